Context: an optimization exercise on an open-source flow, tuned for small area, a short achievable clock period and few clock cycles. The choices shown serve that exercise and are no tape-out recipe. In this exercise RTL edits were held to simulation tests only and were not proved equivalent to the original. Order is by start time. A run may have started before the one above it ended, and the first run may already hold edits. The series may have gaps, and a smaller design here may also do less where the tests do not look. Power and IR drop assume default switching activity.

==> flow/design.v <==
module crc16_byte (
    input  wire [15:0] crc_in,
    input  wire [7:0]  data,
    output wire [15:0] crc_out
);
    wire [15:0] c0 = crc_in ^ {8'h00, data};
    wire [15:0] c1 = c0[0] ? ((c0 >> 1) ^ 16'hA001) : (c0 >> 1);
    wire [15:0] c2 = c1[0] ? ((c1 >> 1) ^ 16'hA001) : (c1 >> 1);
    wire [15:0] c3 = c2[0] ? ((c2 >> 1) ^ 16'hA001) : (c2 >> 1);
    wire [15:0] c4 = c3[0] ? ((c3 >> 1) ^ 16'hA001) : (c3 >> 1);
    wire [15:0] c5 = c4[0] ? ((c4 >> 1) ^ 16'hA001) : (c4 >> 1);
    wire [15:0] c6 = c5[0] ? ((c5 >> 1) ^ 16'hA001) : (c5 >> 1);
    wire [15:0] c7 = c6[0] ? ((c6 >> 1) ^ 16'hA001) : (c6 >> 1);
    wire [15:0] c8 = c7[0] ? ((c7 >> 1) ^ 16'hA001) : (c7 >> 1);
    assign crc_out = c8;
endmodule
module modbus_rtu (
    input  wire        clk,
    input  wire        rst,
    input  wire        tick,
    input  wire        rx_valid,
    input  wire [7:0]  rx_data,
    input  wire        tx_ready,
    input  wire        bus_sel,
    input  wire        bus_we,
    input  wire [1:0]  bus_size,
    input  wire [11:0] bus_addr,
    input  wire [31:0] bus_wdata,
    output reg         done,
    output reg  [31:0] bus_rdata,
    output reg         bus_err,
    output reg         tx_valid,
    output reg  [7:0]  tx_data,
    output wire        irq,
    output wire        rx_enable
);
    localparam CAP = 64;                  
    localparam [31:0] ID_VALUE = 32'h4D42_5207;
    localparam [2:0] S_OFF  = 3'd0,
                     S_INIT = 3'd1,
                     S_IDLE = 3'd2,
                     S_RECV = 3'd3,
                     S_WAIT = 3'd4,
                     S_EMIT = 3'd5;
    localparam [1:0] W_CRC_RX = 2'd0,
                     W_CRC_TX = 2'd1,
                     W_FRAME  = 2'd2;
    reg [2:0]  state;
    reg        rd_rdy, crc_ok, txie, abandon;
    reg        f_tx_done, f_noise, f_rx_ovf, f_drop, f_cmd_err, f_cfg_err;
    reg [13:0] irq_en;                    
    reg [15:0] t15, t35;
    reg        tmr15_en, tmr35_en;
    reg [15:0] tmr15_cnt, tmr35_cnt;
    reg [7:0]  rxb [0:CAP-1];
    reg [7:0]  txb [0:CAP-1];
    reg [6:0]  rx_len, tx_len, tx_cur;
    reg [15:0] crc;
    reg [31:0] st_rx, st_tx, st_noise, st_ovf, st_drop;
    reg        busy;
    reg [1:0]  wkind;
    reg [6:0]  widx, wend;
    reg [15:0] wcrc;
    wire held = (state == S_WAIT) && rd_rdy;
    assign rx_enable = (state == S_INIT) || (state == S_IDLE) ||
                       (state == S_RECV) || (state == S_WAIT);
    wire [31:0] status = {18'd0, f_cfg_err, f_cmd_err, f_drop, f_rx_ovf, f_noise,
                          f_tx_done, abandon, rx_enable, txie, crc_ok, rd_rdy, state};
    assign irq = |(status[13:0] & irq_en & 14'h3F08);
    function [31:0] sat_inc(input [31:0] v);
        sat_inc = (v == 32'hFFFF_FFFF) ? v : v + 32'd1;
    endfunction
    wire go      = !busy;
    wire do_bus  = go && bus_sel;
    wire do_rx   = go && !bus_sel && rx_valid;
    wire do_tick = go && !bus_sel && !rx_valid && tick;
    wire do_txr  = go && !bus_sel && !rx_valid && !tick && tx_ready;
    wire [7:0] bidx    = bus_addr[9:2];
    wire       a_rxbuf = (bus_addr[11:8] == 4'h4);
    wire       a_txbuf = (bus_addr[11:8] == 4'h8);
    wire       a_low   = (bus_addr[11:8] == 4'h0);
    wire       a_reg   = a_low && (bus_addr[7:0] <= 8'h30 ||
                                   (bus_addr[7:0] >= 8'h40 && bus_addr[7:0] <= 8'h50));
    wire       a_ro    = a_low && (bus_addr[7:0] == 8'h00 || bus_addr[7:0] == 8'h18 ||
                                   bus_addr[7:0] == 8'h1C || bus_addr[7:0] == 8'h20 ||
                                   bus_addr[7:0] == 8'h24 || bus_addr[7:0] == 8'h28 ||
                                   bus_addr[7:0] >= 8'h40);
    wire       legal   = (bus_size == 2'd2) && (bus_addr[1:0] == 2'b00) &&
                         (a_reg || a_rxbuf || a_txbuf) &&
                         !(bus_we && (a_ro || a_rxbuf));
    reg [31:0] rd_value;
    always @(*) begin
        rd_value = 32'd0;
        if (a_rxbuf)
            rd_value = ({1'b0, bidx} < {2'b0, rx_len}) ? {24'd0, rxb[bidx[5:0]]} : 32'd0;
        else if (a_txbuf)
            rd_value = {24'd0, txb[bidx[5:0]]};
        else
            case (bus_addr[7:0])
                8'h00: rd_value = ID_VALUE;
                8'h04: rd_value = status;
                8'h08: rd_value = {18'd0, irq_en & 14'h3F08};
                8'h10: rd_value = {16'd0, t15};
                8'h14: rd_value = {16'd0, t35};
                8'h18: rd_value = {25'd0, rx_len};
                8'h1C: rd_value = {25'd0, tx_len};
                8'h20: rd_value = {25'd0, tx_cur};
                8'h24: rd_value = {15'd0, tmr15_en, tmr15_cnt};
                8'h28: rd_value = {15'd0, tmr35_en, tmr35_cnt};
                8'h2C: rd_value = {16'd0, crc};
                8'h40: rd_value = st_rx;
                8'h44: rd_value = st_tx;
                8'h48: rd_value = st_noise;
                8'h4C: rd_value = st_ovf;
                8'h50: rd_value = st_drop;
                default: rd_value = 32'd0;
            endcase
    end
    wire [7:0] cmd_op  = bus_wdata[7:0];
    wire [8:0] cmd_n   = bus_wdata[24:16];
    wire       cmd_bad = (|(bus_wdata & 32'hFE00_FF00)) || (cmd_op > 8'h08) ||
                         ((cmd_op == 8'h00 || cmd_op == 8'h01 || cmd_op == 8'h02 ||
                           cmd_op == 8'h03 || cmd_op == 8'h05 || cmd_op == 8'h08) &&
                          cmd_n != 9'd0);
    wire        exp15      = tmr15_en && (tmr15_cnt == 16'd1);
    wire        exp35      = tmr35_en && (tmr35_cnt == 16'd1);
    wire [2:0]  state_t15  = (exp15 && state == S_RECV) ? S_WAIT : state;
    wire [7:0]  wbyte = (wkind == W_CRC_TX) ? txb[widx[5:0]] : rxb[widx[5:0]];
    wire [15:0] wcrc_next;
    crc16_byte u_crc_walk (.crc_in(wcrc), .data(wbyte), .crc_out(wcrc_next));
    wire [15:0] crc_data_next;
    crc16_byte u_crc_data (.crc_in(crc), .data(bus_wdata[7:0]), .crc_out(crc_data_next));
    wire [6:0]  rx_len_m1 = rx_len - 7'd1;
    wire [6:0]  rx_len_m2 = rx_len - 7'd2;
    wire [15:0] rx_trailer = {rxb[rx_len_m1[5:0]], rxb[rx_len_m2[5:0]]};
    integer i;
    always @(posedge clk) begin
        if (rst) begin
            state     <= S_OFF;
            rd_rdy    <= 1'b0;
            crc_ok    <= 1'b0;
            txie      <= 1'b0;
            abandon   <= 1'b0;
            f_tx_done <= 1'b0;
            f_noise   <= 1'b0;
            f_rx_ovf  <= 1'b0;
            f_drop    <= 1'b0;
            f_cmd_err <= 1'b0;
            f_cfg_err <= 1'b0;
            irq_en    <= 14'd0;
            t15       <= 16'd0;
            t35       <= 16'd0;
            tmr15_en  <= 1'b0;
            tmr15_cnt <= 16'd0;
            tmr35_en  <= 1'b0;
            tmr35_cnt <= 16'd0;
            rx_len    <= 7'd0;
            tx_len    <= 7'd0;
            tx_cur    <= 7'd0;
            crc       <= 16'hFFFF;
            st_rx     <= 32'd0;
            st_tx     <= 32'd0;
            st_noise  <= 32'd0;
            st_ovf    <= 32'd0;
            st_drop   <= 32'd0;
            for (i = 0; i < CAP; i = i + 1) begin
                rxb[i] <= 8'd0;
                txb[i] <= 8'd0;
            end
            busy      <= 1'b0;
            wkind     <= W_CRC_RX;
            widx      <= 7'd0;
            wend      <= 7'd0;
            wcrc      <= 16'hFFFF;
            done      <= 1'b0;
            bus_rdata <= 32'd0;
            bus_err   <= 1'b0;
            tx_valid  <= 1'b0;
            tx_data   <= 8'd0;
        end else begin
            done     <= 1'b0;
            tx_valid <= 1'b0;
            if (busy) begin
                if (widx == wend) begin
                    busy <= 1'b0;
                    done <= 1'b1;
                    if (wkind == W_FRAME)
                        crc_ok <= (wcrc == rx_trailer);
                    else
                        crc <= wcrc;
                end else begin
                    wcrc <= wcrc_next;
                    widx <= widx + 7'd1;
                end
            end
            if (do_bus) begin
                done      <= 1'b1;
                bus_err   <= !legal;
                bus_rdata <= (legal && !bus_we) ? rd_value : 32'd0;
                if (legal && bus_we) begin
                    if (a_txbuf) begin
                        if (state == S_EMIT) f_cmd_err <= 1'b1;
                        else txb[bidx[5:0]] <= bus_wdata[7:0];
                    end else case (bus_addr[7:0])
                        8'h04: begin
                            if (bus_wdata[8])  f_tx_done <= 1'b0;
                            if (bus_wdata[9])  f_noise   <= 1'b0;
                            if (bus_wdata[10]) f_rx_ovf  <= 1'b0;
                            if (bus_wdata[11]) f_drop    <= 1'b0;
                            if (bus_wdata[12]) f_cmd_err <= 1'b0;
                            if (bus_wdata[13]) f_cfg_err <= 1'b0;
                        end
                        8'h08: irq_en <= bus_wdata[13:0] & 14'h3F08;
                        8'h10: if (state == S_OFF) t15 <= bus_wdata[15:0];
                               else f_cmd_err <= 1'b1;
                        8'h14: if (state == S_OFF) t35 <= bus_wdata[15:0];
                               else f_cmd_err <= 1'b1;
                        8'h2C: crc <= bus_wdata[15:0];
                        8'h30: crc <= crc_data_next;
                        8'h0C: begin
                            if (cmd_bad) f_cmd_err <= 1'b1;
                            else case (cmd_op)
                                8'h01: begin  
                                    if (state != S_OFF) f_cmd_err <= 1'b1;
                                    else if (!(t15 >= 16'd1 && t15 < t35)) f_cfg_err <= 1'b1;
                                    else begin
                                        state     <= S_INIT;
                                        rx_len    <= 7'd0;
                                        rd_rdy    <= 1'b0;
                                        crc_ok    <= 1'b0;
                                        abandon   <= 1'b0;
                                        tx_len    <= 7'd0;
                                        tx_cur    <= 7'd0;
                                        txie      <= 1'b0;
                                        tmr15_en  <= 1'b0;
                                        tmr15_cnt <= 16'd0;
                                        tmr35_en  <= 1'b1;
                                        tmr35_cnt <= t35;
                                    end
                                end
                                8'h02: begin  
                                    if (state != S_OFF) begin
                                        state     <= S_OFF;
                                        rx_len    <= 7'd0;
                                        rd_rdy    <= 1'b0;
                                        crc_ok    <= 1'b0;
                                        abandon   <= 1'b0;
                                        tx_len    <= 7'd0;
                                        tx_cur    <= 7'd0;
                                        txie      <= 1'b0;
                                        tmr15_en  <= 1'b0;
                                        tmr15_cnt <= 16'd0;
                                        tmr35_en  <= 1'b0;
                                        tmr35_cnt <= 16'd0;
                                    end
                                end
                                8'h03: begin  
                                    if (!held) f_cmd_err <= 1'b1;
                                    else begin
                                        rd_rdy <= 1'b0;
                                        crc_ok <= 1'b0;
                                        rx_len <= 7'd0;
                                        state  <= S_IDLE;
                                    end
                                end
                                8'h04: begin  
                                    if (!held || cmd_n < 9'd1 || cmd_n > CAP) f_cmd_err <= 1'b1;
                                    else begin
                                        rd_rdy <= 1'b0;
                                        crc_ok <= 1'b0;
                                        rx_len <= 7'd0;
                                        tx_len <= cmd_n[6:0];
                                        tx_cur <= 7'd0;
                                        txie   <= 1'b1;
                                        state  <= S_EMIT;
                                    end
                                end
                                8'h05: crc <= 16'hFFFF;  
                                8'h06: begin  
                                    if (cmd_n > {2'b0, rx_len}) f_cmd_err <= 1'b1;
                                    else begin
                                        busy  <= 1'b1;
                                        done  <= 1'b0;
                                        wkind <= W_CRC_RX;
                                        widx  <= 7'd0;
                                        wend  <= cmd_n[6:0];
                                        wcrc  <= 16'hFFFF;
                                    end
                                end
                                8'h07: begin  
                                    if (cmd_n > CAP) f_cmd_err <= 1'b1;
                                    else begin
                                        busy  <= 1'b1;
                                        done  <= 1'b0;
                                        wkind <= W_CRC_TX;
                                        widx  <= 7'd0;
                                        wend  <= cmd_n[6:0];
                                        wcrc  <= 16'hFFFF;
                                    end
                                end
                                8'h08: begin  
                                    st_rx    <= 32'd0;
                                    st_tx    <= 32'd0;
                                    st_noise <= 32'd0;
                                    st_ovf   <= 32'd0;
                                    st_drop  <= 32'd0;
                                end
                                default: ;  
                            endcase
                        end
                        default: ;
                    endcase
                end
            end
            if (do_rx) begin
                done <= 1'b1;
                case (state)
                    S_INIT: begin
                        tmr35_en  <= 1'b1;
                        tmr35_cnt <= t35;
                    end
                    S_IDLE: begin
                        rxb[0]    <= rx_data;
                        rx_len    <= 7'd1;
                        tmr15_en  <= 1'b1;
                        tmr15_cnt <= t15;
                        tmr35_en  <= 1'b1;
                        tmr35_cnt <= t35;
                        state     <= S_RECV;
                    end
                    S_RECV: begin
                        if (rx_len < CAP) begin
                            rxb[rx_len[5:0]] <= rx_data;
                            rx_len    <= rx_len + 7'd1;
                            tmr15_en  <= 1'b1;
                            tmr15_cnt <= t15;
                            tmr35_en  <= 1'b1;
                            tmr35_cnt <= t35;
                        end else begin
                            rx_len    <= 7'd0;
                            tmr15_en  <= 1'b0;
                            tmr15_cnt <= 16'd0;
                            tmr35_en  <= 1'b0;
                            tmr35_cnt <= 16'd0;
                            state     <= S_IDLE;
                            f_rx_ovf  <= 1'b1;
                            st_ovf    <= sat_inc(st_ovf);
                        end
                    end
                    S_WAIT: begin
                        if (rd_rdy) begin
                            f_drop  <= 1'b1;
                            st_drop <= sat_inc(st_drop);
                        end else begin
                            abandon   <= 1'b1;
                            rx_len    <= 7'd0;
                            tmr35_en  <= 1'b1;
                            tmr35_cnt <= t35;
                            f_noise   <= 1'b1;
                            st_noise  <= sat_inc(st_noise);
                        end
                    end
                    default: ;  
                endcase
            end
            if (do_tick) begin
                done <= 1'b1;
                if (tmr15_en) begin
                    tmr15_cnt <= tmr15_cnt - 16'd1;
                    if (exp15) tmr15_en <= 1'b0;
                end
                if (tmr35_en) begin
                    tmr35_cnt <= tmr35_cnt - 16'd1;
                    if (exp35) tmr35_en <= 1'b0;
                end
                state <= state_t15;
                if (exp35) begin
                    case (state_t15)
                        S_INIT: state <= S_IDLE;
                        S_WAIT: begin
                            if (abandon) begin
                                abandon <= 1'b0;
                                rx_len  <= 7'd0;
                                state   <= S_IDLE;
                            end else begin
                                rd_rdy <= 1'b1;
                                st_rx  <= sat_inc(st_rx);
                                if (rx_len >= 7'd4) begin
                                    crc_ok <= 1'b0;
                                    busy   <= 1'b1;
                                    done   <= 1'b0;
                                    wkind  <= W_FRAME;
                                    widx   <= 7'd0;
                                    wend   <= rx_len - 7'd2;
                                    wcrc   <= 16'hFFFF;
                                end else begin
                                    crc_ok <= 1'b0;
                                end
                            end
                        end
                        S_EMIT: begin
                            state     <= S_IDLE;
                            rx_len    <= 7'd0;
                            f_tx_done <= 1'b1;
                            st_tx     <= sat_inc(st_tx);
                        end
                        default: ;
                    endcase
                end
            end
            if (do_txr) begin
                done <= 1'b1;
                if (state == S_EMIT && txie) begin
                    if (tx_cur < tx_len) begin
                        tx_valid <= 1'b1;
                        tx_data  <= txb[tx_cur[5:0]];
                        tx_cur   <= tx_cur + 7'd1;
                    end else begin
                        txie      <= 1'b0;
                        tmr35_en  <= 1'b1;
                        tmr35_cnt <= t35;
                    end
                end
            end
        end
    end
endmodule
==> flow/run.sh <==
#!/bin/bash
# synth_recipe.tcl (not shown) runs the flow's synth.tcl, then flattens the netlist and writes it again
# the make line also repeats each setting of config.mk as NAME=value (left out here)
make -C /OpenROAD-flow-scripts/flow DESIGN_CONFIG=/design/flow/config.mk WORK_HOME=/design/flow/orfs CLKGATE_MAP_FILE= SYNTH_SCRIPT=/design/flow/synth_recipe.tcl finish
==> flow/config.mk <==
export PLATFORM = sky130hd
export DESIGN_NAME = modbus_rtu
export DESIGN_NICKNAME = modbus_rtu
export VERILOG_FILES = /design/flow/design.v
export SDC_FILE = /design/flow/constraint.sdc
export NUM_CORES = 4
export LEC_CHECK = 0
export CAP_MARGIN = 20
export CORE_MARGIN = 2
export CORE_UTILIZATION = 40
export SLEW_MARGIN = 20
==> flow/constraint.sdc <==
create_clock -name core_clock -period 10.0 [get_ports {clk}]
set_input_delay 2.0000 -clock core_clock [delete_from_list [all_inputs] [get_ports {clk}]]
set_output_delay 2.0000 -clock core_clock [all_outputs]
set_load 0.01 [all_outputs]
==> results of run 1 <==
worst min-delay path by stage:
stage / startpoint / to / slack, ps / depth (start not counted)
global placement: bus_rdata[14] / bus_rdata[14] / 440 / 2
global route: bus_rdata[9] / bus_rdata[9] / 490 / 2
finish: bus_rdata[14] / bus_rdata[14] / 450 / 2
floorplan: irq_en[8] / irq_en[8] / 440 / 2
CTS: bus_rdata[14] / bus_rdata[14] / 460 / 2
detailed placement: bus_rdata[14] / bus_rdata[14] / 450 / 2
routing by layer:
layer,global-route usage,up-vias
li1,-,27010
met1,0.3908,34440
met2,0.4427,5177
met3,0.08968,887
met4,0.1607,26
met5,0,-
stage by stage:
step / setup slack, ps / hold WS, ps / power, mW
after global placement: 3421 / 444.0 / 7.841
after detailed placement: 3483 / 449.3 / 7.863
after global routing: 3624 / 487.0 / 14.41
after CTS: 4032 / 457.8 / 14.12
after floorplan: 4712 / 443.9 / 7.328
final: 3622 / 454.9 / 14.15
area by class of cell:
| cell class | instances | area (um^2) | area share |
|---|---|---|---|
| Clock inverter | 91 | 1202 | 0.01233 |
| Inverter | 56 | 210.2 | 0.002155 |
| Antenna cell | 14 | 35.03 | 0.0003591 |
| Tap cell | 2871 | 3592 | 0.03682 |
| Clock buffer | 205 | 4409 | 0.04520 |
| Sequential cell | 1383 | 37970 | 0.3892 |
| Multi-Input combinational cell | 4908 | 47750 | 0.4895 |
| Timing Repair Buffer | 276 | 2380 | 0.02439 |
power by group:
group,switching (mW),leakage [nW],internal [mW],total [mW]
logic,0.731,15.8,0.545,1.28
clock network,2.64,2.71,3.71,6.35
registers,0.200,13.1,6.32,6.52
total,3.57,31.6,10.6,14.1
worst max-delay path, stage by stage, from the launching register on:
cell and delay, ps:
dfxtp_4 790, buf_12 420, buf_4 510, mux4_2 570, a221oi_1 420, o21ai_0 400, a221oi_1 1150, a31oi_1 450
xnor2_2 270, xnor2_1 320, xor3_1 440, xor3_1 210, and2_1 140, o21ai_2 50
logic make-up after synthesis:
kind of cell,synth area share
simple gates,0.1570
xor+xnor,0.01125
buf+inv,0.03156
fa+ha+maj,0.007367
compound gates,0.07130
mux,0.2920
flops,0.4295
synthesized netlist by cell type (21+ instances only):
cell,count,area [um^2]
and2_1,985,6162
buf_2,64,320.3
a221oi_1,62,543.0
edfxtp_1,1024,30750
buf_1,74,277.8
nand2b_1,21,131.4
or2_2,147,919.6
a31oi_1,51,319.1
nor2b_1,34,212.7
ha_1,52,650.6
nand3_1,139,695.7
or3_1,35,219.0
clkbuf_1,412,1546
o21ai_0,143,715.7
a21oi_1,304,1521
dfxtp_1,359,7187
o211ai_1,23,172.7
mux2i_1,96,960.9
inv_1,54,202.7
a22oi_1,130,975.9
nor3_1,157,785.8
a211oi_1,48,360.4
a311oi_1,21,183.9
and3_1,62,387.9
xor2_1,36,315.3
buf_4,23,172.7
nor2_1,488,1832
nand4_1,54,337.8
nand3b_1,27,202.7
nor4_1,29,181.4
xnor2_1,62,543.0
mux4_2,1076,24230
nand2_1,358,1344
a21o_1,22,165.2
a22o_1,26,227.7
==> summary.md, run 1 <==
| Metric | Value |
|---|---|
| Static Leak | 31.62 nW |
| Iteration-0 DRC Markers | 10670 |
| RSZ-0062 raised after global routing | false |
| Post-synthesis cell type count | 88 |
| CTS root buf | clkbuf_16 |
| I/O Buffers | 105 |
| CTS Hold Buffers Added | 0 |
| DP Area | 91900 um^2 |
| Initial antenna violation count | 33 |
| Crit path kind | reg -> reg |
| Die Wd | 473.9 um |
| Routed wl met2 | 150.7 mm |
| Post-Synthesis Cells | 6940 |
| H-tree Lvls | 4 |
| Total number of vias | 67540 |
| Total iterations of the first detailed-routing run | 13 |
| Total wire length | 339.9 mm |
| Via density per instance | 6.889 |
| Grt ovf | 0 |
| Die Span Y | 473.9 um |
| Min Tclk post-route | 6378 ps |
| Post-DR wirelength/cell | 34.67 um |
| CTS tree | done |
| Origin of the critical flop-to-flop path | widx[0] |
| Setup TNS | 0 ps |
| Largest net degree at the start of global routing | 130 |
| Worst-Margin Slew | 1269 ps |
| Sink Count | 1383 |
| Post-synth EDFFs | 1024 |
| Clock Latency Late Sink | 870 ps |
| Clock Skew | 63.03 ps |
| Max cap viols | 0 |
| DRC errors left | 0 |
| Required @ worst endpoint | 10710 ps |
| VDD IR max | 0.1302 mV |
| Initial Util | 0.4023 |
| Worst setup SP type | flop |
| Global-route usage over all layers | 0.2978 |
| Met3 WL post-DR | 44.01 mm |
| Syn Std Cell Area | 88320 um^2 |
| Clock transition at the registers of the reported paths | 60 ps |
| Critical path capture point | wcrc[0] |
| RR Endpoint | wcrc[0] |
| Setup-failing EPs final | 0 |
| Post-synthesis sequential area ratio | 0.4295 |
| Pwr per Cell Area | 145.0 nW/um^2 |
| Flops & latches, synth | 1383 |
| Max clock buf depth | 3 |
| YS warnings | 1 |
| Placer Congestion | 1.005 |
| Final Util | 0.4444 |
| Post-CTS Setup Inserts | 0 |
| Cells on worst reg2reg path | 13 |
| Net Count, Synth | 7053 |
| Final hold violation count | 0 |
| Max_slew headroom | 0.1543 |
| Final nets | 6900 |
| Post-CTS sizing | 0 |
| Non-filler cells, final | 9804 |
| FILL cells | 19600 |
| Top layer in use | met5 |
| Commonest non-fill, non-tap cell in the layout | mux4_2 |
| Status | no timing/DRC/antenna violations |
| CP arrival | 7080 ps |
| Reg2reg setup slack | 3620 ps |
| Synth-to-Final Area Change | 10.46% |
| Final cycle utilization of the critical path | 0.6378 |
| Crit. Startpoint | widx[0] |
| CP Max Fanout | 43 |
| Top-Level Pins | 106 |
| Finished Cell Area | 97550 um^2 |
| Detailed placer's ending HPWL | 233.8 mm |
| Synthesized area per cell | 12.73 um^2 |
| Worst Setup End Kind | flop |
| Dominant synthesized flop cell | edfxtp_1 |
| Async S/R FF share, synth | 0 |
| Placed Instances | 9494 |
| Max-slew violations | 0 |
| Most frequent cells in the layout | 1076 x mux4_2, 1024 x edfxtp_1, 984 x and2_1, 480 x nor2_1, 358 x nand2_1 |
| # rows | 172 |
| Cts bufs inserted | 162 |
| Wl on met1 | 124.1 mm |
| Fraction of layout cells with a size suffix above 1 | 0.2497 |
| Regs by FF count | rxb x512, txb x512 |
| Vias in the first global route | 63490 |
| Max Clk Rate | 156.8 MHz |
| Wire length of the first global-routing pass | 481.5 mm |
| Routed Antenna Nets | 0 |
| Die area | 224600 um^2 |
| Worst Hold Class | reg -> reg |
| Core ar. | 219500 um^2 |
Testbench counts, summed over its fixed seeds: cycles 15,470.
==> run 2, diff against run 1 <==
--- a/flow/design.v
+++ b/flow/design.v
@@ -29,6 +29,6 @@
     output reg         done,
-    output reg  [31:0] bus_rdata,
+    output wire [31:0] bus_rdata,
     output reg         bus_err,
     output reg         tx_valid,
-    output reg  [7:0]  tx_data,
+    output wire [7:0]  tx_data,
     output wire        irq,
@@ -36,3 +36,2 @@
 );
-    localparam CAP = 64;                  
     localparam [31:0] ID_VALUE = 32'h4D42_5207;
@@ -44,5 +43,2 @@
                      S_EMIT = 3'd5;
-    localparam [1:0] W_CRC_RX = 2'd0,
-                     W_CRC_TX = 2'd1,
-                     W_FRAME  = 2'd2;
     reg [2:0]  state;
@@ -50,3 +46,4 @@
     reg        f_tx_done, f_noise, f_rx_ovf, f_drop, f_cmd_err, f_cfg_err;
-    reg [13:0] irq_en;                    
+    reg        ie3;                       
+    reg [5:0]  ie_hi;                     
     reg [15:0] t15, t35;
@@ -54,4 +51,4 @@
     reg [15:0] tmr15_cnt, tmr35_cnt;
-    reg [7:0]  rxb [0:CAP-1];
-    reg [7:0]  txb [0:CAP-1];
+    reg [511:0] rxb;                      
+    reg [511:0] txb;                      
     reg [6:0]  rx_len, tx_len, tx_cur;
@@ -59,6 +56,9 @@
     reg [31:0] st_rx, st_tx, st_noise, st_ovf, st_drop;
-    reg        busy;
-    reg [1:0]  wkind;
-    reg [6:0]  widx, wend;
-    reg [15:0] wcrc;
+    reg [15:0] rc2;
+    reg [7:0]  rba, rbb;
+    reg [6:0]  tk;
+    reg [15:0] tkc;
+    reg        busy, wtx;
+    reg [5:0]  aq, wlast;
+    reg        rd_rx, rd_tx, rd_reg;
     wire held = (state == S_WAIT) && rd_rdy;
@@ -66,7 +66,7 @@
                        (state == S_RECV) || (state == S_WAIT);
-    wire [31:0] status = {18'd0, f_cfg_err, f_cmd_err, f_drop, f_rx_ovf, f_noise,
+    wire [13:0] status = {f_cfg_err, f_cmd_err, f_drop, f_rx_ovf, f_noise,
                           f_tx_done, abandon, rx_enable, txie, crc_ok, rd_rdy, state};
-    assign irq = |(status[13:0] & irq_en & 14'h3F08);
+    assign irq = |({status[13:8], status[3]} & {ie_hi, ie3});
     function [31:0] sat_inc(input [31:0] v);
-        sat_inc = (v == 32'hFFFF_FFFF) ? v : v + 32'd1;
+        sat_inc = (&v) ? v : v + 32'd1;
     endfunction
@@ -77,3 +77,3 @@
     wire do_txr  = go && !bus_sel && !rx_valid && !tick && tx_ready;
-    wire [7:0] bidx    = bus_addr[9:2];
+    wire [5:0] bidx    = bus_addr[7:2];
     wire       a_rxbuf = (bus_addr[11:8] == 4'h4);
@@ -90,30 +90,4 @@
                          !(bus_we && (a_ro || a_rxbuf));
-    reg [31:0] rd_value;
-    always @(*) begin
-        rd_value = 32'd0;
-        if (a_rxbuf)
-            rd_value = ({1'b0, bidx} < {2'b0, rx_len}) ? {24'd0, rxb[bidx[5:0]]} : 32'd0;
-        else if (a_txbuf)
-            rd_value = {24'd0, txb[bidx[5:0]]};
-        else
-            case (bus_addr[7:0])
-                8'h00: rd_value = ID_VALUE;
-                8'h04: rd_value = status;
-                8'h08: rd_value = {18'd0, irq_en & 14'h3F08};
-                8'h10: rd_value = {16'd0, t15};
-                8'h14: rd_value = {16'd0, t35};
-                8'h18: rd_value = {25'd0, rx_len};
-                8'h1C: rd_value = {25'd0, tx_len};
-                8'h20: rd_value = {25'd0, tx_cur};
-                8'h24: rd_value = {15'd0, tmr15_en, tmr15_cnt};
-                8'h28: rd_value = {15'd0, tmr35_en, tmr35_cnt};
-                8'h2C: rd_value = {16'd0, crc};
-                8'h40: rd_value = st_rx;
-                8'h44: rd_value = st_tx;
-                8'h48: rd_value = st_noise;
-                8'h4C: rd_value = st_ovf;
-                8'h50: rd_value = st_drop;
-                default: rd_value = 32'd0;
-            endcase
-    end
+    wire       wr_ok   = do_bus && legal && bus_we;
+    wire       txw     = wr_ok && a_txbuf && (state != S_EMIT);
     wire [7:0] cmd_op  = bus_wdata[7:0];
@@ -124,2 +98,45 @@
                           cmd_n != 9'd0);
+    wire [7:0] rx_rd = rxb[{aq, 3'b000} +: 8];
+    wire [7:0] tx_rd = txb[{aq, 3'b000} +: 8];
+    reg [31:0] reg_value;
+    always @(*) begin
+        case (aq)
+            6'h00: reg_value = ID_VALUE;
+            6'h01: reg_value = {18'd0, status};
+            6'h02: reg_value = {18'd0, ie_hi, 4'd0, ie3, 3'd0};
+            6'h04: reg_value = {16'd0, t15};
+            6'h05: reg_value = {16'd0, t35};
+            6'h06: reg_value = {25'd0, rx_len};
+            6'h07: reg_value = {25'd0, tx_len};
+            6'h08: reg_value = {25'd0, tx_cur};
+            6'h09: reg_value = {15'd0, tmr15_en, tmr15_cnt};
+            6'h0A: reg_value = {15'd0, tmr35_en, tmr35_cnt};
+            6'h0B: reg_value = {16'd0, crc};
+            6'h10: reg_value = st_rx;
+            6'h11: reg_value = st_tx;
+            6'h12: reg_value = st_noise;
+            6'h13: reg_value = st_ovf;
+            6'h14: reg_value = st_drop;
+            default: reg_value = 32'd0;
+        endcase
+    end
+    assign bus_rdata = ({32{rd_rx}}  & {24'd0, rx_rd}) |
+                       ({32{rd_tx}}  & {24'd0, tx_rd}) |
+                       ({32{rd_reg}} & reg_value);
+    assign tx_data   = tx_rd;
+    wire [7:0]  wbyte = wtx ? tx_rd : rx_rd;
+    wire [15:0] crc_nx;
+    crc16_byte u_crc (.crc_in(crc), .data(busy ? wbyte : bus_wdata[7:0]), .crc_out(crc_nx));
+    wire [15:0] tkc_nx, tkc_first;
+    crc16_byte u_tkc   (.crc_in(tkc),      .data(bus_wdata[7:0]), .crc_out(tkc_nx));
+    crc16_byte u_tkc0  (.crc_in(16'hFFFF), .data(bus_wdata[7:0]), .crc_out(tkc_first));
+    wire [15:0] rc2_nx;
+    crc16_byte u_rc2 (.crc_in(rc2), .data(rba), .crc_out(rc2_nx));
+    wire [6:0]  rx_len_m2 = rx_len - 7'd2;
+    wire        rx_from_c = (rx_len >= 7'd2) && (cmd_n[6:0] >= rx_len_m2);
+    wire [6:0]  rx_sidx   = rx_from_c ? rx_len_m2 : 7'd0;
+    wire [15:0] rx_scrc   = rx_from_c ? rc2 : 16'hFFFF;
+    wire        tx_from_c = (cmd_n[6:0] >= tk);
+    wire [6:0]  tx_sidx   = tx_from_c ? tk : 7'd0;
+    wire [15:0] tx_scrc   = tx_from_c ? tkc : 16'hFFFF;
     wire        exp15      = tmr15_en && (tmr15_cnt == 16'd1);
@@ -127,11 +144,15 @@
     wire [2:0]  state_t15  = (exp15 && state == S_RECV) ? S_WAIT : state;
-    wire [7:0]  wbyte = (wkind == W_CRC_TX) ? txb[widx[5:0]] : rxb[widx[5:0]];
-    wire [15:0] wcrc_next;
-    crc16_byte u_crc_walk (.crc_in(wcrc), .data(wbyte), .crc_out(wcrc_next));
-    wire [15:0] crc_data_next;
-    crc16_byte u_crc_data (.crc_in(crc), .data(bus_wdata[7:0]), .crc_out(crc_data_next));
-    wire [6:0]  rx_len_m1 = rx_len - 7'd1;
-    wire [6:0]  rx_len_m2 = rx_len - 7'd2;
-    wire [15:0] rx_trailer = {rxb[rx_len_m1[5:0]], rxb[rx_len_m2[5:0]]};
-    integer i;
+    wire       rxw    = do_rx && ((state == S_IDLE) || (state == S_RECV && !rx_len[6]));
+    wire [7:0] txw_d  = bus_wdata[7:0] & {8{~rst}};
+    genvar g;
+    generate
+        for (g = 0; g < 64; g = g + 1) begin : g_buf
+            always @(posedge clk)
+                if (rxw && rx_len[5:0] == g)
+                    rxb[8*g +: 8] <= rx_data;
+            always @(posedge clk)
+                if (rst || (txw && bidx == g))
+                    txb[8*g +: 8] <= txw_d;
+        end
+    endgenerate
     always @(posedge clk) begin
@@ -149,3 +170,4 @@
             f_cfg_err <= 1'b0;
-            irq_en    <= 14'd0;
+            ie3       <= 1'b0;
+            ie_hi     <= 6'd0;
             t15       <= 16'd0;
@@ -165,16 +187,17 @@
             st_drop   <= 32'd0;
-            for (i = 0; i < CAP; i = i + 1) begin
-                rxb[i] <= 8'd0;
-                txb[i] <= 8'd0;
-            end
+            rc2       <= 16'hFFFF;
+            rba       <= 8'd0;
+            rbb       <= 8'd0;
+            tk        <= 7'd0;
+            tkc       <= 16'hFFFF;
             busy      <= 1'b0;
-            wkind     <= W_CRC_RX;
-            widx      <= 7'd0;
-            wend      <= 7'd0;
-            wcrc      <= 16'hFFFF;
+            wtx       <= 1'b0;
+            aq        <= 6'd0;
+            wlast     <= 6'd0;
+            rd_rx     <= 1'b0;
+            rd_tx     <= 1'b0;
+            rd_reg    <= 1'b0;
             done      <= 1'b0;
-            bus_rdata <= 32'd0;
             bus_err   <= 1'b0;
             tx_valid  <= 1'b0;
-            tx_data   <= 8'd0;
         end else begin
@@ -183,12 +206,8 @@
             if (busy) begin
-                if (widx == wend) begin
+                crc <= crc_nx;
+                if (aq == wlast) begin
                     busy <= 1'b0;
                     done <= 1'b1;
-                    if (wkind == W_FRAME)
-                        crc_ok <= (wcrc == rx_trailer);
-                    else
-                        crc <= wcrc;
                 end else begin
-                    wcrc <= wcrc_next;
-                    widx <= widx + 7'd1;
+                    aq <= aq + 6'd1;
                 end
@@ -196,9 +215,23 @@
             if (do_bus) begin
-                done      <= 1'b1;
-                bus_err   <= !legal;
-                bus_rdata <= (legal && !bus_we) ? rd_value : 32'd0;
-                if (legal && bus_we) begin
+                done    <= 1'b1;
+                bus_err <= !legal;
+                aq      <= bidx;
+                rd_rx   <= legal && !bus_we && a_rxbuf && ({1'b0, bidx} < rx_len);
+                rd_tx   <= legal && !bus_we && a_txbuf;
+                rd_reg  <= legal && !bus_we && a_low;
+                if (wr_ok) begin
                     if (a_txbuf) begin
                         if (state == S_EMIT) f_cmd_err <= 1'b1;
-                        else txb[bidx[5:0]] <= bus_wdata[7:0];
+                        else begin
+                            if ({1'b0, bidx} == tk) begin
+                                tk  <= tk + 7'd1;
+                                tkc <= tkc_nx;
+                            end else if (bidx == 6'd0) begin
+                                tk  <= 7'd1;
+                                tkc <= tkc_first;
+                            end else if ({1'b0, bidx} < tk) begin
+                                tk  <= 7'd0;
+                                tkc <= 16'hFFFF;
+                            end
+                        end
                     end else case (bus_addr[7:0])
@@ -212,3 +245,6 @@
                         end
-                        8'h08: irq_en <= bus_wdata[13:0] & 14'h3F08;
+                        8'h08: begin
+                            ie3   <= bus_wdata[3];
+                            ie_hi <= bus_wdata[13:8];
+                        end
                         8'h10: if (state == S_OFF) t15 <= bus_wdata[15:0];
@@ -218,3 +254,3 @@
                         8'h2C: crc <= bus_wdata[15:0];
-                        8'h30: crc <= crc_data_next;
+                        8'h30: crc <= crc_nx;
                         8'h0C: begin
@@ -266,3 +302,3 @@
                                 8'h04: begin  
-                                    if (!held || cmd_n < 9'd1 || cmd_n > CAP) f_cmd_err <= 1'b1;
+                                    if (!held || cmd_n < 9'd1 || cmd_n > 9'd64) f_cmd_err <= 1'b1;
                                     else begin
@@ -281,8 +317,10 @@
                                     else begin
-                                        busy  <= 1'b1;
-                                        done  <= 1'b0;
-                                        wkind <= W_CRC_RX;
-                                        widx  <= 7'd0;
-                                        wend  <= cmd_n[6:0];
-                                        wcrc  <= 16'hFFFF;
+                                        crc <= rx_scrc;
+                                        if (cmd_n[6:0] != rx_sidx) begin
+                                            busy  <= 1'b1;
+                                            done  <= 1'b0;
+                                            wtx   <= 1'b0;
+                                            aq    <= rx_sidx[5:0];
+                                            wlast <= cmd_n[5:0] - 6'd1;
+                                        end
                                     end
@@ -290,10 +328,12 @@
                                 8'h07: begin  
-                                    if (cmd_n > CAP) f_cmd_err <= 1'b1;
+                                    if (cmd_n > 9'd64) f_cmd_err <= 1'b1;
                                     else begin
-                                        busy  <= 1'b1;
-                                        done  <= 1'b0;
-                                        wkind <= W_CRC_TX;
-                                        widx  <= 7'd0;
-                                        wend  <= cmd_n[6:0];
-                                        wcrc  <= 16'hFFFF;
+                                        crc <= tx_scrc;
+                                        if (cmd_n[6:0] != tx_sidx) begin
+                                            busy  <= 1'b1;
+                                            done  <= 1'b0;
+                                            wtx   <= 1'b1;
+                                            aq    <= tx_sidx[5:0];
+                                            wlast <= cmd_n[5:0] - 6'd1;
+                                        end
                                     end
@@ -316,2 +356,7 @@
                 done <= 1'b1;
+                if (rxw) begin
+                    rbb <= rx_data;
+                    rba <= rbb;
+                    rc2 <= (rx_len >= 7'd2) ? rc2_nx : 16'hFFFF;
+                end
                 case (state)
@@ -322,3 +367,2 @@
                     S_IDLE: begin
-                        rxb[0]    <= rx_data;
                         rx_len    <= 7'd1;
@@ -331,4 +375,3 @@
                     S_RECV: begin
-                        if (rx_len < CAP) begin
-                            rxb[rx_len[5:0]] <= rx_data;
+                        if (!rx_len[6]) begin
                             rx_len    <= rx_len + 7'd1;
@@ -387,13 +430,3 @@
                                 st_rx  <= sat_inc(st_rx);
-                                if (rx_len >= 7'd4) begin
-                                    crc_ok <= 1'b0;
-                                    busy   <= 1'b1;
-                                    done   <= 1'b0;
-                                    wkind  <= W_FRAME;
-                                    widx   <= 7'd0;
-                                    wend   <= rx_len - 7'd2;
-                                    wcrc   <= 16'hFFFF;
-                                end else begin
-                                    crc_ok <= 1'b0;
-                                end
+                                crc_ok <= (rx_len >= 7'd4) && (rc2 == {rbb, rba});
                             end
@@ -412,2 +445,3 @@
                 done <= 1'b1;
+                aq   <= tx_cur[5:0];
                 if (state == S_EMIT && txie) begin
@@ -415,3 +449,2 @@
                         tx_valid <= 1'b1;
-                        tx_data  <= txb[tx_cur[5:0]];
                         tx_cur   <= tx_cur + 7'd1;
==> run 2 against run 1 <==
  * Still clean
  * Total power decreased by 11%
  * Cell area decreased by 27%
  * Final cell count decreased by 26%
  * Via count decreased by 34%
  * Clock-buffer cell count decreased by 19
  * Synthesized cell count decreased by 27%
  * Global-route usage decreased by 5.4 points
  * Highest routed layer unchanged
==> summary.md, run 2 <==
| Metric | Value |
|---|---|
| Routed Antenna Nets | 0 (unchanged) |
| Post-CTS sizing | 0 (unchanged) |
| Post-DR wirelength/cell | 27.86 um (-20%) |
| Synth top cells by count | 1024 x edfxtp_1, 445 x nand2_1, 442 x nor2_1 |
| Die area | 162000 um^2 (-28%) |
| CP arrival | 5420 ps (-1660 ps) |
| Core ar. | 158000 um^2 (-28%) |
| Vias in the first global route | 41830 (-34%) |
| Crit path kind | reg -> out |
| I/O Buffers | 105 (unchanged) |
| CTS root buf | clkbuf_16 |
| Via density per instance | 6.166 (-10%) |
| Final WS setup | 2584 ps (-1039 ps) |
| Post-Synthesis Cells | 5057 (-27%) |
| Cts bufs inserted | 145 (-10%) |
| Total wire length | 202.8 mm (-40%) |
| FILL cells | 14110 (-28%) |
| Status | no timing/DRC/antenna violations |
| Regs by FF count | rxb x512, txb x512 |
| Die Wd | 402.5 um (-15%) |
| Placer Congestion | 0.9915 (-1.3%) |
| CP Max Fanout | 32 (-26%) |
| Final hold violation count | 0 (unchanged) |
| Pwr per Cell Area | 177.4 nW/um^2 (+22%) |
| Post-synthesis cell type count | 85 (-3.4%) |
| # rows | 146 (-15%) |
| Max-slew violations | 0 (unchanged) |
| Worst Hold Class | reg -> reg |
| CTS tree | done |
| Wire length of the first global-routing pass | 292.1 mm (-39%) |
| Clock Skew | 36.71 ps (-26.32 ps) |
| Dominant synthesized flop cell | edfxtp_1 |
| Worst setup SP type | flop |
| Worst Setup End Kind | output pin |
| Grt ovf | 0 (unchanged) |
| Sink Count | 1382 (-0.072%) |
| Required @ worst endpoint | 8000 ps (-2710 ps) |
| YS warnings | 1 (unchanged) |
| Synth-to-Final Area Change | 12.16% |
| VDD IR max | 0.1550 mV (+19%) |
| Clock Latency Late Sink | 810 ps (-60 ps) |
| Placed Instances | 7012 (-26%) |
| Commonest non-fill, non-tap cell in the layout | edfxtp_1 |
| Min Tclk post-route | 7416 ps (+1039 ps) |
| Reg2reg setup slack | 4250 ps (+630 ps) |
| DP Area | 66710 um^2 (-27%) |
| Final nets | 5236 (-24%) |
| Hold slack | 466.6 ps (+11.76 ps) |
| Non-filler cells, final | 7277 (-26%) |
| Fraction of layout cells with a size suffix above 1 | 0.1248 (-0.1249) |
| Iteration-0 DRC Markers | 6184 (-42%) |
| Initial antenna violation count | 17 (-48%) |
| Post-synth EDFFs | 1024 (unchanged) |
| Synthesized area per cell | 12.56 um^2 (-1.3%) |
| Static Leak | 22.96 nW (-27%) |
| Post-synthesis sequential area ratio | 0.5969 (+0.1674) |
| Net Count, Synth | 5206 (-26%) |
| Top-Level Pins | 106 (unchanged) |
| Post-CTS Setup Inserts | 0 (unchanged) |
| H-tree Lvls | 4 (unchanged) |
| RSZ-0062 raised after global routing | false |
| Max cap viols | 0 (unchanged) |
| Setup-failing EPs final | 0 (unchanged) |
| Area leader, netlist | edfxtp_1 |
| Total number of vias | 44870 (-34%) |
| Max clock buf depth | 3 (unchanged) |
| Initial Util | 0.4020 (about the same) |
| Die Span Y | 402.5 um (-15%) |
| Clock transition at the registers of the reported paths | 60 ps (about the same) |
| Async S/R FF share, synth | 0 (unchanged) |
| Finished Cell Area | 71240 um^2 (-27%) |
| Cell with the most instances after synthesis | edfxtp_1 |
| DRC errors left | 0 (unchanged) |
| Worst-Margin Slew | 1179 ps (-90.03 ps) |
| Post-Place Worst Slack | 3069 ps (-413.7 ps) |
| Max Clk Rate | 134.8 MHz (-14%) |
| Post-synth top area share | 0.4841 (+0.1359) |
| Flops & latches, synth | 1382 (-0.072%) |
| Most frequent cells in the layout | 1024 x edfxtp_1, 445 x nand2_1, 431 x nor2_1, 354 x dfxtp_1, 300 x a21oi_1 |
| Final cycle utilization of the critical path | 0.7416 (+0.1039) |
| Syn Std Cell Area | 63520 um^2 (-28%) |
| Global-route usage over all layers | 0.2440 (-0.05380) |
| CTS Hold Buffers Added | 0 (unchanged) |
| Max_slew headroom | 0.2033 (+0.04895) |
| Total iterations of the first detailed-routing run | 6 (-7) |
| Ranking of synthesized cells by area | edfxtp_1 48%, dfxtp_1 11%, mux4_2 8.7% |
| Largest net degree at the start of global routing | 96 (-26%) |
| Detailed placer's ending HPWL | 137.7 mm (-41%) |
| Setup TNS | 0 ps (unchanged) |
run 2: area by class of cell:
cell class / count / area [um^2] / share of cell area
inverter: 85 / 320.3 / 0.004496
multi-input combinational: 3265 / 24040 / 0.3375
sequential: 1382 / 37930 / 0.5323
tap: 2072 / 2592 / 0.03639
clock buffer: 186 / 3874 / 0.05437
antenna: 5 / 12.51 / 0.0001756
clock inverter: 74 / 634.4 / 0.008904
timing repair buffer: 208 / 1842 / 0.02585
run 2: logic make-up (layout without fill, tap and decap cells):
kind of cell / after synthesis / in the layout / share of synthesized area
compound gates: 1151 / 1151 / 0.1208
xor+xnor: 134 / 134 / 0.01917
fa+ha+maj: 88 / 88 / 0.01733
buf+inv: 410 / 553 / 0.02765
flops: 1382 / 1382 / 0.5969
mux: 361 / 361 / 0.1056
other cells: 0 / 5 / 0
simple gates: 1531 / 1531 / 0.1126
run 2: final timing paths:
kind | depth (start not counted) | startpoint | to
worst max-delay path | 12 | aq[5] | bus_rdata[7]
worst min-delay path | 2 | rba[7] | rba[7]
worst max register to register | 13 | aq[0] | crc[0]
worst min register to register | 2 | rba[7] | rba[7]
run 2: metrics by stage:
step,power (mW),util
after floorplan,7.086,-
after global placement,7.510,0.4219
after detailed placement,7.526,0.4222
after CTS,12.69,0.4507
after global routing,12.96,0.4508
final,12.64,0.4509
run 2: worst max-delay path, stage by stage (launching register included):
cell	delay, ps
dfxtp_1	440
buf_4	300
nor2_1	400
buf_4	270
and3_1	820
nor3_1	150
nand2_1	120
o21ai_2	50
buf_4	270
a21oi_1	660
a21oi_1	100
o31ai_1	310
clkdlybuf4s50_1	700
run 2: metal layers:
metal | wire, um | global-route usage | vias up | share of wire
met4 | 8442 | 0.09636 | 16 | 0.042
li1 | - | - | 19650 | -
met5 | 108 | 0 | - | 0.00053
met2 | 90640 | 0.3691 | 2234 | 0.45
met3 | 19720 | 0.05821 | 411 | 0.097
met1 | 83850 | 0.3392 | 22560 | 0.41
run 2: power by group:
group | internal (mW) | switching [mW] | total, mW | leakage (nW)
clock network | 2.85 | 2.37 | 5.22 | 2.20
registers | 6.34 | 0.0549 | 6.40 | 12.4
logic | 0.364 | 0.655 | 1.02 | 8.34
total | 9.56 | 3.08 | 12.6 | 23.0
Testbench counts for the RTL of run 2, summed over its fixed seeds: cycles 10,758.
==> run 3, diff against run 2 <==
==> flow/design.v (replaced) <==
module crc16_byte (
    input  wire [15:0] crc_in,
    input  wire [7:0]  data,
    output wire [15:0] crc_out
);
    wire [15:0] c0 = crc_in ^ {8'h00, data};
    wire [15:0] c1 = c0[0] ? ((c0 >> 1) ^ 16'hA001) : (c0 >> 1);
    wire [15:0] c2 = c1[0] ? ((c1 >> 1) ^ 16'hA001) : (c1 >> 1);
    wire [15:0] c3 = c2[0] ? ((c2 >> 1) ^ 16'hA001) : (c2 >> 1);
    wire [15:0] c4 = c3[0] ? ((c3 >> 1) ^ 16'hA001) : (c3 >> 1);
    wire [15:0] c5 = c4[0] ? ((c4 >> 1) ^ 16'hA001) : (c4 >> 1);
    wire [15:0] c6 = c5[0] ? ((c5 >> 1) ^ 16'hA001) : (c5 >> 1);
    wire [15:0] c7 = c6[0] ? ((c6 >> 1) ^ 16'hA001) : (c6 >> 1);
    wire [15:0] c8 = c7[0] ? ((c7 >> 1) ^ 16'hA001) : (c7 >> 1);
    assign crc_out = c8;
endmodule
module modbus_rtu (
    input  wire        clk,
    input  wire        rst,
    input  wire        tick,
    input  wire        rx_valid,
    input  wire [7:0]  rx_data,
    input  wire        tx_ready,
    input  wire        bus_sel,
    input  wire        bus_we,
    input  wire [1:0]  bus_size,
    input  wire [11:0] bus_addr,
    input  wire [31:0] bus_wdata,
    output reg         done,
    output reg  [31:0] bus_rdata,
    output reg         bus_err,
    output reg         tx_valid,
    output reg  [7:0]  tx_data,
    output wire        irq,
    output wire        rx_enable
);
    localparam [31:0] ID_VALUE = 32'h4D42_5207;
    localparam [2:0] S_OFF  = 3'd0,
                     S_INIT = 3'd1,
                     S_IDLE = 3'd2,
                     S_RECV = 3'd3,
                     S_WAIT = 3'd4,
                     S_EMIT = 3'd5;
    reg [2:0]  state;
    reg        rd_rdy, crc_ok, txie, abandon;
    reg        f_tx_done, f_noise, f_rx_ovf, f_drop, f_cmd_err, f_cfg_err;
    reg        ie3;                       
    reg [5:0]  ie_hi;                     
    reg [15:0] t15, t35;
    reg        tmr15_en, tmr35_en;
    reg [15:0] tmr15_cnt, tmr35_cnt;
    reg [511:0] rxb;                      
    reg [511:0] txb;                      
    reg [6:0]  rx_len, tx_len, tx_cur;
    reg [15:0] crc;
    reg [31:0] st_rx, st_tx, st_noise, st_ovf, st_drop;
    reg [15:0] rc2;
    reg [7:0]  rba, rbb;
    reg [6:0]  tk;
    reg [15:0] tkc;
    reg        busy, wtx, wv;
    reg [5:0]  aq;
    reg [6:0]  wn;                        
    reg [7:0]  wb;
    reg        rdslow;
    wire held = (state == S_WAIT) && rd_rdy;
    assign rx_enable = (state == S_INIT) || (state == S_IDLE) ||
                       (state == S_RECV) || (state == S_WAIT);
    wire [13:0] status = {f_cfg_err, f_cmd_err, f_drop, f_rx_ovf, f_noise,
                          f_tx_done, abandon, rx_enable, txie, crc_ok, rd_rdy, state};
    assign irq = |({status[13:8], status[3]} & {ie_hi, ie3});
    wire [31:0] rxev_sel = (state == S_RECV) ? st_ovf : (rd_rdy ? st_drop : st_noise);
    wire [31:0] rxev_inc = (&rxev_sel) ? rxev_sel : rxev_sel + 32'd1;
    wire [31:0] tkev_sel = (state == S_EMIT) ? st_tx : st_rx;
    wire [31:0] tkev_inc = (&tkev_sel) ? tkev_sel : tkev_sel + 32'd1;
    wire go      = !busy && !wv && !rdslow;
    wire do_bus  = go && bus_sel;
    wire do_rx   = go && !bus_sel && rx_valid;
    wire do_tick = go && !bus_sel && !rx_valid && tick;
    wire do_txr  = go && !bus_sel && !rx_valid && !tick && tx_ready;
    wire [5:0] bidx    = bus_addr[7:2];
    wire       a_rxbuf = (bus_addr[11:8] == 4'h4);
    wire       a_txbuf = (bus_addr[11:8] == 4'h8);
    wire       a_low   = (bus_addr[11:8] == 4'h0);
    wire       a_reg   = a_low && (bus_addr[7:0] <= 8'h30 ||
                                   (bus_addr[7:0] >= 8'h40 && bus_addr[7:0] <= 8'h50));
    wire       a_ro    = a_low && (bus_addr[7:0] == 8'h00 || bus_addr[7:0] == 8'h18 ||
                                   bus_addr[7:0] == 8'h1C || bus_addr[7:0] == 8'h20 ||
                                   bus_addr[7:0] == 8'h24 || bus_addr[7:0] == 8'h28 ||
                                   bus_addr[7:0] >= 8'h40);
    wire       legal   = (bus_size == 2'd2) && (bus_addr[1:0] == 2'b00) &&
                         (a_reg || a_rxbuf || a_txbuf) &&
                         !(bus_we && (a_ro || a_rxbuf));
    wire       wr_ok   = do_bus && legal && bus_we;
    wire       txw     = wr_ok && a_txbuf && (state != S_EMIT);
    wire [7:0] cmd_op  = bus_wdata[7:0];
    wire [8:0] cmd_n   = bus_wdata[24:16];
    wire       w_hi0   = (bus_wdata[31:25] == 7'd0) && (bus_wdata[15:8] == 8'd0);
    wire       w_n0    = (cmd_n == 9'd0);
    wire       c_nop   = w_hi0 && w_n0 && (cmd_op == 8'h00);
    wire       c_start = w_hi0 && w_n0 && (cmd_op == 8'h01);
    wire       c_stop  = w_hi0 && w_n0 && (cmd_op == 8'h02);
    wire       c_rel   = w_hi0 && w_n0 && (cmd_op == 8'h03);
    wire       c_txs   = w_hi0 &&         (cmd_op == 8'h04);
    wire       c_init  = w_hi0 && w_n0 && (cmd_op == 8'h05);
    wire       c_crx   = w_hi0 &&         (cmd_op == 8'h06);
    wire       c_ctx   = w_hi0 &&         (cmd_op == 8'h07);
    wire       c_clr   = w_hi0 && w_n0 && (cmd_op == 8'h08);
    wire       cmd_bad = !(c_nop || c_start || c_stop || c_rel || c_txs ||
                           c_init || c_crx || c_ctx || c_clr);
    wire        emit   = (state == S_EMIT);
    wire        ahold  = busy || rdslow;
    wire [63:0] bdec   = 64'd1 << bidx;
    wire [5:0]  ri     = ahold ? aq : tx_cur[5:0];
    wire [63:0] rdec   = 64'd1 << ri;
    wire [63:0] rx_sel = ({64{!busy}} & bdec) | ({64{busy}} & rdec);
    wire [63:0] tx_sel = ({64{!ahold && !emit}} & bdec) | ({64{ahold || emit}} & rdec);
    reg [7:0] rx_rd, tx_rd;
    integer k;
    always @(*) begin
        rx_rd = 8'd0;
        tx_rd = 8'd0;
        for (k = 0; k < 64; k = k + 1) begin
            rx_rd = rx_rd | (rxb[8*k +: 8] & {8{rx_sel[k]}});
            tx_rd = tx_rd | (txb[8*k +: 8] & {8{tx_sel[k]}});
        end
    end
    reg [31:0] rd_value;
    always @(*) begin
        rd_value = 32'd0;
        if (a_rxbuf)
            rd_value = ({1'b0, bidx} < rx_len) ? {24'd0, rx_rd} : 32'd0;
        else if (a_txbuf)
            rd_value = {24'd0, tx_rd};
        else
            case (bus_addr[7:0])
                8'h00: rd_value = ID_VALUE;
                8'h04: rd_value = {18'd0, status};
                8'h08: rd_value = {18'd0, ie_hi, 4'd0, ie3, 3'd0};
                8'h10: rd_value = {16'd0, t15};
                8'h14: rd_value = {16'd0, t35};
                8'h18: rd_value = {25'd0, rx_len};
                8'h1C: rd_value = {25'd0, tx_len};
                8'h20: rd_value = {25'd0, tx_cur};
                8'h24: rd_value = {15'd0, tmr15_en, tmr15_cnt};
                8'h28: rd_value = {15'd0, tmr35_en, tmr35_cnt};
                8'h2C: rd_value = {16'd0, crc};
                8'h40: rd_value = st_rx;
                8'h44: rd_value = st_tx;
                8'h48: rd_value = st_noise;
                8'h4C: rd_value = st_ovf;
                8'h50: rd_value = st_drop;
                default: rd_value = 32'd0;
            endcase
    end
    wire [15:0] crc_nx;
    crc16_byte u_crc (.crc_in(crc), .data(wv ? wb : bus_wdata[7:0]), .crc_out(crc_nx));
    wire [15:0] tkc_nx, tkc_first;
    crc16_byte u_tkc   (.crc_in(tkc),      .data(bus_wdata[7:0]), .crc_out(tkc_nx));
    crc16_byte u_tkc0  (.crc_in(16'hFFFF), .data(bus_wdata[7:0]), .crc_out(tkc_first));
    wire [15:0] rc2_nx;
    crc16_byte u_rc2 (.crc_in(rc2), .data(rba), .crc_out(rc2_nx));
    wire [6:0]  rx_len_m1 = rx_len - 7'd1;
    wire [6:0]  rx_len_m2 = rx_len - 7'd2;
    wire        rx_ge2    = (rx_len >= 7'd2);
    wire        rn_m2     = rx_ge2 && (cmd_n[6:0] == rx_len_m2);
    wire        rx_from_c = rx_ge2 && (rn_m2 || cmd_n[6:0] == rx_len_m1 ||
                                       cmd_n[6:0] == rx_len);
    wire        rx_now    = rn_m2 || w_n0;
    wire [6:0]  rx_sidx   = rx_from_c ? rx_len_m2 : 7'd0;
    wire [15:0] rx_scrc   = rx_from_c ? rc2 : 16'hFFFF;
    wire        rx_nbad   = (cmd_n > {2'b0, rx_len});
    wire        tx_from_c = (cmd_n[6:0] >= tk);
    wire        tx_now    = (cmd_n[6:0] == tk) || w_n0;
    wire [6:0]  tx_sidx   = tx_from_c ? tk : 7'd0;
    wire [15:0] tx_scrc   = tx_from_c ? tkc : 16'hFFFF;
    wire        n_gt64    = (cmd_n[8:7] != 2'd0) || (cmd_n[6] && cmd_n[5:0] != 6'd0);
    wire        exp15      = tmr15_en && (tmr15_cnt == 16'd1);
    wire        exp35      = tmr35_en && (tmr35_cnt == 16'd1);
    wire [2:0]  state_t15  = (exp15 && state == S_RECV) ? S_WAIT : state;
    wire       rxw    = do_rx && ((state == S_IDLE) || (state == S_RECV && !rx_len[6]));
    wire [7:0] txw_d  = bus_wdata[7:0] & {8{~rst}};
    genvar g;
    generate
        for (g = 0; g < 64; g = g + 1) begin : g_buf
            always @(posedge clk)
                if (rxw && rx_len[5:0] == g)
                    rxb[8*g +: 8] <= rx_data;
            always @(posedge clk)
                if (rst || (txw && bidx == g))
                    txb[8*g +: 8] <= txw_d;
        end
    endgenerate
    always @(posedge clk) begin
        if (rst) begin
            state     <= S_OFF;
            rd_rdy    <= 1'b0;
            crc_ok    <= 1'b0;
            txie      <= 1'b0;
            abandon   <= 1'b0;
            f_tx_done <= 1'b0;
            f_noise   <= 1'b0;
            f_rx_ovf  <= 1'b0;
            f_drop    <= 1'b0;
            f_cmd_err <= 1'b0;
            f_cfg_err <= 1'b0;
            ie3       <= 1'b0;
            ie_hi     <= 6'd0;
            t15       <= 16'd0;
            t35       <= 16'd0;
            tmr15_en  <= 1'b0;
            tmr15_cnt <= 16'd0;
            tmr35_en  <= 1'b0;
            tmr35_cnt <= 16'd0;
            rx_len    <= 7'd0;
            tx_len    <= 7'd0;
            tx_cur    <= 7'd0;
            crc       <= 16'hFFFF;
            st_rx     <= 32'd0;
            st_tx     <= 32'd0;
            st_noise  <= 32'd0;
            st_ovf    <= 32'd0;
            st_drop   <= 32'd0;
            rc2       <= 16'hFFFF;
            rba       <= 8'd0;
            rbb       <= 8'd0;
            tk        <= 7'd0;
            tkc       <= 16'hFFFF;
            busy      <= 1'b0;
            wtx       <= 1'b0;
            wv        <= 1'b0;
            wb        <= 8'd0;
            rdslow    <= 1'b0;
            aq        <= 6'd0;
            wn        <= 7'd0;
            done      <= 1'b0;
            bus_rdata <= 32'd0;
            bus_err   <= 1'b0;
            tx_valid  <= 1'b0;
            tx_data   <= 8'd0;
        end else begin
            done     <= 1'b0;
            tx_valid <= 1'b0;
            if (wv) begin
                crc <= crc_nx;
                if (!busy) begin
                    wv   <= 1'b0;
                    done <= 1'b1;
                end
            end
            if (busy) begin
                wb <= wtx ? tx_rd : rx_rd;
                wv <= 1'b1;
                if ({1'b0, aq} + 7'd1 == wn) busy <= 1'b0;
                else             aq   <= aq + 6'd1;
            end
            if (rdslow) begin
                rdslow    <= 1'b0;
                done      <= 1'b1;
                bus_rdata <= {24'd0, tx_rd};
            end
            if (do_rx) begin
                done <= 1'b1;
                if (rxw) begin
                    rbb <= rx_data;
                    rba <= rbb;
                    rc2 <= (rx_len >= 7'd2) ? rc2_nx : 16'hFFFF;
                end
                case (state)
                    S_INIT: begin
                        tmr35_en  <= 1'b1;
                        tmr35_cnt <= t35;
                    end
                    S_IDLE: begin
                        rx_len    <= 7'd1;
                        tmr15_en  <= 1'b1;
                        tmr15_cnt <= t15;
                        tmr35_en  <= 1'b1;
                        tmr35_cnt <= t35;
                        state     <= S_RECV;
                    end
                    S_RECV: begin
                        if (!rx_len[6]) begin
                            rx_len    <= rx_len + 7'd1;
                            tmr15_en  <= 1'b1;
                            tmr15_cnt <= t15;
                            tmr35_en  <= 1'b1;
                            tmr35_cnt <= t35;
                        end else begin
                            rx_len    <= 7'd0;
                            tmr15_en  <= 1'b0;
                            tmr15_cnt <= 16'd0;
                            tmr35_en  <= 1'b0;
                            tmr35_cnt <= 16'd0;
                            state     <= S_IDLE;
                            f_rx_ovf  <= 1'b1;
                            st_ovf <= rxev_inc;
                        end
                    end
                    S_WAIT: begin
                        if (rd_rdy) begin
                            f_drop  <= 1'b1;
                            st_drop <= rxev_inc;
                        end else begin
                            abandon   <= 1'b1;
                            rx_len    <= 7'd0;
                            tmr35_en  <= 1'b1;
                            tmr35_cnt <= t35;
                            f_noise   <= 1'b1;
                            st_noise <= rxev_inc;
                        end
                    end
                    default: ;  
                endcase
            end
            if (do_tick) begin
                done <= 1'b1;
                if (tmr15_en) begin
                    tmr15_cnt <= tmr15_cnt - 16'd1;
                    if (exp15) tmr15_en <= 1'b0;
                end
                if (tmr35_en) begin
                    tmr35_cnt <= tmr35_cnt - 16'd1;
                    if (exp35) tmr35_en <= 1'b0;
                end
                state <= state_t15;
                if (exp35) begin
                    case (state_t15)
                        S_INIT: state <= S_IDLE;
                        S_WAIT: begin
                            if (abandon) begin
                                abandon <= 1'b0;
                                rx_len  <= 7'd0;
                                state   <= S_IDLE;
                            end else begin
                                rd_rdy <= 1'b1;
                                st_rx <= tkev_inc;
                                crc_ok <= (rx_len >= 7'd4) && (rc2 == {rbb, rba});
                            end
                        end
                        S_EMIT: begin
                            state     <= S_IDLE;
                            rx_len    <= 7'd0;
                            f_tx_done <= 1'b1;
                            st_tx <= tkev_inc;
                        end
                        default: ;
                    endcase
                end
            end
            if (do_txr) begin
                done <= 1'b1;
                if (state == S_EMIT && txie) begin
                    if (tx_cur < tx_len) begin
                        tx_valid <= 1'b1;
                        tx_data  <= tx_rd;
                        tx_cur   <= tx_cur + 7'd1;
                    end else begin
                        txie      <= 1'b0;
                        tmr35_en  <= 1'b1;
                        tmr35_cnt <= t35;
                    end
                end
            end
            if (do_bus) begin
                done      <= 1'b1;
                bus_err   <= !legal;
                bus_rdata <= (legal && !bus_we) ? rd_value : 32'd0;
                if (legal && !bus_we && a_txbuf && emit) begin
                    done   <= 1'b0;
                    rdslow <= 1'b1;
                    aq     <= bidx;
                end
                if (wr_ok) begin
                    if (a_txbuf) begin
                        if (state == S_EMIT) f_cmd_err <= 1'b1;
                        else begin
                            if ({1'b0, bidx} == tk) begin
                                tk  <= tk + 7'd1;
                                tkc <= tkc_nx;
                            end else if (bidx == 6'd0) begin
                                tk  <= 7'd1;
                                tkc <= tkc_first;
                            end else if ({1'b0, bidx} < tk) begin
                                tk  <= 7'd0;
                                tkc <= 16'hFFFF;
                            end
                        end
                    end else case (bus_addr[7:0])
                        8'h04: begin
                            if (bus_wdata[8])  f_tx_done <= 1'b0;
                            if (bus_wdata[9])  f_noise   <= 1'b0;
                            if (bus_wdata[10]) f_rx_ovf  <= 1'b0;
                            if (bus_wdata[11]) f_drop    <= 1'b0;
                            if (bus_wdata[12]) f_cmd_err <= 1'b0;
                            if (bus_wdata[13]) f_cfg_err <= 1'b0;
                        end
                        8'h08: begin
                            ie3   <= bus_wdata[3];
                            ie_hi <= bus_wdata[13:8];
                        end
                        8'h10: if (state == S_OFF) t15 <= bus_wdata[15:0];
                               else f_cmd_err <= 1'b1;
                        8'h14: if (state == S_OFF) t35 <= bus_wdata[15:0];
                               else f_cmd_err <= 1'b1;
                        8'h2C: crc <= bus_wdata[15:0];
                        8'h30: crc <= crc_nx;
                        8'h0C: begin
                            if (cmd_bad) f_cmd_err <= 1'b1;
                            if (c_start) begin
                                if (state != S_OFF) f_cmd_err <= 1'b1;
                                else if (!(t15 >= 16'd1 && t15 < t35)) f_cfg_err <= 1'b1;
                                else begin
                                    state     <= S_INIT;
                                    rx_len    <= 7'd0;
                                    rd_rdy    <= 1'b0;
                                    crc_ok    <= 1'b0;
                                    abandon   <= 1'b0;
                                    tx_len    <= 7'd0;
                                    tx_cur    <= 7'd0;
                                    txie      <= 1'b0;
                                    tmr15_en  <= 1'b0;
                                    tmr15_cnt <= 16'd0;
                                    tmr35_en  <= 1'b1;
                                    tmr35_cnt <= t35;
                                end
                            end
                            if (c_stop && state != S_OFF) begin
                                state     <= S_OFF;
                                rx_len    <= 7'd0;
                                rd_rdy    <= 1'b0;
                                crc_ok    <= 1'b0;
                                abandon   <= 1'b0;
                                tx_len    <= 7'd0;
                                tx_cur    <= 7'd0;
                                txie      <= 1'b0;
                                tmr15_en  <= 1'b0;
                                tmr15_cnt <= 16'd0;
                                tmr35_en  <= 1'b0;
                                tmr35_cnt <= 16'd0;
                            end
                            if (c_rel) begin
                                if (!held) f_cmd_err <= 1'b1;
                                else begin
                                    rd_rdy <= 1'b0;
                                    crc_ok <= 1'b0;
                                    rx_len <= 7'd0;
                                    state  <= S_IDLE;
                                end
                            end
                            if (c_txs) begin
                                if (!held || w_n0 || n_gt64) f_cmd_err <= 1'b1;
                                else begin
                                    rd_rdy <= 1'b0;
                                    crc_ok <= 1'b0;
                                    rx_len <= 7'd0;
                                    tx_len <= cmd_n[6:0];
                                    tx_cur <= 7'd0;
                                    txie   <= 1'b1;
                                    state  <= S_EMIT;
                                end
                            end
                            if (c_init) crc <= 16'hFFFF;
                            if (c_crx) begin
                                if (rx_nbad) f_cmd_err <= 1'b1;
                                else begin
                                    crc <= rx_scrc;
                                    if (!rx_now) begin
                                        busy <= 1'b1;
                                        done <= 1'b0;
                                        wtx  <= 1'b0;
                                        aq   <= rx_sidx[5:0];
                                        wn   <= cmd_n[6:0];
                                    end
                                end
                            end
                            if (c_ctx) begin
                                if (n_gt64) f_cmd_err <= 1'b1;
                                else begin
                                    crc <= tx_scrc;
                                    if (!tx_now) begin
                                        busy <= 1'b1;
                                        done <= 1'b0;
                                        wtx  <= 1'b1;
                                        aq   <= tx_sidx[5:0];
                                        wn   <= cmd_n[6:0];
                                    end
                                end
                            end
                            if (c_clr) begin
                                st_rx    <= 32'd0;
                                st_tx    <= 32'd0;
                                st_noise <= 32'd0;
                                st_ovf   <= 32'd0;
                                st_drop  <= 32'd0;
                            end
                        end
                        default: ;
                    endcase
                end
            end
        end
    end
endmodule
--- a/flow/config.mk
+++ b/flow/config.mk
@@ -10,2 +10,3 @@
 export CORE_UTILIZATION = 40
+export SETUP_SLACK_MARGIN = 5
 export SLEW_MARGIN = 20
==> run 3 against run 2 <==
  * Global-route usage grew 20 points
  * First-iteration DRC count is 79% higher
  * Sequential power rose by 3%
  * Combinational power is 39% lower
  * Largest power group unchanged
==> summary.md, run 3 <==
| Metric | Value |
|---|---|
| Status | no timing/DRC/antenna violations |
| Post-synth EDFFs | 1024 (unchanged) |
| Synth top cells by count | 1024 x edfxtp_1, 570 x nor2_1, 499 x nand2_1 |
| Net Count, Synth | 6004 (+15%) |
| Clock Latency Late Sink | 850 ps (+40 ps) |
| Hold Path End | st_rx[22] |
| Largest net degree at the start of global routing | 95 (-1.0%) |
| Post-synthesis cell type count | 105 (+24%) |
| Hold Crit Start | st_rx[22] |
| Hold slack | 475.6 ps (+8.953 ps) |
| Static Leak | 25.72 nW (+12%) |
| Total wire length | 381.1 mm (+88%) |
| Final cycle utilization of the critical path | 0.5138 (-0.2278) |
| Flops & latches, synth | 1430 (+3.5%) |
| Regs by FF count | rxb x512, txb x512 |
| Max clock buf depth | 3 (unchanged) |
| Detailed placer's ending HPWL | 272.8 mm (+98%) |
| Compound-cell area share of the yosys netlist | 0.1944 (+0.07361) |
| Mux contribution to synthesized area | 0.01890 (-0.08666) |
| Die area | 168800 um^2 (+4.2%) |
| Final WS setup | 4862 ps (+2278 ps) |
| Sink Count | 1430 (+3.5%) |
| Main combinational cell family by area after synthesis | compound AO/OA/AOI/OAI gates |
| YS warnings | 1 (unchanged) |
| Origin of the critical flop-to-flop path | rdslow |
| CP Max Fanout | 23 (-28%) |
| Initial antenna violation count | 27 (+10) |
| Total number of vias | 59880 (+33%) |
| Max cap viols | 0 (unchanged) |
| Core ar. | 164600 um^2 (+4.2%) |
| Area leader, netlist | edfxtp_1 |
| Pwr per Cell Area | 168.6 nW/um^2 (-4.9%) |
| Routed Antenna Nets | 0 (unchanged) |
| DRC errors left | 0 (unchanged) |
| CTS root buf | clkbuf_16 |
| Total iterations of the first detailed-routing run | 9 (+3) |
| Async S/R FF share, synth | 0 (unchanged) |
| Setup-failing EPs final | 0 (unchanged) |
| I/O Buffers | 105 (unchanged) |
| Max-slew violations | 0 (unchanged) |
| Cts bufs inserted | 159 (+9.7%) |
| Commonest non-fill, non-tap cell in the layout | edfxtp_1 |
| Synth-to-Final Area Change | 18.03% |
| Max Clk Rate | 194.6 MHz (+44%) |
| Max_slew headroom | 0.1477 (-0.05558) |
| Required @ worst endpoint | 10710 ps (+2710 ps) |
| Post-synthesis adder-cell area fraction | 0.01466 (-0.002671) |
| Reg area | 38890 um^2 (+2.5%) |
| Top layer in use | met5 |
| Post-Place Worst Slack | 2288 ps (-781.3 ps) |
| Min Tclk post-route | 5138 ps (-2278 ps) |
| RSZ-0062 raised after global routing | true |
| DP Area | 71900 um^2 (+7.8%) |
| FILL cells | 15030 (+6.5%) |
| Post-synth top area share | 0.4644 (-0.01970) |
| Post-Synthesis Cells | 5867 (+16%) |
| Crit path kind | in -> reg |
| Most frequent cells in the layout | 1024 x edfxtp_1, 489 x nand2_1, 483 x a22oi_1, 472 x nor2_1, 401 x dfxtp_1 |
| Initial Util | 0.4023 (about the same) |
| Post-DR wirelength/cell | 44.75 um (+61%) |
| Clock Skew | 55.13 ps (+18.42 ps) |
| Via density per instance | 7.031 (+14%) |
| H-tree Lvls | 4 (unchanged) |
| Xor and xnor fraction of the mapped netlist area | 0.02619 (+0.007024) |
| CTS Hold Buffers Added | 0 (unchanged) |
| Final Util | 0.4748 (+0.02389) |
| RR Endpoint | wb[6] |
| Die Span Y | 410.9 um (+2.1%) |
| Setup TNS | 0 ps (unchanged) |
| Placer Congestion | 1.108 (+12%) |
| Global-route usage over all layers | 0.4408 (+0.1968) |
| Simple-gate share of the synthesized area | 0.1342 (+0.02159) |
| Crit. Startpoint | bus_addr[3] |
| VDD IR max | 0.1767 mV (+14%) |
| Syn Std Cell Area | 66220 um^2 (+4.2%) |
| Iteration-0 DRC Markers | 11070 (+79%) |
| Met3 WL post-DR | 43.40 mm (+120%) |
| Worst Hold Class | reg -> reg |
| Final hold violation count | 0 (unchanged) |
| Cells on worst reg2reg path | 13 (unchanged) |
| Post-synthesis sequential area ratio | 0.5871 (-0.009783) |
| Wl on met1 | 142.8 mm (+70%) |
| Top-Level Pins | 106 (unchanged) |
| Cell with the most instances after synthesis | edfxtp_1 |
| Finished Cell Area | 78150 um^2 (+9.7%) |
| Ranking of synthesized cells by area | edfxtp_1 46%, dfxtp_1 12%, a22oi_1 5.5% |
| Clock transition at the registers of the reported paths | 60 ps (about the same) |
| Worst setup SP type | primary input |
| Reg2reg setup slack | 5030 ps (+780 ps) |
| Multi-input gate area | 26990 um^2 (+12%) |
| Worst-Margin Slew | 1277 ps (+98.60 ps) |
| Final nets | 6314 (+21%) |
| Die Wd | 410.9 um (+2.1%) |
| Fraction of layout cells with a size suffix above 1 | 0.1479 (+0.02305) |
| Synthesized area per cell | 11.29 um^2 (-10%) |
| CTS tree | done |
| WHS Path Cells | 2 (unchanged) |
| Dominant synthesized flop cell | edfxtp_1 |
| Vias in the first global route | 54040 (+29%) |
| Grt ovf | 0 (unchanged) |
| Worst Setup End Kind | flop |
| # rows | 149 (+2.1%) |
| CP arrival | 5850 ps (+430 ps) |
| Routed wl met2 | 163.3 mm (+80%) |
| Wire length of the first global-routing pass | 500.9 mm (+71%) |
==> run 3: cell types whose count changed in the layout (fill, tap and decap cells not counted), moves of 58 or more <==
| cell | delta |
|---|---|
| a22oi_1 | +386 |
| buf_4 | +252 |
| mux4_2 | -246 |
| nand4_1 | +71 |
| a31oi_1 | -62 |
| nand3_1 | +58 |
==> run 3: power by group <==
| part | total, mW | internal, mW | switching (mW) |
|---|---|---|---|
| clock network | 5.98 | 3.34 | 2.64 |
| registers | 6.58 | 6.53 | 0.0465 |
| logic | 0.626 | 0.150 | 0.477 |
| total | 13.2 | 10.0 | 3.16 |
==> run 3: final cells by class <==
class | instances | area share
antenna | 17 | 0.0005443
clock inverter | 90 | 0.01242
tap | 2189 | 0.03504
multi-input combinational | 4040 | 0.3454
timing repair buffer | 477 | 0.05081
sequential | 1430 | 0.4976
clock buffer | 204 | 0.05490
inverter | 69 | 0.003330
==> run 3: per-layer routing <==
| layer | GRT usage | up-vias |
|---|---|---|
| li1 | - | 23750 |
| met1 | 0.5615 | 30210 |
| met2 | 0.6515 | 4812 |
| met3 | 0.1212 | 1098 |
| met4 | 0.3022 | 8 |
| met5 | 0 | - |
==> run 3: stage by stage <==
step	power (mW)	std cells
after global routing	13.44	8504
after CTS	13.16	8485
after detailed placement	7.280	8175
after global placement	7.271	8173
after floorplan	6.925	5867
final	13.18	8516
==> run 3: critical path: stages <==
cell and delay (ps):
buf_2 220, buf_4 260, nor2b_2 170, buf_4 270
nand2_1 230, o32ai_2 110, buf_4 230, a22oi_1 910
nand4_1 450, nor4_2 390, buf_4 270, a2bb2oi_1 170
o211ai_1 110
==> run 3: worst max-delay path by stage <==
stage	to	slack (ps)	cells past startpoint
floorplan	txb[100]	5010	9
global placement	st_tx[28]	2450	8
finish	bus_rdata[0]	4860	13
CTS	st_tx[7]	4950	10
global route	tmr35_cnt[10]	4990	10
detailed placement	st_noise[28]	2290	8
==> run 3: kinds of logic after synthesis <==
group / count (synthesis)
and+or+nand+nor: 1852
AOI/OAI and AO/OA: 1787
DFF: 1430
buffers and inverters: 399
xor gates and xnor gates: 198
muxes: 123
adders and majority gates: 78
==> run 3: what timing repair did <==
item,4_1_cts,5_1_grt
hold endpoints to repair,0,0
setup buffers,14,11
gates resized for setup,103,39
pin swaps,15,13
cloned,2,0
endpoints found under the setup margin,879,405
Testbench counts for the RTL of run 3, summed over its fixed seeds: cycles 10,758.
==> run 4, diff against run 3 <==
--- a/flow/design.v
+++ b/flow/design.v
@@ -115,3 +115,4 @@
     wire [63:0] rdec   = 64'd1 << ri;
-    wire [63:0] rx_sel = ({64{!busy}} & bdec) | ({64{busy}} & rdec);
+    wire [63:0] rx_live = ~(64'hFFFF_FFFF_FFFF_FFFF << rx_len);
+    wire [63:0] rx_sel = rx_live & (({64{!busy}} & bdec) | ({64{busy}} & rdec));
     wire [63:0] tx_sel = ({64{!ahold && !emit}} & bdec) | ({64{ahold || emit}} & rdec);
@@ -127,30 +128,31 @@
     end
-    reg [31:0] rd_value;
+    wire       rd_base = (bus_size == 2'd2) && (bus_addr[1:0] == 2'b00) && !bus_we;
+    wire       rd_rxb  = rd_base && a_rxbuf;
+    wire       rd_txb  = rd_base && a_txbuf;
+    wire       rd_reg  = rd_base && a_low;
+    reg [31:0] reg_value;
     always @(*) begin
-        rd_value = 32'd0;
-        if (a_rxbuf)
-            rd_value = ({1'b0, bidx} < rx_len) ? {24'd0, rx_rd} : 32'd0;
-        else if (a_txbuf)
-            rd_value = {24'd0, tx_rd};
-        else
             case (bus_addr[7:0])
-                8'h00: rd_value = ID_VALUE;
-                8'h04: rd_value = {18'd0, status};
-                8'h08: rd_value = {18'd0, ie_hi, 4'd0, ie3, 3'd0};
-                8'h10: rd_value = {16'd0, t15};
-                8'h14: rd_value = {16'd0, t35};
-                8'h18: rd_value = {25'd0, rx_len};
-                8'h1C: rd_value = {25'd0, tx_len};
-                8'h20: rd_value = {25'd0, tx_cur};
-                8'h24: rd_value = {15'd0, tmr15_en, tmr15_cnt};
-                8'h28: rd_value = {15'd0, tmr35_en, tmr35_cnt};
-                8'h2C: rd_value = {16'd0, crc};
-                8'h40: rd_value = st_rx;
-                8'h44: rd_value = st_tx;
-                8'h48: rd_value = st_noise;
-                8'h4C: rd_value = st_ovf;
-                8'h50: rd_value = st_drop;
-                default: rd_value = 32'd0;
+                8'h00: reg_value = ID_VALUE;
+                8'h04: reg_value = {18'd0, status};
+                8'h08: reg_value = {18'd0, ie_hi, 4'd0, ie3, 3'd0};
+                8'h10: reg_value = {16'd0, t15};
+                8'h14: reg_value = {16'd0, t35};
+                8'h18: reg_value = {25'd0, rx_len};
+                8'h1C: reg_value = {25'd0, tx_len};
+                8'h20: reg_value = {25'd0, tx_cur};
+                8'h24: reg_value = {15'd0, tmr15_en, tmr15_cnt};
+                8'h28: reg_value = {15'd0, tmr35_en, tmr35_cnt};
+                8'h2C: reg_value = {16'd0, crc};
+                8'h40: reg_value = st_rx;
+                8'h44: reg_value = st_tx;
+                8'h48: reg_value = st_noise;
+                8'h4C: reg_value = st_ovf;
+                8'h50: reg_value = st_drop;
+                default: reg_value = 32'd0;
             endcase
     end
+    wire [31:0] rd_value = ({32{rd_rxb}} & {24'd0, rx_rd}) |
+                           ({32{rd_txb}} & {24'd0, tx_rd}) |
+                           ({32{rd_reg}} & reg_value);
     wire [15:0] crc_nx;
@@ -367,3 +369,3 @@
                 bus_err   <= !legal;
-                bus_rdata <= (legal && !bus_we) ? rd_value : 32'd0;
+                bus_rdata <= rd_value;
                 if (legal && !bus_we && a_txbuf && emit) begin
--- a/flow/config.mk
+++ b/flow/config.mk
@@ -10,2 +10,4 @@
 export CORE_UTILIZATION = 40
+export CTS_CLUSTER_DIAMETER = 70
+export CTS_CLUSTER_SIZE = 24
 export SETUP_SLACK_MARGIN = 5
==> run 4 against run 3 <==
  * Combinational power fell by 13%
  * Worst hold slack got worse by 9.6 ps
  * Largest cell class unchanged
  * Global-route usage fell by 9.9 points
  * Utilization fell by 1.5 points
  * Clock skew rose by 6.4 ps
==> summary.md, run 4 <==
| Metric | Value |
|---|---|
| Final cycle utilization of the critical path | 0.5175 (+0.003663) |
| Iteration-0 DRC Markers | 10120 (-8.6%) |
| Top-Level Pins | 106 (unchanged) |
| Setup-failing EPs final | 0 (unchanged) |
| Most frequent cells in the layout | 1024 x edfxtp_1, 589 x nand2_1, 432 x nor2_1, 400 x dfxtp_1, 322 x o21ai_0 |
| Worst setup SP type | primary input |
| Hold Crit Start | bus_rdata[15] |
| Required @ worst endpoint | 10620 ps (-90 ps) |
| Initial antenna violation count | 13 (-52%) |
| Total number of vias | 56590 (-5.5%) |
| Max-slew violations | 0 (unchanged) |
| Min Tclk post-route | 5175 ps (+36.63 ps) |
| Grt ovf | 0 (unchanged) |
| Final nets | 6232 (-1.3%) |
| Top layer in use | met5 |
| Comb power frac | 0.046 (-0.002) |
| Placer Congestion | 1.064 (-4.0%) |
| Largest net degree at the start of global routing | 83 (-13%) |
| VDD IR max | 0.1554 mV (-12%) |
| Max_slew headroom | 0.1506 (+0.002908) |
| Pint | 8.825 mW (-12%) |
| Routed wl met2 | 127.0 mm (-22%) |
| CTS Hold Buffers Added | 0 (unchanged) |
| Regs by FF count | rxb x512, txb x512 |
| Sink Count | 1430 (unchanged) |
| Sequential power share | 0.556 (+0.057) |
| Cells on worst reg2reg path | 12 (-1) |
| Die Span Y | 410.1 um (-0.19%) |
| Switching power | 2.990 mW (-5.4%) |
| FILL cells | 15230 (+1.3%) |
| Met3 WL post-DR | 37.60 mm (-13%) |
| Post-synth top area share | 0.4662 (+0.001797) |
| Wl on met1 | 112.5 mm (-21%) |
| Clock transition at the registers of the reported paths | 80 ps (+20 ps) |
| Core ar. | 164400 um^2 (-0.11%) |
| Area leader, netlist | edfxtp_1 |
| Post-synth EDFFs | 1024 (unchanged) |
| Global-route usage over all layers | 0.3415 (-0.09931) |
| Wire length of the first global-routing pass | 409.5 mm (-18%) |
| Post-DR wirelength/cell | 35.36 um (-21%) |
| # rows | 149 (unchanged) |
| CTS tree | done |
| Clock Latency Late Sink | 800 ps (-50 ps) |
| Worst Hold Class | reg -> reg |
| CTS root buf | clkbuf_16 |
| Synth-to-Final Area Change | 14.56% |
| WHS Path Cells | 2 (unchanged) |
| CP Max Fanout | 23 (unchanged) |
| Net Count, Synth | 6104 (+1.7%) |
| Detailed placer's ending HPWL | 207.0 mm (-24%) |
| Sw frac | 0.2531 (+0.01317) |
| Max cap viols | 0 (unchanged) |
| Commonest non-fill, non-tap cell in the layout | edfxtp_1 |
| Post-synthesis sequential area ratio | 0.5894 (+0.002272) |
| Hold Path End | bus_rdata[15] |
| Die area | 168200 um^2 (-0.38%) |
| Dominant synthesized flop cell | edfxtp_1 |
| I/O Buffers | 105 (unchanged) |
| Worst Setup End Kind | flop |
| Post-Synthesis Cells | 5969 (+1.7%) |
| Fraction of layout cells with a size suffix above 1 | 0.1292 (-0.01861) |
| Ranking of synthesized cells by area | edfxtp_1 47%, dfxtp_1 12%, nand2_1 3.4% |
| Synth top cells by count | 1024 x edfxtp_1, 599 x nand2_1, 508 x nor2_1 |
| Max Clk Rate | 193.2 MHz (-0.71%) |
| Routed Antenna Nets | 0 (unchanged) |
| Synthesized area per cell | 11.05 um^2 (-2.1%) |
| Initial Util | 0.4012 (-0.001096) |
| Static Leak | 24.53 nW (-4.7%) |
| RR Endpoint | wb[0] |
| Setup TNS | 0 ps (unchanged) |
| Vias in the first global route | 52010 (-3.7%) |
| Flops & latches, synth | 1430 (unchanged) |
| RSZ-0062 raised after global routing | true |
| Post-synthesis cell type count | 98 (-6.7%) |
| YS warnings | 1 (unchanged) |
| Post-Place Worst Slack | 3009 ps (+720.9 ps) |
| Total wire length | 296.2 mm (-22%) |
| Async S/R FF share, synth | 0 (unchanged) |
| Max clock buf depth | 3 (unchanged) |
| Syn Std Cell Area | 65960 um^2 (-0.39%) |
| Final hold violation count | 0 (unchanged) |
| Cell with the most instances after synthesis | edfxtp_1 |
| CP arrival | 5800 ps (-50 ps) |
| DRC errors left | 0 (unchanged) |
| Clock Power Share | 0.398 (-0.055) |
| Total iterations of the first detailed-routing run | 10 (+1) |
| Reg2reg setup slack | 4940 ps (-90 ps) |
| Cts bufs inserted | 103 (-35%) |
| Final WS setup | 4825 ps (-36.63 ps) |
| Status | no timing/DRC/antenna violations |
| Crit path kind | in -> reg |
| Worst-Margin Slew | 1264 ps (-13.51 ps) |
| Clock Skew | 61.57 ps (+6.443 ps) |
| H-tree Lvls | 3 (-1) |
| Pwr per Cell Area | 156.4 nW/um^2 (-7.3%) |
| Via density per instance | 6.757 (-3.9%) |
| Origin of the critical flop-to-flop path | busy |
| Die Wd | 410.1 um (-0.19%) |
==> run 4: cells by family after synthesis <==
| group | share of synthesized area |
|---|---|
| and+or+nand+nor | 0.1543 |
| muxes | 0.01449 |
| AOI/OAI and AO/OA | 0.1768 |
| adders and majority gates | 0.01419 |
| xor gates and xnor gates | 0.02379 |
| DFF | 0.5894 |
| buffers and inverters | 0.02699 |
==> run 4: how the worst max path moves through the flow <==
| stage | from | depth (start not counted) | slack, ps | endpoint |
|---|---|---|---|---|
| global placement | bus_addr[6] | 7 | 2060 | txb[499] |
| CTS | bus_sel | 8 | 4740 | st_rx[4] |
| detailed placement | bus_addr[4] | 9 | 3010 | tmr35_cnt[13] |
| floorplan | bus_addr[2] | 10 | 5050 | txb[152] |
| finish | bus_addr[5] | 12 | 4820 | wb[2] |
| global route | bus_addr[5] | 12 | 4960 | wb[5] |
==> run 4: power groups by stage <==
stage / logic, mW / clock network [mW] / registers, mW
detailed placement: 0.497 / 0 / 6.70
global placement: 0.493 / 0 / 6.70
finish: 0.544 / 4.70 / 6.57
CTS: 0.516 / 4.71 / 6.57
floorplan: 0.210 / 0 / 6.69
global route: 0.553 / 4.92 / 6.58
==> run 4: layer usage <==
metal  vias up  track usage
li1      23440            -
met1     27940       0.4588
met2      4324       0.5108
met3       876      0.08644
met4        12       0.1728
met5         -            0
==> run 4: area by class of cell <==
cell class | count | area, um^2 | area share
diodes | 5 | 12.51 | 0.0001656
flip-flops and latches | 1430 | 38880 | 0.5146
clock inverters | 80 | 1064 | 0.01407
inverters | 88 | 331.6 | 0.004388
well taps | 2189 | 2739 | 0.03624
multi-input cells | 4082 | 26610 | 0.3521
clock buffers | 110 | 2645 | 0.03500
repair buffers | 392 | 3284 | 0.04346
==> run 4: worst max-delay path, cell delays in order <==
cell,delay (ps)
clkdlybuf4s50_1,510
buf_12,180
nor2b_1,60
buf_4,180
nand3_4,190
o32ai_1,130
buf_4,250
a222oi_1,990
nand4bb_1,260
or4_4,640
nor3_2,240
o32ai_1,120
==> run 4: repair_timing <==
action | CTS | global route
pin swaps | 10 | 13
resized for setup | 176 | 69
gates cloned | 2 | 0
setup buffers | 15 | 17
endpoints found under the setup margin | 1088 | 474
==> run 4: per-stage QoR <==
| step | instances | power (mW) | cell area [um^2] | util | hold slack, ps |
|---|---|---|---|---|---|
| finish | 8376 | 11.82 | 75570 | 0.4596 | 466.0 |
| detailed placement | 8147 | 7.201 | 70610 | 0.4294 | 444.0 |
| global route | 8373 | 12.06 | 75560 | 0.4595 | 483.9 |
| global placement | 8144 | 7.193 | 70550 | 0.4291 | 440.4 |
| floorplan | 5969 | 6.898 | 65960 | - | 427.0 |
| CTS | 8354 | 11.79 | 75120 | 0.4568 | 463.0 |
Testbench counts for the RTL of run 4, summed over its fixed seeds: cycles 10,758.
==> run 5, diff against run 4 <==
--- a/flow/design.v
+++ b/flow/design.v
@@ -77,5 +77,5 @@
     wire do_bus  = go && bus_sel;
-    wire do_rx   = go && !bus_sel && rx_valid;
-    wire do_tick = go && !bus_sel && !rx_valid && tick;
-    wire do_txr  = go && !bus_sel && !rx_valid && !tick && tx_ready;
+    wire do_rx   = go && rx_valid;
+    wire do_tick = go && tick;
+    wire do_txr  = go && tx_ready;
     wire [5:0] bidx    = bus_addr[7:2];
@@ -84,13 +84,19 @@
     wire       a_low   = (bus_addr[11:8] == 4'h0);
-    wire       a_reg   = a_low && (bus_addr[7:0] <= 8'h30 ||
-                                   (bus_addr[7:0] >= 8'h40 && bus_addr[7:0] <= 8'h50));
-    wire       a_ro    = a_low && (bus_addr[7:0] == 8'h00 || bus_addr[7:0] == 8'h18 ||
-                                   bus_addr[7:0] == 8'h1C || bus_addr[7:0] == 8'h20 ||
-                                   bus_addr[7:0] == 8'h24 || bus_addr[7:0] == 8'h28 ||
-                                   bus_addr[7:0] >= 8'h40);
-    wire       legal   = (bus_size == 2'd2) && (bus_addr[1:0] == 2'b00) &&
-                         (a_reg || a_rxbuf || a_txbuf) &&
-                         !(bus_we && (a_ro || a_rxbuf));
-    wire       wr_ok   = do_bus && legal && bus_we;
-    wire       txw     = wr_ok && a_txbuf && (state != S_EMIT);
+    wire [7:0] ba      = bus_addr[7:0];
+    wire       a_reg   = a_low && (ba <= 8'h30 || (ba >= 8'h40 && ba <= 8'h50));
+    wire       a_wr    = a_low && (ba == 8'h04 || ba == 8'h08 || ba == 8'h0C || ba == 8'h10 ||
+                                   ba == 8'h14 || ba == 8'h2C || ba == 8'h30);
+    wire       aligned = (bus_size == 2'd2) && (bus_addr[1:0] == 2'b00);
+    wire       legal   = aligned && (bus_we ? (a_wr || a_txbuf)
+                                            : (a_reg || a_rxbuf || a_txbuf));
+    wire       w_base  = do_bus && bus_we && (bus_size == 2'd2);
+    wire       w_stat  = w_base && (bus_addr == 12'h004);
+    wire       w_ien   = w_base && (bus_addr == 12'h008);
+    wire       w_cmd   = w_base && (bus_addr == 12'h00C);
+    wire       w_t15   = w_base && (bus_addr == 12'h010);
+    wire       w_t35   = w_base && (bus_addr == 12'h014);
+    wire       w_crcv  = w_base && (bus_addr == 12'h02C);
+    wire       w_crcd  = w_base && (bus_addr == 12'h030);
+    wire       w_txb   = w_base && a_txbuf && (bus_addr[1:0] == 2'b00);
+    wire       txw     = w_txb && (state != S_EMIT);
     wire [7:0] cmd_op  = bus_wdata[7:0];
@@ -182,3 +188,5 @@
     wire [2:0]  state_t15  = (exp15 && state == S_RECV) ? S_WAIT : state;
-    wire       rxw    = do_rx && ((state == S_IDLE) || (state == S_RECV && !rx_len[6]));
+    wire       rx_app = go && ((state == S_IDLE) || (state == S_RECV && !rx_len[6]));
+    wire       rxw    = rx_valid && rx_app;
+    wire [63:0] rx_arm = {64{rx_app}} & (64'd1 << rx_len[5:0]);
     wire [7:0] txw_d  = bus_wdata[7:0] & {8{~rst}};
@@ -188,3 +196,3 @@
             always @(posedge clk)
-                if (rxw && rx_len[5:0] == g)
+                if (rx_valid && rx_arm[g])
                     rxb[8*g +: 8] <= rx_data;
@@ -375,37 +383,40 @@
                 end
-                if (wr_ok) begin
-                    if (a_txbuf) begin
-                        if (state == S_EMIT) f_cmd_err <= 1'b1;
-                        else begin
-                            if ({1'b0, bidx} == tk) begin
-                                tk  <= tk + 7'd1;
-                                tkc <= tkc_nx;
-                            end else if (bidx == 6'd0) begin
-                                tk  <= 7'd1;
-                                tkc <= tkc_first;
-                            end else if ({1'b0, bidx} < tk) begin
-                                tk  <= 7'd0;
-                                tkc <= 16'hFFFF;
-                            end
-                        end
-                    end else case (bus_addr[7:0])
-                        8'h04: begin
-                            if (bus_wdata[8])  f_tx_done <= 1'b0;
-                            if (bus_wdata[9])  f_noise   <= 1'b0;
-                            if (bus_wdata[10]) f_rx_ovf  <= 1'b0;
-                            if (bus_wdata[11]) f_drop    <= 1'b0;
-                            if (bus_wdata[12]) f_cmd_err <= 1'b0;
-                            if (bus_wdata[13]) f_cfg_err <= 1'b0;
-                        end
-                        8'h08: begin
-                            ie3   <= bus_wdata[3];
-                            ie_hi <= bus_wdata[13:8];
+                if (w_txb) begin
+                    if (state == S_EMIT) f_cmd_err <= 1'b1;
+                    else begin
+                        if ({1'b0, bidx} == tk) begin
+                            tk  <= tk + 7'd1;
+                            tkc <= tkc_nx;
+                        end else if (bidx == 6'd0) begin
+                            tk  <= 7'd1;
+                            tkc <= tkc_first;
+                        end else if ({1'b0, bidx} < tk) begin
+                            tk  <= 7'd0;
+                            tkc <= 16'hFFFF;
                         end
-                        8'h10: if (state == S_OFF) t15 <= bus_wdata[15:0];
-                               else f_cmd_err <= 1'b1;
-                        8'h14: if (state == S_OFF) t35 <= bus_wdata[15:0];
-                               else f_cmd_err <= 1'b1;
-                        8'h2C: crc <= bus_wdata[15:0];
-                        8'h30: crc <= crc_nx;
-                        8'h0C: begin
+                    end
+                end
+                if (w_stat) begin
+                    if (bus_wdata[8])  f_tx_done <= 1'b0;
+                    if (bus_wdata[9])  f_noise   <= 1'b0;
+                    if (bus_wdata[10]) f_rx_ovf  <= 1'b0;
+                    if (bus_wdata[11]) f_drop    <= 1'b0;
+                    if (bus_wdata[12]) f_cmd_err <= 1'b0;
+                    if (bus_wdata[13]) f_cfg_err <= 1'b0;
+                end
+                if (w_ien) begin
+                    ie3   <= bus_wdata[3];
+                    ie_hi <= bus_wdata[13:8];
+                end
+                if (w_t15) begin
+                    if (state == S_OFF) t15 <= bus_wdata[15:0];
+                    else f_cmd_err <= 1'b1;
+                end
+                if (w_t35) begin
+                    if (state == S_OFF) t35 <= bus_wdata[15:0];
+                    else f_cmd_err <= 1'b1;
+                end
+                if (w_crcv) crc <= bus_wdata[15:0];
+                if (w_crcd) crc <= crc_nx;
+                if (w_cmd) begin
                             if (cmd_bad) f_cmd_err <= 1'b1;
@@ -498,5 +509,2 @@
                             end
-                        end
-                        default: ;
-                    endcase
                 end
==> flow/flow/run.sh (new file) <==
#!/bin/bash
set -euo pipefail
export SETUP_SLACK_MARGIN=5.75
bash standard.sh > standard.log 2>&1
==> flow/standard.sh (new file) <==
#!/bin/bash
# synth_recipe.tcl (not shown) runs the flow's synth.tcl, then flattens the netlist and writes it again
# the make line also repeats each setting of config.mk as NAME=value (left out here)
make -C /OpenROAD-flow-scripts/flow DESIGN_CONFIG=/design/flow/config.mk WORK_HOME=/design/flow/orfs CLKGATE_MAP_FILE= SYNTH_SCRIPT=/design/flow/synth_recipe.tcl "${@:-finish}"
--- a/flow/config.mk
+++ b/flow/config.mk
@@ -12,3 +12,2 @@
 export CTS_CLUSTER_SIZE = 24
-export SETUP_SLACK_MARGIN = 5
 export SLEW_MARGIN = 20
removed: flow/run.sh
==> run 5 against run 4 <==
  * Still clean
  * Maximum frequency up 12%
  * Combinational power up 25%
  * Die area about the same
  * Synthesized cell count up 0.57%
  * Via count up 2.3%
  * Sequential power about the same
  * Worst hold slack better by 5.4 ps
  * Wire length down 1.6%
  * Non-clock buffer count up 167
  * Total power up 1.5%
  * Critical path type unchanged
==> summary.md, run 5 <==
| Metric | Value |
|---|---|
| Wire length of the first global-routing pass | 404.9 mm (-1.1%) |
| Global-route usage over all layers | 0.3337 (-0.007809) |
| Final WS setup | 5376 ps (+551.5 ps) |
| DP Area | 71380 um^2 (+1.1%) |
| YS warnings | 1 (unchanged) |
| Post-synth top area share | 0.4661 (about the same) |
| Die area | 168200 um^2 (about the same) |
| Total number of vias | 57920 (+2.3%) |
| Fraction of layout cells with a size suffix above 1 | 0.1906 (+0.06135) |
| # rows | 149 (unchanged) |
| Origin of the critical flop-to-flop path | rdslow |
| Required @ worst endpoint | 10740 ps (+120 ps) |
| Post-synthesis cell type count | 87 (-11%) |
| Cell with the most instances after synthesis | edfxtp_1 |
| Most frequent cells in the layout | 1024 x edfxtp_1, 563 x nand2_1, 396 x dfxtp_1, 367 x nor2_1, 343 x buf_4 |
| Async S/R FF share, synth | 0 (unchanged) |
| Max_slew headroom | 0.2005 (+0.04991) |
| VDD IR max | 0.2000 mV (+29%) |
| Grt ovf | 0 (unchanged) |
| Max-slew violations | 0 (unchanged) |
| Synth-to-Final Area Change | 21.59% |
| Top-Level Pins | 106 (unchanged) |
| Clock transition at the registers of the reported paths | 100 ps (+20 ps) |
| Worst Setup End Kind | flop |
| Hold Crit Start | wn[1] |
| Iteration-0 DRC Markers | 10520 (+3.9%) |
| Max Clk Rate | 216.3 MHz (+12%) |
| Sink Count | 1430 (unchanged) |
| Min Tclk post-route | 4624 ps (-551.5 ps) |
| Vias in the first global route | 53050 (+2.0%) |
| Pwr per Cell Area | 149.4 nW/um^2 (-4.4%) |
| Area leader, netlist | edfxtp_1 |
| Clock Latency Late Sink | 840 ps (+40 ps) |
| Post-Synthesis Cells | 6003 (+0.57%) |
| Non-filler cells, final | 8595 (+2.6%) |
| Flops & latches, synth | 1430 (unchanged) |
| CP Max Fanout | 8 (-65%) |
| CTS root buf | clkbuf_16 |
| Via density per instance | 6.738 (-0.27%) |
| Post-Place Worst Slack | 3006 ps (-3.210 ps) |
| Post-DR wirelength/cell | 33.91 um (-4.1%) |
| Worst-Margin Slew | 1188 ps (-75.31 ps) |
| Status | no timing/DRC/antenna violations |
| Final nets | 6457 (+3.6%) |
| CTS tree | done |
| DRC errors left | 0 (unchanged) |
| Power Total | 11.99 mW (+1.5%) |
| Die Span Y | 410.1 um (about the same) |
| Total wire length | 291.5 mm (-1.6%) |
| Final Util | 0.4879 (+0.02828) |
| Finished Cell Area | 80220 um^2 (+6.2%) |
| Initial antenna violation count | 6 (-7) |
| Core ar. | 164400 um^2 (unchanged) |
| Routed Antenna Nets | 0 (unchanged) |
| Final cycle utilization of the critical path | 0.4624 (-0.05515) |
| Static Leak | 26.50 nW (+8.1%) |
| CTS Hold Buffers Added | 0 (unchanged) |
| Setup-failing EPs final | 0 (unchanged) |
| Hold slack | 471.4 ps (+5.418 ps) |
| Synthesized area per cell | 10.99 um^2 (-0.54%) |
| Commonest non-fill, non-tap cell in the layout | edfxtp_1 |
| Cts bufs inserted | 101 (-1.9%) |
| Regs by FF count | rxb x512, txb x512 |
| Worst Hold Class | reg -> reg |
| Ranking of synthesized cells by area | edfxtp_1 47%, dfxtp_1 12%, nand2_1 3.5% |
| Worst setup SP type | primary input |
| Total iterations of the first detailed-routing run | 9 (-1) |
| Post-synthesis sequential area ratio | 0.5893 (about the same) |
| CP arrival | 5360 ps (-440 ps) |
| Synth top cells by count | 1024 x edfxtp_1, 622 x nand2_1, 459 x nor2_1 |
| Dominant synthesized flop cell | edfxtp_1 |
| Placed Instances | 8155 (+0.098%) |
| Net Count, Synth | 6140 (+0.59%) |
| H-tree Lvls | 3 (unchanged) |
| Clock Skew | 79.51 ps (+17.94 ps) |
| RSZ-0062 raised after global routing | true |
| Post-synth EDFFs | 1024 (unchanged) |
| I/O Buffers | 105 (unchanged) |
| Die Wd | 410.1 um (about the same) |
| Initial Util | 0.4012 (about the same) |
| Setup TNS | 0 ps (unchanged) |
| Crit path kind | in -> reg |
| Crit. Startpoint | bus_addr[7] |
| Max clock buf depth | 3 (unchanged) |
| Final hold violation count | 0 (unchanged) |
| Max cap viols | 0 (unchanged) |
| Placer Congestion | 1.031 (-3.0%) |
| Syn Std Cell Area | 65980 um^2 (about the same) |
| Detailed placer's ending HPWL | 196.4 mm (-5.1%) |
| Largest net degree at the start of global routing | 80 (-3.6%) |
run 5: cell count changes after synthesis, sizes merged, moves of 24 or more:
cell    before  now
a21oi      290  324
a222oi      72   43
a22oi      287  214
and3        45   72
nor2       508  460
o21ai      346  408
o31ai       13   44
or3         53   29
run 5: where the power goes:
part / leakage [nW] / switching, mW / internal [mW] / total (mW)
Combinational: 11.9 / 0.467 / 0.212 / 0.679
Sequential: 12.8 / 0.0640 / 6.53 / 6.59
Clock: 1.77 / 2.51 / 2.21 / 4.72
run 5: cell families after synthesis:
family,after synthesis,share of synthesized area
AND/OR/NAND/NOR,2046,0.1522
adder cells (fa/ha/maj),76,0.01441
buffers and inverters,447,0.02649
AO/OA/AOI/OAI,1706,0.1756
multiplexers,110,0.01688
flip-flops,1430,0.5893
XOR/XNOR,188,0.02518
run 5: critical path, cell delays in order:
cell and delay, ps:
buf_12 80, buf_12 100, bufbuf_16 250, buf_4 150, nor2b_4 100, nand2_2 170
nor2_1 210, o21ai_0 380, nand4_1 170, a221oi_2 370, nand4_1 460, or3_4 570
a221o_1 300
run 5: path summary, 6_finish.rpt:
path	to	slack, ps	cells past startpoint
max	wb[2]	5380	13
min reg2reg	wn[1]	470	2
max reg2reg	wb[2]	5450	12
min	wn[1]	470	2
run 5: final cells by class:
| cell class | instances | area [um^2] |
|---|---|---|
| clock inverters | 77 | 1119 |
| well taps | 2189 | 2739 |
| diodes | 5 | 12.51 |
| clock buffers | 107 | 2571 |
| multi-input cells | 4130 | 28800 |
| repair buffers | 559 | 5688 |
| flip-flops and latches | 1430 | 38900 |
| inverters | 98 | 395.4 |
| fillers | 14710 | 84210 |
run 5: metal layers:
metal | part of all wire | GRT usage | vias up
met5 | 0.00014 | 0 | -
met4 | 0.077 | 0.1978 | 6
met3 | 0.13 | 0.08092 | 1066
met2 | 0.43 | 0.4970 | 4617
met1 | 0.37 | 0.4411 | 28320
li1 | - | - | 23900
run 5: what timing repair did:
action	in CTS	in global routing
resized for setup	411	234
cloned	12	3
setup buffers	145	91
pin swaps	86	87
setup endpoints to repair	1260	749
hold endpoints to repair	0	0
Testbench counts for the RTL of run 5, summed over its fixed seeds: cycles 10,758.
==> run 6, diff against run 5 <==
--- a/flow/design.v
+++ b/flow/design.v
@@ -66,4 +66,4 @@
     wire held = (state == S_WAIT) && rd_rdy;
-    assign rx_enable = (state == S_INIT) || (state == S_IDLE) ||
-                       (state == S_RECV) || (state == S_WAIT);
+    reg rxen;
+    assign rx_enable = rxen;
     wire [13:0] status = {f_cfg_err, f_cmd_err, f_drop, f_rx_ovf, f_noise,
@@ -206,2 +206,3 @@
             state     <= S_OFF;
+            rxen      <= 1'b0;
             rd_rdy    <= 1'b0;
@@ -352,2 +353,3 @@
                             state     <= S_IDLE;
+                            rxen      <= 1'b1;
                             rx_len    <= 7'd0;
@@ -427,2 +429,3 @@
                                     state     <= S_INIT;
+                                    rxen      <= 1'b1;
                                     rx_len    <= 7'd0;
@@ -442,2 +445,3 @@
                                 state     <= S_OFF;
+                                rxen      <= 1'b0;
                                 rx_len    <= 7'd0;
@@ -473,2 +477,3 @@
                                     state  <= S_EMIT;
+                                    rxen   <= 1'b0;
                                 end
==> run 6 against run 5 <==
  * Setup slack better by 10 ps
  * Die area is 2.7% lower
  * Critical path depth stayed put
  * Critical path type unchanged
  * Critical endpoint is now bus_rdata[1]
  * Largest power group unchanged
  * Highest routed layer unchanged
==> summary.md, run 6 <==
| Metric | Value |
|---|---|
| Post-DR wirelength/cell | 34.42 um (+1.5%) |
| Iteration-0 DRC Markers | 9911 (-5.8%) |
| Syn Std Cell Area | 64200 um^2 (-2.7%) |
| Worst-Margin Slew | 1151 ps (-36.89 ps) |
| Wire length of the first global-routing pass | 382.0 mm (-5.7%) |
| Max_slew headroom | 0.2324 (+0.03190) |
| Ranking of synthesized cells by area | edfxtp_1 48%, dfxtp_1 13%, a22oi_1 4.2% |
| Vias in the first global route | 49430 (-6.8%) |
| Max cap viols | 0 (unchanged) |
| Post-synth EDFFs | 1024 (unchanged) |
| Async S/R FF share, synth | 0 (unchanged) |
| Simple-gate share of the synthesized area | 0.1302 (-0.02202) |
| FILL cells | 14170 (-3.7%) |
| Synth-to-Final Area Change | 21.01% |
| Reg area | 38910 um^2 (about the same) |
| Crit. Startpoint | bus_addr[2] |
| CP arrival | 5200 ps (-160 ps) |
| Net Count, Synth | 5743 (-6.5%) |
| Sequential power share | 0.580 (+0.030) |
| Finished Cell Area | 77690 um^2 (-3.2%) |
| Post-synthesis sequential area ratio | 0.6059 (+0.01664) |
| YS warnings | 1 (unchanged) |
| Die Span Y | 404.6 um (-1.3%) |
| Compound-cell area share of the yosys netlist | 0.1829 (+0.007264) |
| Synth top cells by count | 1024 x edfxtp_1, 565 x nand2_1, 479 x nor2_1 |
| Initial Util | 0.4012 (about the same) |
| Multi-input gate area | 27360 um^2 (-5.0%) |
| Dominant synthesized flop cell | edfxtp_1 |
| Hold Crit Start | bus_rdata[12] |
| Global-route usage over all layers | 0.3262 (-0.007510) |
| Max Clk Rate | 216.8 MHz (+0.22%) |
| Core ar. | 160000 um^2 (-2.7%) |
| Area leader, netlist | edfxtp_1 |
| Origin of the critical flop-to-flop path | busy |
| Largest net degree at the start of global routing | 76 (-5.0%) |
| CP Max Fanout | 6 (-2) |
| VDD IR max | 0.1895 mV (-5.3%) |
| CTS Hold Buffers Added | 0 (unchanged) |
| Setup-failing EPs final | 0 (unchanged) |
| Max-slew violations | 0 (unchanged) |
| Die area | 163700 um^2 (-2.7%) |
| Xor and xnor fraction of the mapped netlist area | 0.02520 (about the same) |
| Regs by FF count | rxb x512, txb x512 |
| Clock Latency Late Sink | 800 ps (-40 ps) |
| DP Area | 68550 um^2 (-4.0%) |
| Worst setup SP type | primary input |
| Mux contribution to synthesized area | 0.01405 (-0.002826) |
| Grt ovf | 0 (unchanged) |
| Total number of vias | 54380 (-6.1%) |
| Sw frac | 0.2450 (-0.008756) |
| Crit path kind | in -> reg |
| CTS root buf | clkbuf_16 |
| Cell with the most instances after synthesis | edfxtp_1 |
| Required @ worst endpoint | 10590 ps (-150 ps) |
| Pint | 8.605 mW (-3.8%) |
| Clock Power Share | 0.363 (-0.031) |
| Clock Skew | 68.15 ps (-11.37 ps) |
| Pwr per Cell Area | 146.7 nW/um^2 (-1.8%) |
| Post-synthesis cell type count | 99 (+14%) |
| DRC errors left | 0 (unchanged) |
| CTS tree | done |
| Setup TNS | 0 ps (unchanged) |
| Via density per instance | 6.742 (about the same) |
| H-tree Lvls | 3 (unchanged) |
| Max clock buf depth | 3 (unchanged) |
| Crit path max-delay family | simple AND/OR/NAND/NOR gates |
| Worst Setup End Kind | flop |
| Synthesized area per cell | 11.45 um^2 (+4.2%) |
| Comb power frac | 0.057 (about the same) |
| Min Tclk post-route | 4613 ps (-10.34 ps) |
| Post-Place Worst Slack | 3086 ps (+80.09 ps) |
| Clock transition at the registers of the reported paths | 80 ps (-20 ps) |
| Post-synthesis adder-cell area fraction | 0.01481 (+0.0003994) |
| Fraction of layout cells with a size suffix above 1 | 0.1975 (+0.006896) |
| Cts bufs inserted | 89 (-12%) |
| Total iterations of the first detailed-routing run | 8 (-1) |
| Worst Hold Class | reg -> reg |
| Post-Synthesis Cells | 5606 (-6.6%) |
| Die Wd | 404.6 um (-1.3%) |
| Final hold violation count | 0 (unchanged) |
| Commonest non-fill, non-tap cell in the layout | edfxtp_1 |
| # rows | 147 (-1.3%) |
| Top-Level Pins | 106 (unchanged) |
| Total wire length | 277.7 mm (-4.7%) |
| Switching power | 2.793 mW (-8.2%) |
| Main combinational cell family by area after synthesis | compound AO/OA/AOI/OAI gates |
| CP cell instances | buf_12 -> buf_12 -> nor4b_4 -> nand2_2 -> nor2_4 -> or2_4 -> a222oi_1 -> and3_1 -> nand4_1 -> nor4_4 -> buf_6 -> o211a_4 -> a21oi_2 |
| Final nets | 6050 (-6.3%) |
| Placer Congestion | 0.9843 (-4.5%) |
| Post-synth top area share | 0.4790 (+0.01292) |
| Critical path buffers and inverters | 3 (-1) |
| Slowest-stage cell, CP | a222oi_1 |
| Most used cell along the critical path | buf_12 |
| Final cycle utilization of the critical path | 0.4613 (-0.001034) |
| Detailed placer's ending HPWL | 184.3 mm (-6.2%) |
| Final WS setup | 5387 ps (+10.34 ps) |
| I/O Buffers | 105 (unchanged) |
| Flops & latches, synth | 1431 (+0.070%) |
| CP max stage delay | 920 ps (+350 ps) |
| RSZ-0062 raised after global routing | true |
| Sink Count | 1431 (+0.070%) |
| Status | no timing/DRC/antenna violations |
| Most frequent cells in the layout | 1024 x edfxtp_1, 490 x nand2_1, 400 x dfxtp_1, 382 x nor2_1, 344 x a22oi_1 |
| Routed Antenna Nets | 0 (unchanged) |
| Initial antenna violation count | 8 (+2) |
| Static Leak | 25.20 nW (-4.9%) |
[run 6: cell types whose count changed after synthesis, sizes merged, moves of 33 or more]
cell	previous run	this run
a221oi	64	101
a22o	76	109
a22oi	214	363
a32oi	38	2
and2	65	32
clkbuf	286	251
nand2	622	566
nand3	184	144
nand4	156	96
o21ai	408	281
o31ai	44	10
[run 6: kinds of logic after synthesis]
logic type / count (synthesis)
muxes: 89
xor gates and xnor gates: 180
AOI/OAI and AO/OA: 1657
buffers and inverters: 416
and+or+nand+nor: 1757
adders and majority gates: 76
DFF: 1431
[run 6: what timing repair did]
action	4_1_cts	5_1_grt
pin swaps	134	94
setup buffers	150	84
setup endpoints to repair	1194	855
resized for setup	634	215
gates cloned	16	15
endpoints found under the hold margin	0	0
[run 6: layout make-up]
class | instances | share of cell area
Antenna cell | 1 | 0.00003221
Clock buffer | 93 | 0.02886
Clock inverter | 65 | 0.01013
Inverter | 74 | 0.003704
Multi-Input combinational cell | 3770 | 0.3522
Sequential cell | 1431 | 0.5008
Tap cell | 2086 | 0.03360
Timing Repair Buffer | 547 | 0.07066
[run 6: through the flow]
stage	hold slack, ps	util	power [mW]	std cells
6_report	463.7	0.4855	11.40	8067
5_1_grt	482.8	0.4855	11.62	8066
4_1_cts	467.7	0.4740	11.32	7967
3_5_place_dp	456.7	0.4284	7.206	7643
3_3_place_gp	446.9	0.4277	7.201	7638
2_1_floorplan	441.1	-	6.920	5606
[run 6: final timing paths]
kind | endpoint | slack, ps | depth (start not counted)
worst max-delay path | bus_rdata[1] | 5390 | 13
worst min-delay path | bus_rdata[12] | 460 | 2
worst max register to register | bus_rdata[1] | 5440 | 13
worst min register to register | bus_rdata[12] | 460 | 2
[run 6: worst min-delay path, cell delays in order (launching register included)]
cell and delay (ps):
dfxtp_1 320, nand2_1 50, a21oi_1 50
[run 6: layer usage]
| layer | global-route usage | routed length [um] | share of wire | vias to the layer above |
|---|---|---|---|---|
| li1 | - | - | - | 22410 |
| met1 | 0.4526 | 106800 | 0.38 | 27000 |
| met2 | 0.4749 | 116800 | 0.42 | 4231 |
| met3 | 0.08451 | 37880 | 0.14 | 732 |
| met4 | 0.1540 | 16050 | 0.058 | 8 |
| met5 | 0.0002974 | 50 | 0.00018 | - |
[run 6: power groups by stage]
stage / Combinational [mW] / Sequential [mW] / Clock, mW
after CTS: 0.586 / 6.60 / 4.13
after global routing: 0.664 / 6.62 / 4.34
after detailed placement: 0.468 / 6.74 / 0
final: 0.653 / 6.61 / 4.14
after floorplan: 0.224 / 6.70 / 0
after global placement: 0.462 / 6.74 / 0
Testbench counts for the RTL of run 6, summed over its fixed seeds: cycles 10,758.
==> run 7, diff against run 6 <==
==> flow/flow/run.sh (replaced) <==
#!/bin/bash
set -euo pipefail
export SETUP_SLACK_MARGIN=5.5
bash standard.sh > standard.log 2>&1
==> run 7 against run 6 <==
  * Still clean
  * Global-route usage down 1.9 points
  * Total power decreased by 0.61%
  * Non-clock buffer count is 84 lower
  * First-iteration DRC count down 5.8%
  * Wire length fell by 5.7%
  * Critical path depth decreased by 7
  * Clock power barely moved
  * Via count decreased by 1.7%
  * Critical path type unchanged
  * Register-to-register slack got worse by 50 ps
==> summary.md, run 7 <==
| Metric | Value |
|---|---|
| Post-synth top area share | 0.4790 (unchanged) |
| Dominant synthesized flop cell | edfxtp_1 |
| RSZ-0062 raised after global routing | true |
| CP max stage delay | 950 ps (+30 ps) |
| Core ar. | 160000 um^2 (unchanged) |
| Most frequent cells in the layout | 1024 x edfxtp_1, 519 x nand2_1, 426 x nor2_1, 400 x dfxtp_1, 355 x a22oi_1 |
| Synth-to-Final Area Change | 15.95% |
| Worst Setup End Kind | flop |
| Vias in the first global route | 48490 (-1.9%) |
| Commonest non-fill, non-tap cell in the layout | edfxtp_1 |
| Grt ovf | 0 (unchanged) |
| Setup TNS | 0 ps (unchanged) |
| Die area | 163700 um^2 (unchanged) |
| Origin of the critical flop-to-flop path | state[1] |
| YS warnings | 1 (unchanged) |
| Max-slew violations | 0 (unchanged) |
| Post-synth EDFFs | 1024 (unchanged) |
| Global-route usage over all layers | 0.3072 (-0.01902) |
| Wire length of the first global-routing pass | 363.4 mm (-4.9%) |
| Cell with the most instances after synthesis | edfxtp_1 |
| Reg2reg setup slack | 5390 ps (-50 ps) |
| Die Span Y | 404.6 um (unchanged) |
| Required @ worst endpoint | 10370 ps (-220 ps) |
| Iteration-0 DRC Markers | 9338 (-5.8%) |
| Synthesized area per cell | 11.45 um^2 (unchanged) |
| Pint | 8.601 mW (about the same) |
| Routed Antenna Nets | 0 (unchanged) |
| Static Leak | 24.00 nW (-4.8%) |
| Flops & latches, synth | 1431 (unchanged) |
| Regs by FF count | rxb x512, txb x512 |
| # rows | 147 (unchanged) |
| Cells on worst reg2reg path | 12 (-1) |
| Net Count, Synth | 5743 (unchanged) |
| H-tree Lvls | 3 (unchanged) |
| Final cycle utilization of the critical path | 0.4701 (+0.008778) |
| Crit path kind | in -> reg |
| Switching power | 2.729 mW (-2.3%) |
| Post-DR wirelength/cell | 32.82 um (-4.7%) |
| RR Endpoint | wb[4] |
| I/O Buffers | 105 (unchanged) |
| Sink Count | 1431 (unchanged) |
| Clock Power Share | 0.368 (+0.005) |
| Max cap viols | 0 (unchanged) |
| Final nets | 5964 (-1.4%) |
| Total iterations of the first detailed-routing run | 10 (+2) |
| Synth top cells by count | 1024 x edfxtp_1, 565 x nand2_1, 479 x nor2_1 |
| Largest net degree at the start of global routing | 90 (+18%) |
| CTS tree | done |
| Comb power frac | 0.051 (-0.006) |
| Sw frac | 0.2408 (-0.004195) |
| Detailed placer's ending HPWL | 175.6 mm (-4.7%) |
| Max_slew headroom | 0.1892 (-0.04321) |
| Pwr per Cell Area | 152.2 nW/um^2 (+3.7%) |
| Total number of vias | 53480 (-1.7%) |
| ANT cells | 0 (-1) |
| Placer Congestion | 1.015 (+3.1%) |
| Clock Latency Late Sink | 780 ps (-20 ps) |
| Async S/R FF share, synth | 0 (unchanged) |
| Post-synthesis sequential area ratio | 0.6059 (unchanged) |
| CP cell instances | clkdlybuf4s50_1 -> and2_1 -> nand2_1 -> a21oi_4 -> nand3_1 -> nor2_2 |
| Worst-Margin Slew | 1212 ps (+60.34 ps) |
| Hold Path End | rba[1] |
| Min Tclk post-route | 4701 ps (+87.78 ps) |
| Post-synthesis cell type count | 99 (unchanged) |
| Critical path buffers and inverters | 1 (-2) |
| Initial antenna violation count | 10 (+2) |
| CP arrival | 5080 ps (-120 ps) |
| VDD IR max | 0.1873 mV (-1.1%) |
| Cts bufs inserted | 90 (+1.1%) |
| Hold slack | 470.7 ps (+6.955 ps) |
| Post-Synthesis Cells | 5606 (unchanged) |
| Area leader, netlist | edfxtp_1 |
| Clock transition at the registers of the reported paths | 90 ps (about the same) |
| Syn Std Cell Area | 64200 um^2 (unchanged) |
| CP Max Fanout | 8 (+2) |
| Hold Crit Start | rba[1] |
| Finished Cell Area | 74440 um^2 (-4.2%) |
| Fraction of layout cells with a size suffix above 1 | 0.1478 (-0.04974) |
| Worst Hold Class | reg -> reg |
| Final hold violation count | 0 (unchanged) |
| Max Clk Rate | 212.7 MHz (-1.9%) |
| Setup-failing EPs final | 0 (unchanged) |
| Max clock buf depth | 3 (unchanged) |
| Slowest-stage cell, CP | nor2_2 |
| Status | no timing/DRC/antenna violations |
| Via density per instance | 6.701 (-0.60%) |
| Sequential power share | 0.581 (about the same) |
| Total wire length | 261.9 mm (-5.7%) |
| DP Area | 68670 um^2 (+0.17%) |
| Ranking of synthesized cells by area | edfxtp_1 48%, dfxtp_1 13%, a22oi_1 4.2% |
| Top-Level Pins | 106 (unchanged) |
| Initial Util | 0.4012 (unchanged) |
| WHS Path Cells | 2 (unchanged) |
| Clock Skew | 58.86 ps (-9.288 ps) |
| Die Wd | 404.6 um (unchanged) |
| DRC errors left | 0 (unchanged) |
| Crit path max-delay family | simple AND/OR/NAND/NOR gates |
| CTS root buf | clkbuf_16 |
| Worst setup SP type | primary input |
[run 7: area by class of cell]
class	instances	area [um^2]
inverters	74	284.0
clock buffers	103	2364
multi-input cells	3767	25440
well taps	2086	2610
clock inverters	57	710.7
flip-flops and latches	1431	38910
fillers	14640	85580
repair buffers	463	4119
[run 7: kinds of logic after synthesis]
logic type               after synthesis  share of synthesized area
AND/OR/NAND/NOR                     1757                     0.1302
AO/OA/AOI/OAI                       1657                     0.1829
adder cells (fa/ha/maj)               76                    0.01481
flip-flops                          1431                     0.6059
XOR/XNOR                             180                    0.02520
buffers and inverters                416                    0.02701
multiplexers                          89                    0.01405
[run 7: worst min-delay path, stage by stage (launching register included)]
cell and delay, ps:
dfxtp_1 320, nand2_1 50, a21oi_1 50
[run 7: through the flow]
| step | worst slack, ps | utilization | power [mW] | std cells |
|---|---|---|---|---|
| 3_5_place_dp | 3086 | 0.4291 | 7.193 | 7696 |
| 2_1_floorplan | 5243 | - | 6.909 | 5606 |
| 5_1_grt | 5374 | 0.4652 | 11.54 | 7981 |
| 3_3_place_gp | 3166 | 0.4289 | 7.180 | 7694 |
| 6_report | 5299 | 0.4652 | 11.33 | 7981 |
| 4_1_cts | 5483 | 0.4582 | 11.28 | 7921 |
[run 7: worst max path at each step]
stage | end | start | slack (ps) | cells past startpoint
global route | aq[2] | bus_wdata[7] | 5370 | 14
floorplan | wb[0] | bus_addr[4] | 5240 | 13
CTS | wb[0] | rdslow | 5480 | 11
detailed placement | st_tx[31] | bus_addr[2] | 3090 | 10
finish | rxb[266] | rx_valid | 5300 | 6
global placement | st_tx[31] | bus_addr[2] | 3170 | 10
[run 7: power groups by stage]
| stage | Clock, mW | Sequential [mW] | Combinational [mW] |
|---|---|---|---|
| detailed placement | 0 | 6.72 | 0.478 |
| global placement | 0 | 6.71 | 0.471 |
| global route | 4.36 | 6.60 | 0.583 |
| finish | 4.17 | 6.58 | 0.574 |
| CTS | 4.17 | 6.58 | 0.533 |
| floorplan | 0 | 6.70 | 0.212 |
[run 7: timing repair]
action | 4_1_cts | 5_1_grt
setup buffers | 56 | 51
hold endpoints to repair | 0 | 0
cloned | 9 | 8
hold buffers | 0 | 0
gates resized for setup | 278 | 141
setup endpoints to repair | 896 | 674
pin swaps | 68 | 55
[run 7: metal layers]
metal  track usage  vias up  part of all wire
met5             0        -           0.00040
met4        0.1426       16             0.055
met3       0.07425      742              0.13
met2        0.4557     4022              0.43
met1        0.4233    26490              0.38
li1              -    22210                 -
==> run 8, diff against run 7 <==
--- a/flow/design.v
+++ b/flow/design.v
@@ -29,6 +29,6 @@
     output reg         done,
-    output reg  [31:0] bus_rdata,
+    output wire [31:0] bus_rdata,
     output reg         bus_err,
     output reg         tx_valid,
-    output reg  [7:0]  tx_data,
+    output wire [7:0]  tx_data,
     output wire        irq,
@@ -63,3 +63,4 @@
     reg [6:0]  wn;                        
-    reg [7:0]  wb;
+    reg [7:0]  rp0, rp1, rp2, rp3;
+    reg [23:0] rhi;
     reg        rdslow;
@@ -122,18 +123,10 @@
     wire [63:0] rx_live = ~(64'hFFFF_FFFF_FFFF_FFFF << rx_len);
-    wire [63:0] rx_sel = rx_live & (({64{!busy}} & bdec) | ({64{busy}} & rdec));
-    wire [63:0] tx_sel = ({64{!ahold && !emit}} & bdec) | ({64{ahold || emit}} & rdec);
-    reg [7:0] rx_rd, tx_rd;
-    integer k;
-    always @(*) begin
-        rx_rd = 8'd0;
-        tx_rd = 8'd0;
-        for (k = 0; k < 64; k = k + 1) begin
-            rx_rd = rx_rd | (rxb[8*k +: 8] & {8{rx_sel[k]}});
-            tx_rd = tx_rd | (txb[8*k +: 8] & {8{tx_sel[k]}});
-        end
-    end
-    wire       rd_base = (bus_size == 2'd2) && (bus_addr[1:0] == 2'b00) && !bus_we;
+    wire       rd_base = do_bus && (bus_size == 2'd2) && (bus_addr[1:0] == 2'b00) && !bus_we;
     wire       rd_rxb  = rd_base && a_rxbuf;
-    wire       rd_txb  = rd_base && a_txbuf;
+    wire       rd_txb  = rd_base && a_txbuf && !emit;
     wire       rd_reg  = rd_base && a_low;
+    wire       rx_wk   = busy && !wtx;
+    wire       tx_rg   = (busy && wtx) || rdslow || (emit && do_txr);
+    wire [63:0] rx_sel = rx_live & (({64{rd_rxb}} & bdec) | ({64{rx_wk}} & rdec));
+    wire [63:0] tx_sel = ({64{rd_txb}} & bdec) | ({64{tx_rg}} & rdec);
     reg [31:0] reg_value;
@@ -160,7 +153,25 @@
     end
-    wire [31:0] rd_value = ({32{rd_rxb}} & {24'd0, rx_rd}) |
-                           ({32{rd_txb}} & {24'd0, tx_rd}) |
-                           ({32{rd_reg}} & reg_value);
+    wire [31:0] reg_rd = {32{rd_reg}} & reg_value;
+    reg [7:0] part [0:3];
+    integer k, q;
+    always @(*) begin
+        for (q = 0; q < 4; q = q + 1) begin
+            part[q] = 8'd0;
+            for (k = 16 * q; k < 16 * q + 16; k = k + 1)
+                part[q] = part[q] | (rxb[8*k +: 8] & {8{rx_sel[k]}})
+                                  | (txb[8*k +: 8] & {8{tx_sel[k]}});
+        end
+    end
+    wire [7:0] rd_byte = rp0 | rp1 | rp2 | rp3;
+    assign bus_rdata = {rhi, rd_byte};
+    assign tx_data   = rd_byte;
+    always @(posedge clk) begin
+        rp0 <= part[0] | reg_rd[7:0];
+        rp1 <= part[1];
+        rp2 <= part[2];
+        rp3 <= part[3];
+        rhi <= reg_rd[31:8];
+    end
     wire [15:0] crc_nx;
-    crc16_byte u_crc (.crc_in(crc), .data(wv ? wb : bus_wdata[7:0]), .crc_out(crc_nx));
+    crc16_byte u_crc (.crc_in(crc), .data(wv ? rd_byte : bus_wdata[7:0]), .crc_out(crc_nx));
     wire [15:0] tkc_nx, tkc_first;
@@ -242,3 +253,2 @@
             wv        <= 1'b0;
-            wb        <= 8'd0;
             rdslow    <= 1'b0;
@@ -247,6 +257,4 @@
             done      <= 1'b0;
-            bus_rdata <= 32'd0;
             bus_err   <= 1'b0;
             tx_valid  <= 1'b0;
-            tx_data   <= 8'd0;
         end else begin
@@ -262,3 +270,2 @@
             if (busy) begin
-                wb <= wtx ? tx_rd : rx_rd;
                 wv <= 1'b1;
@@ -270,3 +277,2 @@
                 done      <= 1'b1;
-                bus_rdata <= {24'd0, tx_rd};
             end
@@ -367,3 +373,2 @@
                         tx_valid <= 1'b1;
-                        tx_data  <= tx_rd;
                         tx_cur   <= tx_cur + 7'd1;
@@ -379,3 +384,2 @@
                 bus_err   <= !legal;
-                bus_rdata <= rd_value;
                 if (legal && !bus_we && a_txbuf && emit) begin
==> flow/flow/run.sh (replaced) <==
#!/bin/bash
set -euo pipefail
export SETUP_SLACK_MARGIN=6
export BUFFER_PORTS_ARGS="-buffer_cell sky130_fd_sc_hd__buf_4"
bash standard.sh > standard.log 2>&1
==> run 8 against run 7 <==
  * Final cell count rose by 1.0%
  * Clock-buffer cell count up 13
  * Clock skew is 21 ps higher
  * Cell area is 3.6% higher
  * Synthesized cell count rose by 1.2%
  * Setup slack better by 450 ps
  * Combinational power is 29% lower
  * Sequential share of layout area shrank 1.6 points
  * First-iteration DRC count fell by 1.9%
  * Sequential power is 0.6% higher
  * Utilization is 1.5 points higher
  * Largest power group unchanged
==> summary.md, run 8 <==
| Metric | Value |
|---|---|
| Top-Level Pins | 106 (unchanged) |
| Syn Std Cell Area | 64520 um^2 (+0.50%) |
| RSZ-0062 raised after global routing | true |
| Vias in the first global route | 48570 (+0.17%) |
| Hold Crit Start | rba[7] |
| Crit path max-delay family | buffers and inverters |
| Post-synthesis sequential area ratio | 0.6054 (about the same) |
| Sink Count | 1439 (+0.56%) |
| Power Total | 11.60 mW (+2.4%) |
| Flops & latches, synth | 1439 (+0.56%) |
| Final WS setup | 5754 ps (+454.5 ps) |
| VDD IR max | 0.1753 mV (-6.4%) |
| Static Leak | 24.22 nW (+0.94%) |
| Most frequent cells in the layout | 1024 x edfxtp_1, 454 x nand2_1, 399 x dfxtp_1, 364 x a22oi_1, 278 x nor2_1 |
| Worst-Margin Slew | 1172 ps (-39.83 ps) |
| Global-route usage over all layers | 0.3005 (-0.006631) |
| Pint | 8.837 mW (+2.7%) |
| Post-Synthesis Cells | 5672 (+1.2%) |
| Worst setup SP type | primary input |
| Post-Place Worst Slack | 3910 ps (+823.8 ps) |
| Synth-to-Final Area Change | 19.47% |
| Grt ovf | 0 (unchanged) |
| Die Wd | 405.6 um (+0.25%) |
| CTS root buf | clkbuf_16 |
| Worst Setup End Kind | flop |
| Detailed placer's ending HPWL | 175.2 mm (-0.19%) |
| # rows | 147 (unchanged) |
| Wire length of the first global-routing pass | 360.3 mm (-0.85%) |
| CP max stage delay | 840 ps (-110 ps) |
| Most used cell along the critical path | buf_4 |
| Hold slack | 471.9 ps (+1.170 ps) |
| RR Endpoint | rp0[5] |
| Synthesized area per cell | 11.37 um^2 (-0.67%) |
| DRC errors left | 0 (unchanged) |
| Clock Skew | 80.21 ps (+21.35 ps) |
| WHS Path Cells | 2 (unchanged) |
| Status | no timing/DRC/antenna violations |
| Area leader, netlist | edfxtp_1 |
| Largest net degree at the start of global routing | 93 (+3.3%) |
| Post-synth EDFFs | 1024 (unchanged) |
| Die area | 164500 um^2 (+0.49%) |
| Ranking of synthesized cells by area | edfxtp_1 48%, dfxtp_1 13%, a22oi_1 5.5% |
| Cells on worst reg2reg path | 10 (-2) |
| Critical path buffers and inverters | 4 (+3) |
| Slowest-stage cell, CP | buf_6 |
| Total number of vias | 53430 (-0.10%) |
| Sw frac | 0.2383 (-0.002552) |
| Commonest non-fill, non-tap cell in the layout | edfxtp_1 |
| Max-slew violations | 0 (unchanged) |
| Required @ worst endpoint | 10300 ps (-70 ps) |
| Async S/R FF share, synth | 0 (unchanged) |
| Initial Util | 0.4023 (+0.001069) |
| Final nets | 5950 (-0.23%) |
| Clock Power Share | 0.394 (+0.026) |
| Via density per instance | 6.626 (-1.1%) |
| Comb power frac | 0.035 (-0.016) |
| Min Tclk post-route | 4246 ps (-454.5 ps) |
| Sequential power share | 0.571 (-0.010) |
| Finished Cell Area | 77080 um^2 (+3.6%) |
| Core ar. | 160400 um^2 (+0.23%) |
| Hold Path End | rba[7] |
| Pwr per Cell Area | 150.5 nW/um^2 (-1.1%) |
| Net Count, Synth | 5810 (+1.2%) |
| Worst Hold Class | reg -> reg |
| Total wire length | 255.7 mm (-2.4%) |
| I/O Buffers | 105 (unchanged) |
| Iteration-0 DRC Markers | 9161 (-1.9%) |
| Max_slew headroom | 0.2187 (+0.02954) |
| Clock transition at the registers of the reported paths | 90 ps (about the same) |
| Die Span Y | 405.6 um (+0.25%) |
| H-tree Lvls | 3 (unchanged) |
| CP arrival | 4540 ps (-540 ps) |
| Synth top cells by count | 1024 x edfxtp_1, 478 x nand2_1, 472 x a22oi_1 |
| CP cell instances | buf_4 -> clkinv_2 -> buf_4 -> buf_6 -> nand2_1 |
| Regs by FF count | rxb x512, txb x512 |
| Origin of the critical flop-to-flop path | rx_len[6] |
| Post-synthesis cell type count | 100 (+1.0%) |
| Post-DR wirelength/cell | 31.71 um (-3.4%) |
| CTS Hold Buffers Added | 0 (unchanged) |
| Placer Congestion | 1.006 (-0.82%) |
| Dominant synthesized flop cell | edfxtp_1 |
| Cell with the most instances after synthesis | edfxtp_1 |
| CTS tree | done |
| Switching power | 2.765 mW (+1.3%) |
| YS warnings | 2 (+1) |
| Max cap viols | 0 (unchanged) |
| Crit path kind | in -> reg |
| Max Clk Rate | 235.5 MHz (+11%) |
| Initial antenna violation count | 20 (+10) |
| Routed Antenna Nets | 0 (unchanged) |
| Setup TNS | 0 ps (unchanged) |
| DP Area | 69100 um^2 (+0.63%) |
| Fraction of layout cells with a size suffix above 1 | 0.2060 (+0.05828) |
| Clock Latency Late Sink | 790 ps (about the same) |
| Total iterations of the first detailed-routing run | 7 (-3) |
| Setup-failing EPs final | 0 (unchanged) |
| CP Max Fanout | 65 (+57) |
| Max clock buf depth | 3 (unchanged) |
| Reg2reg setup slack | 5830 ps (+440 ps) |
| Final cycle utilization of the critical path | 0.4246 (-0.04545) |
| Final hold violation count | 0 (unchanged) |
| Post-synth top area share | 0.4766 (-0.002369) |
| Cts bufs inserted | 98 (+8.9%) |
## run 8: changes by cell type in the layout (fill, tap and decap cells not counted), sizes merged, moves of 52 or more
| cell | change |
|---|---|
| nor3 | +52 |
| a211oi | -64 |
| nand3 | +57 |
| clkdlybuf4s50 | -69 |
| nand2 | -90 |
| a22oi | +109 |
| o32ai | -56 |
| nor2 | -65 |
| o21ai | +96 |
## run 8: how the worst max path moves through the flow
stage	startpoint	endpoint	cells past startpoint	slack [ps]
5_1_grt	rst	txb[138]	5	5770
6_report	rst	txb[138]	5	5750
4_1_cts	rx_len[1]	rp0[5]	11	5810
2_1_floorplan	rst	txb[0]	4	5390
3_5_place_dp	bus_addr[0]	rp1[0]	9	3910
3_3_place_gp	bus_addr[0]	rp1[0]	9	3850
## run 8: worst register-to-register path, cell delays in order, from the launching register on
cell	delay [ps]
dfxtp_1	300
buf_4	270
clkinv_2	460
nand2_1	400
nor2_2	560
a22oi_2	320
buf_12	220
a22oi_1	170
nand4_1	450
a2111o_1	480
or4_1	420
## run 8: logic make-up (layout without fill, tap and decap cells)
family | Yosys count | count (layout) | share of synthesized area
AND/OR/NAND/NOR | 1763 | 1765 | 0.1357
buffers and inverters | 414 | 637 | 0.02550
flip-flops | 1439 | 1439 | 0.6054
adder cells (fa/ha/maj) | 79 | 79 | 0.01524
multiplexers | 86 | 86 | 0.01350
other | 0 | 7 | 0
XOR/XNOR | 181 | 181 | 0.02523
AO/OA/AOI/OAI | 1710 | 1710 | 0.1794
## run 8: area by class of cell
type                            instances  area (um^2)
Clock buffer                          116         2561
Tap cell                             2160         2703
Inverter                               75        300.3
Fill cell                           14350        83300
Antenna cell                            7        17.52
Clock inverter                         69        997.2
Timing Repair Buffer                  377         3846
Multi-Input combinational cell       3821        27570
Sequential cell                      1439        39090
## run 8: power by group through the flow
stage          logic [mW]  registers (mW)  clock network (mW)
2_1_floorplan       0.185            6.73                   0
3_3_place_gp        0.360            6.75                   0
3_5_place_dp        0.365            6.76                   0
4_1_cts             0.385            6.62                4.60
5_1_grt             0.425            6.63                4.79
6_report            0.410            6.62                4.57
## run 8: repair_timing
| action | in CTS | in global routing |
|---|---|---|
| cloned | 10 | 3 |
| resized for setup | 392 | 189 |
| setup endpoints to repair | 1279 | 1052 |
| setup buffers | 81 | 72 |
| pin swaps | 68 | 94 |
## run 8: stage by stage
stage,util,instances
2_1_floorplan,-,5672
3_3_place_gp,0.4307,7704
3_5_place_dp,0.4308,7706
4_1_cts,0.4693,7982
5_1_grt,0.4805,8059
6_report,0.4806,8064
## run 8: layer usage
metal  part of all wire  up-vias  global-route usage  wire, um
met5            0.00029        -                   0        74
met4              0.045       12              0.1105     11530
met3               0.12      610             0.06983     31470
met2               0.43     3715              0.4390    108900
met1               0.41    26740              0.4334    103700
li1                   -    22350                   -         -
Testbench counts for the RTL of run 8, summed over its fixed seeds: cycles 10,758.
==> run 9, diff against run 8 <==
==> flow/flow/run.sh (replaced) <==
#!/bin/bash
set -euo pipefail
export SETUP_SLACK_MARGIN=5.75
export BUFFER_PORTS_ARGS="-buffer_cell sky130_fd_sc_hd__buf_4"
bash standard.sh > standard.log 2>&1
==> run 9 against run 8 <==
  * Highest routed layer unchanged
  * Largest cell class unchanged
  * Utilization shrank 2.2 points
  * Flip-flop and latch count is the same
  * Combinational power shrank 2%
  * Maximum frequency shrank 3.7%
  * Non-clock buffer count shrank 85
  * Via count shrank 1.9%
  * Clock skew grew 12 ps
  * Clock-buffer cell count shrank 1
  * Synthesized area is the same
  * Clock power is essentially flat
  * Critical path type unchanged
  * Largest power group unchanged
==> summary.md, run 9 <==
| Metric | Value |
|---|---|
| Status | no timing/DRC/antenna violations |
| Static Leak | 23.23 nW (-4.1%) |
| Cell with the most instances after synthesis | edfxtp_1 |
| CTS Hold Buffers Added | 0 (unchanged) |
| Area leader, netlist | edfxtp_1 |
| Placer Congestion | 0.9896 (-1.7%) |
| Pwr per Cell Area | 157.6 nW/um^2 (+4.7%) |
| Post-DR wirelength/cell | 32.14 um (+1.4%) |
| CP arrival | 4810 ps (+270 ps) |
| I/O Buffers | 105 (unchanged) |
| Final nets | 5867 (-1.4%) |
| Hold Path End | rba[7] |
| Clock Skew | 91.80 ps (+11.59 ps) |
| Finished Cell Area | 73580 um^2 (-4.5%) |
| # rows | 147 (unchanged) |
| Crit path kind | in -> reg |
| Global-route usage over all layers | 0.3010 (+0.0004978) |
| Max cap viols | 0 (unchanged) |
| Initial Util | 0.4023 (unchanged) |
| Total number of vias | 52410 (-1.9%) |
| H-tree Lvls | 3 (unchanged) |
| Regs by FF count | rxb x512, txb x512 |
| Final WS setup | 5589 ps (-164.4 ps) |
| Die Span Y | 405.6 um (unchanged) |
| Max clock buf depth | 3 (unchanged) |
| Iteration-0 DRC Markers | 8674 (-5.3%) |
| Origin of the critical flop-to-flop path | state[1] |
| Synthesized area per cell | 11.37 um^2 (unchanged) |
| Vias in the first global route | 48700 (+0.28%) |
| Total wire length | 256.4 mm (+0.28%) |
| Final Util | 0.4588 (-0.02184) |
| Via density per instance | 6.570 (-0.84%) |
| Final cycle utilization of the critical path | 0.4411 (+0.01644) |
| Dominant synthesized flop cell | edfxtp_1 |
| Synth top cells by count | 1024 x edfxtp_1, 478 x nand2_1, 472 x a22oi_1 |
| Synth-to-Final Area Change | 14.05% |
| Max-slew violations | 0 (unchanged) |
| Syn Std Cell Area | 64520 um^2 (unchanged) |
| Routed Antenna Nets | 0 (unchanged) |
| CP Max Fanout | 32 (-51%) |
| Initial antenna violation count | 19 (-5.0%) |
| Setup-failing EPs final | 0 (unchanged) |
| Post-synthesis cell type count | 100 (unchanged) |
| Worst Setup End Kind | flop |
| Wire length of the first global-routing pass | 359.8 mm (-0.13%) |
| Final hold violation count | 0 (unchanged) |
| Clock transition at the registers of the reported paths | 90 ps (about the same) |
| Reg2reg setup slack | 5870 ps (+40 ps) |
| Largest net degree at the start of global routing | 93 (unchanged) |
| Post-synth top area share | 0.4766 (unchanged) |
| Hold Crit Start | rba[7] |
| Post-Place Worst Slack | 3494 ps (-415.8 ps) |
| RR Endpoint | st_tx[24] |
| Total iterations of the first detailed-routing run | 7 (unchanged) |
| Clock Latency Late Sink | 790 ps (about the same) |
| Most frequent cells in the layout | 1024 x edfxtp_1, 465 x nand2_1, 462 x a22oi_1, 411 x dfxtp_1, 342 x nor2_1 |
| Commonest non-fill, non-tap cell in the layout | edfxtp_1 |
| Post-synthesis sequential area ratio | 0.6054 (unchanged) |
| Async S/R FF share, synth | 0 (unchanged) |
| Worst-Margin Slew | 1293 ps (+121.2 ps) |
| WHS Path Cells | 2 (unchanged) |
| Sink Count | 1439 (unchanged) |
| CTS root buf | clkbuf_16 |
| Detailed placer's ending HPWL | 177.6 mm (+1.4%) |
| Die area | 164500 um^2 (unchanged) |
| DP Area | 68070 um^2 (-1.5%) |
| Post-Synthesis Cells | 5672 (unchanged) |
| Ranking of synthesized cells by area | edfxtp_1 48%, dfxtp_1 13%, a22oi_1 5.5% |
| Grt ovf | 0 (unchanged) |
| Net Count, Synth | 5810 (unchanged) |
| Min Tclk post-route | 4411 ps (+164.4 ps) |
| Cells on worst reg2reg path | 9 (-1) |
| Worst setup SP type | primary input |
| Worst Hold Class | reg -> reg |
| Setup TNS | 0 ps (unchanged) |
| Required @ worst endpoint | 10400 ps (+100 ps) |
| Core ar. | 160400 um^2 (unchanged) |
| Fraction of layout cells with a size suffix above 1 | 0.1413 (-0.06473) |
| VDD IR max | 0.1344 mV (-23%) |
| DRC errors left | 0 (unchanged) |
| Crit. Startpoint | rx_valid |
| Die Wd | 405.6 um (unchanged) |
| RSZ-0062 raised after global routing | true |
| Post-synth EDFFs | 1024 (unchanged) |
| YS warnings | 2 (unchanged) |
| CTS tree | done |
| Max Clk Rate | 226.7 MHz (-3.7%) |
| Flops & latches, synth | 1439 (unchanged) |
| Cts bufs inserted | 100 (+2.0%) |
| Top-Level Pins | 106 (unchanged) |
| Max_slew headroom | 0.1361 (-0.08265) |
==> run 9: area by class of cell <==
type / instances / area (um^2)
diodes: 7 / 17.52
clock buffers: 115 / 2610
clock inverters: 68 / 970.9
fillers: 14660 / 86800
inverters: 75 / 284.0
multi-input cells: 3821 / 25450
flip-flops and latches: 1439 / 39060
well taps: 2160 / 2703
repair buffers: 292 / 2477
==> run 9: worst max path at each step <==
| stage | cells after the start | to |
|---|---|---|
| floorplan | 4 | txb[0] |
| global placement | 6 | txb[88] |
| detailed placement | 8 | tk[6] |
| CTS | 6 | txb[133] |
| global route | 7 | rxb[185] |
| finish | 7 | rxb[191] |
==> run 9: power breakdown <==
| group | internal (mW) | switching [mW] | leakage (nW) |
|---|---|---|---|
| clock | 2.17 | 2.40 | 1.71 |
| sequential | 6.56 | 0.0701 | 12.9 |
| combinational | 0.0918 | 0.309 | 8.64 |
==> run 9: kinds of logic after synthesis <==
| family | synth area share |
|---|---|
| fa+ha+maj | 0.01524 |
| xor+xnor | 0.02523 |
| compound gates | 0.1794 |
| simple gates | 0.1357 |
| flops | 0.6054 |
| buf+inv | 0.02550 |
| mux | 0.01350 |
==> run 9: metrics by stage <==
stage          power (mW)  std cells  hold slack (ps)
2_1_floorplan       6.898       5672            435.2
3_3_place_gp        7.133       7715            449.0
3_5_place_dp        7.132       7726            458.1
4_1_cts             11.60       7923            468.2
5_1_grt             11.84       7970            483.5
6_report            11.59       7977            472.5
==> run 9: critical path, stage by stage <==
cell and delay, ps:
buf_4 160, and3_1 510, nand3_1 130, buf_4 330, nor2_1 370, nand3_1 270
nor2_1 970
==> run 9: metal layers <==
layer | up-vias | wire (um) | GRT usage
met5 | - | 57 | 0
met4 | 10 | 13660 | 0.1362
met3 | 646 | 29780 | 0.06711
met2 | 3586 | 112000 | 0.4542
met1 | 26030 | 100900 | 0.4134
li1 | 22140 | - | -
==> run 9: repair_timing <==
item                                    in CTS  in global routing
pin swaps                                   14                 25
gates cloned                                 0                  3
endpoints found under the setup margin    1004                717
resized for setup                          241                 68
setup buffers                               14                 41
==> run 10, diff against run 9 <==
==> flow/flow/run.sh (replaced) <==
#!/bin/bash
set -euo pipefail
export SETUP_SLACK_MARGIN=6
export BUFFER_PORTS_ARGS="-buffer_cell sky130_fd_sc_hd__buf_4"
bash standard.sh > standard.log 2>&1
--- a/flow/config.mk
+++ b/flow/config.mk
@@ -9,3 +9,3 @@
 export CORE_MARGIN = 2
-export CORE_UTILIZATION = 40
+export CORE_UTILIZATION = 45
 export CTS_CLUSTER_DIAMETER = 70
==> run 10 against run 9 <==
  * Critical path depth grew 3
  * Clock power grew 2%
  * Worst hold slack lost 1.7 ps
  * Still clean
  * Largest cell class unchanged
  * Maximum frequency grew 4.3%
  * Global-route usage grew 4.0 points
  * Final cell count shrank 2.3%
==> summary.md, run 10 <==
| Metric | Value |
|---|---|
| # rows | 138 (-6.1%) |
| Fraction of layout cells with a size suffix above 1 | 0.2089 (+0.06764) |
| Setup-failing EPs final | 0 (unchanged) |
| Top layer in use | met5 |
| Post-Synthesis Cells | 5672 (unchanged) |
| Min Tclk post-route | 4228 ps (-183.4 ps) |
| Reg2reg setup slack | 5830 ps (-40 ps) |
| Hold Path End | rba[1] |
| CP max stage delay | 570 ps (-400 ps) |
| Worst Setup End Kind | flop |
| I/O Buffers | 105 (unchanged) |
| Required @ worst endpoint | 10650 ps (+250 ps) |
| Total number of vias | 53130 (+1.4%) |
| Max clock buf depth | 3 (unchanged) |
| Via density per instance | 6.816 (+3.7%) |
| Max cap viols | 0 (unchanged) |
| Max-slew violations | 0 (unchanged) |
| Async S/R FF share, synth | 0 (unchanged) |
| Post-synthesis cell type count | 100 (unchanged) |
| Post-synth top area share | 0.4766 (unchanged) |
| DP Area | 68710 um^2 (+0.95%) |
| DRC errors left | 0 (unchanged) |
| Sink Count | 1439 (unchanged) |
| CP arrival | 4880 ps (+70 ps) |
| Critical path buffers and inverters | 2 (unchanged) |
| Worst Hold Class | reg -> reg |
| Synth top cells by count | 1024 x edfxtp_1, 478 x nand2_1, 472 x a22oi_1 |
| Clock transition at the registers of the reported paths | 90 ps (about the same) |
| Hold Crit Start | rba[1] |
| Syn Std Cell Area | 64520 um^2 (unchanged) |
| Met3 WL post-DR | 34.15 mm (+15%) |
| Total wire length | 258.5 mm (+0.85%) |
| Synthesized area per cell | 11.37 um^2 (unchanged) |
| Status | no timing/DRC/antenna violations |
| Crit. Startpoint | bus_addr[6] |
| Final cycle utilization of the critical path | 0.4228 (-0.01834) |
| Static Leak | 24.23 nW (+4.3%) |
| Initial Util | 0.4546 (+0.05230) |
| Placer Congestion | 1.002 (+1.3%) |
| Die Wd | 382.6 um (-5.7%) |
| Cells on worst reg2reg path | 10 (+1) |
| Cts bufs inserted | 103 (+3.0%) |
| Core ar. | 141900 um^2 (-12%) |
| Detailed placer's ending HPWL | 175.8 mm (-1.0%) |
| Post-synth EDFFs | 1024 (unchanged) |
| Crit path max-delay family | simple AND/OR/NAND/NOR gates |
| Die area | 146400 um^2 (-11%) |
| Routed wl met2 | 110.4 mm (-1.4%) |
| Final hold violation count | 0 (unchanged) |
| VDD IR max | 0.1946 mV (+45%) |
| Wire length of the first global-routing pass | 363.2 mm (+0.95%) |
| FILL cells | 12150 (-17%) |
| Synth-to-Final Area Change | 18.81% |
| Grt ovf | 0 (unchanged) |
| Max_slew headroom | 0.1258 (-0.01027) |
| Regs by FF count | rxb x512, txb x512 |
| Worst-Margin Slew | 1311 ps (+18.21 ps) |
| Top-Level Pins | 106 (unchanged) |
| Wl on met1 | 102.9 mm (+2.0%) |
| Power Total | 11.70 mW (+0.94%) |
| Finished Cell Area | 76650 um^2 (+4.2%) |
| CP cell instances | buf_8 -> or4b_4 -> nor2_1 -> buf_4 -> a32oi_2 -> nor2_4 -> a22oi_2 -> nand4_1 -> a2111o_1 -> or4_1 |
| Net Count, Synth | 5810 (unchanged) |
| Initial antenna violation count | 24 (+5) |
| Dominant synthesized flop cell | edfxtp_1 |
| Pwr per Cell Area | 152.7 nW/um^2 (-3.1%) |
| Post-synthesis sequential area ratio | 0.6054 (unchanged) |
| Slowest-stage cell, CP | a2111o_1 |
| Worst setup SP type | primary input |
| Final nets | 5952 (+1.4%) |
| CP Max Fanout | 28 (-13%) |
| Max Clk Rate | 236.5 MHz (+4.3%) |
| Most frequent cells in the layout | 1024 x edfxtp_1, 443 x nand2_1, 399 x dfxtp_1, 367 x a22oi_1, 287 x buf_4 |
| YS warnings | 2 (unchanged) |
| Clock Latency Late Sink | 780 ps (about the same) |
| Area leader, netlist | edfxtp_1 |
| Crit path kind | in -> reg |
| Routed Antenna Nets | 0 (unchanged) |
| Total iterations of the first detailed-routing run | 9 (+2) |
| Ranking of synthesized cells by area | edfxtp_1 48%, dfxtp_1 13%, a22oi_1 5.5% |
| H-tree Lvls | 3 (unchanged) |
| CTS tree | done |
| Cell with the most instances after synthesis | edfxtp_1 |
| RSZ-0062 raised after global routing | true |
| Iteration-0 DRC Markers | 8068 (-7.0%) |
| Clock Skew | 58.15 ps (-33.65 ps) |
| Flops & latches, synth | 1439 (unchanged) |
| Setup TNS | 0 ps (unchanged) |
| Global-route usage over all layers | 0.3415 (+0.04045) |
| Largest net degree at the start of global routing | 93 (unchanged) |
| Origin of the critical flop-to-flop path | rx_len[0] |
| Commonest non-fill, non-tap cell in the layout | edfxtp_1 |
| RR Endpoint | rp0[5] |
| Post-DR wirelength/cell | 33.17 um (+3.2%) |
| CTS root buf | clkbuf_16 |
| Die Span Y | 382.6 um (-5.7%) |
| WHS Path Cells | 2 (unchanged) |
| Vias in the first global route | 48660 (-0.086%) |
## run 10: cell counts after synthesis
Identical to the previous run, type by type.
## run 10: cells by family after synthesis
logic type      after synthesis  share of synthesized area
compound gates             1710                     0.1794
buf+inv                     414                    0.02550
flops                      1439                     0.6054
simple gates               1763                     0.1357
fa+ha+maj                    79                    0.01524
mux                          86                    0.01350
xor+xnor                    181                    0.02523
## run 10: layout make-up
class	instances	area (um^2)	area share
multi-input combinational	3824	27720	0.3616
sequential	1439	39080	0.5099
timing repair buffer	371	3531	0.04606
clock inverter	79	992.2	0.01294
clock buffer	113	2656	0.03465
inverter	75	295.3	0.003852
tap	1890	2365	0.03085
antenna	4	10.01	0.0001306
## run 10: repair_timing
item / in CTS / in global routing
gates cloned: 10 / 2
setup buffers: 90 / 71
endpoints found under the setup margin: 1181 / 688
pin swaps: 85 / 99
hold buffers: 0 / 0
gates resized for setup: 378 / 197
## run 10: worst min-delay path, stage by stage (launching register included)
cell and delay [ps]:
dfxtp_1 320, nand2_1 50, a21oi_1 50
## run 10: how the worst max path moves through the flow
stage	to	cells after the start
global placement	rp1[7]	8
finish	rp0[5]	10
CTS	rp1[7]	8
global route	rp0[5]	14
floorplan	txb[0]	4
detailed placement	rp1[7]	8
## run 10: report_power, final
part           switching, mW  internal [mW]
sequential            0.0703           6.56
clock                   2.45           2.20
combinational          0.319          0.110
## run 10: metal layers
layer / global-route usage / vias up
li1: - / 22380
met1: 0.4780 / 26540
met2: 0.4955 / 3565
met3: 0.1074 / 634
met4: 0.1263 / 12
met5: 0 / -
## run 10: through the flow
| step | hold WS [ps] | worst slack (ps) | instances | utilization |
|---|---|---|---|---|
| floorplan | 435.2 | 5392 | 5672 | - |
| global placement | 453.8 | 3875 | 7424 | 0.4839 |
| finish | 470.8 | 5772 | 7795 | 0.5401 |
| CTS | 472.7 | 5843 | 7718 | 0.5282 |
| detailed placement | 462.1 | 4066 | 7426 | 0.4841 |
| global route | 495.2 | 5790 | 7791 | 0.5400 |
==> run 11, diff against run 10 <==
==> flow/flow/run.sh (replaced) <==
#!/bin/bash
set -euo pipefail
export SETUP_SLACK_MARGIN=5.75
export BUFFER_PORTS_ARGS="-buffer_cell sky130_fd_sc_hd__buf_4"
bash standard.sh > standard.log 2>&1
==> run 11 against run 10 <==
  * Critical path depth rose by 2
  * Clock-buffer cell count is 2 lower
  * Clock power shrank 2%
  * Wire length fell by 2.2%
  * Clock skew shrank 8.7 ps
  * Utilization is 2.3 points lower
  * Worst hold slack lost 0.51 ps
  * Via count is 1.8% lower
  * Largest cell class unchanged
  * Largest power group unchanged
==> summary.md, run 11 <==
| Metric | Value |
|---|---|
| Status | no timing/DRC/antenna violations |
| Synth-to-Final Area Change | 13.85% |
| # rows | 138 (unchanged) |
| Total iterations of the first detailed-routing run | 7 (-2) |
| Origin of the critical flop-to-flop path | rdslow |
| Initial antenna violation count | 18 (-25%) |
| Area leader, netlist | edfxtp_1 |
| Iteration-0 DRC Markers | 8075 (+0.087%) |
| CTS Hold Buffers Added | 0 (unchanged) |
| Setup-failing EPs final | 0 (unchanged) |
| Core ar. | 141900 um^2 (unchanged) |
| Grt ovf | 0 (unchanged) |
| WHS Path Cells | 2 (unchanged) |
| Final Util | 0.5175 (-0.02253) |
| Worst setup SP type | primary input |
| CP arrival | 5010 ps (+130 ps) |
| CTS root buf | clkbuf_16 |
| Wire length of the first global-routing pass | 358.2 mm (-1.4%) |
| Total number of vias | 52200 (-1.8%) |
| Pwr per Cell Area | 157.9 nW/um^2 (+3.4%) |
| Total wire length | 253.0 mm (-2.2%) |
| DRC errors left | 0 (unchanged) |
| VDD IR max | 0.1705 mV (-12%) |
| Cells on worst reg2reg path | 9 (-1) |
| Reg2reg setup slack | 5720 ps (-110 ps) |
| RSZ-0062 raised after global routing | true |
| Post-synth top area share | 0.4766 (unchanged) |
| Flops & latches, synth | 1439 (unchanged) |
| Via density per instance | 6.779 (-0.54%) |
| Global-route usage over all layers | 0.3361 (-0.005383) |
| Cell with the most instances after synthesis | edfxtp_1 |
| Fraction of layout cells with a size suffix above 1 | 0.1462 (-0.06277) |
| Hold Path End | rba[0] |
| Setup TNS | 0 ps (unchanged) |
| Final cycle utilization of the critical path | 0.4373 (+0.01455) |
| Post-synth EDFFs | 1024 (unchanged) |
| Cts bufs inserted | 102 (-0.97%) |
| Min Tclk post-route | 4373 ps (+145.5 ps) |
| Max clock buf depth | 3 (unchanged) |
| Clock Latency Late Sink | 770 ps (about the same) |
| Die Span Y | 382.6 um (unchanged) |
| Worst Hold Class | reg -> reg |
| Hold slack | 470.3 ps (-0.5130 ps) |
| Max cap viols | 0 (unchanged) |
| CTS tree | done |
| H-tree Lvls | 3 (unchanged) |
| Hold Crit Start | rba[0] |
| Async S/R FF share, synth | 0 (unchanged) |
| Post-synthesis sequential area ratio | 0.6054 (unchanged) |
| Post-synthesis cell type count | 100 (unchanged) |
| YS warnings | 2 (unchanged) |
| FILL cells | 12400 (+2.1%) |
| Syn Std Cell Area | 64520 um^2 (unchanged) |
| Most frequent cells in the layout | 1024 x edfxtp_1, 466 x nand2_1, 463 x a22oi_1, 412 x dfxtp_1, 327 x nor2_1 |
| Routed Antenna Nets | 0 (unchanged) |
| Regs by FF count | rxb x512, txb x512 |
| Post-Synthesis Cells | 5672 (unchanged) |
| Dominant synthesized flop cell | edfxtp_1 |
| Ranking of synthesized cells by area | edfxtp_1 48%, dfxtp_1 13%, a22oi_1 5.5% |
| Max_slew headroom | 0.2048 (+0.07902) |
| Initial Util | 0.4546 (unchanged) |
| Net Count, Synth | 5810 (unchanged) |
| Power Total | 11.60 mW (-0.88%) |
| Worst-Margin Slew | 1190 ps (-121.6 ps) |
| Vias in the first global route | 48120 (-1.1%) |
| Worst Setup End Kind | flop |
| Max-slew violations | 0 (unchanged) |
| Placer Congestion | 0.9944 (-0.79%) |
| Final hold violation count | 0 (unchanged) |
| Die Wd | 382.6 um (unchanged) |
| Top-Level Pins | 106 (unchanged) |
| Detailed placer's ending HPWL | 175.5 mm (-0.14%) |
| Clock transition at the registers of the reported paths | 90 ps (about the same) |
| I/O Buffers | 105 (unchanged) |
| Crit. Startpoint | bus_sel |
| Crit path kind | in -> reg |
| Post-DR wirelength/cell | 32.85 um (-0.95%) |
| Die area | 146400 um^2 (unchanged) |
| Synthesized area per cell | 11.37 um^2 (unchanged) |
| Largest net degree at the start of global routing | 71 (-24%) |
| Synth top cells by count | 1024 x edfxtp_1, 478 x nand2_1, 472 x a22oi_1 |
| Sink Count | 1439 (unchanged) |
| Static Leak | 23.30 nW (-3.8%) |
| RR Endpoint | rp1[2] |
| Clock Skew | 49.42 ps (-8.726 ps) |
| Commonest non-fill, non-tap cell in the layout | edfxtp_1 |
| Max Clk Rate | 228.7 MHz (-3.3%) |
| Final nets | 5862 (-1.5%) |
| Required @ worst endpoint | 10640 ps (about the same) |
| CP Max Fanout | 17 (-39%) |
[run 11: worst max path at each step]
stage	to	slack, ps	depth (start not counted)
2_1_floorplan	txb[0]	5390	4
3_3_place_gp	rp0[4]	4090	8
3_5_place_dp	txb[419]	4160	6
4_1_cts	rp0[5]	5710	11
5_1_grt	rp1[2]	5620	12
6_report	rp1[2]	5630	12
[run 11: critical path: stages]
cell      delay (ps)
buf_4            120
nor4b_4          120
buf_6            190
nand4_1          170
buf_12           150
buf_12           150
o32a_1           200
a21oi_2          130
a22o_1           300
a221oi_2         230
nand4_1          520
or4_1            690
[run 11: timing repair]
action | 4_1_cts | 5_1_grt
resized for setup | 244 | 101
setup buffers | 10 | 44
endpoints found under the setup margin | 996 | 653
cloned | 1 | 1
pin swaps | 15 | 38
[run 11: per-stage QoR]
stage	instances	instance area, um^2	setup WS [ps]
2_1_floorplan	5672	64800	5392
3_3_place_gp	7449	67640	4086
3_5_place_dp	7454	67700	4157
4_1_cts	7653	72310	5712
5_1_grt	7698	73450	5621
6_report	7700	73460	5627
[run 11: kinds of logic after synthesis]
family | Yosys count | synth area share
simple gates | 1763 | 0.1357
compound gates | 1710 | 0.1794
flops | 1439 | 0.6054
buf+inv | 414 | 0.02550
xor+xnor | 181 | 0.02523
mux | 86 | 0.01350
fa+ha+maj | 79 | 0.01524
[run 11: area by class of cell]
cell class,instances,area [um^2],share of cell area
diodes,2,5.005,0.00006813
clock buffers,111,2629,0.03579
clock inverters,77,950.9,0.01295
inverters,75,286.5,0.003901
multi-input cells,3819,25540,0.3476
flip-flops and latches,1439,39060,0.5318
well taps,1890,2365,0.03219
repair buffers,287,2623,0.03570
[run 11: per-layer routing]
| layer | up-vias | track usage | part of all wire |
|---|---|---|---|
| li1 | 22130 | - | - |
| met5 | - | 0 | 0.00059 |
| met4 | 22 | 0.1361 | 0.048 |
| met1 | 25890 | 0.4764 | 0.40 |
| met3 | 606 | 0.08114 | 0.12 |
| met2 | 3551 | 0.4940 | 0.43 |
[run 11: where the power goes]
group          total [mW]  switching, mW  leakage, nW  internal, mW
Combinational       0.386          0.297         8.70        0.0890
Sequential           6.65         0.0829         12.9          6.56
Clock                4.57           2.41         1.72          2.16
Total                11.6           2.79         23.3          8.82

-- static timing again, ports no longer ideal --
The flow's constraints put no driver on any port. The routed layouts listed below were extracted and timed again, unchanged, in two steps.
Step 1 (the two cells are an assumption about what drives the block):
set clk [get_ports {clk}]
set_driving_cell -lib_cell sky130_fd_sc_hd__clkbuf_16 $clk
set_driving_cell -lib_cell sky130_fd_sc_hd__buf_2 [delete_from_list [all_inputs] $clk]
Step 2 times the ports against the registers' clock, not the clock port: input delays grow and output delays shrink by t, the midpoint of the rising clock arrivals with the driver on.
Three values: ideal ports, drivers, drivers and shift; two values: the first two.
run	t, ns	slack for setup (ns)	hold WS [ns]	clock arrival spread, ns	worst register clock-pin slew, ns
run 1	0.929	3.622 / 3.622 / 3.138	0.455 / 0.455 / 0.455	0.063 / 0.063	0.07 / 0.07
run 2	0.867	2.584 / 2.505 / 2.905	0.467 / 0.467 / 0.467	0.044 / 0.043	0.08 / 0.08
run 3	0.922	4.862 / 4.925 / 4.003	0.476 / 0.476 / 0.476	0.066 / 0.066	0.07 / 0.07
run 4	0.858	4.825 / 4.806 / 3.948	0.466 / 0.466 / 0.466	0.068 / 0.068	0.10 / 0.10
run 5	0.887	5.376 / 5.398 / 4.511	0.471 / 0.471 / 0.471	0.087 / 0.087	0.10 / 0.10
run 6	0.848	5.387 / 5.426 / 4.578	0.464 / 0.464 / 0.464	0.074 / 0.074	0.10 / 0.10
run 7	0.839	5.299 / 5.362 / 4.523	0.471 / 0.471 / 0.471	0.060 / 0.060	0.11 / 0.11
run 8	0.830	5.754 / 5.732 / 4.902	0.472 / 0.472 / 0.472	0.090 / 0.090	0.10 / 0.10
run 9	0.838	5.589 / 5.647 / 4.809	0.473 / 0.473 / 0.473	0.100 / 0.099	0.10 / 0.10
run 10	0.833	5.772 / 5.650 / 4.817	0.471 / 0.471 / 0.471	0.058 / 0.058	0.10 / 0.10
run 11	0.818	5.627 / 5.551 / 4.733	0.470 / 0.470 / 0.470	0.050 / 0.050	0.10 / 0.10
After both steps setup and hold are still met in every run listed. The setup slack of run 10, which loses most, moves by -0.122 ns with the drivers and by -0.955 ns with both steps.
